Background: an optimization exercise with open tools, aiming at small area and few clock cycles. Do not read the settings as production practice. Where RTL was checked, it was by simulation tests only, not by an equivalence proof against the original. Order is by start time. A run may have started before the one above it ended, and the first run may already hold edits. The series may have gaps, and a smaller design here may also do less where the tests do not look. The RTL of runs 1 and 3 to 8 was laid out without a check of its function. The flow treats the clock pin as an ideal source, which a real chip does not have. Power figures rest on the tool's default switching activity, not on a simulated workload.

$ cat flow/design.v
module adf4350_enc (
    input  wire        clk,
    input  wire        rst,          
    input  wire        cmd_valid,
    output wire        ready,
    input  wire [3:0]  cmd_op,
    input  wire [31:0] cmd_a,
    input  wire [15:0] cmd_b,
    output reg  [31:0] result,
    output wire        fault,
    output wire [1:0]  fault_code,
    output reg         cs_n,
    output reg         sclk,
    output reg         sdata
);
    localparam [3:0] OP_INIT        = 4'h1;
    localparam [3:0] OP_SET_FREQ    = 4'h2;
    localparam [3:0] OP_GET_FREQ    = 4'h3;
    localparam [3:0] OP_SET_PD      = 4'h4;
    localparam [3:0] OP_SET_RF_EN   = 4'h5;
    localparam [3:0] OP_SET_AUX_EN  = 4'h6;
    localparam [3:0] OP_SET_RF_PWR  = 4'h7;
    localparam [3:0] OP_SET_AUX_PWR = 4'h8;
    localparam [3:0] OP_SET_FB_TYPE = 4'h9;
    localparam [1:0] CAUSE_NONE     = 2'd0;
    localparam [1:0] CAUSE_NOT_INIT = 2'd1;
    localparam [1:0] CAUSE_REF_ZERO = 2'd2;
    localparam [2:0] ST_IDLE     = 3'd0;
    localparam [2:0] ST_PLAN     = 3'd1;    
    localparam [2:0] ST_DIV_INT  = 3'd2;    
    localparam [2:0] ST_DIV_FRAC = 3'd3;    
    localparam [2:0] ST_LOAD     = 3'd4;    
    localparam [2:0] ST_FRAME    = 3'd5;    
    reg [2:0]  state;
    reg        initd;
    reg        faulted;
    reg [1:0]  fault_cause;
    reg [31:0] fkhz;         
    reg [15:0] ref_mhz;      
    reg [2:0]  div;          
    reg [15:0] int_r;        
    reg [11:0] frac_r;       
    reg [11:0] mod_r;        
    reg        fb;
    reg        pd;
    reg        aux_en;
    reg        rf_en;
    reg [1:0]  aux_pwr;
    reg [1:0]  rf_pwr;
    reg [31:0] dv_quo;
    reg [25:0] dv_rem;
    reg [25:0] dv_den;
    reg [5:0]  dv_cnt;
    reg [2:0]  word_k;       
    reg [31:0] shreg;        
    reg [5:0]  bit_cnt;      
    assign ready      = (state == ST_IDLE) && !faulted;
    assign fault      = faulted;
    assign fault_code = fault_cause;
    reg [2:0] div_sel;
    always @(*) begin
        if      (fkhz < 32'd68750)   div_sel = 3'd6;
        else if (fkhz < 32'd137500)  div_sel = 3'd5;
        else if (fkhz < 32'd275000)  div_sel = 3'd4;
        else if (fkhz < 32'd550000)  div_sel = 3'd3;
        else if (fkhz < 32'd1100000) div_sel = 3'd2;
        else if (fkhz < 32'd2200000) div_sel = 3'd1;
        else                         div_sel = 3'd0;
    end
    wire [25:0] ref_x1000 = ref_mhz * 26'd1000;      
    wire [22:0] ref_x100  = ref_mhz * 23'd100;       
    wire [26:0] dv_trial = {1'b0, dv_rem, dv_quo[31]} - {1'b0, dv_den};
    wire        dv_ge    = !dv_trial[26];
    reg [31:0] word;
    always @(*) begin
        case (word_k)
            3'd0:    word = {1'b0, int_r, frac_r, 3'd0};
            3'd1:    word = {4'b0000, 1'b1, 12'd1, mod_r, 3'd1};
            3'd2:    word = {1'b0, 2'b11, 3'b110, 11'd0, 1'b1, 1'b0, 4'b1110,
                             2'b00, 1'b1, pd, 2'b00, 3'd2};
            3'd3:    word = {17'd0, 12'd150, 3'd3};
            3'd4:    word = {8'd0, fb, div, 8'd200, 3'b000, aux_en, aux_pwr,
                             rf_en, rf_pwr, 3'd4};
            3'd5:    word = {8'd0, 2'b01, 1'b0, 2'b11, 16'd0, 3'd5};
            default: word = 32'd0;
        endcase
    end
    wire accept = cmd_valid && ready;
    always @(posedge clk) begin
        if (rst) begin
            state       <= ST_IDLE;
            initd       <= 1'b0;
            faulted     <= 1'b0;
            fault_cause <= CAUSE_NONE;
            fb          <= 1'b0;
            pd          <= 1'b0;
            aux_en      <= 1'b0;
            rf_en       <= 1'b0;
            aux_pwr     <= 2'd0;
            rf_pwr      <= 2'd0;
            cs_n        <= 1'b1;
            sclk        <= 1'b0;
        end else begin
            case (state)
                ST_IDLE: begin
                    if (accept) begin
                        if (cmd_op >= OP_INIT && cmd_op <= OP_SET_FB_TYPE) begin
                            if (cmd_op != OP_INIT && !initd) begin
                                faulted     <= 1'b1;
                                fault_cause <= CAUSE_NOT_INIT;
                            end else begin
                                word_k <= 3'd5;
                                case (cmd_op)
                                    OP_INIT: begin
                                        if (cmd_b == 16'd0) begin
                                            faulted     <= 1'b1;
                                            fault_cause <= CAUSE_REF_ZERO;
                                        end else begin
                                            ref_mhz <= cmd_b;
                                            fkhz    <= cmd_a;
                                            initd   <= 1'b1;
                                            state   <= ST_PLAN;
                                        end
                                    end
                                    OP_SET_FREQ: begin
                                        fkhz  <= cmd_a;
                                        state <= ST_PLAN;
                                    end
                                    OP_GET_FREQ: begin
                                        result <= fkhz;
                                    end
                                    OP_SET_PD: begin
                                        pd    <= (cmd_a != 32'd0);
                                        state <= ST_LOAD;
                                    end
                                    OP_SET_RF_EN: begin
                                        rf_en <= (cmd_a != 32'd0);
                                        state <= ST_LOAD;
                                    end
                                    OP_SET_AUX_EN: begin
                                        aux_en <= (cmd_a != 32'd0);
                                        state  <= ST_LOAD;
                                    end
                                    OP_SET_RF_PWR: begin
                                        rf_pwr <= (cmd_a > 32'd3) ? 2'd3 : cmd_a[1:0];
                                        state  <= ST_LOAD;
                                    end
                                    OP_SET_AUX_PWR: begin
                                        aux_pwr <= (cmd_a > 32'd3) ? 2'd3 : cmd_a[1:0];
                                        state   <= ST_LOAD;
                                    end
                                    OP_SET_FB_TYPE: begin
                                        fb    <= (cmd_a != 32'd0);
                                        state <= ST_LOAD;
                                    end
                                    default: ;
                                endcase
                            end
                        end
                    end
                end
                ST_PLAN: begin
                    div    <= div_sel;
                    mod_r  <= ref_x100[11:0];
                    dv_quo <= fkhz << div_sel;       
                    dv_rem <= 26'd0;
                    dv_den <= ref_x1000;
                    dv_cnt <= 6'd0;
                    state  <= ST_DIV_INT;
                end
                ST_DIV_INT, ST_DIV_FRAC: begin
                    if (dv_cnt != 6'd32) begin
                        dv_rem <= dv_ge ? dv_trial[25:0] : {dv_rem[24:0], dv_quo[31]};
                        dv_quo <= {dv_quo[30:0], dv_ge};
                        dv_cnt <= dv_cnt + 6'd1;
                    end else if (state == ST_DIV_INT) begin
                        int_r  <= dv_quo[15:0];
                        dv_quo <= {6'd0, dv_rem} + 32'd5;
                        dv_rem <= 26'd0;
                        dv_den <= 26'd10;
                        dv_cnt <= 6'd0;
                        state  <= ST_DIV_FRAC;
                    end else begin
                        frac_r <= dv_quo[11:0];
                        state  <= ST_LOAD;
                    end
                end
                ST_LOAD: begin
                    cs_n    <= 1'b0;
                    sclk    <= 1'b0;
                    sdata   <= word[31];
                    shreg   <= {word[30:0], 1'b0};
                    bit_cnt <= 6'd0;
                    state   <= ST_FRAME;
                end
                ST_FRAME: begin
                    if (sclk) begin
                        sclk    <= 1'b0;
                        bit_cnt <= bit_cnt + 6'd1;
                        sdata   <= shreg[31];
                        shreg   <= {shreg[30:0], 1'b0};
                    end else if (bit_cnt == 6'd32) begin
                        cs_n <= 1'b1;
                        if (word_k == 3'd0) begin
                            state <= ST_IDLE;
                        end else begin
                            word_k <= word_k - 3'd1;
                            state  <= ST_LOAD;
                        end
                    end else begin
                        sclk <= 1'b1;
                    end
                end
                default: state <= ST_IDLE;
            endcase
        end
    end
endmodule
$ cat flow/run.sh
#!/bin/bash
# synth_recipe.tcl (not shown) runs the flow's synth.tcl, then flattens the netlist and writes it again
# the make line also repeats each setting of config.mk as NAME=value (left out here)
make -C /OpenROAD-flow-scripts/flow DESIGN_CONFIG=/design/flow/config.mk WORK_HOME=/design/flow/orfs CLKGATE_MAP_FILE= SYNTH_SCRIPT=/design/flow/synth_recipe.tcl finish
$ cat flow/config.mk
export PLATFORM = sky130hd
export DESIGN_NAME = adf4350_enc
export DESIGN_NICKNAME = adf4350_enc
export VERILOG_FILES = /design/flow/design.v
export SDC_FILE = /design/flow/constraint.sdc
export NUM_CORES = 4
export LEC_CHECK = 0
export CAP_MARGIN = 20
export CORE_MARGIN = 2
export CORE_UTILIZATION = 40
export SLEW_MARGIN = 20
$ cat flow/constraint.sdc
create_clock -name core_clock -period 10.0 [get_ports {clk}]
set_input_delay 2.0000 -clock core_clock [delete_from_list [all_inputs] [get_ports {clk}]]
set_output_delay 2.0000 -clock core_clock [all_outputs]
set_load 0.01 [all_outputs]
==> parameters.txt, run 1 <==
Parameter                              Value

Outcome
  Run status ... finished clean

Timing
  Final hold violation count ... 0
  Setup_tns ... 0 ps
  Max-slew violation count ... 0
  Setup repair after global routing missed its margin ... no
  Final setup violation count ... 0
  Final worst clock skew ... 20.7 ps
  Final period demand of the worst path ... 4920 ps
  Worst-case setup margin in the final layout ... 5080 ps
  Worst Tran Pin Value ... 1030 ps
  Fmax ... 203 MHz
  Tightest slew margin relative to the limit ... between 30% and 40%
  Ratio of final minimum period to clock period ... between 40% and 50%

Detailed routing
  Routed length per instance ... approximately 18 µm
  First-pass iteration count of the detailed router ... 5
  Drt via density ... 5.39
  Iter 0 DRT Violations ... about 910
  Total via count after detailed routing ... 11700
  DRT Wirelength ... 38100 µm
  DRC ... 0
  Remaining antenna violation count after routing ... 0

Final layout
  Number of fill cells ... around 3800
  Commonest cells after routing, fill and taps aside ... sky130_fd_sc_hd__edfxtp_1, sky130_fd_sc_hd__inv_1, sky130_fd_sc_hd__nor2_1
  Leading cell type in the layout, fill and taps excluded ... sky130_fd_sc_hd__edfxtp_1
  Fraction of final layout cells with drive strength greater than 1 ... approximately 5.7%
  Area used by sequential logic in the layout ... 7850 µm²
  Synth-to-Final Area Change ... 14.7%
  Number of nets in the final layout ... 1823
  Total area of multi-input combinational cells ... 7980 µm²
  Antenna diode count ... 0

Setup path
  Critical setup path kind ... flip-flop to flip-flop
  Startpoint class of the critical path ... flip-flop
  Cell family with most CP delay ... adder cells
  Critical path's largest stage delay ... approximately 520 ps
  Required @ worst endpoint ... 10310 ps
  CP bufs+invs ... 2
  CP endpoint kind ... flip-flop
  Largest fanout of any net on the critical path ... 5
  Most frequent cell on the critical path ... sky130_fd_sc_hd__fa_1
  Reg2reg setup slack ... 5080 ps
  CP cell instances ... inv_1 -> fa_1 -> fa_1 -> fa_1 -> fa_1 -> inv_1 -> ha_1 -> a21oi_1 -> nor2_1 -> a21oi_1 -> a31oi_1 -> o41ai_1 -> o21ba_2 -> xor2_1 -> nor2_1
  Reg2reg start ... ref_mhz[6]
  Critical-path cell with the highest stage delay ... sky130_fd_sc_hd__fa_1
  Reg2reg end ... dv_den[22]
  Crit path arrival time ... 5230 ps
  Worst Reg-to-Reg Cells ... 15

Synthesis
  Area of the mapped netlist ... 16600 µm²
  Count of mapped cells out of synthesis ... between 1500 and 2000
  Portion of the post-synthesis area used by sequential elements ... 47.3%
  Top_reg_cell synth ... sky130_fd_sc_hd__edfxtp_1
  Netlist cell types ... 80
  Post-synthesis net count ... 1750
  Count of flip-flops with a built-in enable after synthesis ... 250
  Synth Area per Inst ... 10.8 µm²
  Synth Register Bits ... roughly 270
  Warnings from Yosys ... 1
  Async set-reset flop share out of synthesis ... 0%

Floorplan
  Die W ... 208 µm
  Top-Level Pins ... 94
  Total die area ... 43100 µm²
  Die H ... 208 µm
  Number of placement rows ... 74
  CORE AREA ... 40800 µm²
  Effective utilization at floorplan ... 40.6%

Power and ir drop
  Leakage ... approximately 7.2 nW
  Part of the power in registers ... 45.8%
  Power density over cell area ... 169 nW/µm²
  Fraction of power spent switching nets ... 29.9%
  Part of the total power dissipated in combinational logic ... 21.8%
  Internal power contribution ... approximately 2.3 mW
  Share of total power in the clock network ... between 30% and 40%
  Largest vdd supply drop ... about 0.14 mV
  Net load switching power ... 961 µW
  Total power ... 3.22 mW

Clock network
  H-tree depth reported by CTS ... 1
  Quantity of gates resized following cts ... 0
  Post-CTS setup buffers ... 0
  Clock transition at the register clock pins on the worst setup and hold paths after CTS ... about 60 ps
  Clk latency of the worst-skew pair ... just under 600 ps
  Clock Tree Root ... sky130_fd_sc_hd__clkbuf_16
  Hold buffer count at cts ... 0
  CTS Buffer Depth ... 3
  TritonCTS clock tree ... built
  CTS Sinks ... 267
  CTS Buf Count ... 29

Min path
  Hold Path Class ... flip-flop to flip-flop
  Endpoint with the worst hold slack ... faulted
  Number of cells on the worst hold path ... 2
  Hold wc startpoint ... faulted

GRT
  Number of global-route vias before repair ... around 12000
  Overall track demand over capacity in global routing ... around 17%
  Residual overflow from global routing ... 0
  First-pass GRT wire length ... 60900 µm
  Pin count of the biggest net entering global routing ... 65
  Initial antenna violation count ... 0

Placed design
  Post-DP HPWL ... 28200 µm
  Final weighted congestion in routability-driven placement ... 0.870
  Worst Setup Slack post-DPL ... 5020 ps
  Quantity of I/O buffers inserted on ports ... 93

Run
  Max-cap check violation count ... 0
-- power by group through the flow --
stage                     Sequential (mW)  Combinational [mW]  Clock (mW)
after floorplan                      1.45               0.526           0
after global placement               1.49               0.692           0
after detailed placement             1.49               0.703           0
after CTS                            1.47               0.706        1.07
after global routing                 1.49               0.784        1.11
final                                1.47               0.701        1.04
-- per-stage QoR --
stage	cell area [µm²]	cells	util (%)	hold WS, ps
final	19000	2165	46.6	465
after global routing	19000	2165	46.6	499
after CTS	19000	2165	46.6	474
after detailed placement	18100	2111	44.3	465
after global placement	18100	2111	44.3	457
after floorplan	16600	1537	-	421
-- worst min-delay path: cells and delay by family (launching register included) --
kind	cells	cell delay [ps]
DFF	1	320
buffers and inverters	1	50
AOI/OAI and AO/OA	1	50
-- worst max-delay path by stage --
| stage | from | end | depth (start not counted) |
|---|---|---|---|
| after floorplan | rst | dv_cnt[0] | 3 |
| after global placement | cmd_op[0] | fkhz[28] | 7 |
| after detailed placement | cmd_op[0] | fkhz[28] | 7 |
| after CTS | ref_mhz[6] | dv_den[22] | 15 |
| after global routing | ref_mhz[7] | dv_den[24] | 15 |
| final | ref_mhz[6] | dv_den[22] | 15 |
-- synthesized netlist by cell type (all sizes together), types with 42 or more instances --
library cell    n  area, µm²
inv           148        556
edfxtp        250       7510
xnor2          42        368
fa             58       1160
nand2         113        424
nor2          141        529
ha            100       1250
clkbuf         53        199
a21oi          65        325
mux2i          42        424
o21ai          63        327
nand3          45        225
-- area by class of cell --
type / count / area share, %
flip-flops and latches: 267 / 41.3
clock inverters: 17 / 0.796
inverters: 149 / 2.94
multi-input cells: 1054 / 42.0
well taps: 532 / 3.50
clock buffers: 37 / 4.03
repair buffers: 109 / 5.53
-- per-layer routing --
layer,part of all wire (%),track usage [%],wire length (µm)
met2,48,29.2,18100
met1,45,23.3,17200
met5,0,0,0
met3,4.3,2.38,1640
met4,2.8,5.10,1050
-- flip-flops by register name, indices dropped and copies added (netlist names), 2 cells and up --
name,count
result,32
dv_den,24
aux_pwr,2
dv_quo,32
shreg,31
mod_r,10
state,3
frac_r,12
dv_cnt,6
bit_cnt,6
word_k,3
int_r,16
fault_cause,2
div,3
dv_rem,26
rf_pwr,2
ref_mhz,16
fkhz,32
-- cell families (layout without fill, tap and decap cells) --
family / count (synthesis) / in the layout / share of synthesized area, %
mux: 52 / 52 / 3.24
buf+inv: 216 / 312 / 4.99
fa+ha+maj: 158 / 158 / 14.6
compound gates: 322 / 322 / 13.2
flops: 267 / 267 / 47.3
simple gates: 448 / 448 / 12.8
xor+xnor: 74 / 74 / 3.91
==> run 2, diff against run 1 <==
==> flow/design.v (replaced) <==
module adf4350_enc (
    input  wire        clk,
    input  wire        rst,          
    input  wire        cmd_valid,
    output wire        ready,
    input  wire [3:0]  cmd_op,
    input  wire [31:0] cmd_a,
    input  wire [15:0] cmd_b,
    output reg  [31:0] result,
    output wire        fault,
    output wire [1:0]  fault_code,
    output reg         cs_n,
    output reg         sclk,
    output reg         sdata
);
    localparam [3:0] OP_INIT        = 4'h1;
    localparam [3:0] OP_SET_FREQ    = 4'h2;
    localparam [3:0] OP_GET_FREQ    = 4'h3;
    localparam [3:0] OP_SET_PD      = 4'h4;
    localparam [3:0] OP_SET_RF_EN   = 4'h5;
    localparam [3:0] OP_SET_AUX_EN  = 4'h6;
    localparam [3:0] OP_SET_RF_PWR  = 4'h7;
    localparam [3:0] OP_SET_AUX_PWR = 4'h8;
    localparam [3:0] OP_SET_FB_TYPE = 4'h9;
    reg        initd;
    reg [1:0]  fault_cause;
    reg [31:0] fkhz;         
    reg [15:0] ref_mhz;      
    reg        fb;
    reg        pd;
    reg        aux_en;
    reg        rf_en;
    reg [1:0]  aux_pwr;
    reg [1:0]  rf_pwr;
    reg        busy;         
    reg [2:0]  frame;        
    reg [4:0]  bitp;         
    reg        fin;          
    reg [3:0]  ra;           
    reg [6:0]  rb;           
    reg [15:0] rc;           
    assign fault      = |fault_cause;
    assign fault_code = fault_cause;
    assign ready      = !busy && !fault;
    reg [2:0] div;
    always @(*) begin
        if      (fkhz < 32'd68750)   div = 3'd6;
        else if (fkhz < 32'd137500)  div = 3'd5;
        else if (fkhz < 32'd275000)  div = 3'd4;
        else if (fkhz < 32'd550000)  div = 3'd3;
        else if (fkhz < 32'd1100000) div = 3'd2;
        else if (fkhz < 32'd2200000) div = 3'd1;
        else                         div = 3'd0;
    end
    wire [4:0] nj = {frame[0], bitp[3:0]};
    wire [4:0] fi = nj - {2'b00, div};
    wire       nb = fkhz[fi];
    wire [4:0]  xa = {ra, nb};
    wire        qa = (xa >= 5'd10);
    wire [3:0]  ra_n = qa ? (xa[3:0] - 4'd10) : xa[3:0];
    wire [7:0]  xb = {rb, qa};
    wire        qb = (xb >= 8'd100);
    wire [6:0]  rb_n = qb ? (xb[6:0] - 7'd100) : xb[6:0];
    wire [16:0] xc = {rc, qb};
    wire [17:0] dc = {1'b0, xc} - {2'b00, ref_mhz};
    wire        qc = !dc[17];
    wire [15:0] rc_n = qc ? dc[15:0] : xc[15:0];
    wire [9:0]  mx  = frame[0] ? ref_mhz[9:0] : rc[9:0];
    wire [6:0]  ma  = frame[0] ? 7'd0 : rb;
    wire        mi  = !frame[0] && (ra >= 4'd5);
    wire [11:0] mx12 = {2'b00, mx};
    wire [11:0] y   = (mx12 << 6) + (mx12 << 5) + (mx12 << 2)
                      + {5'd0, ma} + {11'd0, mi};
    reg [31:0] word;
    always @(*) begin
        case (frame)
            3'd0:    word = {1'b0, {16{qc}}, y, 3'd0};
            3'd1:    word = {4'b0000, 1'b1, 12'd1, y, 3'd1};
            3'd2:    word = {1'b0, 2'b11, 3'b110, 11'd0, 1'b1, 1'b0, 4'b1110,
                             2'b00, 1'b1, pd, 2'b00, 3'd2};
            3'd3:    word = {17'd0, 12'd150, 3'd3};
            3'd4:    word = {8'd0, fb, div, 8'd200, 3'b000, aux_en, aux_pwr,
                             rf_en, rf_pwr, 3'd4};
            default: word = {8'd0, 2'b01, 1'b0, 2'b11, 16'd0, 3'd5};
        endcase
    end
    wire [4:0] bitp_n = bitp - 5'd1;
    wire accept  = cmd_valid && ready;
    wire op_ok   = (cmd_op >= OP_INIT) && (cmd_op <= OP_SET_FB_TYPE);
    wire is_init = (cmd_op == OP_INIT);
    wire b_zero  = (cmd_b == 16'd0);
    wire no_init = op_ok && !is_init && !initd;
    wire ref_bad = is_init && b_zero;
    wire commit  = op_ok && (cmd_op != OP_GET_FREQ) && !no_init && !ref_bad;
    wire a_nz = |cmd_a;
    wire [1:0] a_sat = (|cmd_a[31:2]) ? 2'd3 : cmd_a[1:0];
    wire adv  = busy && !cs_n && sclk;
    wire step = adv && bitp[4] && (frame[2:1] == 2'b00);
    always @(posedge clk) begin
        if (rst) begin
            busy        <= 1'b0;
            cs_n        <= 1'b1;
            sclk        <= 1'b0;
            initd       <= 1'b0;
            fault_cause <= 2'd0;
            fb          <= 1'b0;
            pd          <= 1'b0;
            aux_en      <= 1'b0;
            rf_en       <= 1'b0;
            aux_pwr     <= 2'd0;
            rf_pwr      <= 2'd0;
        end else begin
            if (accept) begin
                if (no_init)
                    fault_cause <= 2'd1;
                else if (ref_bad)
                    fault_cause <= 2'd2;
                if (is_init && !b_zero)
                    initd <= 1'b1;
                if (commit) begin
                    busy  <= 1'b1;
                    cs_n  <= 1'b0;
                    sdata <= 1'b0;
                    frame <= 3'd5;
                    bitp  <= 5'd31;
                    fin   <= 1'b0;
                end
                case (cmd_op)
                    OP_SET_PD:      pd      <= a_nz;
                    OP_SET_RF_EN:   rf_en   <= a_nz;
                    OP_SET_AUX_EN:  aux_en  <= a_nz;
                    OP_SET_RF_PWR:  rf_pwr  <= a_sat;
                    OP_SET_AUX_PWR: aux_pwr <= a_sat;
                    OP_SET_FB_TYPE: fb      <= a_nz;
                    default: ;
                endcase
            end else if (busy) begin
                if (cs_n) begin
                    cs_n  <= 1'b0;               
                    sdata <= 1'b0;               
                end else if (!sclk) begin
                    if (fin) begin
                        cs_n <= 1'b1;
                        fin  <= 1'b0;
                        if (frame == 3'd0)
                            busy <= 1'b0;
                        else
                            frame <= frame - 3'd1;
                    end else begin
                        sclk <= 1'b1;
                    end
                end else begin
                    sclk <= 1'b0;
                    bitp <= bitp_n;              
                    if (bitp == 5'd0)
                        fin <= 1'b1;
                    else
                        sdata <= word[bitp_n];
                end
            end
        end
    end
    always @(posedge clk) begin
        if (accept && (cmd_op == OP_INIT || cmd_op == OP_SET_FREQ))
            fkhz <= cmd_a;
        if (accept && is_init)
            ref_mhz <= cmd_b;
        if (accept && cmd_op == OP_GET_FREQ)
            result <= fkhz;
    end
    always @(posedge clk) begin
        if (!busy) begin
            ra <= 4'd0;
            rb <= 7'd0;
            rc <= 16'd0;
        end else if (step) begin
            ra <= ra_n;
            rb <= rb_n;
            rc <= rc_n;
        end
    end
endmodule
==> run 2 against run 1 <==
  * Synthesized cell count fell by 50%
  * Design area fell by 49%
  * Still clean
  * Clock power fell by 39%
  * Critical path type unchanged
  * Largest power group is now clock
  * Synthesized area fell by 53%
  * Combinational power fell by 88%
  * Critical endpoint is now sdata
  * Largest cell class unchanged
==> parameters.txt, run 2 <==
Parameter                              Value

Setup path
  Crit path arrival time ... 7030 ps
  Startpoint class of the critical path ... flip-flop
  Largest fanout of any net on the critical path ... 30
  Required @ worst endpoint ... a little over 10000 ps
  Critical setup path kind ... flip-flop to flip-flop
  CP endpoint kind ... flip-flop

Timing
  Ratio of final minimum period to clock period ... 68.5%
  Max-slew violation count ... 0
  Worst Tran Pin Value ... 1070 ps
  Fmax ... approximately 150 MHz
  Final hold violation count ... 0
  Final setup violation count ... 0
  Tightest slew margin relative to the limit ... about 29%
  Worst-case setup margin in the final layout ... 3150 ps
  Setup_tns ... 0 ps
  Final period demand of the worst path ... 6850 ps
  Final worst clock skew ... 11.9 ps
  Setup repair after global routing missed its margin ... no

Placed design
  Final weighted congestion in routability-driven placement ... 0.895
  Worst Setup Slack post-DPL ... between 3000 and 4000 ps
  Post-DP HPWL ... around 14000 µm
  Post-placement cell area ... approximately 9000 µm²
  Quantity of I/O buffers inserted on ports ... 93

Synthesis
  Synth Register Bits ... 131
  Count of flip-flops with a built-in enable after synthesis ... 90
  Synth Area per Inst ... 10.3 µm²
  Largest cells by area after synthesis ... sky130_fd_sc_hd__edfxtp_1, sky130_fd_sc_hd__dfxtp_1, sky130_fd_sc_hd__ha_1, sky130_fd_sc_hd__nor2_1, sky130_fd_sc_hd__a21oi_1
  Post-synthesis net count ... 877
  Area fraction of the dominant cell type after synthesis ... 34.5%
  Netlist cell types ... 70
  Count of mapped cells out of synthesis ... 761
  Async set-reset flop share out of synthesis ... 0%
  Most numerous cell in the Yosys netlist ... sky130_fd_sc_hd__edfxtp_1
  Top_reg_cell synth ... sky130_fd_sc_hd__edfxtp_1
  Warnings from Yosys ... 1
  Most numerous cell types in the synthesized netlist ... sky130_fd_sc_hd__edfxtp_1, sky130_fd_sc_hd__nor2_1, sky130_fd_sc_hd__nand2_1
  Area of the mapped netlist ... between 7000 and 8000 µm²
  Dominant cell type by area after synthesis ... sky130_fd_sc_hd__edfxtp_1
  Portion of the post-synthesis area used by sequential elements ... 44.9%

Detailed routing
  Routed length per instance ... 17.1 µm
  DRT Wirelength ... 19200 µm
  Remaining antenna violation count after routing ... 0
  Drt via density ... 5.39
  DRC ... 0
  First-pass iteration count of the detailed router ... 5
  Total via count after detailed routing ... roughly 6100
  Iter 0 DRT Violations ... 440

Clock network
  Hold buffer count at cts ... 0
  Post-CTS setup buffers ... 0
  CTS Buf Count ... 17
  TritonCTS clock tree ... built
  Clk latency of the worst-skew pair ... 430 ps
  CTS Buffer Depth ... 2
  H-tree depth reported by CTS ... 4
  Clock transition at the register clock pins on the worst setup and hold paths after CTS ... 70 ps
  Quantity of gates resized following cts ... 0
  CTS Sinks ... roughly 130
  Clock Tree Root ... sky130_fd_sc_hd__clkbuf_16

Final layout
  Largest registers in the final layout ... fkhz (32), result (32)
  Commonest cells after routing, fill and taps aside ... sky130_fd_sc_hd__clkdlybuf4s50_1, sky130_fd_sc_hd__edfxtp_1, sky130_fd_sc_hd__nor2_1
  Synth-to-Final Area Change ... 23.2%
  Layout Cell Area excl Fill ... 9660 µm²
  Number of nets in the final layout ... 963
  Antenna diode count ... 0
  Leading cell type in the layout, fill and taps excluded ... sky130_fd_sc_hd__clkdlybuf4s50_1
  Fraction of final layout cells with drive strength greater than 1 ... 7.67%

Floorplan
  Number of placement rows ... a little over 50
  Effective utilization at floorplan ... about two fifths
  Die H ... approximately 140 µm
  CORE AREA ... between 15000 and 20000 µm²
  Total die area ... 20700 µm²
  Die W ... ~140 µm
  Top-Level Pins ... 94

GRT
  Residual overflow from global routing ... 0
  Number of global-route vias before repair ... 5789
  First-pass GRT wire length ... around 30000 µm
  Overall track demand over capacity in global routing ... around a fifth
  Initial antenna violation count ... 0
  Pin count of the biggest net entering global routing ... 33

Outcome
  Run status ... finished clean

Run
  Max-cap check violation count ... 0

Power and ir drop
  Total power ... 1.32 mW
  Power density over cell area ... 136 nW/µm²
  Leakage ... 3.81 nW
  Largest vdd supply drop ... 0.126 mV

Min path
  Hold Path Class ... flip-flop to flip-flop
## run 2: cell types whose count changed in the layout (fill, tap and decap cells not counted), sizes merged, moves of 20 or more
cell,previous run,this run
o211ai,28,6
and3,22,1
edfxtp,250,90
nor2,141,67
o21ai,63,37
nand2,113,53
ha,100,52
xor2,32,9
inv,149,51
fa,58,9
mux2i,42,16
nand3,45,21
clkbuf,37,17
dfxtp,17,41
## run 2: logic make-up after synthesis
group / count (synthesis) / synth area share, %
AND/OR/NAND/NOR: 242 / 15.2
AO/OA/AOI/OAI: 189 / 16.6
flip-flops: 131 / 44.9
buffers and inverters: 75 / 3.72
adder cells (fa/ha/maj): 61 / 10.6
XOR/XNOR: 32 / 3.57
multiplexers: 31 / 5.39
## run 2: path summary, 6_finish.rpt
kind / start / end / slack (ps) / cells after the start
setup / recovery: fkhz[16] / sdata / 3150 / 25
setup reg to reg: fkhz[16] / sdata / 3150 / 25
hold reg to reg: initd / initd / 480 / 2
hold / removal: initd / initd / 480 / 2
## run 2: final cells by class
type | instances | area (µm²)
clock buffer | 17 | 425
multi-input combinational | 555 | 4060
clock inverter | 15 | 184
timing repair buffer | 99 | 976
fill | 1775 | 9680
tap | 265 | 332
inverter | 43 | 161
sequential | 131 | 3520
## run 2: report_power, final
group / internal [mW] / leakage, nW / switching, mW
Combinational: 0.0435 / 2.37 / 0.0430
Sequential: 0.586 / 1.14 / 0.00812
Clock: 0.359 / 0.295 / 0.275
## run 2: critical path, cell delays in order, from the launching register on
cell	delay [ps]
sky130_fd_sc_hd__edfxtp_1	520
sky130_fd_sc_hd__or4_1	560
sky130_fd_sc_hd__a211oi_1	470
sky130_fd_sc_hd__nor2_1	80
sky130_fd_sc_hd__a21oi_1	190
sky130_fd_sc_hd__nor2_1	80
sky130_fd_sc_hd__ha_1	190
sky130_fd_sc_hd__inv_1	70
sky130_fd_sc_hd__fa_1	580
sky130_fd_sc_hd__mux4_2	350
sky130_fd_sc_hd__mux2_2	300
sky130_fd_sc_hd__nor3b_2	170
sky130_fd_sc_hd__a211oi_1	90
sky130_fd_sc_hd__a211oi_2	280
sky130_fd_sc_hd__o21ai_1	160
sky130_fd_sc_hd__inv_1	130
sky130_fd_sc_hd__ha_1	190
sky130_fd_sc_hd__nor2b_1	70
sky130_fd_sc_hd__o31a_1	270
sky130_fd_sc_hd__o21ai_1	240
sky130_fd_sc_hd__o21ai_1	270
sky130_fd_sc_hd__a2111oi_4	370
sky130_fd_sc_hd__buf_4	370
sky130_fd_sc_hd__a2111o_1	210
sky130_fd_sc_hd__nor3_1	60
sky130_fd_sc_hd__o311a_1	340
## run 2: layer usage
layer  share of wire, %  global-route usage, %
met5                  0                      0
met4                1.1                   6.19
met3                4.3                   3.94
met2                 45                   28.8
met1                 50                   27.7
## run 2: per-stage QoR
step	utilization (%)	hold slack, ps	instances
final	50.0	483	1125
after global routing	50.0	490	1125
after CTS	50.0	484	1125
after detailed placement	46.8	468	1093
after global placement	46.8	457	1093
after floorplan	-	417	761
Testbench counts for the RTL of run 2, summed over its fixed seeds: cycles 427,413.
==> run 3, diff against run 2 <==
--- a/flow/design.v
+++ b/flow/design.v
@@ -42,49 +42,103 @@
     assign fault      = |fault_cause;
     assign fault_code = fault_cause;
     assign ready      = !busy && !fault;
+    function [18:0] radd;
+        input [17:0] a;
+        input [17:0] b;
+        input        ci;
+        integer i;
+        reg c;
+        begin
+            c = ci;
+            for (i = 0; i < 18; i = i + 1) begin
+                radd[i] = a[i] ^ b[i] ^ c;
+                c = (a[i] & b[i]) | (c & (a[i] ^ b[i]));
+            end
+            radd[18] = c;
+        end
+    endfunction
+    localparam [16:0] T0 = 17'd68750;
+    function lt_t0;
+        input [16:0] v;
+        integer i;
+        reg lt, eq;
+        begin
+            lt = 1'b0;
+            eq = 1'b1;
+            for (i = 16; i >= 0; i = i - 1) begin
+                if (T0[i])
+                    lt = lt | (eq & !v[i]);
+                eq = eq & (v[i] == T0[i]);
+            end
+            lt_t0 = lt;
+        end
+    endfunction
+    wire [5:0] lt;
+    genvar k;
+    generate
+        for (k = 0; k < 6; k = k + 1) begin : g_lt
+            assign lt[k] = (fkhz[31:17+k] == 0) && lt_t0(fkhz[16+k:k]);
+        end
+    endgenerate
     reg [2:0] div;
     always @(*) begin
-        if      (fkhz < 32'd68750)   div = 3'd6;
-        else if (fkhz < 32'd137500)  div = 3'd5;
-        else if (fkhz < 32'd275000)  div = 3'd4;
-        else if (fkhz < 32'd550000)  div = 3'd3;
-        else if (fkhz < 32'd1100000) div = 3'd2;
-        else if (fkhz < 32'd2200000) div = 3'd1;
-        else                         div = 3'd0;
-    end
-    wire [4:0] nj = {frame[0], bitp[3:0]};
-    wire [4:0] fi = nj - {2'b00, div};
-    wire       nb = fkhz[fi];
-    wire [4:0]  xa = {ra, nb};
-    wire        qa = (xa >= 5'd10);
-    wire [3:0]  ra_n = qa ? (xa[3:0] - 4'd10) : xa[3:0];
-    wire [7:0]  xb = {rb, qa};
-    wire        qb = (xb >= 8'd100);
-    wire [6:0]  rb_n = qb ? (xb[6:0] - 7'd100) : xb[6:0];
-    wire [16:0] xc = {rc, qb};
-    wire [17:0] dc = {1'b0, xc} - {2'b00, ref_mhz};
-    wire        qc = !dc[17];
+        if      (lt[0]) div = 3'd6;
+        else if (lt[1]) div = 3'd5;
+        else if (lt[2]) div = 3'd4;
+        else if (lt[3]) div = 3'd3;
+        else if (lt[4]) div = 3'd2;
+        else if (lt[5]) div = 3'd1;
+        else            div = 3'd0;
+    end
+    wire [4:0]  nj  = {frame[0], bitp[3:0]};
+    wire [18:0] fis = radd({13'd0, nj}, {13'd0, 2'b11, ~div}, 1'b1);
+    wire [4:0]  fi  = fis[4:0];
+    wire        nb  = fkhz[fi];
+    wire [4:0]  xa   = {ra, nb};
+    wire        qa   = xa[4] | (xa[3] & (xa[2] | xa[1]));              
+    wire [18:0] xa6  = radd({14'd0, xa[3:0]}, 18'd6, 1'b0);            
+    wire [3:0]  ra_n = qa ? xa6[3:0] : xa[3:0];
+    wire [7:0]  xb   = {rb, qa};
+    wire        qb   = xb[7] | (xb[6] & xb[5] & (xb[4] | xb[3] | xb[2]));  
+    wire [18:0] xb28 = radd({11'd0, xb[6:0]}, 18'd28, 1'b0);           
+    wire [6:0]  rb_n = qb ? xb28[6:0] : xb[6:0];
+    wire [16:0] xc   = {rc, qb};
+    wire [18:0] dc   = radd({1'b0, xc}, {2'b01, ~ref_mhz}, 1'b1);      
+    wire        qc   = dc[17];                                         
     wire [15:0] rc_n = qc ? dc[15:0] : xc[15:0];
     wire [9:0]  mx  = frame[0] ? ref_mhz[9:0] : rc[9:0];
     wire [6:0]  ma  = frame[0] ? 7'd0 : rb;
-    wire        mi  = !frame[0] && (ra >= 4'd5);
-    wire [11:0] mx12 = {2'b00, mx};
-    wire [11:0] y   = (mx12 << 6) + (mx12 << 5) + (mx12 << 2)
-                      + {5'd0, ma} + {11'd0, mi};
-    reg [31:0] word;
+    wire        mi  = !frame[0] && (ra[3] | (ra[2] & (ra[1] | ra[0])));   
+    wire [18:0] ys1 = radd({6'd0, mx, 2'd0}, {11'd0, ma}, mi);         
+    wire [18:0] ys2 = radd({6'd0, mx[6:0], 5'd0}, {6'd0, mx[5:0], 6'd0}, 1'b0);  
+    wire [18:0] ys  = radd({6'd0, ys1[11:0]}, {6'd0, ys2[11:0]}, 1'b0);
+    wire [11:0] y   = ys[11:0];
+    wire [15:0] y16 = {y, 4'b0000};                  
+    wire        ylo = y16[bitp[3:0]];
+    wire [31:0] w2  = {1'b0, 2'b11, 3'b110, 11'd0, 1'b1, 1'b0, 4'b1110,
+                       2'b00, 1'b1, pd, 2'b00, 3'd2};
+    wire [31:0] w3  = {17'd0, 12'd150, 3'd3};
+    wire [31:0] w4  = {8'd0, fb, div, 8'd200, 3'b000, aux_en, aux_pwr,
+                       rf_en, rf_pwr, 3'd4};
+    wire [31:0] w5  = {8'd0, 2'b01, 1'b0, 2'b11, 16'd0, 3'd5};
+    wire [31:0] w2s = {w2[30:0], 1'b0};
+    wire [31:0] w3s = {w3[30:0], 1'b0};
+    wire [31:0] w4s = {w4[30:0], 1'b0};
+    wire [31:0] w5s = {w5[30:0], 1'b0};
+    reg nxt;
     always @(*) begin
         case (frame)
-            3'd0:    word = {1'b0, {16{qc}}, y, 3'd0};
-            3'd1:    word = {4'b0000, 1'b1, 12'd1, y, 3'd1};
-            3'd2:    word = {1'b0, 2'b11, 3'b110, 11'd0, 1'b1, 1'b0, 4'b1110,
-                             2'b00, 1'b1, pd, 2'b00, 3'd2};
-            3'd3:    word = {17'd0, 12'd150, 3'd3};
-            3'd4:    word = {8'd0, fb, div, 8'd200, 3'b000, aux_en, aux_pwr,
-                             rf_en, rf_pwr, 3'd4};
-            default: word = {8'd0, 2'b01, 1'b0, 2'b11, 16'd0, 3'd5};
+            3'd0:    nxt = bitp[4] ? qc : ylo;
+            3'd1:    nxt = bitp[4] ? (bitp[3:0] == 4'd12 || bitp[3:0] == 4'd0)
+                                   : (ylo || bitp[3:0] == 4'd1);
+            3'd2:    nxt = w2s[bitp];
+            3'd3:    nxt = w3s[bitp];
+            3'd4:    nxt = w4s[bitp];
+            default: nxt = w5s[bitp];
         endcase
     end
-    wire [4:0] bitp_n = bitp - 5'd1;
+    wire [18:0] bitp_s = radd({13'd0, bitp}, {13'd0, 5'h1f}, 1'b0);
+    wire [4:0]  bitp_n = bitp_s[4:0];
     wire accept  = cmd_valid && ready;
     wire op_ok   = (cmd_op >= OP_INIT) && (cmd_op <= OP_SET_FB_TYPE);
     wire is_init = (cmd_op == OP_INIT);
@@ -155,7 +209,7 @@
                     if (bitp == 5'd0)
                         fin <= 1'b1;
                     else
-                        sdata <= word[bitp_n];
+                        sdata <= nxt;
                 end
             end
         end
--- a/flow/config.mk
+++ b/flow/config.mk
@@ -8,4 +8,5 @@
 export CAP_MARGIN = 20
 export CORE_MARGIN = 2
 export CORE_UTILIZATION = 40
+export CTS_BUF_LIST = sky130_fd_sc_hd__clkbuf_4
 export SLEW_MARGIN = 20
==> run 3 against run 2 <==
  * Routed wire length down 14%
  * Core utilization down 1.4 points
  * Critical path depth down 1
  * Clock power down 37%
  * Worst setup slack worse by 540 ps
  * Total power down 18%
  * Clock skew up 6.8 ps
  * Flip-flop and latch count unchanged
  * Global-route usage down 1.6 points
  * Maximum frequency down 7.3%
  * Critical endpoint is now rc[4]
  * Highest routed layer unchanged
==> parameters.txt, run 3 <==
Parameter                              Value

Outcome
  Run status ... finished clean

Final layout
  Commonest cells after routing, fill and taps aside ... sky130_fd_sc_hd__clkdlybuf4s50_1, sky130_fd_sc_hd__edfxtp_1, sky130_fd_sc_hd__nand2_1
  Number of fill cells ... 1625
  Largest registers in the final layout ... fkhz (32), result (32)
  Area used by sequential logic in the layout ... 3520 µm²
  Synth-to-Final Area Change ... 19.8%
  Fraction of final layout cells with drive strength greater than 1 ... 7.81%
  Leading cell type in the layout, fill and taps excluded ... sky130_fd_sc_hd__clkdlybuf4s50_1
  Number of nets in the final layout ... 854
  Total area of multi-input combinational cells ... around 3400 µm²

Detailed routing
  Iter 0 DRT Violations ... 444
  Routed length per instance ... 16.8 µm
  DRC ... 0
  First-pass iteration count of the detailed router ... 6
  Drt via density ... 5.46
  Remaining antenna violation count after routing ... 0
  DRT Wirelength ... 16600 µm
  Total via count after detailed routing ... 5375

Setup path
  Critical setup path kind ... flip-flop to flip-flop
  Largest fanout of any net on the critical path ... 27
  Required @ worst endpoint ... 10420 ps
  Startpoint class of the critical path ... flip-flop
  CP endpoint kind ... flip-flop
  Crit path arrival time ... ~7800 ps

Synthesis
  Synth Area per Inst ... about 11 µm²
  Netlist cell types ... 58
  Most numerous cell types in the synthesized netlist ... sky130_fd_sc_hd__edfxtp_1, sky130_fd_sc_hd__nand2_1, sky130_fd_sc_hd__nor2_1
  Most numerous cell in the Yosys netlist ... sky130_fd_sc_hd__edfxtp_1
  Count of flip-flops with a built-in enable after synthesis ... 90
  Warnings from Yosys ... 1
  Count of mapped cells out of synthesis ... 656
  Area fraction of the dominant cell type after synthesis ... between 30% and 40%
  Dominant cell type by area after synthesis ... sky130_fd_sc_hd__edfxtp_1
  Largest cells by area after synthesis ... sky130_fd_sc_hd__edfxtp_1, sky130_fd_sc_hd__dfxtp_1, sky130_fd_sc_hd__fa_1, sky130_fd_sc_hd__ha_1, sky130_fd_sc_hd__nand2_1
  Area of the mapped netlist ... 7260 µm²
  Synth Register Bits ... 131
  Post-synthesis net count ... 768
  Top_reg_cell synth ... sky130_fd_sc_hd__edfxtp_1
  Async set-reset flop share out of synthesis ... 0%
  Portion of the post-synthesis area used by sequential elements ... about half

Timing
  Final hold violation count ... 0
  Worst Tran Pin Value ... ~1000 ps
  Final worst clock skew ... 18.7 ps
  Setup_tns ... 0 ps
  Final setup violation count ... 0
  Final period demand of the worst path ... between 7000 and 8000 ps
  Ratio of final minimum period to clock period ... 74.0%
  Fmax ... 135 MHz
  Worst-case setup margin in the final layout ... 2600 ps
  Tightest slew margin relative to the limit ... 32.5%
  Setup repair after global routing missed its margin ... no
  Max-slew violation count ... 0

Clock network
  Clock Tree Root ... sky130_fd_sc_hd__clkbuf_4
  Quantity of gates resized following cts ... 0
  CTS Buffer Depth ... 2
  Hold buffer count at cts ... 0
  Clk latency of the worst-skew pair ... about 550 ps
  TritonCTS clock tree ... built
  Post-CTS setup buffers ... 0
  H-tree depth reported by CTS ... 4
  CTS Buf Count ... 17
  Clock transition at the register clock pins on the worst setup and hold paths after CTS ... ~110 ps
  CTS Sinks ... 131

Floorplan
  Die W ... approximately 140 µm
  Die H ... 139 µm
  CORE AREA ... 17900 µm²
  Top-Level Pins ... 94
  Total die area ... 19300 µm²
  Number of placement rows ... 49
  Effective utilization at floorplan ... 40.6%

Min path
  Hold Path Class ... flip-flop to flip-flop

GRT
  Pin count of the biggest net entering global routing ... 33
  Number of global-route vias before repair ... 5245
  Initial antenna violation count ... 1
  Residual overflow from global routing ... 0
  First-pass GRT wire length ... about 27000 µm
  Overall track demand over capacity in global routing ... 17.5%

Power and ir drop
  Leakage ... slightly above 3 nW
  Largest vdd supply drop ... 0.0772 mV
  Power density over cell area ... 123 nW/µm²
  Total power ... 1.07 mW

Placed design
  Worst Setup Slack post-DPL ... 2650 ps
  Post-DP HPWL ... 12300 µm
  Quantity of I/O buffers inserted on ports ... 93
  Final weighted congestion in routability-driven placement ... 0.841

Run
  Max-cap check violation count ... 0
-- run 3: changes by cell type in the layout (fill, tap and decap cells not counted), sizes merged, moves of 11 or more --
cell / delta
o21ai: -18
xnor2: -11
nand2: +27
a21boi: +14
nor2: -13
fa: +22
a21oi: -25
ha: -26
-- run 3: kinds of logic (layout without fill, tap and decap cells) --
logic type,after synthesis,in the layout,synth area share (%)
AND/OR/NAND/NOR,220,220,14.1
XOR/XNOR,16,16,1.93
AO/OA/AOI/OAI,125,125,11.9
other,0,1,0
flip-flops,131,131,48.5
adder cells (fa/ha/maj),57,57,13.0
multiplexers,22,22,5.10
buffers and inverters,85,184,5.37
-- run 3: final timing paths --
path | startpoint | to | slack [ps] | depth (start not counted)
worst max-delay path | rb[2] | rc[4] | 2600 | 24
worst min register to register | rb[1] | rb[1] | 480 | 2
worst max register to register | rb[2] | rc[4] | 2600 | 24
worst min-delay path | rb[1] | rb[1] | 480 | 2
-- run 3: report_power, final --
part	switching [mW]	internal, mW
sequential	0.0101	0.585
clock	0.199	0.203
combinational	0.0353	0.0407
-- run 3: stage by stage --
stage | hold slack [ps] | std cells | cell area (µm²) | utilization, %
after floorplan | 421 | 656 | 7260 | -
after global placement | 453 | 951 | 8340 | 46.6
after detailed placement | 456 | 951 | 8340 | 46.6
after CTS | 484 | 983 | 8670 | 48.4
after global routing | 503 | 985 | 8700 | 48.6
final | 477 | 985 | 8700 | 48.6
-- run 3: cell type report --
cell class                 count  share of cell area [%]
tap                          229                    3.29
clock buffer                  19                    1.64
inverter                      54                    2.33
clock inverter                13                    2.10
sequential                   131                    40.5
timing repair buffer          98                    11.4
multi-input combinational    440                    38.7
antenna                        1                  0.0288
-- run 3: per-layer routing --
layer  part of all wire (%)  GRT usage [%]
met5                      0              0
met4                    1.8           6.06
met3                    5.4           4.70
met2                     47           28.0
met1                     46           23.2
-- run 3: worst max-delay path: stages (launching register included) --
cell and delay, ps:
sky130_fd_sc_hd__dfxtp_1 390, sky130_fd_sc_hd__inv_1 70, sky130_fd_sc_hd__nand3_1 80, sky130_fd_sc_hd__a31oi_1 280
sky130_fd_sc_hd__ha_1 310, sky130_fd_sc_hd__fa_1 380, sky130_fd_sc_hd__fa_1 380, sky130_fd_sc_hd__fa_1 390
sky130_fd_sc_hd__fa_1 380, sky130_fd_sc_hd__fa_1 390, sky130_fd_sc_hd__fa_1 400, sky130_fd_sc_hd__fa_1 390
sky130_fd_sc_hd__fa_1 390, sky130_fd_sc_hd__fa_1 400, sky130_fd_sc_hd__fa_1 400, sky130_fd_sc_hd__fa_1 410
sky130_fd_sc_hd__fa_1 380, sky130_fd_sc_hd__inv_1 80, sky130_fd_sc_hd__fa_1 190, sky130_fd_sc_hd__fa_1 190
sky130_fd_sc_hd__fa_1 220, sky130_fd_sc_hd__or2_2 430, sky130_fd_sc_hd__nand2_1 120, sky130_fd_sc_hd__o211ai_1 100
sky130_fd_sc_hd__a21boi_0 110
==> run 4, diff against run 3 <==
==> flow/flow/run.sh (new file) <==
#!/bin/bash
# Standard layout with smaller port buffers and a clock tree without dummy loads.
set -euo pipefail
cp standard.sh standard_sh_copy.txt
export BUFFER_PORTS_ARGS="-buffer_cell sky130_fd_sc_hd__buf_1"
export CTS_ARGS="-sink_clustering_enable -repair_clock_nets -dont_use_dummy_load -buf_list sky130_fd_sc_hd__clkbuf_8"
bash standard.sh > standard.log 2>&1
==> flow/standard.sh (new file) <==
#!/bin/bash
# synth_recipe.tcl (not shown) runs the flow's synth.tcl, then flattens the netlist and writes it again
# the make line also repeats each setting of config.mk as NAME=value (left out here)
make -C /OpenROAD-flow-scripts/flow DESIGN_CONFIG=/design/flow/config.mk WORK_HOME=/design/flow/orfs CLKGATE_MAP_FILE= SYNTH_SCRIPT=/design/flow/synth_recipe.tcl "${@:-finish}"
--- a/flow/config.mk
+++ b/flow/config.mk
@@ -8,5 +8,4 @@
 export CAP_MARGIN = 20
 export CORE_MARGIN = 2
 export CORE_UTILIZATION = 40
-export CTS_BUF_LIST = sky130_fd_sc_hd__clkbuf_4
 export SLEW_MARGIN = 20
removed: flow/run.sh
==> run 4 against run 3 <==
  * First-iteration DRC count rose by 17%
  * Die area did not move
  * Worst setup slack got worse by 64 ps
  * Core utilization fell by 3.9 points
  * Sequential share of layout area rose by 3.5 points
  * Global-route usage fell by 0.81 points
  * Synthesized cell count did not move
  * Highest routed layer unchanged
  * Hold slack improved by 2.4 ps
  * Sequential power barely moved
  * Combinational power fell by 25%
==> parameters.txt, run 4 <==
Parameter                              Value

Outcome
  Run status ... finished clean

Synthesis
  Area of the mapped netlist ... 7260 µm²
  Count of mapped cells out of synthesis ... 656
  Netlist cell types ... 58
  Largest cells by area after synthesis ... sky130_fd_sc_hd__edfxtp_1, sky130_fd_sc_hd__dfxtp_1, sky130_fd_sc_hd__fa_1, sky130_fd_sc_hd__ha_1, sky130_fd_sc_hd__nand2_1
  Most numerous cell in the Yosys netlist ... sky130_fd_sc_hd__edfxtp_1
  Post-synthesis net count ... between 700 and 800
  Synth Area per Inst ... 11.1 µm²
  Area fraction of the dominant cell type after synthesis ... 37.2%
  Async set-reset flop share out of synthesis ... 0%
  Count of flip-flops with a built-in enable after synthesis ... 90
  Synth Register Bits ... roughly 130
  Most numerous cell types in the synthesized netlist ... sky130_fd_sc_hd__edfxtp_1, sky130_fd_sc_hd__nand2_1, sky130_fd_sc_hd__nor2_1
  Warnings from Yosys ... 1
  Dominant cell type by area after synthesis ... sky130_fd_sc_hd__edfxtp_1
  Top_reg_cell synth ... sky130_fd_sc_hd__edfxtp_1
  Portion of the post-synthesis area used by sequential elements ... 48.5%

Power and ir drop
  Part of the total power dissipated in combinational logic ... 5.9%
  Power density over cell area ... 121 nW/µm²
  Net load switching power ... 212 µW
  Fraction of power spent switching nets ... between 20% and 30%
  Share of total power in the clock network ... about a third
  Part of the power in registers ... approximately 60%
  Largest vdd supply drop ... 0.0789 mV
  Leakage ... 2.76 nW
  Total power ... 969 µW
  Internal power contribution ... 757 µW

Final layout
  Non-filler instance count after layout ... 968
  Number of fill cells ... ~1700
  Synth-to-Final Area Change ... 10.1%
  Largest registers in the final layout ... fkhz (32), result (32)
  Antenna diode count ... 0
  Area used by sequential logic in the layout ... 3520 µm²
  Total area of multi-input combinational cells ... roughly 3400 µm²
  Fraction of final layout cells with drive strength greater than 1 ... 5.68%
  Commonest cells after routing, fill and taps aside ... sky130_fd_sc_hd__buf_1, sky130_fd_sc_hd__edfxtp_1, sky130_fd_sc_hd__nand2_1
  Leading cell type in the layout, fill and taps excluded ... sky130_fd_sc_hd__buf_1
  Number of nets in the final layout ... ~850
  Layout Cell Area excl Fill ... 8000 µm²
  Final Core Density ... 44.7%

Setup path
  Critical setup path kind ... flip-flop to flip-flop
  Cell family with most CP delay ... adder cells
  Largest fanout of any net on the critical path ... 27
  Crit path arrival time ... 7790 ps
  CP endpoint kind ... flip-flop
  CP cell instances ... inv_1 -> nand3_1 -> a31oi_1 -> ha_1 -> fa_1 -> fa_1 -> fa_1 -> fa_1 -> fa_1 -> fa_1 -> fa_1 -> fa_1 -> fa_1 -> fa_1 -> fa_1 -> fa_1 -> inv_1 -> fa_1 -> fa_1 -> fa_1 -> or2_2 -> o211ai_1 -> a21boi_0
  CP bufs+invs ... 2
  Critical-path cell with the highest stage delay ... sky130_fd_sc_hd__or2_2
  Required @ worst endpoint ... approximately 10000 ps
  Critical path's largest stage delay ... 440 ps
  Most frequent cell on the critical path ... sky130_fd_sc_hd__fa_1
  Startpoint class of the critical path ... flip-flop

Placed design
  Final weighted congestion in routability-driven placement ... 0.900
  Placed insts ... between 900 and 1000
  Post-placement cell area ... 7760 µm²
  Post-DP HPWL ... between 10000 and 15000 µm
  Quantity of I/O buffers inserted on ports ... 93
  Worst Setup Slack post-DPL ... 2620 ps

Clock network
  Post-CTS setup buffers ... 0
  Clock Tree Root ... sky130_fd_sc_hd__clkbuf_8
  Hold buffer count at cts ... 0
  CTS Buf Count ... 17
  CTS Buffer Depth ... 2
  CTS Sinks ... 131
  TritonCTS clock tree ... built
  H-tree depth reported by CTS ... 4
  Clock transition at the register clock pins on the worst setup and hold paths after CTS ... 70 ps
  Quantity of gates resized following cts ... 0
  Clk latency of the worst-skew pair ... around 450 ps

Detailed routing
  DRT Wirelength ... 15900 µm
  Remaining antenna violation count after routing ... 0
  Drt via density ... 5.41
  DRC ... 0
  Iter 0 DRT Violations ... approximately 520
  Routed length per instance ... 16.4 µm
  Total via count after detailed routing ... 5233
  First-pass iteration count of the detailed router ... 5

Floorplan
  Die W ... 139 µm
  Number of placement rows ... 49
  Total die area ... 19300 µm²
  Effective utilization at floorplan ... roughly two fifths
  CORE AREA ... 17900 µm²
  Die H ... 139 µm
  Top-Level Pins ... 94

Timing
  Tightest slew margin relative to the limit ... ~29%
  Setup repair after global routing missed its margin ... no
  Final hold violation count ... 0
  Setup_tns ... 0 ps
  Ratio of final minimum period to clock period ... 74.6%
  Final period demand of the worst path ... 7460 ps
  Worst Hold Slack ... approximately 480 ps
  Worst-case setup margin in the final layout ... around 2500 ps
  Fmax ... 134 MHz
  Final worst clock skew ... 32.2 ps
  Worst Tran Pin Value ... 1060 ps
  Max-slew violation count ... 0
  Final setup violation count ... 0

GRT
  Initial antenna violation count ... 0
  Residual overflow from global routing ... 0
  Number of global-route vias before repair ... 5093
  Overall track demand over capacity in global routing ... 16.7%
  First-pass GRT wire length ... 25700 µm
  Pin count of the biggest net entering global routing ... 33

Run
  Max-cap check violation count ... 0

Min path
  Hold Path Class ... flip-flop to flip-flop
==> run 4: cell families after synthesis <==
kind of cell | after synthesis | synth area share [%]
simple gates | 220 | 14.1
fa+ha+maj | 57 | 13.0
xor+xnor | 16 | 1.93
compound gates | 125 | 11.9
buf+inv | 85 | 5.37
flops | 131 | 48.5
mux | 22 | 5.10
==> run 4: final cells by class <==
type | count | area share [%]
inverters | 54 | 2.53
repair buffers | 97 | 4.79
multi-input cells | 440 | 42.1
flip-flops and latches | 131 | 44.0
well taps | 229 | 3.58
clock buffers | 17 | 2.93
==> run 4: worst paths after layout <==
path | startpoint | endpoint | slack, ps | depth (start not counted)
setup reg to reg | rb[2] | rc[5] | 2540 | 23
hold reg to reg | fkhz[0] | result[0] | 480 | 0
setup / recovery | rb[2] | rc[5] | 2540 | 23
hold / removal | fkhz[0] | result[0] | 480 | 0
==> run 4: power groups by stage <==
stage | Clock, mW | Sequential [mW] | Combinational [mW]
finish | 0.316 | 0.596 | 0.0571
global route | 0.351 | 0.597 | 0.0635
CTS | 0.330 | 0.595 | 0.0572
detailed placement | 0 | 0.607 | 0.0567
global placement | 0 | 0.607 | 0.0551
floorplan | 0 | 0.603 | 0.0363
==> run 4: routing by layer <==
metal,global-route usage (%),vias to the layer above,share of wire (%)
li1,-,2522,-
met1,22.4,2487,46
met2,26.6,203,46
met3,4.18,21,6.3
met4,5.90,0,1.9
met5,0,-,0
==> run 5, diff against run 4 <==
--- a/flow/design.v
+++ b/flow/design.v
@@ -9,8 +9,8 @@
     output reg  [31:0] result,
     output wire        fault,
     output wire [1:0]  fault_code,
-    output reg         cs_n,
-    output reg         sclk,
+    output wire        cs_n,
+    output wire        sclk,
     output reg         sdata
 );
     localparam [3:0] OP_INIT        = 4'h1;
@@ -34,8 +34,7 @@
     reg [1:0]  rf_pwr;
     reg        busy;         
     reg [2:0]  frame;        
-    reg [4:0]  bitp;         
-    reg        fin;          
+    reg [6:0]  cyc;          
     reg [3:0]  ra;           
     reg [6:0]  rb;           
     reg [15:0] rc;           
@@ -90,7 +89,8 @@
         else if (lt[5]) div = 3'd1;
         else            div = 3'd0;
     end
-    wire [4:0]  nj  = {frame[0], bitp[3:0]};
+    wire [3:0]  ci  = cyc[4:1];
+    wire [4:0]  nj  = {frame[0], ~ci};
     wire [18:0] fis = radd({13'd0, nj}, {13'd0, 2'b11, ~div}, 1'b1);
     wire [4:0]  fi  = fis[4:0];
     wire        nb  = fkhz[fi];
@@ -113,32 +113,34 @@
     wire [18:0] ys2 = radd({6'd0, mx[6:0], 5'd0}, {6'd0, mx[5:0], 6'd0}, 1'b0);  
     wire [18:0] ys  = radd({6'd0, ys1[11:0]}, {6'd0, ys2[11:0]}, 1'b0);
     wire [11:0] y   = ys[11:0];
-    wire [15:0] y16 = {y, 4'b0000};                  
-    wire        ylo = y16[bitp[3:0]];
-    wire [31:0] w2  = {1'b0, 2'b11, 3'b110, 11'd0, 1'b1, 1'b0, 4'b1110,
-                       2'b00, 1'b1, pd, 2'b00, 3'd2};
-    wire [31:0] w3  = {17'd0, 12'd150, 3'd3};
-    wire [31:0] w4  = {8'd0, fb, div, 8'd200, 3'b000, aux_en, aux_pwr,
-                       rf_en, rf_pwr, 3'd4};
-    wire [31:0] w5  = {8'd0, 2'b01, 1'b0, 2'b11, 16'd0, 3'd5};
-    wire [31:0] w2s = {w2[30:0], 1'b0};
-    wire [31:0] w3s = {w3[30:0], 1'b0};
-    wire [31:0] w4s = {w4[30:0], 1'b0};
-    wire [31:0] w5s = {w5[30:0], 1'b0};
-    reg nxt;
+    wire [31:0] w0 = {1'b0, {16{qc}}, y, 3'd0};
+    wire [31:0] w1 = {4'b0000, 1'b1, 12'd1, y, 3'd1};
+    wire [31:0] w2 = {1'b0, 2'b11, 3'b110, 11'd0, 1'b1, 1'b0, 4'b1110,
+                      2'b00, 1'b1, pd, 2'b00, 3'd2};
+    wire [31:0] w3 = {17'd0, 12'd150, 3'd3};
+    wire [31:0] w4 = {8'd0, fb, div, 8'd200, 3'b000, aux_en, aux_pwr,
+                      rf_en, rf_pwr, 3'd4};
+    wire [31:0] w5 = {8'd0, 2'b01, 1'b0, 2'b11, 16'd0, 3'd5};
+    reg  [31:0] wsel;
     always @(*) begin
         case (frame)
-            3'd0:    nxt = bitp[4] ? qc : ylo;
-            3'd1:    nxt = bitp[4] ? (bitp[3:0] == 4'd12 || bitp[3:0] == 4'd0)
-                                   : (ylo || bitp[3:0] == 4'd1);
-            3'd2:    nxt = w2s[bitp];
-            3'd3:    nxt = w3s[bitp];
-            3'd4:    nxt = w4s[bitp];
-            default: nxt = w5s[bitp];
+            3'd0:    wsel = w0;
+            3'd1:    wsel = w1;
+            3'd2:    wsel = w2;
+            3'd3:    wsel = w3;
+            3'd4:    wsel = w4;
+            default: wsel = w5;
         endcase
     end
-    wire [18:0] bitp_s = radd({13'd0, bitp}, {13'd0, 5'h1f}, 1'b0);
-    wire [4:0]  bitp_n = bitp_s[4:0];
+    wire [31:0] wnext;
+    genvar g;
+    generate
+        for (g = 0; g < 31; g = g + 1) begin : g_wn
+            assign wnext[g] = wsel[30 - g];
+        end
+    endgenerate
+    assign wnext[31] = 1'b0;
+    wire nxt = wnext[cyc[5:1]];
     wire accept  = cmd_valid && ready;
     wire op_ok   = (cmd_op >= OP_INIT) && (cmd_op <= OP_SET_FB_TYPE);
     wire is_init = (cmd_op == OP_INIT);
@@ -148,13 +150,13 @@
     wire commit  = op_ok && (cmd_op != OP_GET_FREQ) && !no_init && !ref_bad;
     wire a_nz = |cmd_a;
     wire [1:0] a_sat = (|cmd_a[31:2]) ? 2'd3 : cmd_a[1:0];
-    wire adv  = busy && !cs_n && sclk;
-    wire step = adv && bitp[4] && (frame[2:1] == 2'b00);
+    assign cs_n = !busy || (cyc[6] && cyc[0]);
+    assign sclk = busy && cyc[0] && !cyc[6];
+    wire [18:0] cyc_s = radd({11'd0, cyc}, 18'd1, 1'b0);
+    wire step = busy && cyc[0] && (cyc[6:5] == 2'b00) && (frame[2:1] == 2'b00);
     always @(posedge clk) begin
         if (rst) begin
             busy        <= 1'b0;
-            cs_n        <= 1'b1;
-            sclk        <= 1'b0;
             initd       <= 1'b0;
             fault_cause <= 2'd0;
             fb          <= 1'b0;
@@ -171,14 +173,8 @@
                     fault_cause <= 2'd2;
                 if (is_init && !b_zero)
                     initd <= 1'b1;
-                if (commit) begin
-                    busy  <= 1'b1;
-                    cs_n  <= 1'b0;
-                    sdata <= 1'b0;
-                    frame <= 3'd5;
-                    bitp  <= 5'd31;
-                    fin   <= 1'b0;
-                end
+                if (commit)
+                    busy <= 1'b1;
                 case (cmd_op)
                     OP_SET_PD:      pd      <= a_nz;
                     OP_SET_RF_EN:   rf_en   <= a_nz;
@@ -188,31 +184,24 @@
                     OP_SET_FB_TYPE: fb      <= a_nz;
                     default: ;
                 endcase
-            end else if (busy) begin
-                if (cs_n) begin
-                    cs_n  <= 1'b0;               
-                    sdata <= 1'b0;               
-                end else if (!sclk) begin
-                    if (fin) begin
-                        cs_n <= 1'b1;
-                        fin  <= 1'b0;
-                        if (frame == 3'd0)
-                            busy <= 1'b0;
-                        else
-                            frame <= frame - 3'd1;
-                    end else begin
-                        sclk <= 1'b1;
-                    end
-                end else begin
-                    sclk <= 1'b0;
-                    bitp <= bitp_n;              
-                    if (bitp == 5'd0)
-                        fin <= 1'b1;
-                    else
-                        sdata <= nxt;
-                end
             end
-        end
+            if (busy && frame == 3'd0 && cyc[6])
+                busy <= 1'b0;                    
+        end
+    end
+    always @(posedge clk) begin
+        if (!busy || (cyc[6] && cyc[0]))
+            cyc <= 7'd0;
+        else
+            cyc <= cyc_s[6:0];
+        if (!busy)
+            frame <= 3'd5;
+        else if (cyc[6] && cyc[0])
+            frame <= frame - 3'd1;
+        if (!busy || cyc[6])
+            sdata <= 1'b0;                       
+        else if (cyc[0])
+            sdata <= nxt;
     end
     always @(posedge clk) begin
         if (accept && (cmd_op == OP_INIT || cmd_op == OP_SET_FREQ))
==> flow/flow/run.sh (replaced) <==
#!/bin/bash
# Standard layout with smaller port buffers and a clock tree without dummy loads.
set -euo pipefail
export BUFFER_PORTS_ARGS="-buffer_cell sky130_fd_sc_hd__buf_1"
export CTS_ARGS="-sink_clustering_enable -repair_clock_nets -dont_use_dummy_load -buf_list sky130_fd_sc_hd__clkbuf_8"
bash standard.sh > standard.log 2>&1
==> run 5 against run 4 <==
  * Core utilization grew 0.86 points
  * Synthesized area shrank 2.3%
  * Combinational power decreased by 22%
  * Critical endpoint is now sdata
  * Largest power group unchanged
  * Highest routed layer unchanged
==> parameters.txt, run 5 <==
Parameter                              Value

Placed design
  Worst Setup Slack post-DPL ... 1360 ps
  Final weighted congestion in routability-driven placement ... 0.868
  Post-DP HPWL ... 11900 µm
  Quantity of I/O buffers inserted on ports ... 93
  Placed insts ... 925

Synthesis
  Largest cells by area after synthesis ... sky130_fd_sc_hd__edfxtp_1, sky130_fd_sc_hd__dfxtp_1, sky130_fd_sc_hd__fa_1, sky130_fd_sc_hd__ha_1, sky130_fd_sc_hd__nand2_1
  Netlist cell types ... 74
  Synth Register Bits ... 130
  Async set-reset flop share out of synthesis ... 0%
  Area fraction of the dominant cell type after synthesis ... 33.8%
  Most numerous cell types in the synthesized netlist ... sky130_fd_sc_hd__edfxtp_1, sky130_fd_sc_hd__nand2_1, sky130_fd_sc_hd__dfxtp_1
  Area of the mapped netlist ... approximately 7100 µm²
  Top_reg_cell synth ... sky130_fd_sc_hd__edfxtp_1
  Warnings from Yosys ... 1
  Post-synthesis net count ... 740
  Most numerous cell in the Yosys netlist ... sky130_fd_sc_hd__edfxtp_1
  Dominant cell type by area after synthesis ... sky130_fd_sc_hd__edfxtp_1
  Count of flip-flops with a built-in enable after synthesis ... 80
  Count of mapped cells out of synthesis ... 628
  Synth Area per Inst ... around 11 µm²
  Portion of the post-synthesis area used by sequential elements ... 47.9%

Power and ir drop
  Fraction of power spent switching nets ... 21.5%
  Part of the total power dissipated in combinational logic ... under 10%
  Power density over cell area ... 120 nW/µm²
  Net load switching power ... just over 200 µW
  Share of total power in the clock network ... 33.8%
  Part of the power in registers ... 61.5%
  Internal power contribution ... 741 µW
  Leakage ... 2.65 nW
  Largest vdd supply drop ... 0.0997 mV
  Total power ... approximately 940 µW

Clock network
  Quantity of gates resized following cts ... 0
  Clock transition at the register clock pins on the worst setup and hold paths after CTS ... around 70 ps
  Hold buffer count at cts ... 0
  CTS Buffer Depth ... 2
  TritonCTS clock tree ... built
  Post-CTS setup buffers ... 0
  CTS Buf Count ... 17
  CTS Sinks ... 130
  H-tree depth reported by CTS ... 4
  Clock Tree Root ... sky130_fd_sc_hd__clkbuf_8
  Clk latency of the worst-skew pair ... 450 ps

Min path
  Hold Path Class ... flip-flop to flip-flop
  Endpoint with the worst hold slack ... result[29]
  Number of cells on the worst hold path ... 0
  Hold wc startpoint ... fkhz[29]

GRT
  Residual overflow from global routing ... 0
  Met3 layer usage reported by global route ... 4.01%
  First-pass GRT wire length ... 26000 µm
  Global routing met1 resource utilization ... 25.6%
  Pin count of the biggest net entering global routing ... 40
  Initial antenna violation count ... 0
  Overall track demand over capacity in global routing ... between 10% and 20%
  Number of global-route vias before repair ... 5037
  Met2 usage ... 27.4%
  Gr busiest metal ... met2

Run
  Max-cap check violation count ... 0

Timing
  Final setup violation count ... 0
  Final hold violation count ... 0
  Final period demand of the worst path ... roughly 8700 ps
  Max-slew violation count ... 0
  Fmax ... 115 MHz
  Tightest slew margin relative to the limit ... 33.5%
  Setup_tns ... 0 ps
  Setup repair after global routing missed its margin ... no
  Worst Hold Slack ... 467 ps
  Worst Tran Pin Value ... 997 ps
  Ratio of final minimum period to clock period ... approximately 87%
  Final worst clock skew ... ~26 ps
  Worst-case setup margin in the final layout ... 1320 ps

Setup path
  Worst Reg-to-Reg Cells ... 26
  Largest fanout of any net on the critical path ... 31
  Crit path arrival time ... 9040 ps
  Cell family with most CP delay ... adder cells
  Reg2reg end ... sdata
  Crit path launch ... rb[1]
  Reg2reg setup slack ... 1320 ps
  Critical path's largest stage delay ... 480 ps
  Required @ worst endpoint ... between 10000 and 15000 ps
  Critical-path cell with the highest stage delay ... sky130_fd_sc_hd__or2_2
  Most frequent cell on the critical path ... sky130_fd_sc_hd__fa_1
  Reg2reg start ... rb[1]
  CP endpoint kind ... flip-flop
  Critical setup path kind ... flip-flop to flip-flop
  Startpoint class of the critical path ... flip-flop
  CP bufs+invs ... 2

Detailed routing
  Routed length per instance ... approximately 17 µm
  First-pass iteration count of the detailed router ... 4
  DRT Wirelength ... 15900 µm
  Drt via density ... roughly 5.4
  Remaining antenna violation count after routing ... 0
  Iter 0 DRT Violations ... 325
  Total via count after detailed routing ... between 5000 and 6000
  DRC ... 0

Floorplan
  Top-Level Pins ... 94
  Die W ... between 100 and 150 µm
  Number of placement rows ... 48
  Die H ... 137 µm
  Effective utilization at floorplan ... 41.0%
  Total die area ... 18800 µm²
  CORE AREA ... about 17000 µm²

Final layout
  Number of nets in the final layout ... between 800 and 900
  Commonest cells after routing, fill and taps aside ... sky130_fd_sc_hd__buf_1, sky130_fd_sc_hd__edfxtp_1, sky130_fd_sc_hd__nand2_1
  Number of fill cells ... between 1500 and 2000
  Leading cell type in the layout, fill and taps excluded ... sky130_fd_sc_hd__buf_1
  Non-filler instance count after layout ... roughly 940
  Fraction of final layout cells with drive strength greater than 1 ... 7.81%
  Antenna diode count ... 0
  Largest registers in the final layout ... fkhz (32), result (32)
  Synth-to-Final Area Change ... 11.0%

Outcome
  Run status ... finished clean
## run 5: final cells by class
| cell class | count | area (µm²) | share of cell area, % |
|---|---|---|---|
| multi-input combinational | 425 | 3400 | 43.1 |
| tap | 225 | 282 | 3.57 |
| inverter | 47 | 176 | 2.24 |
| sequential | 130 | 3400 | 43.2 |
| clock buffer | 17 | 234 | 2.97 |
| timing repair buffer | 98 | 387 | 4.91 |
## run 5: power groups by stage
stage	Combinational (mW)	Clock, mW	Sequential (mW)
2_1_floorplan	0.0245	0	0.590
4_1_cts	0.0453	0.330	0.580
5_1_grt	0.0507	0.352	0.581
3_5_place_dp	0.0451	0	0.592
3_3_place_gp	0.0438	0	0.592
6_report	0.0447	0.319	0.581
## run 5: logic make-up (layout without fill, tap and decap cells)
logic type	after synthesis	count (layout)	synth area share, %
and+or+nand+nor	203	203	14.3
buffers and inverters	73	162	4.26
xor gates and xnor gates	12	12	1.67
AOI/OAI and AO/OA	134	134	14.0
DFF	130	130	47.9
adders and majority gates	57	57	13.3
muxes	19	19	4.49
## run 5: layer usage
layer	part of all wire, %	vias to the layer above	wire length, µm
met2	46	141	7220
met4	1.3	0	212
met1	48	2447	7610
met3	5.1	16	809
met5	0	-	0
li1	-	2475	-
## run 5: how the worst max path moves through the flow
stage | cells past startpoint | to | slack, ps
finish | 26 | sdata | 1320
floorplan | 27 | sdata | 2200
detailed placement | 26 | sdata | 1360
CTS | 26 | sdata | 1320
global route | 26 | sdata | 830
global placement | 26 | sdata | 1510
## run 5: per-stage QoR
stage | utilization (%) | cell area [µm²]
floorplan | - | 7100
global placement | 44.2 | 7640
detailed placement | 44.2 | 7640
CTS | 45.5 | 7880
global route | 45.5 | 7880
finish | 45.5 | 7880
==> run 6, diff against run 5 <==
==> flow/flow/run.sh (replaced) <==
#!/bin/bash
# Standard layout with smaller port buffers and a clock tree without dummy loads.
set -euo pipefail
export BUFFER_PORTS_ARGS="-buffer_cell sky130_fd_sc_hd__buf_1"
export CTS_ARGS="-sink_clustering_enable -repair_clock_nets -dont_use_dummy_load -buf_list sky130_fd_sc_hd__clkbuf_8 -sink_clustering_size 40 -sink_clustering_max_diameter 150"
bash standard.sh > standard.log 2>&1
==> run 6 against run 5 <==
  * Still clean on timing, DRC and antenna
  * Routed wire length stayed put
  * Total power stayed put
  * Cell count stayed put
  * Design area stayed put
  * Critical endpoint unchanged
  * Largest cell class unchanged
==> parameters.txt, run 6 <==
Parameter                              Value

Synthesis
  Count of flip-flops with a built-in enable after synthesis ... 80
  Count of mapped cells out of synthesis ... 628
  Async set-reset flop share out of synthesis ... 0%
  Most numerous cell types in the synthesized netlist ... sky130_fd_sc_hd__edfxtp_1, sky130_fd_sc_hd__nand2_1, sky130_fd_sc_hd__dfxtp_1
  Top_reg_cell synth ... sky130_fd_sc_hd__edfxtp_1
  Dominant cell type by area after synthesis ... sky130_fd_sc_hd__edfxtp_1
  Warnings from Yosys ... 1
  Area fraction of the dominant cell type after synthesis ... 33.8%
  Largest cells by area after synthesis ... sky130_fd_sc_hd__edfxtp_1, sky130_fd_sc_hd__dfxtp_1, sky130_fd_sc_hd__fa_1, sky130_fd_sc_hd__ha_1, sky130_fd_sc_hd__nand2_1
  Post-synthesis net count ... 740
  Area of the mapped netlist ... 7100 µm²
  Most numerous cell in the Yosys netlist ... sky130_fd_sc_hd__edfxtp_1
  Synth Register Bits ... 130
  Portion of the post-synthesis area used by sequential elements ... 47.9%
  Synth Area per Inst ... 11.3 µm²
  Netlist cell types ... 74

GRT
  Pin count of the biggest net entering global routing ... 40
  Overall track demand over capacity in global routing ... 18.0%
  First-pass GRT wire length ... 26000 µm
  Initial antenna violation count ... 0
  Residual overflow from global routing ... 0
  Number of global-route vias before repair ... 5037

Timing
  Final setup violation count ... 0
  Worst Tran Pin Value ... 997 ps
  Fmax ... 115 MHz
  Worst-case setup margin in the final layout ... 1320 ps
  Setup_tns ... 0 ps
  Final worst clock skew ... 26.0 ps
  Final hold violation count ... 0
  Final period demand of the worst path ... 8680 ps
  Setup repair after global routing missed its margin ... no
  Max-slew violation count ... 0
  Tightest slew margin relative to the limit ... 33.5%
  Ratio of final minimum period to clock period ... 86.8%

Floorplan
  Effective utilization at floorplan ... about 41%
  Die H ... 137 µm
  Top-Level Pins ... 94
  Die W ... 137 µm
  Number of placement rows ... 48
  Total die area ... 18800 µm²
  CORE AREA ... 17300 µm²

Detailed routing
  Remaining antenna violation count after routing ... 0
  DRT Wirelength ... 15900 µm
  Iter 0 DRT Violations ... ~330
  Routed length per instance ... about 17 µm
  First-pass iteration count of the detailed router ... 4
  DRC ... 0
  Total via count after detailed routing ... approximately 5100
  Drt via density ... 5.39

Placed design
  Post-DP HPWL ... 11900 µm
  Final weighted congestion in routability-driven placement ... 0.868
  Quantity of I/O buffers inserted on ports ... 93
  Worst Setup Slack post-DPL ... ~1400 ps

Final layout
  Fraction of final layout cells with drive strength greater than 1 ... ~7.8%
  Number of fill cells ... 1635
  Commonest cells after routing, fill and taps aside ... sky130_fd_sc_hd__buf_1, sky130_fd_sc_hd__edfxtp_1, sky130_fd_sc_hd__nand2_1
  Area used by sequential logic in the layout ... roughly 3400 µm²
  Largest registers in the final layout ... fkhz (32), result (32)
  Number of nets in the final layout ... approximately 830
  Total area of multi-input combinational cells ... ~3400 µm²
  Final Core Density ... 45.5%
  Leading cell type in the layout, fill and taps excluded ... sky130_fd_sc_hd__buf_1
  Antenna diode count ... 0
  Synth-to-Final Area Change ... 11.0%

Clock network
  CTS Buffer Depth ... 2
  Post-CTS setup buffers ... 0
  Clock transition at the register clock pins on the worst setup and hold paths after CTS ... 70 ps
  Quantity of gates resized following cts ... 0
  Clk latency of the worst-skew pair ... between 400 and 500 ps
  Hold buffer count at cts ... 0
  CTS Buf Count ... 17
  TritonCTS clock tree ... built
  Clock Tree Root ... sky130_fd_sc_hd__clkbuf_8
  H-tree depth reported by CTS ... 4
  CTS Sinks ... 130

Setup path
  Most frequent cell on the critical path ... sky130_fd_sc_hd__fa_1
  Critical path's largest stage delay ... about 480 ps
  CP endpoint kind ... flip-flop
  Critical-path cell with the highest stage delay ... sky130_fd_sc_hd__or2_2
  Required @ worst endpoint ... 10350 ps
  Reg2reg setup slack ... 1320 ps
  Startpoint class of the critical path ... flip-flop
  Largest fanout of any net on the critical path ... 31
  Crit path arrival time ... 9040 ps
  Critical setup path kind ... flip-flop to flip-flop

Power and ir drop
  Leakage ... 2.65 nW
  Largest vdd supply drop ... ~0.10 mV
  Power density over cell area ... 120 nW/µm²

Run
  Max-cap check violation count ... 0

Min path
  Hold Path Class ... flip-flop to flip-flop

Outcome
  Run status ... finished clean
run 6: path summary, 6_finish.rpt:
| check | start | end | cells after the start |
|---|---|---|---|
| setup / recovery | rb[1] | sdata | 26 |
| hold / removal | fkhz[29] | result[29] | 0 |
| setup reg to reg | rb[1] | sdata | 26 |
| hold reg to reg | fkhz[29] | result[29] | 0 |
run 6: critical path: cells and delay by family (launching register included):
| kind | cells | cell delay, ps |
|---|---|---|
| AO/OA/AOI/OAI | 4 | 950 |
| adder cells (fa/ha/maj) | 16 | 6020 |
| flip-flops | 1 | 360 |
| buffers and inverters | 2 | 170 |
| AND/OR/NAND/NOR | 4 | 1090 |
run 6: cell type report:
type                    count  share of cell area (%)
repair buffers             98                    4.91
well taps                 225                    3.57
multi-input cells         425                    43.1
inverters                  47                    2.24
flip-flops and latches    130                    43.2
clock buffers              17                    2.97
run 6: cells by family after synthesis:
logic type / share of synthesized area [%]
XOR/XNOR: 1.67
adder cells (fa/ha/maj): 13.3
flip-flops: 47.9
buffers and inverters: 4.26
AO/OA/AOI/OAI: 14.0
AND/OR/NAND/NOR: 14.3
multiplexers: 4.49
run 6: power breakdown:
group          switching, mW  internal (mW)  total (mW)
clock network          0.170          0.149       0.319
registers            0.00647          0.574       0.581
logic                 0.0266         0.0182      0.0447
run 6: routing by layer:
metal / routed length, µm / global-route usage [%] / vias to the layer above
li1: - / - / 2475
met1: 7610 / 25.6 / 2447
met2: 7220 / 27.4 / 141
met3: 809 / 4.01 / 16
met4: 212 / 5.90 / 0
met5: 0 / 0 / -
run 6: stage by stage:
stage,power [mW],hold slack (ps),std cells,cell area (µm²)
global placement,0.636,449,925,7640
global route,0.984,488,942,7880
CTS,0.956,472,942,7880
detailed placement,0.637,470,925,7640
finish,0.944,467,942,7880
floorplan,0.615,421,628,7100
==> run 7, diff against run 6 <==
--- a/flow/design.v
+++ b/flow/design.v
@@ -109,9 +109,9 @@
     wire [9:0]  mx  = frame[0] ? ref_mhz[9:0] : rc[9:0];
     wire [6:0]  ma  = frame[0] ? 7'd0 : rb;
     wire        mi  = !frame[0] && (ra[3] | (ra[2] & (ra[1] | ra[0])));   
-    wire [18:0] ys1 = radd({6'd0, mx, 2'd0}, {11'd0, ma}, mi);         
-    wire [18:0] ys2 = radd({6'd0, mx[6:0], 5'd0}, {6'd0, mx[5:0], 6'd0}, 1'b0);  
-    wire [18:0] ys  = radd({6'd0, ys1[11:0]}, {6'd0, ys2[11:0]}, 1'b0);
+    wire [18:0] t3  = radd({8'd0, mx}, {7'd0, mx, 1'b0}, 1'b0);           
+    wire [18:0] t25 = radd({8'd0, mx}, {5'd0, t3[9:0], 3'd0}, 1'b0);      
+    wire [18:0] ys  = radd({6'd0, t25[9:0], 2'd0}, {11'd0, ma}, mi);
     wire [11:0] y   = ys[11:0];
     wire [31:0] w0 = {1'b0, {16{qc}}, y, 3'd0};
     wire [31:0] w1 = {4'b0000, 1'b1, 12'd1, y, 3'd1};
==> flow/flow/run.sh (replaced) <==
#!/bin/bash
# Standard layout with smaller port buffers and a clock tree without dummy loads.
set -euo pipefail
export BUFFER_PORTS_ARGS="-buffer_cell sky130_fd_sc_hd__buf_1"
export CTS_ARGS="-sink_clustering_enable -repair_clock_nets -dont_use_dummy_load -buf_list sky130_fd_sc_hd__clkbuf_8"
bash standard.sh > standard.log 2>&1
--- a/flow/config.mk
+++ b/flow/config.mk
@@ -7,5 +7,5 @@
 export LEC_CHECK = 0
 export CAP_MARGIN = 20
 export CORE_MARGIN = 2
-export CORE_UTILIZATION = 40
+export CORE_UTILIZATION = 70
 export SLEW_MARGIN = 20
==> run 7 against run 6 <==
  * Critical path depth is the same
  * Clock power is essentially flat
  * Synthesized area shrank 1.6%
  * Maximum frequency grew 3.9%
  * Non-clock buffer count shrank 2
  * Largest power group unchanged
==> parameters.txt, run 7 <==
Parameter                              Value

Clock network
  Clock Tree Root ... sky130_fd_sc_hd__clkbuf_8
  H-tree depth reported by CTS ... 4
  Hold buffer count at cts ... 0
  CTS Buffer Depth ... 2
  Quantity of gates resized following cts ... 0
  TritonCTS clock tree ... built
  Post-CTS setup buffers ... 0
  CTS Buf Count ... 17
  Clock transition at the register clock pins on the worst setup and hold paths after CTS ... approximately 70 ps
  Clk latency of the worst-skew pair ... 450 ps
  CTS Sinks ... 130

Timing
  Max-slew violation count ... 0
  Final worst clock skew ... 22.6 ps
  Worst Tran Pin Value ... 923 ps
  Tightest slew margin relative to the limit ... 38.4%
  Ratio of final minimum period to clock period ... 83.6%
  Final setup violation count ... 0
  Final hold violation count ... 0
  Fmax ... 120 MHz
  Worst-case setup margin in the final layout ... 1640 ps
  Setup repair after global routing missed its margin ... no
  Final period demand of the worst path ... about 8400 ps
  Setup_tns ... 0 ps

Placed design
  Worst Setup Slack post-DPL ... 1710 ps
  Quantity of I/O buffers inserted on ports ... 93
  Placed insts ... 840
  Post-DP HPWL ... 11200 µm
  Final weighted congestion in routability-driven placement ... about 0.94

Final layout
  Number of nets in the final layout ... 838
  Synth-to-Final Area Change ... 9.64%
  Antenna diode count ... 0
  Non-filler instance count after layout ... 857
  Largest registers in the final layout ... fkhz (32), result (32)
  Commonest cells after routing, fill and taps aside ... sky130_fd_sc_hd__nor2_1, sky130_fd_sc_hd__buf_1, sky130_fd_sc_hd__edfxtp_1
  Fraction of final layout cells with drive strength greater than 1 ... 5.94%

Setup path
  Crit path launch ... rb[2]
  Capture point of the worst path ... sdata
  Required @ worst endpoint ... 10390 ps
  Reg2reg end ... sdata
  Crit path arrival time ... just under 9000 ps
  CP endpoint kind ... flip-flop
  Startpoint class of the critical path ... flip-flop
  Reg2reg setup slack ... 1640 ps
  Critical setup path kind ... flip-flop to flip-flop
  Largest fanout of any net on the critical path ... 30
  Reg2reg start ... rb[2]
  Worst Reg-to-Reg Cells ... 26

Detailed routing
  DRT Wirelength ... 15300 µm
  Iter 0 DRT Violations ... 474
  Total via count after detailed routing ... around 5300
  Remaining antenna violation count after routing ... 0
  Drt via density ... 6.20
  First-pass iteration count of the detailed router ... 8
  Routed length per instance ... approximately 18 µm
  DRC ... 0

GRT
  Number of global-route vias before repair ... 5153
  First-pass GRT wire length ... 25300 µm
  Pin count of the biggest net entering global routing ... 54
  Initial antenna violation count ... 0
  Residual overflow from global routing ... 0
  Overall track demand over capacity in global routing ... 30.0%

Min path
  Hold wc startpoint ... fkhz[0]
  Hold Path Class ... flip-flop to flip-flop

Power and ir drop
  Part of the total power dissipated in combinational logic ... 4.7%
  Leakage ... ~2.6 nW
  Part of the power in registers ... between 60% and 70%
  Internal power contribution ... between 700 and 800 µW
  Largest vdd supply drop ... between 0.1 and 0.15 mV
  Net load switching power ... 203 µW
  Share of total power in the clock network ... 33.6%
  Fraction of power spent switching nets ... 21.5%
  Power density over cell area ... 123 nW/µm²

Synthesis
  Count of flip-flops with a built-in enable after synthesis ... 80
  Async set-reset flop share out of synthesis ... 0%
  Warnings from Yosys ... 1
  Count of mapped cells out of synthesis ... 636
  Top_reg_cell synth ... sky130_fd_sc_hd__edfxtp_1
  Area of the mapped netlist ... 6990 µm²
  Netlist cell types ... 62
  Post-synthesis net count ... 748
  Most numerous cell in the Yosys netlist ... sky130_fd_sc_hd__nor2_1
  Most numerous cell types in the synthesized netlist ... sky130_fd_sc_hd__nor2_1, sky130_fd_sc_hd__edfxtp_1, sky130_fd_sc_hd__dfxtp_1
  Portion of the post-synthesis area used by sequential elements ... 48.7%
  Largest cells by area after synthesis ... sky130_fd_sc_hd__edfxtp_1, sky130_fd_sc_hd__dfxtp_1, sky130_fd_sc_hd__fa_1, sky130_fd_sc_hd__nor2_1, sky130_fd_sc_hd__ha_1
  Dominant cell type by area after synthesis ... sky130_fd_sc_hd__edfxtp_1
  Synth Register Bits ... 130
  Area fraction of the dominant cell type after synthesis ... 34.4%
  Synth Area per Inst ... 11.0 µm²

Floorplan
  Die W ... 104 µm
  CORE AREA ... 9730 µm²
  Number of placement rows ... 36
  Effective utilization at floorplan ... 71.8%
  Total die area ... 10800 µm²
  Top-Level Pins ... 94
  Die H ... 104 µm

Run
  Max-cap check violation count ... 0

Outcome
  Run status ... finished clean
[run 7: cell types whose count changed in the layout (fill, tap and decap cells not counted), moves of 13 or more]
| cell | delta |
|---|---|
| sky130_fd_sc_hd__a211oi_1 | +16 |
| sky130_fd_sc_hd__a21boi_0 | -19 |
| sky130_fd_sc_hd__a21oi_1 | +23 |
| sky130_fd_sc_hd__nand2_1 | -37 |
| sky130_fd_sc_hd__nor2_1 | +56 |
| sky130_fd_sc_hd__o211ai_1 | -13 |
[run 7: how the worst min path moves through the flow]
| stage | end | slack (ps) | cells past startpoint |
|---|---|---|---|
| 6_report | result[0] | 480 | 0 |
| 5_1_grt | result[0] | 510 | 0 |
| 4_1_cts | result[0] | 480 | 0 |
| 3_5_place_dp | result[0] | 450 | 0 |
| 3_3_place_gp | result[0] | 440 | 0 |
| 2_1_floorplan | result[0] | 420 | 0 |
[run 7: final cells by class]
class	instances	area (µm²)
Tap cell	133	166
Multi-Input combinational cell	431	3300
Fill cell	652	2070
Timing Repair Buffer	96	372
Sequential cell	130	3400
Clock buffer	17	234
Inverter	50	188
[run 7: through the flow]
step | total power, mW | instance area, µm² | utilization, % | hold WS [ps]
final | 0.943 | 7660 | 78.7 | 483
after detailed placement | 0.636 | 7420 | 76.3 | 449
after global placement | 0.634 | 7420 | 76.3 | 438
after floorplan | 0.615 | 6990 | - | 421
after CTS | 0.947 | 7660 | 78.7 | 483
after global routing | 0.975 | 7660 | 78.7 | 505
[run 7: worst max-delay path, stage by stage, from the launching register on]
cell                       delay (ps)
sky130_fd_sc_hd__dfxtp_1          350
sky130_fd_sc_hd__inv_1             90
sky130_fd_sc_hd__nand3_1          100
sky130_fd_sc_hd__a31oi_1          270
sky130_fd_sc_hd__ha_1             310
sky130_fd_sc_hd__fa_1             380
sky130_fd_sc_hd__fa_1             390
sky130_fd_sc_hd__fa_1             390
sky130_fd_sc_hd__fa_1             390
sky130_fd_sc_hd__fa_1             380
sky130_fd_sc_hd__fa_1             390
sky130_fd_sc_hd__fa_1             390
sky130_fd_sc_hd__fa_1             380
sky130_fd_sc_hd__fa_1             380
sky130_fd_sc_hd__fa_1             390
sky130_fd_sc_hd__fa_1             410
sky130_fd_sc_hd__fa_1             400
sky130_fd_sc_hd__fa_1             390
sky130_fd_sc_hd__fa_1             360
sky130_fd_sc_hd__inv_1             80
sky130_fd_sc_hd__fa_1             210
sky130_fd_sc_hd__or2_2            480
sky130_fd_sc_hd__and3_1           250
sky130_fd_sc_hd__a311oi_1          60
sky130_fd_sc_hd__a211oi_1         330
sky130_fd_sc_hd__o2111a_1         240
sky130_fd_sc_hd__a211o_1           90
[run 7: logic make-up after synthesis]
group | share of synthesized area, %
and+or+nand+nor | 14.2
xor gates and xnor gates | 1.70
AOI/OAI and AO/OA | 12.9
muxes | 4.89
DFF | 48.7
adders and majority gates | 13.5
buffers and inverters | 4.14
[run 7: power groups by stage]
stage                     Combinational (mW)  Sequential, mW  Clock [mW]
final                                 0.0440           0.582       0.317
after CTS                             0.0438           0.582       0.321
after global routing                  0.0490           0.582       0.344
after detailed placement              0.0435           0.593           0
after global placement                0.0412           0.593           0
after floorplan                       0.0247           0.590           0
[run 7: metal layers]
metal | share of wire [%] | routed length [µm] | vias to the layer above | GRT usage, %
li1 | - | - | 2471 | -
met4 | 1.9 | 295 | 0 | 9.85
met1 | 43 | 6570 | 2548 | 42.8
met5 | 0 | 0 | - | 0
met3 | 8.6 | 1320 | 35 | 9.34
met2 | 46 | 7090 | 257 | 44.3
==> run 8, diff against run 7 <==
==> flow/flow/run.sh (replaced) <==
#!/bin/bash
set -euo pipefail
export BUFFER_PORTS_ARGS="-buffer_cell sky130_fd_sc_hd__buf_1"
export CTS_ARGS="-sink_clustering_enable -repair_clock_nets -dont_use_dummy_load -buf_list sky130_fd_sc_hd__clkbuf_8 -sink_clustering_size 40 -sink_buffer_max_cap_derate 1.0"
bash standard.sh > standard.log 2>&1
--- a/flow/config.mk
+++ b/flow/config.mk
@@ -7,5 +7,5 @@
 export LEC_CHECK = 0
 export CAP_MARGIN = 20
 export CORE_MARGIN = 2
-export CORE_UTILIZATION = 70
+export CORE_UTILIZATION = 40
 export SLEW_MARGIN = 20
==> run 8 against run 7 <==
  * Still clean
  * Clock power is 1% higher
  * Maximum frequency grew 0.73%
  * Count of clock-buffer cells in the layout did not move
  * Cell count grew 11%
  * Synthesized cell count unchanged
  * Largest cell class unchanged
==> parameters.txt, run 8 <==
Parameter                              Value

Setup path
  Critical setup path kind ... flip-flop to flip-flop
  Critical-path cell with the highest stage delay ... sky130_fd_sc_hd__or2_2
  CP endpoint kind ... flip-flop
  Most frequent cell on the critical path ... sky130_fd_sc_hd__fa_1
  Critical path's largest stage delay ... between 400 and 500 ps
  Required @ worst endpoint ... roughly 10000 ps
  Largest fanout of any net on the critical path ... 30
  Crit path arrival time ... 8670 ps
  Startpoint class of the critical path ... flip-flop

Timing
  Ratio of final minimum period to clock period ... about 83%
  Worst-case setup margin in the final layout ... 1700 ps
  Final setup violation count ... 0
  Final hold violation count ... 0
  Max-slew violation count ... 0
  Tightest slew margin relative to the limit ... 38.0%
  Setup repair after global routing missed its margin ... no
  Setup_tns ... 0 ps
  Final worst clock skew ... 34.6 ps
  Worst Hold Slack ... 469 ps
  Final period demand of the worst path ... between 8000 and 9000 ps
  Fmax ... 121 MHz
  Worst Tran Pin Value ... a little over 900 ps

Clock network
  CTS Buffer Depth ... 2
  Clock transition at the register clock pins on the worst setup and hold paths after CTS ... ~60 ps
  TritonCTS clock tree ... built
  H-tree depth reported by CTS ... 4
  Clk latency of the worst-skew pair ... 450 ps
  CTS Sinks ... 130
  Quantity of gates resized following cts ... 0
  Hold buffer count at cts ... 0
  Clock Tree Root ... sky130_fd_sc_hd__clkbuf_8
  Post-CTS setup buffers ... 0
  CTS Buf Count ... 17

Final layout
  Largest registers in the final layout ... fkhz (32), result (32)
  Layout Cell Area excl Fill ... 7780 µm²
  Number of nets in the final layout ... 839
  Non-filler instance count after layout ... 950
  Synth-to-Final Area Change ... 11.4%
  Commonest cells after routing, fill and taps aside ... sky130_fd_sc_hd__nor2_1, sky130_fd_sc_hd__buf_1, sky130_fd_sc_hd__edfxtp_1
  Fraction of final layout cells with drive strength greater than 1 ... under 10%
  Antenna diode count ... 0
  Number of fill cells ... 1672
  Final Core Density ... 45.3%

Power and ir drop
  Leakage ... 2.60 nW
  Total power ... roughly 950 µW
  Power density over cell area ... 122 nW/µm²
  Largest vdd supply drop ... between 0.06 and 0.07 mV

Synthesis
  Netlist cell types ... 62
  Largest cells by area after synthesis ... sky130_fd_sc_hd__edfxtp_1, sky130_fd_sc_hd__dfxtp_1, sky130_fd_sc_hd__fa_1, sky130_fd_sc_hd__nor2_1, sky130_fd_sc_hd__ha_1
  Async set-reset flop share out of synthesis ... 0%
  Synth Area per Inst ... 11.0 µm²
  Count of flip-flops with a built-in enable after synthesis ... 80
  Area fraction of the dominant cell type after synthesis ... 34.4%
  Most numerous cell in the Yosys netlist ... sky130_fd_sc_hd__nor2_1
  Synth Register Bits ... 130
  Area of the mapped netlist ... 6990 µm²
  Top_reg_cell synth ... sky130_fd_sc_hd__edfxtp_1
  Warnings from Yosys ... 1
  Portion of the post-synthesis area used by sequential elements ... 48.7%
  Dominant cell type by area after synthesis ... sky130_fd_sc_hd__edfxtp_1
  Post-synthesis net count ... 748
  Most numerous cell types in the synthesized netlist ... sky130_fd_sc_hd__nor2_1, sky130_fd_sc_hd__edfxtp_1, sky130_fd_sc_hd__dfxtp_1
  Count of mapped cells out of synthesis ... 636

Floorplan
  Die W ... 136 µm
  Total die area ... 18500 µm²
  Effective utilization at floorplan ... 40.7%
  Top-Level Pins ... 94
  Number of placement rows ... 48
  CORE AREA ... 17200 µm²
  Die H ... around 140 µm

Detailed routing
  First-pass iteration count of the detailed router ... 6
  Iter 0 DRT Violations ... about 270
  Routed length per instance ... about 16 µm
  Remaining antenna violation count after routing ... 0
  DRT Wirelength ... roughly 15000 µm
  DRC ... 0
  Total via count after detailed routing ... 5201
  Drt via density ... 5.47

GRT
  Initial antenna violation count ... 0
  Overall track demand over capacity in global routing ... 17.7%
  Pin count of the biggest net entering global routing ... 54
  Residual overflow from global routing ... 0
  Number of global-route vias before repair ... 5079
  First-pass GRT wire length ... 25600 µm

Placed design
  Placed insts ... 933
  Post-placement cell area ... 7550 µm²
  Post-DP HPWL ... 11500 µm
  Worst Setup Slack post-DPL ... 1700 ps
  Final weighted congestion in routability-driven placement ... 0.896
  Quantity of I/O buffers inserted on ports ... 93

Outcome
  Run status ... finished clean

Min path
  Hold Path Class ... flip-flop to flip-flop

Run
  Max-cap check violation count ... 0
==> run 8: logic make-up after synthesis <==
group                      count (synthesis)  synth area share (%)
and+or+nand+nor                          209                  14.2
AOI/OAI and AO/OA                        132                  12.9
DFF                                      130                  48.7
buffers and inverters                     75                  4.14
adders and majority gates                 57                  13.5
muxes                                     21                  4.89
xor gates and xnor gates                  12                  1.70
==> run 8: power by group <==
part / internal (mW) / leakage [nW] / switching (mW)
Clock: 0.149 / 0.122 / 0.172
Combinational: 0.0171 / 1.35 / 0.0279
Sequential: 0.574 / 1.13 / 0.00659
==> run 8: worst max-delay path: cells and delay by family, from the launching register on <==
kind	cells	cell delay [ps]
AOI/OAI and AO/OA	5	980
adders and majority gates	16	5920
buffers and inverters	2	170
DFF	1	360
and+or+nand+nor	3	800
==> run 8: layout make-up <==
class	count	area [µm²]	share of cell area (%)
sequential	130	3400	43.7
tap	225	282	3.62
timing repair buffer	97	379	4.87
clock buffer	17	234	3.01
multi-input combinational	431	3300	42.4
inverter	50	188	2.41
==> run 8: worst paths after layout <==
kind	start	to	slack (ps)	depth (start not counted)
worst max-delay path	rb[2]	sdata	1700	26
worst min-delay path	initd	initd	470	2
worst max register to register	rb[2]	sdata	1700	26
worst min register to register	initd	initd	470	2
==> run 8: metal layers <==
layer | share of wire [%] | global-route usage (%) | up-vias
li1 | - | - | 2475
met1 | 46 | 24.7 | 2504
met2 | 47 | 27.6 | 203
met3 | 6.2 | 3.80 | 19
met4 | 1.5 | 5.84 | 0
met5 | 0 | 0 | -
==> run 9, diff against run 8 <==
--- a/flow/design.v
+++ b/flow/design.v
@@ -32,7 +32,6 @@
     reg        rf_en;
     reg [1:0]  aux_pwr;
     reg [1:0]  rf_pwr;
-    reg        busy;         
     reg [2:0]  frame;        
     reg [6:0]  cyc;          
     reg [3:0]  ra;           
@@ -40,6 +39,7 @@
     reg [15:0] rc;           
     assign fault      = |fault_cause;
     assign fault_code = fault_cause;
+    wire   busy       = !(frame[2] && frame[1]);    
     assign ready      = !busy && !fault;
     function [18:0] radd;
         input [17:0] a;
@@ -156,7 +156,7 @@
     wire step = busy && cyc[0] && (cyc[6:5] == 2'b00) && (frame[2:1] == 2'b00);
     always @(posedge clk) begin
         if (rst) begin
-            busy        <= 1'b0;
+            frame       <= 3'd7;
             initd       <= 1'b0;
             fault_cause <= 2'd0;
             fb          <= 1'b0;
@@ -174,7 +174,7 @@
                 if (is_init && !b_zero)
                     initd <= 1'b1;
                 if (commit)
-                    busy <= 1'b1;
+                    frame <= 3'd5;
                 case (cmd_op)
                     OP_SET_PD:      pd      <= a_nz;
                     OP_SET_RF_EN:   rf_en   <= a_nz;
@@ -185,8 +185,8 @@
                     default: ;
                 endcase
             end
-            if (busy && frame == 3'd0 && cyc[6])
-                busy <= 1'b0;                    
+            if (busy && cyc[6] && (cyc[0] || frame == 3'd0))
+                frame <= frame - 3'd1;
         end
     end
     always @(posedge clk) begin
@@ -194,10 +194,6 @@
             cyc <= 7'd0;
         else
             cyc <= cyc_s[6:0];
-        if (!busy)
-            frame <= 3'd5;
-        else if (cyc[6] && cyc[0])
-            frame <= frame - 3'd1;
         if (!busy || cyc[6])
             sdata <= 1'b0;                       
         else if (cyc[0])
==> flow/flow/run.sh (replaced) <==
#!/bin/bash
# The standard layout (standard.sh), with two changes made through ORFS's own
# variables: the port buffers are buf_1 cells, and CTS inserts no dummy loads
# and builds the tree from clkbuf_8 cells.
set -euo pipefail
export BUFFER_PORTS_ARGS="-buffer_cell sky130_fd_sc_hd__buf_1"
export CTS_ARGS="-sink_clustering_enable -repair_clock_nets -dont_use_dummy_load -buf_list sky130_fd_sc_hd__clkbuf_8"
bash standard.sh > standard.log 2>&1
--- a/flow/config.mk
+++ b/flow/config.mk
@@ -7,5 +7,5 @@
 export LEC_CHECK = 0
 export CAP_MARGIN = 20
 export CORE_MARGIN = 2
-export CORE_UTILIZATION = 40
+export CORE_UTILIZATION = 70
 export SLEW_MARGIN = 20
==> run 9 against run 8 <==
  * Global-route usage is 13 points higher
  * Synthesized cell count is 0.16% lower
  * Sequential share of layout area is 0.55 points higher
  * Synthesized area is 0.88% lower
  * Highest routed layer unchanged
  * Critical path type unchanged
  * Register-to-register slack better by 410 ps
  * Critical path depth is 1 higher
==> parameters.txt, run 9 <==
Parameter                              Value

Final layout
  Antenna diode count ... 0
  Number of nets in the final layout ... 836
  Leading cell type in the layout, fill and taps excluded ... sky130_fd_sc_hd__buf_1
  Total area of multi-input combinational cells ... roughly 3300 µm²
  Fraction of final layout cells with drive strength greater than 1 ... 5.96%
  Number of fill cells ... ~620
  Area used by sequential logic in the layout ... around 3400 µm²
  Largest registers in the final layout ... fkhz (32), result (32)
  Synth-to-Final Area Change ... 10.3%
  Final Core Density ... 78.9%
  Commonest cells after routing, fill and taps aside ... sky130_fd_sc_hd__buf_1, sky130_fd_sc_hd__edfxtp_1, sky130_fd_sc_hd__nand2_1

Synthesis
  Dominant cell type by area after synthesis ... sky130_fd_sc_hd__edfxtp_1
  Post-synthesis net count ... between 700 and 800
  Most numerous cell in the Yosys netlist ... sky130_fd_sc_hd__edfxtp_1
  Area fraction of the dominant cell type after synthesis ... approximately a third
  Netlist cell types ... 60
  Area of the mapped netlist ... roughly 7000 µm²
  Count of mapped cells out of synthesis ... 635
  Largest cells by area after synthesis ... sky130_fd_sc_hd__edfxtp_1, sky130_fd_sc_hd__dfxtp_1, sky130_fd_sc_hd__fa_1, sky130_fd_sc_hd__ha_1, sky130_fd_sc_hd__nand2_1
  Portion of the post-synthesis area used by sequential elements ... 48.9%
  Warnings from Yosys ... 1
  Synth Area per Inst ... approximately 11 µm²
  Most numerous cell types in the synthesized netlist ... sky130_fd_sc_hd__edfxtp_1, sky130_fd_sc_hd__nand2_1, sky130_fd_sc_hd__nor2_1
  Synth Register Bits ... between 100 and 150
  Async set-reset flop share out of synthesis ... 0%
  Top_reg_cell synth ... sky130_fd_sc_hd__edfxtp_1
  Count of flip-flops with a built-in enable after synthesis ... 80

Timing
  Final period demand of the worst path ... just under 8000 ps
  Final hold violation count ... 0
  Max-slew violation count ... 0
  Setup_tns ... 0 ps
  Worst Tran Pin Value ... around 920 ps
  Final worst clock skew ... between 20 and 25 ps
  Tightest slew margin relative to the limit ... about 39%
  Setup repair after global routing missed its margin ... no
  Fmax ... ~130 MHz
  Final setup violation count ... 0
  Ratio of final minimum period to clock period ... 78.9%
  Worst Hold Slack ... between 400 and 500 ps
  Worst-case setup margin in the final layout ... around 2100 ps

Power and ir drop
  Largest vdd supply drop ... 0.140 mV
  Internal power contribution ... 739 µW
  Leakage ... 2.62 nW
  Share of total power in the clock network ... 33.1%
  Power density over cell area ... 124 nW/µm²
  Net load switching power ... 205 µW
  Part of the power in registers ... between 60% and 70%
  Part of the total power dissipated in combinational logic ... 5.6%
  Total power ... 944 µW
  Fraction of power spent switching nets ... between 20% and 30%

GRT
  Initial antenna violation count ... 0
  Number of global-route vias before repair ... 4946
  Residual overflow from global routing ... 0
  Overall track demand over capacity in global routing ... 30.5%
  Pin count of the biggest net entering global routing ... 33
  First-pass GRT wire length ... 24000 µm

Clock network
  Quantity of gates resized following cts ... 0
  Post-CTS setup buffers ... 0
  Hold buffer count at cts ... 0
  CTS Sinks ... 129
  TritonCTS clock tree ... built
  Clk latency of the worst-skew pair ... 450 ps
  CTS Buffer Depth ... 2
  CTS Buf Count ... 17
  Clock transition at the register clock pins on the worst setup and hold paths after CTS ... 50 ps
  Clock Tree Root ... sky130_fd_sc_hd__clkbuf_8
  H-tree depth reported by CTS ... 4

Detailed routing
  First-pass iteration count of the detailed router ... 5
  DRC ... 0
  Remaining antenna violation count after routing ... 0
  Iter 0 DRT Violations ... 398
  Total via count after detailed routing ... 5315
  Routed length per instance ... 17.7 µm
  DRT Wirelength ... between 15000 and 20000 µm
  Drt via density ... approximately 6.2

Floorplan
  Effective utilization at floorplan ... a little under three quarters
  CORE AREA ... roughly 9700 µm²
  Die H ... 103 µm
  Die W ... 103 µm
  Top-Level Pins ... 94
  Number of placement rows ... 36
  Total die area ... 10700 µm²

Outcome
  Run status ... finished clean

Setup path
  Startpoint class of the critical path ... flip-flop
  Critical setup path kind ... flip-flop to flip-flop
  CP endpoint kind ... flip-flop
  Crit path arrival time ... 8240 ps
  Largest fanout of any net on the critical path ... 9
  Required @ worst endpoint ... 10350 ps

Placed design
  Worst Setup Slack post-DPL ... 2120 ps
  Final weighted congestion in routability-driven placement ... about 0.9
  Quantity of I/O buffers inserted on ports ... 93
  Post-DP HPWL ... 11100 µm

Run
  Max-cap check violation count ... 0

Min path
  Hold Path Class ... flip-flop to flip-flop
==> run 9: cell types whose count changed after synthesis, sizes merged, moves of 5 or more <==
cell / change
o21ai: -5
nor2: -41
nand2: +41
a211oi: -13
and2: -6
clkbuf: +5
a21oi: -5
a311oi: -5
o211ai: +13
==> run 9: path summary, 6_finish.rpt <==
path	start	to	slack, ps	cells past startpoint
min reg2reg	rb[3]	rb[3]	470	2
min	rb[3]	rb[3]	470	2
max reg2reg	rb[1]	sdata	2110	27
max	rb[1]	sdata	2110	27
==> run 9: critical path, cell delays in order, from the launching register on <==
cell and delay [ps]:
sky130_fd_sc_hd__dfxtp_1 360, sky130_fd_sc_hd__inv_1 90, sky130_fd_sc_hd__nand3_1 70, sky130_fd_sc_hd__a31oi_1 260
sky130_fd_sc_hd__ha_1 300, sky130_fd_sc_hd__fa_1 380, sky130_fd_sc_hd__fa_1 390, sky130_fd_sc_hd__fa_1 390
sky130_fd_sc_hd__fa_1 390, sky130_fd_sc_hd__fa_1 390, sky130_fd_sc_hd__fa_1 390, sky130_fd_sc_hd__fa_1 400
sky130_fd_sc_hd__fa_1 400, sky130_fd_sc_hd__fa_1 390, sky130_fd_sc_hd__fa_1 380, sky130_fd_sc_hd__fa_1 390
sky130_fd_sc_hd__fa_1 390, sky130_fd_sc_hd__fa_1 390, sky130_fd_sc_hd__fa_1 360, sky130_fd_sc_hd__inv_1 80
sky130_fd_sc_hd__fa_1 200, sky130_fd_sc_hd__or2_0 200, sky130_fd_sc_hd__a32oi_1 100, sky130_fd_sc_hd__o32a_1 210
sky130_fd_sc_hd__nand2_1 70, sky130_fd_sc_hd__a311o_1 180, sky130_fd_sc_hd__a31oi_1 50, sky130_fd_sc_hd__a211oi_1 180
==> run 9: final cells by class <==
type	count	area share, %
Clock buffer	17	3.06
Inverter	46	2.26
Multi-Input combinational cell	430	42.9
Sequential cell	129	44.3
Tap cell	133	2.18
Timing Repair Buffer	100	5.26
==> run 9: power by group through the flow <==
| stage | Combinational (mW) | Clock [mW] | Sequential [mW] |
|---|---|---|---|
| finish | 0.0525 | 0.313 | 0.579 |
| global route | 0.0584 | 0.335 | 0.579 |
| CTS | 0.0523 | 0.320 | 0.578 |
| detailed placement | 0.0514 | 0 | 0.590 |
| global placement | 0.0486 | 0 | 0.589 |
| floorplan | 0.0290 | 0 | 0.589 |
==> run 9: logic make-up (layout without fill, tap and decap cells) <==
kind of cell             after synthesis  count (layout)  share of synthesized area [%]
flip-flops                           129             129                           48.9
adder cells (fa/ha/maj)               57              57                           13.7
XOR/XNOR                              10              10                           1.46
AND/OR/NAND/NOR                      215             215                           14.6
AO/OA/AOI/OAI                        127             127                           12.5
buffers and inverters                 76             163                           4.12
multiplexers                          21              21                           4.84
==> run 9: routing by layer <==
| metal | up-vias | global-route usage (%) | wire (µm) |
|---|---|---|---|
| met4 | 0 | 11.5 | 283 |
| met5 | - | 0 | 0 |
| met3 | 29 | 8.20 | 1320 |
| met2 | 235 | 46.6 | 7020 |
| li1 | 2485 | - | - |
| met1 | 2566 | 42.2 | 6510 |
==> run 9: through the flow <==
stage / instance area, µm² / instances
6_report: 7640 / 855
5_1_grt: 7640 / 855
4_1_cts: 7640 / 855
3_5_place_dp: 7400 / 838
3_3_place_gp: 7400 / 838
2_1_floorplan: 6920 / 635
Testbench counts for the RTL of run 9, summed over its fixed seeds: cycles 427,413.
==> run 10, diff against run 9 <==
==> flow/flow/run.sh (replaced) <==
#!/bin/bash
# The standard layout (standard.sh), with two changes made through ORFS's own
# variables: the port buffers are buf_1 cells, and CTS inserts no dummy loads
# and builds the tree from clkbuf_8 cells.
set -euo pipefail
export BUFFER_PORTS_ARGS="-buffer_cell sky130_fd_sc_hd__buf_1"
export CTS_ARGS="-sink_clustering_enable -repair_clock_nets -dont_use_dummy_load -buf_list sky130_fd_sc_hd__clkbuf_4"
bash standard.sh > standard.log 2>&1
==> run 10 against run 9 <==
  * Global-route usage down 0.67 points
  * Hold slack better by 2.8 ps
  * Maximum frequency down 0.31%
  * Still clean on timing, DRC and antenna
  * Sequential share of layout area up 0.63 points
  * First-iteration DRC count down 7.8%
==> parameters.txt, run 10 <==
Parameter                              Value

GRT
  Initial antenna violation count ... 0
  Met2 usage ... a little under half
  Global routing met1 resource utilization ... a little over two fifths
  Pin count of the biggest net entering global routing ... 33
  Gr busiest metal ... met2
  Number of global-route vias before repair ... 4921
  Overall track demand over capacity in global routing ... 29.8%
  Residual overflow from global routing ... 0
  Met3 layer usage reported by global route ... 8.27%
  First-pass GRT wire length ... about 24000 µm

Setup path
  Startpoint class of the critical path ... flip-flop
  Reg2reg end ... sdata
  Most frequent cell on the critical path ... sky130_fd_sc_hd__fa_1
  Critical-path cell with the highest stage delay ... sky130_fd_sc_hd__fa_1
  Reg2reg start ... rb[1]
  Critical setup path kind ... flip-flop to flip-flop
  Critical path's largest stage delay ... 410 ps
  CP endpoint kind ... flip-flop
  Required @ worst endpoint ... approximately 10000 ps
  Largest fanout of any net on the critical path ... 9
  Worst Reg-to-Reg Cells ... 27
  Reg2reg setup slack ... between 2000 and 2500 ps
  Crit path arrival time ... about 8300 ps

Synthesis
  Count of flip-flops with a built-in enable after synthesis ... 80
  Portion of the post-synthesis area used by sequential elements ... 48.9%
  Fraction of synthesized cell area in xor and xnor cells ... 1.46%
  Synth Area per Inst ... 10.9 µm²
  Warnings from Yosys ... 1
  Largest cells by area after synthesis ... sky130_fd_sc_hd__edfxtp_1, sky130_fd_sc_hd__dfxtp_1, sky130_fd_sc_hd__fa_1, sky130_fd_sc_hd__ha_1, sky130_fd_sc_hd__nand2_1
  Area fraction in compound gates after synthesis ... between 10% and 20%
  Synth Register Bits ... 129
  Area fraction in and, or, nand and nor cells after synthesis ... ~15%
  Post-synthesis net count ... 747
  Netlist cell types ... 60
  Async set-reset flop share out of synthesis ... 0%
  Top_reg_cell synth ... sky130_fd_sc_hd__edfxtp_1
  Dominant cell type by area after synthesis ... sky130_fd_sc_hd__edfxtp_1
  Most numerous cell types in the synthesized netlist ... sky130_fd_sc_hd__edfxtp_1, sky130_fd_sc_hd__nand2_1, sky130_fd_sc_hd__nor2_1
  Main combinational cell family by area after synthesis ... simple AND/OR/NAND/NOR gates
  Area fraction of the dominant cell type after synthesis ... 34.7%
  Most numerous cell in the Yosys netlist ... sky130_fd_sc_hd__edfxtp_1
  Area of the mapped netlist ... approximately 7000 µm²
  Count of mapped cells out of synthesis ... 635
  Post-synthesis mux area share ... 4.84%
  Adder-cell share of the synthesized area ... 13.7%

Power and ir drop
  Power density over cell area ... 114 nW/µm²
  Total power ... 859 µW
  Largest vdd supply drop ... 0.120 mV
  Leakage ... 2.58 nW

Floorplan
  Number of placement rows ... 36
  Die W ... between 100 and 150 µm
  Top-Level Pins ... 94
  Effective utilization at floorplan ... between 70% and 80%
  CORE AREA ... 9680 µm²
  Die H ... a little over 100 µm
  Total die area ... 10700 µm²

Timing
  Setup repair after global routing missed its margin ... no
  Final period demand of the worst path ... 7910 ps
  Setup_tns ... 0 ps
  Tightest slew margin relative to the limit ... 38.5%
  Final worst clock skew ... 36.0 ps
  Max-slew violation count ... 0
  Final setup violation count ... 0
  Ratio of final minimum period to clock period ... 79.1%
  Worst Hold Slack ... 471 ps
  Fmax ... approximately 130 MHz
  Final hold violation count ... 0
  Worst Tran Pin Value ... 923 ps

Final layout
  Largest registers in the final layout ... fkhz (32), result (32)
  Leading cell type in the layout, fill and taps excluded ... sky130_fd_sc_hd__buf_1
  Number of nets in the final layout ... approximately 840
  Non-filler instance count after layout ... 855
  Synth-to-Final Area Change ... 8.78%
  Commonest cells after routing, fill and taps aside ... sky130_fd_sc_hd__buf_1, sky130_fd_sc_hd__edfxtp_1, sky130_fd_sc_hd__nand2_1
  Antenna diode count ... 0
  Final Core Density ... 77.8%
  Fraction of final layout cells with drive strength greater than 1 ... 5.96%

Min path
  Endpoint with the worst hold slack ... ra[1]
  Hold Path Class ... flip-flop to flip-flop
  Hold wc startpoint ... ra[1]
  Number of cells on the worst hold path ... 2

Clock network
  Quantity of gates resized following cts ... 0
  Hold buffer count at cts ... 0
  CTS Buffer Depth ... 2
  Clock transition at the register clock pins on the worst setup and hold paths after CTS ... 80 ps
  CTS Buf Count ... 17
  Post-CTS setup buffers ... 0
  Clock Tree Root ... sky130_fd_sc_hd__clkbuf_4
  Clk latency of the worst-skew pair ... 530 ps
  H-tree depth reported by CTS ... 4
  TritonCTS clock tree ... built
  CTS Sinks ... 129

Detailed routing
  DRT Wirelength ... 15100 µm
  Iter 0 DRT Violations ... 367
  First-pass iteration count of the detailed router ... 6
  Drt via density ... approximately 6.3
  Total via count after detailed routing ... 5358
  Remaining antenna violation count after routing ... 0
  DRC ... 0
  Routed length per instance ... roughly 18 µm

Outcome
  Run status ... finished clean

Placed design
  Post-DP HPWL ... 11100 µm
  Final weighted congestion in routability-driven placement ... 0.903
  Quantity of I/O buffers inserted on ports ... 93
  Placed insts ... about 840

Run
  Max-cap check violation count ... 0
## run 10: cell counts after synthesis
Identical to the previous run, type by type.
## run 10: worst max path at each step
stage,start,endpoint,slack (ps),cells after the start
floorplan,rb[1],rc[6],2460,25
global placement,rb[1],sdata,2350,27
detailed placement,rb[1],sdata,2120,27
CTS,rb[1],sdata,2090,27
global route,rb[1],sdata,1740,27
finish,rb[1],sdata,2090,27
## run 10: area by class of cell
class                   count  area [µm²]
clock buffers              17         128
inverters                  46         173
fillers                   639        2150
multi-input cells         430        3280
well taps                 133         166
flip-flops and latches    129        3380
repair buffers            100         402
## run 10: power breakdown
part           internal [mW]  switching [mW]
Sequential             0.570         0.00722
Combinational         0.0192          0.0333
Clock                 0.0775           0.151
## run 10: logic make-up (layout without fill, tap and decap cells)
group,count (synthesis),count (layout)
flops,129,129
xor+xnor,10,10
buf+inv,76,163
compound gates,127,127
simple gates,215,215
mux,21,21
fa+ha+maj,57,57
## run 10: per-stage QoR
step	setup slack, ps	area [µm²]
global placement	2350	7400
detailed placement	2120	7400
CTS	2090	7530
global route	1740	7530
floorplan	2460	6920
finish	2090	7530
## run 10: per-layer routing
metal / routed length [µm] / vias up / share of wire (%)
met5: 0 / - / 0
met3: 1280 / 14 / 8.5
li1: - / 2492 / -
met1: 6530 / 2621 / 43
met2: 7100 / 231 / 47
met4: 170 / 0 / 1.1
## run 10: critical path: cells and delay by family (launching register included)
kind	cells	cell delay (ps)
buf+inv	2	170
fa+ha+maj	16	5980
simple gates	3	340
compound gates	6	960
flops	1	370
==> run 11, diff against run 10 <==
==> flow/flow/run.sh (replaced) <==
#!/bin/bash
# The standard layout (standard.sh) with these changes:
# - synthesis maps the logic with flow/abc.script in place of ORFS's
#   abc_speed.script (everything else in synthesis is unchanged, so the
#   registers are the standard synthesis's);
# - the port buffers are buf_1 cells;
# - CTS builds the tree from clkbuf_4 cells and inserts no dummy loads.
set -euo pipefail
here=$(pwd)
rm -rf "$here/scripts_abc"
cp -r "$FLOW_HOME/scripts" "$here/scripts_abc"
cp "$here/flow/abc.script" "$here/scripts_abc/abc_speed.script"
export BUFFER_PORTS_ARGS="-buffer_cell sky130_fd_sc_hd__buf_1"
export CTS_ARGS="-sink_clustering_enable -repair_clock_nets -dont_use_dummy_load -buf_list sky130_fd_sc_hd__clkbuf_4"
SCRIPTS_DIR="$here/scripts_abc" bash standard.sh synth > synth.log 2>&1
bash standard.sh > standard.log 2>&1
==> flow/flow/abc.script (new file) <==
strash
&get -n
&st
&deepsyn -T 20
&put
strash
&get -n
&dch -f
&nf
&put
topo
stime -c
dnsize -c
==> run 11 against run 10 <==
  * Die area decreased by 5.9%
  * Hold slack worse by 15 ps
  * Core utilization grew 1.0 points
  * Largest power group unchanged
==> parameters.txt, run 11 <==
Parameter                              Value

Synthesis
  Portion of the post-synthesis area used by sequential elements ... roughly 52%
  Synth Area per Inst ... around 11 µm²
  Async set-reset flop share out of synthesis ... 0%
  Count of flip-flops with a built-in enable after synthesis ... 80
  Netlist cell types ... between 50 and 60
  Adder-cell share of the synthesized area ... between 10% and 20%
  Post-synthesis mux area share ... under 10%
  Main combinational cell family by area after synthesis ... compound AO/OA/AOI/OAI gates
  Largest cells by area after synthesis ... sky130_fd_sc_hd__edfxtp_1, sky130_fd_sc_hd__dfxtp_1, sky130_fd_sc_hd__fa_1, sky130_fd_sc_hd__ha_1, sky130_fd_sc_hd__nor2_1
  Post-synthesis net count ... 685
  Area fraction in compound gates after synthesis ... 15.0%
  Area fraction in and, or, nand and nor cells after synthesis ... 13.1%
  Top_reg_cell synth ... sky130_fd_sc_hd__edfxtp_1
  Area fraction of the dominant cell type after synthesis ... 36.9%
  Most numerous cell types in the synthesized netlist ... sky130_fd_sc_hd__edfxtp_1, sky130_fd_sc_hd__nor2_1, sky130_fd_sc_hd__clkinv_1
  Dominant cell type by area after synthesis ... sky130_fd_sc_hd__edfxtp_1
  Synth Register Bits ... 129
  Most numerous cell in the Yosys netlist ... sky130_fd_sc_hd__edfxtp_1
  Fraction of synthesized cell area in xor and xnor cells ... less than 1%
  Area of the mapped netlist ... 6500 µm²
  Warnings from Yosys ... 1
  Count of mapped cells out of synthesis ... around 570

Setup path
  Startpoint class of the critical path ... flip-flop
  CP bufs+invs ... 4
  Required @ worst endpoint ... 10360 ps
  Critical path's largest stage delay ... a little over 400 ps
  Largest fanout of any net on the critical path ... 16
  Reg2reg start ... rb[1]
  Crit path arrival time ... 8160 ps
  CP endpoint kind ... flip-flop
  Critical setup path kind ... flip-flop to flip-flop
  Critical-path cell with the highest stage delay ... sky130_fd_sc_hd__fa_1
  Most frequent cell on the critical path ... sky130_fd_sc_hd__fa_1
  Crit path launch ... rb[1]
  Cell family with most CP delay ... adder cells

Clock network
  CTS Buf Count ... 17
  Clock transition at the register clock pins on the worst setup and hold paths after CTS ... 110 ps
  H-tree depth reported by CTS ... 4
  CTS Buffer Depth ... 2
  Hold buffer count at cts ... 0
  Post-CTS setup buffers ... 0
  Clock Tree Root ... sky130_fd_sc_hd__clkbuf_4
  Quantity of gates resized following cts ... 0
  Clk latency of the worst-skew pair ... 520 ps
  CTS Sinks ... 129
  TritonCTS clock tree ... built

Floorplan
  Number of placement rows ... 35
  Effective utilization at floorplan ... a little under three quarters
  Die W ... approximately 100 µm
  Total die area ... 10100 µm²
  CORE AREA ... 9110 µm²
  Top-Level Pins ... 94
  Die H ... 100 µm

GRT
  Overall track demand over capacity in global routing ... 28.4%
  Residual overflow from global routing ... 0
  Pin count of the biggest net entering global routing ... 33
  Initial antenna violation count ... 0
  Number of global-route vias before repair ... 4843
  First-pass GRT wire length ... 22200 µm

Detailed routing
  First-pass iteration count of the detailed router ... 5
  DRC ... 0
  Drt via density ... 6.27
  DRT Wirelength ... 13600 µm
  Total via count after detailed routing ... 5014
  Iter 0 DRT Violations ... roughly 300
  Routed length per instance ... 17.0 µm
  Remaining antenna violation count after routing ... 0

Final layout
  Leading cell type in the layout, fill and taps excluded ... sky130_fd_sc_hd__buf_1
  Number of nets in the final layout ... between 800 and 900
  Largest registers in the final layout ... fkhz (32), result (32)
  Commonest cells after routing, fill and taps aside ... sky130_fd_sc_hd__buf_1, sky130_fd_sc_hd__edfxtp_1, sky130_fd_sc_hd__nor2_1
  Total area of multi-input combinational cells ... ~2900 µm²
  Fraction of final layout cells with drive strength greater than 1 ... 4.06%
  Area used by sequential logic in the layout ... ~3400 µm²
  Number of fill cells ... 576
  Antenna diode count ... 0
  Layout Cell Area excl Fill ... 7180 µm²
  Synth-to-Final Area Change ... 10.4%

Timing
  Setup repair after global routing missed its margin ... no
  Tightest slew margin relative to the limit ... 40.0%
  Final period demand of the worst path ... 7790 ps
  Setup_tns ... 0 ps
  Final setup violation count ... 0
  Final hold violation count ... 0
  Max-slew violation count ... 0
  Worst Tran Pin Value ... 895 ps
  Fmax ... 128 MHz
  Final worst clock skew ... approximately 35 ps
  Ratio of final minimum period to clock period ... between 70% and 80%

Power and ir drop
  Largest vdd supply drop ... 0.0875 mV
  Power density over cell area ... 118 nW/µm²
  Leakage ... about 2.4 nW

Placed design
  Post-DP HPWL ... between 10000 and 15000 µm
  Final weighted congestion in routability-driven placement ... 0.923
  Quantity of I/O buffers inserted on ports ... 93
  Post-placement cell area ... 7050 µm²

Run
  Max-cap check violation count ... 0

Min path
  Hold wc startpoint ... fkhz[0]
  Hold Path Class ... flip-flop to flip-flop

Outcome
  Run status ... finished clean
-- run 11: layout make-up --
cell class,count,area share (%)
clock buffers,17,1.78
inverters,53,2.77
multi-input cells,391,40.9
flip-flops and latches,129,47.1
well taps,111,1.94
repair buffers,99,5.49
-- run 11: worst paths after layout --
check              endpoint  slack, ps  cells past startpoint
setup / recovery      rc[9]       2210                     25
hold / removal    result[0]        460                      0
setup reg to reg      rc[9]       2210                     25
hold reg to reg   result[0]        460                      0
-- run 11: cells by family (layout without fill, tap and decap cells) --
kind of cell	count (synthesis)	after routing
AOI/OAI and AO/OA	143	143
xor gates and xnor gates	6	6
adders and majority gates	57	57
buffers and inverters	53	169
DFF	129	129
muxes	7	7
and+or+nand+nor	178	178
-- run 11: where the power goes --
part | internal, mW | total [mW] | switching (mW)
logic | 0.0139 | 0.0367 | 0.0228
registers | 0.569 | 0.575 | 0.00537
clock network | 0.0777 | 0.232 | 0.154
-- run 11: per-stage QoR --
stage,power (mW),util (%),worst slack [ps],hold WS (ps),cells
floorplan,0.604,-,2810,421,573
global placement,0.622,77.4,2500,456,783
detailed placement,0.623,77.4,2310,454,783
CTS,0.847,78.8,2230,462,800
global route,0.870,78.8,1910,459,800
finish,0.843,78.8,2210,456,800
-- run 11: layer usage --
metal	track usage, %	share of wire [%]
met1	34.7	41
met3	6.20	6.1
met2	49.6	51
met4	10.7	2.5
met5	0	0
==> run 12, diff against run 11 <==
--- a/flow/design.v
+++ b/flow/design.v
@@ -22,8 +22,8 @@
     localparam [3:0] OP_SET_RF_PWR  = 4'h7;
     localparam [3:0] OP_SET_AUX_PWR = 4'h8;
     localparam [3:0] OP_SET_FB_TYPE = 4'h9;
-    reg        initd;
-    reg [1:0]  fault_cause;
+    reg [1:0]  status;
+    wire       initd = status[0];
     reg [31:0] fkhz;         
     reg [15:0] ref_mhz;      
     reg        fb;
@@ -37,8 +37,8 @@
     reg [3:0]  ra;           
     reg [6:0]  rb;           
     reg [15:0] rc;           
-    assign fault      = |fault_cause;
-    assign fault_code = fault_cause;
+    assign fault      = status[1];
+    assign fault_code = {status[1] & status[0], status[1] & !status[0]};
     wire   busy       = !(frame[2] && frame[1]);    
     assign ready      = !busy && !fault;
     function [18:0] radd;
@@ -157,8 +157,7 @@
     always @(posedge clk) begin
         if (rst) begin
             frame       <= 3'd7;
-            initd       <= 1'b0;
-            fault_cause <= 2'd0;
+            status      <= 2'd0;
             fb          <= 1'b0;
             pd          <= 1'b0;
             aux_en      <= 1'b0;
@@ -168,11 +167,11 @@
         end else begin
             if (accept) begin
                 if (no_init)
-                    fault_cause <= 2'd1;
+                    status <= 2'd2;
                 else if (ref_bad)
-                    fault_cause <= 2'd2;
-                if (is_init && !b_zero)
-                    initd <= 1'b1;
+                    status <= 2'd3;
+                else if (is_init)
+                    status <= 2'd1;
                 if (commit)
                     frame <= 3'd5;
                 case (cmd_op)
==> flow/flow/run.sh (replaced) <==
#!/bin/bash
# The standard layout (standard.sh) with these changes:
# - synthesis maps the logic with flow/abc.script in place of ORFS's
#   abc_speed.script (everything else in synthesis is unchanged, so the
#   registers are the standard synthesis's);
# - the port buffers are buf_1 cells;
# - CTS builds the tree from clkbuf_8 cells and inserts no dummy loads.
set -euo pipefail
here=$(pwd)
rm -rf "$here/scripts_abc"
cp -r "$FLOW_HOME/scripts" "$here/scripts_abc"
cp "$here/flow/abc.script" "$here/scripts_abc/abc_speed.script"
export BUFFER_PORTS_ARGS="-buffer_cell sky130_fd_sc_hd__buf_1"
export CTS_ARGS="-sink_clustering_enable -repair_clock_nets -dont_use_dummy_load -buf_list sky130_fd_sc_hd__clkbuf_8"
SCRIPTS_DIR="$here/scripts_abc" bash standard.sh synth > synth.log 2>&1
bash standard.sh > standard.log 2>&1
==> run 12 against run 11 <==
  * Maximum frequency decreased by 1.2%
  * Synthesized area decreased by 0.58%
  * Register-to-register slack lost 90 ps
  * Total power grew 11%
  * Non-clock buffer count is 1 lower
  * Highest routed layer unchanged
  * Clock power grew 36%
  * Synthesized cell count is 0.52% higher
  * Combinational power up 24%
  * Sequential power about the same
  * Cell count grew 0.25%
==> parameters.txt, run 12 <==
Parameter                              Value

Setup path
  Startpoint class of the critical path ... flip-flop
  Reg2reg setup slack ... 2110 ps
  Crit path arrival time ... between 8000 and 9000 ps
  Critical setup path kind ... flip-flop to flip-flop
  Largest fanout of any net on the critical path ... 6
  Required @ worst endpoint ... around 10000 ps
  Reg2reg start ... rb[3]
  Reg2reg end ... sdata
  CP endpoint kind ... flip-flop
  Worst Reg-to-Reg Cells ... 27

Final layout
  Area used by sequential logic in the layout ... 3360 µm²
  Leading cell type in the layout, fill and taps excluded ... sky130_fd_sc_hd__buf_1
  Fraction of final layout cells with drive strength greater than 1 ... ~3.5%
  Largest registers in the final layout ... fkhz (32), result (32)
  Total area of multi-input combinational cells ... around 3000 µm²
  Number of nets in the final layout ... 805
  Non-filler instance count after layout ... 802
  Antenna diode count ... 0
  Synth-to-Final Area Change ... 11.8%
  Layout Cell Area excl Fill ... 7230 µm²
  Number of fill cells ... 608
  Commonest cells after routing, fill and taps aside ... sky130_fd_sc_hd__buf_1, sky130_fd_sc_hd__edfxtp_1, sky130_fd_sc_hd__o21ai_0

Clock network
  Clk latency of the worst-skew pair ... 430 ps
  CTS Buffer Depth ... 2
  TritonCTS clock tree ... built
  Quantity of gates resized following cts ... 0
  Clock transition at the register clock pins on the worst setup and hold paths after CTS ... 90 ps
  CTS Sinks ... roughly 130
  Hold buffer count at cts ... 0
  H-tree depth reported by CTS ... 4
  Clock Tree Root ... sky130_fd_sc_hd__clkbuf_8
  CTS Buf Count ... 17
  Post-CTS setup buffers ... 0

Power and ir drop
  Share of total power in the clock network ... approximately 34%
  Internal power contribution ... 733 µW
  Fraction of power spent switching nets ... 21.6%
  Part of the total power dissipated in combinational logic ... 4.9%
  Largest vdd supply drop ... 0.132 mV
  Part of the power in registers ... 61.4%
  Net load switching power ... 202 µW
  Leakage ... 2.43 nW
  Power density over cell area ... around 130 nW/µm²

Timing
  Tightest slew margin relative to the limit ... 36.2%
  Fmax ... roughly 130 MHz
  Final setup violation count ... 0
  Worst Hold Slack ... 477 ps
  Final worst clock skew ... ~29 ps
  Worst Tran Pin Value ... 948 ps
  Final hold violation count ... 0
  Setup_tns ... 0 ps
  Final period demand of the worst path ... 7890 ps
  Setup repair after global routing missed its margin ... no
  Max-slew violation count ... 0
  Ratio of final minimum period to clock period ... 78.9%

Floorplan
  Number of placement rows ... 35
  CORE AREA ... 9110 µm²
  Top-Level Pins ... 94
  Total die area ... between 10000 and 15000 µm²
  Effective utilization at floorplan ... 71.0%
  Die H ... 100 µm
  Die W ... around 100 µm

Detailed routing
  Routed length per instance ... 17.8 µm
  First-pass iteration count of the detailed router ... 5
  Total via count after detailed routing ... 4994
  DRT Wirelength ... about 14000 µm
  Iter 0 DRT Violations ... 396
  Drt via density ... 6.23
  DRC ... 0
  Remaining antenna violation count after routing ... 0

Synthesis
  Top_reg_cell synth ... sky130_fd_sc_hd__edfxtp_1
  Warnings from Yosys ... 1
  Netlist cell types ... ~50
  Portion of the post-synthesis area used by sequential elements ... a little over half
  Largest cells by area after synthesis ... sky130_fd_sc_hd__edfxtp_1, sky130_fd_sc_hd__dfxtp_1, sky130_fd_sc_hd__fa_1, sky130_fd_sc_hd__ha_1, sky130_fd_sc_hd__o21ai_0
  Dominant cell type by area after synthesis ... sky130_fd_sc_hd__edfxtp_1
  Count of mapped cells out of synthesis ... 576
  Synth Area per Inst ... roughly 11 µm²
  Count of flip-flops with a built-in enable after synthesis ... 80
  Post-synthesis net count ... 688
  Async set-reset flop share out of synthesis ... 0%
  Synth Register Bits ... between 100 and 150
  Most numerous cell in the Yosys netlist ... sky130_fd_sc_hd__edfxtp_1
  Most numerous cell types in the synthesized netlist ... sky130_fd_sc_hd__edfxtp_1, sky130_fd_sc_hd__o21ai_0, sky130_fd_sc_hd__clkinv_1
  Area of the mapped netlist ... 6460 µm²
  Area fraction of the dominant cell type after synthesis ... 37.2%

Placed design
  Post-DP HPWL ... 10600 µm
  Post-placement cell area ... 7000 µm²
  Quantity of I/O buffers inserted on ports ... 93
  Final weighted congestion in routability-driven placement ... roughly 1
  Placed insts ... about 790

GRT
  Pin count of the biggest net entering global routing ... 33
  First-pass GRT wire length ... ~23000 µm
  Initial antenna violation count ... 0
  Residual overflow from global routing ... 0
  Number of global-route vias before repair ... between 4000 and 5000
  Overall track demand over capacity in global routing ... a little under 30%

Run
  Max-cap check violation count ... 0

Min path
  Hold Path Class ... flip-flop to flip-flop
  Number of cells on the worst hold path ... 0
  Endpoint with the worst hold slack ... result[0]
  Hold wc startpoint ... fkhz[0]

Outcome
  Run status ... finished clean
run 12: critical path, cell delays in order (launching register included):
cell and delay, ps:
sky130_fd_sc_hd__dfxtp_1 370, sky130_fd_sc_hd__clkinv_1 140, sky130_fd_sc_hd__nand3_1 130, sky130_fd_sc_hd__a31o_1 280, sky130_fd_sc_hd__clkinv_1 100, sky130_fd_sc_hd__ha_1 200, sky130_fd_sc_hd__fa_1 370, sky130_fd_sc_hd__fa_1 380
sky130_fd_sc_hd__fa_1 380, sky130_fd_sc_hd__fa_1 380, sky130_fd_sc_hd__fa_1 380, sky130_fd_sc_hd__fa_1 400, sky130_fd_sc_hd__fa_1 390, sky130_fd_sc_hd__fa_1 380, sky130_fd_sc_hd__fa_1 380, sky130_fd_sc_hd__fa_1 380
sky130_fd_sc_hd__fa_1 390, sky130_fd_sc_hd__fa_1 390, sky130_fd_sc_hd__fa_1 400, sky130_fd_sc_hd__fa_1 380, sky130_fd_sc_hd__clkinv_1 70, sky130_fd_sc_hd__fa_1 220, sky130_fd_sc_hd__nor2_1 60, sky130_fd_sc_hd__o21ai_0 280
sky130_fd_sc_hd__a311oi_1 80, sky130_fd_sc_hd__nor4_1 230, sky130_fd_sc_hd__a41oi_1 80, sky130_fd_sc_hd__o21ai_0 170
run 12: kinds of logic after synthesis:
family / after synthesis / share of synthesized area (%)
AOI/OAI and AO/OA: 149 / 14.9
xor gates and xnor gates: 8 / 1.30
adders and majority gates: 57 / 14.6
buffers and inverters: 52 / 3.02
DFF: 128 / 52.0
muxes: 3 / 0.465
and+or+nand+nor: 179 / 13.6
run 12: metrics by stage:
step | power, mW | worst slack (ps) | utilization (%)
after floorplan | 0.606 | 2760 | -
after global placement | 0.626 | 2510 | 76.8
after detailed placement | 0.629 | 2120 | 76.8
after CTS | 0.936 | 2110 | 79.4
after global routing | 0.961 | 1710 | 79.4
final | 0.934 | 2110 | 79.4
run 12: area by class of cell:
class	count	area share, %
well taps	111	1.92
multi-input cells	396	40.3
inverters	52	2.70
repair buffers	98	5.35
flip-flops and latches	128	46.5
clock buffers	17	3.24
run 12: worst max-delay path by stage:
| stage | startpoint | to | slack [ps] | depth (start not counted) |
|---|---|---|---|---|
| global placement | rb[1] | sdata | 2510 | 27 |
| CTS | rb[3] | sdata | 2110 | 27 |
| finish | rb[3] | sdata | 2110 | 27 |
| floorplan | rb[1] | sdata | 2760 | 27 |
| global route | rb[1] | sdata | 1710 | 27 |
| detailed placement | rb[3] | sdata | 2120 | 27 |
run 12: power groups by stage:
stage	registers [mW]	clock network, mW	logic (mW)
6_report	0.573	0.316	0.0454
5_1_grt	0.574	0.336	0.0513
4_1_cts	0.573	0.318	0.0453
3_5_place_dp	0.585	0	0.0446
3_3_place_gp	0.584	0	0.0422
2_1_floorplan	0.583	0	0.0228
run 12: per-layer routing:
layer	global-route usage [%]	vias to the layer above	routed length, µm
met5	0	-	0
met3	5.99	20	939
met1	42.4	2377	6280
li1	-	2368	-
met2	47.6	229	6870
met4	7.48	0	153
Testbench counts for the RTL of run 12, summed over its fixed seeds: cycles 427,413.
==> run 13, diff against run 12 <==
--- a/flow/flow/run.sh
+++ b/flow/flow/run.sh
@@ -4,7 +4,11 @@
 #   abc_speed.script (everything else in synthesis is unchanged, so the
 #   registers are the standard synthesis's);
 # - the port buffers are buf_1 cells;
-# - CTS builds the tree from clkbuf_8 cells and inserts no dummy loads.
+# - CTS builds the tree from clkbuf_8 cells and inserts no dummy loads;
+#   flow/post_cts.tcl then downsizes clock buffers where the flip-flop
+#   clock-pin slew stays under 105 ps.
+# Each step's full output is in synth.log / standard.log here and in ORFS's
+# own logs under orfs/logs.
 set -euo pipefail
 here=$(pwd)
 rm -rf "$here/scripts_abc"
@@ -12,5 +16,7 @@
 cp "$here/flow/abc.script" "$here/scripts_abc/abc_speed.script"
 export BUFFER_PORTS_ARGS="-buffer_cell sky130_fd_sc_hd__buf_1"
 export CTS_ARGS="-sink_clustering_enable -repair_clock_nets -dont_use_dummy_load -buf_list sky130_fd_sc_hd__clkbuf_8"
+export POST_CTS_TCL="$here/flow/post_cts.tcl"
+export CLK_SLEW_TARGET_PS=105
 SCRIPTS_DIR="$here/scripts_abc" bash standard.sh synth > synth.log 2>&1
 bash standard.sh > standard.log 2>&1
==> flow/flow/post_cts.tcl (new file) <==
# Downsize clock buffers where the flip-flop clock-pin slew stays well under
# the limit: each clkbuf_8 that CTS placed is tried as clkbuf_2 and then
# clkbuf_4, and keeps the first that holds every clock-pin slew at or under
# CLK_SLEW_TARGET_PS with placement parasitics; otherwise it stays clkbuf_8.
set target [expr {[info exists ::env(CLK_SLEW_TARGET_PS)] ? $::env(CLK_SLEW_TARGET_PS) : 105.0}]
set db [ord::get_db]
set block [ord::get_db_block]
proc clk_slew_worst {} {
  set worst 0
  foreach pin [all_registers -clock_pins -edge_triggered] {
    foreach e {rise fall} {
      foreach an {min max} {
        set ps [expr {[sta::time_ui_sta [get_property $pin slew_${an}_$e]] * 1e12}]
        if {$ps > $worst} { set worst $ps }
      }
    }
  }
  return $worst
}
estimate_parasitics -placement
puts "post_cts: clock-pin slew before downsizing [clk_slew_worst] ps"
set bufs {}
foreach inst [$block getInsts] {
  if {[[$inst getMaster] getName] eq "sky130_fd_sc_hd__clkbuf_8"} { lappend bufs $inst }
}
# Leaves first (buffers that drive flip-flops), root last.
set leaves {}; set others {}
foreach inst $bufs {
  set leaf 0
  set net [[$inst findITerm X] getNet]
  foreach it [$net getITerms] { if {[[$it getMTerm] getName] eq "CLK"} { set leaf 1; break } }
  if {$leaf} { lappend leaves $inst } else { lappend others $inst }
}
set orig [$db findMaster sky130_fd_sc_hd__clkbuf_8]
foreach inst [concat $leaves $others] {
  foreach cand {sky130_fd_sc_hd__clkbuf_2 sky130_fd_sc_hd__clkbuf_4} {
    $inst swapMaster [$db findMaster $cand]
    estimate_parasitics -placement
    if {[clk_slew_worst] <= $target} { break }
    $inst swapMaster $orig
  }
}
estimate_parasitics -placement
set n2 0; set n4 0; set n8 0
foreach inst $bufs {
  switch [[$inst getMaster] getName] {
    sky130_fd_sc_hd__clkbuf_2 { incr n2 }
    sky130_fd_sc_hd__clkbuf_4 { incr n4 }
    default { incr n8 }
  }
}
puts "post_cts: clkbuf_2 $n2, clkbuf_4 $n4, clkbuf_8 $n8; clock-pin slew after [clk_slew_worst] ps"
==> run 13 against run 12 <==
  * Combinational power is essentially flat
  * Maximum frequency is essentially flat
  * Sequential share of layout area is 0.59 points higher
  * Total power decreased by 7.6%
  * First-iteration DRC count is 17% lower
  * Worst setup slack improved by 5.3 ps
==> parameters.txt, run 13 <==
Parameter                              Value

Outcome
  Run status ... finished clean

GRT
  Pin count of the biggest net entering global routing ... 33
  Residual overflow from global routing ... 0
  First-pass GRT wire length ... roughly 23000 µm
  Number of global-route vias before repair ... 4852
  Initial antenna violation count ... 0
  Overall track demand over capacity in global routing ... a little under 30%

Timing
  Fmax ... 127 MHz
  Max-slew violation count ... 0
  Final worst clock skew ... around 34 ps
  Setup_tns ... 0 ps
  Final hold violation count ... 0
  Ratio of final minimum period to clock period ... 78.8%
  Worst-case setup margin in the final layout ... 2120 ps
  Tightest slew margin relative to the limit ... between 30% and 40%
  Final period demand of the worst path ... 7880 ps
  Final setup violation count ... 0
  Worst Tran Pin Value ... 946 ps
  Setup repair after global routing missed its margin ... no

Floorplan
  Top-Level Pins ... between 90 and 100
  Effective utilization at floorplan ... between 70% and 80%
  Die W ... 100 µm
  CORE AREA ... around 9000 µm²
  Total die area ... 10000 µm²
  Number of placement rows ... 35
  Die H ... between 100 and 150 µm

Synthesis
  Post-synthesis net count ... 688
  Area of the mapped netlist ... 6460 µm²
  Count of mapped cells out of synthesis ... 576
  Netlist cell types ... 49
  Area fraction of the dominant cell type after synthesis ... around 37%
  Portion of the post-synthesis area used by sequential elements ... 52.0%
  Top_reg_cell synth ... sky130_fd_sc_hd__edfxtp_1
  Synth Area per Inst ... 11.2 µm²
  Largest cells by area after synthesis ... sky130_fd_sc_hd__edfxtp_1, sky130_fd_sc_hd__dfxtp_1, sky130_fd_sc_hd__fa_1, sky130_fd_sc_hd__ha_1, sky130_fd_sc_hd__o21ai_0
  Dominant cell type by area after synthesis ... sky130_fd_sc_hd__edfxtp_1
  Most numerous cell types in the synthesized netlist ... sky130_fd_sc_hd__edfxtp_1, sky130_fd_sc_hd__o21ai_0, sky130_fd_sc_hd__clkinv_1
  Warnings from Yosys ... 1
  Synth Register Bits ... between 100 and 150
  Count of flip-flops with a built-in enable after synthesis ... 80
  Async set-reset flop share out of synthesis ... 0%
  Most numerous cell in the Yosys netlist ... sky130_fd_sc_hd__edfxtp_1

Setup path
  CP endpoint kind ... flip-flop
  Crit path launch ... rb[3]
  Capture point of the worst path ... sdata
  Largest fanout of any net on the critical path ... 6
  Cell family with most CP delay ... adder cells
  Worst path depth ... 27
  Startpoint class of the critical path ... flip-flop
  Critical-path cell with the highest stage delay ... sky130_fd_sc_hd__fa_1
  Required @ worst endpoint ... 10310 ps
  Critical setup path kind ... flip-flop to flip-flop
  Worst Reg-to-Reg Cells ... 27
  Reg2reg setup slack ... 2120 ps
  Critical path's largest stage delay ... approximately 400 ps
  Most frequent cell on the critical path ... sky130_fd_sc_hd__fa_1
  Reg2reg start ... rb[3]
  CP bufs+invs ... 3
  Crit path arrival time ... 8200 ps
  Reg2reg end ... sdata

Detailed routing
  Total via count after detailed routing ... 4982
  Drt via density ... 6.21
  Remaining antenna violation count after routing ... 0
  DRT Wirelength ... 14200 µm
  WL met2 ... 6780 µm
  Iter 0 DRT Violations ... around 330
  Highest Signal Layer ... met4
  Detailed-routing wirelength on met1 ... approximately 6000 µm
  First-pass iteration count of the detailed router ... 5
  Routed length per instance ... 17.7 µm
  Met3 Wirelength ... 1020 µm
  DRC ... 0

Final layout
  Fraction of final layout cells with drive strength greater than 1 ... 3.47%
  Layout Cell Area excl Fill ... 7140 µm²
  Largest registers in the final layout ... fkhz (32), result (32)
  Commonest cells after routing, fill and taps aside ... sky130_fd_sc_hd__buf_1, sky130_fd_sc_hd__edfxtp_1, sky130_fd_sc_hd__o21ai_0
  Synth-to-Final Area Change ... 10.5%
  Leading cell type in the layout, fill and taps excluded ... sky130_fd_sc_hd__buf_1
  Antenna diode count ... 0
  Number of nets in the final layout ... 805

Run
  Max-cap check violation count ... 0

Power and ir drop
  Largest vdd supply drop ... 0.121 mV
  Power density over cell area ... ~120 nW/µm²
  Leakage ... 2.40 nW

Clock network
  Clock transition at the register clock pins on the worst setup and hold paths after CTS ... 80 ps
  Clk latency of the worst-skew pair ... about 400 ps
  CTS Sinks ... 128
  TritonCTS clock tree ... built

Placed design
  Post-placement cell area ... 7000 µm²
  Post-DP HPWL ... 10600 µm
  Worst Setup Slack post-DPL ... 2120 ps
  Final weighted congestion in routability-driven placement ... 0.979
  Quantity of I/O buffers inserted on ports ... 93

Min path
  Hold Path Class ... flip-flop to flip-flop
run 13: cell counts after synthesis:
Identical to the previous run, type by type.
run 13: worst reg2reg max path, stage by stage, from the launching register on:
cell	delay, ps
sky130_fd_sc_hd__dfxtp_1	370
sky130_fd_sc_hd__clkinv_1	130
sky130_fd_sc_hd__nand3_1	130
sky130_fd_sc_hd__a31o_1	270
sky130_fd_sc_hd__clkinv_1	100
sky130_fd_sc_hd__ha_1	200
sky130_fd_sc_hd__fa_1	370
sky130_fd_sc_hd__fa_1	380
sky130_fd_sc_hd__fa_1	390
sky130_fd_sc_hd__fa_1	380
sky130_fd_sc_hd__fa_1	380
sky130_fd_sc_hd__fa_1	400
sky130_fd_sc_hd__fa_1	390
sky130_fd_sc_hd__fa_1	380
sky130_fd_sc_hd__fa_1	380
sky130_fd_sc_hd__fa_1	380
sky130_fd_sc_hd__fa_1	390
sky130_fd_sc_hd__fa_1	390
sky130_fd_sc_hd__fa_1	400
sky130_fd_sc_hd__fa_1	380
sky130_fd_sc_hd__clkinv_1	70
sky130_fd_sc_hd__fa_1	220
sky130_fd_sc_hd__nor2_1	60
sky130_fd_sc_hd__o21ai_0	290
sky130_fd_sc_hd__a311oi_1	80
sky130_fd_sc_hd__nor4_1	220
sky130_fd_sc_hd__a41oi_1	80
sky130_fd_sc_hd__o21ai_0	170
run 13: final cells by class:
cell class / count / area [µm²]
inverters: 52 / 195
well taps: 111 / 139
repair buffers: 98 / 387
fillers: 625 / 1970
multi-input cells: 396 / 2910
clock buffers: 17 / 144
flip-flops and latches: 128 / 3360
run 13: cells by family after synthesis:
group	after synthesis	share of synthesized area (%)
mux	3	0.465
simple gates	179	13.6
buf+inv	52	3.02
xor+xnor	8	1.30
flops	128	52.0
compound gates	149	14.9
fa+ha+maj	57	14.6
run 13: worst min-delay path by stage:
stage | start | cells after the start | endpoint
after floorplan | rf_pwr[0] | 2 | rf_pwr[0]
after global placement | ra[1] | 2 | ra[1]
after global routing | rb[0] | 2 | rb[0]
after detailed placement | ra[1] | 2 | ra[1]
final | ra[1] | 2 | ra[1]
run 13: per-layer routing:
layer  GRT usage [%]  vias to the layer above
li1                -                     2371
met1            42.3                     2355
met2            47.3                      234
met3            6.13                       22
met4            7.80                        0
met5               0                        -
run 13: through the flow:
| stage | utilization, % | power, mW | hold WS, ps | instances |
|---|---|---|---|---|
| detailed placement | 76.8 | 0.629 | 463 | 785 |
| finish | 78.4 | 0.863 | 483 | 802 |
| global route | 78.4 | 0.892 | 498 | 802 |
| floorplan | - | 0.606 | 421 | 576 |
| global placement | 76.8 | 0.626 | 443 | 785 |
run 13: power breakdown:
group / internal, mW / switching (mW) / total, mW / leakage, nW
registers: 0.566 / 0.00659 / 0.572 / 1.11
logic: 0.0163 / 0.0290 / 0.0454 / 1.20
clock network: 0.0900 / 0.155 / 0.245 / 0.0855
total: 0.672 / 0.191 / 0.863 / 2.40
==> run 14, diff against run 13 <==
--- a/flow/config.mk
+++ b/flow/config.mk
@@ -7,5 +7,5 @@
 export LEC_CHECK = 0
 export CAP_MARGIN = 20
 export CORE_MARGIN = 2
-export CORE_UTILIZATION = 70
+export CORE_UTILIZATION = 85
 export SLEW_MARGIN = 20
==> run 14 against run 13 <==
  * The run now fails in 3_3_place_gp
  * Synthesized cell count is the same
  * Synthesized area is the same
==> parameters.txt, run 14 <==
Parameter                              Value

Outcome
  Run status ... aborted with a tool error
  Failed at ... 3_3_place_gp
  Log Error ... [ERROR GPL-0301] Utilization 100.482 % exceeds 100%.

Synthesis
  Count of flip-flops with a built-in enable after synthesis ... 80
  Top_reg_cell synth ... sky130_fd_sc_hd__edfxtp_1
  Area fraction of the dominant cell type after synthesis ... 37.2%
  Async set-reset flop share out of synthesis ... 0%
  Synth Area per Inst ... 11.2 µm²
  Most numerous cell in the Yosys netlist ... sky130_fd_sc_hd__edfxtp_1
  Portion of the post-synthesis area used by sequential elements ... 52.0%
  Area fraction in and, or, nand and nor cells after synthesis ... 13.6%
  Area of the mapped netlist ... 6460 µm²
  Post-synthesis net count ... 688
  Synth Register Bits ... 128
  Main combinational cell family by area after synthesis ... compound AO/OA/AOI/OAI gates
  Dominant cell type by area after synthesis ... sky130_fd_sc_hd__edfxtp_1
  Warnings from Yosys ... 1
  Count of mapped cells out of synthesis ... 576
  Most numerous cell types in the synthesized netlist ... sky130_fd_sc_hd__edfxtp_1, sky130_fd_sc_hd__o21ai_0, sky130_fd_sc_hd__clkinv_1
  Netlist cell types ... 49
  Area fraction in compound gates after synthesis ... between 10 and 15%
  Largest cells by area after synthesis ... sky130_fd_sc_hd__edfxtp_1, sky130_fd_sc_hd__dfxtp_1, sky130_fd_sc_hd__fa_1, sky130_fd_sc_hd__ha_1, sky130_fd_sc_hd__o21ai_0
  Adder-cell share of the synthesized area ... 14.6%
  Fraction of synthesized cell area in xor and xnor cells ... 1.30%
  Post-synthesis mux area share ... 0.464%

Placed design
  Quantity of I/O buffers inserted on ports ... 93

Floorplan
  Top-Level Pins ... 94
  Die H ... 91.2 µm
  Effective utilization at floorplan ... 88.7%
  Number of placement rows ... 31
  Die W ... 91.2 µm
## run 14: kinds of logic after synthesis
family / count (synthesis)
simple gates: 179
compound gates: 149
flops: 128
fa+ha+maj: 57
buf+inv: 52
xor+xnor: 8
mux: 3
==> run 15, diff against run 14 <==
--- a/flow/config.mk
+++ b/flow/config.mk
@@ -7,5 +7,6 @@
 export LEC_CHECK = 0
 export CAP_MARGIN = 20
 export CORE_MARGIN = 2
-export CORE_UTILIZATION = 85
+export CORE_UTILIZATION = 70
+export GPL_TIMING_DRIVEN = 0
 export SLEW_MARGIN = 20
==> run 15 against run 14 <==
  * Synthesized cell count unchanged
  * Synthesized area is the same
  * The run now finishes clean
==> parameters.txt, run 15 <==
Parameter                              Value

Outcome
  Run status ... finished clean

Placed design
  Quantity of I/O buffers inserted on ports ... 93
  Post-DP HPWL ... approximately 10000 µm
  Worst Setup Slack post-DPL ... about 2100 ps
  Post-placement cell area ... 7000 µm²
  Final weighted congestion in routability-driven placement ... 0.915

Setup path
  Startpoint class of the critical path ... flip-flop
  Reg2reg setup slack ... 2040 ps
  Critical setup path kind ... flip-flop to flip-flop
  Worst path depth ... 27
  Critical path's largest stage delay ... 420 ps
  Crit path arrival time ... approximately 8500 ps
  CP bufs+invs ... 3
  Most frequent cell on the critical path ... sky130_fd_sc_hd__fa_1
  Cell family with most CP delay ... adder cells
  Largest fanout of any net on the critical path ... 6
  Worst Reg-to-Reg Cells ... 27
  Critical-path cell with the highest stage delay ... sky130_fd_sc_hd__fa_1
  CP endpoint kind ... flip-flop
  Required @ worst endpoint ... 10560 ps

Synthesis
  Adder-cell share of the synthesized area ... between 10% and 20%
  Netlist cell types ... between 40 and 50
  Synth Area per Inst ... 11.2 µm²
  Largest cells by area after synthesis ... sky130_fd_sc_hd__edfxtp_1, sky130_fd_sc_hd__dfxtp_1, sky130_fd_sc_hd__fa_1, sky130_fd_sc_hd__ha_1, sky130_fd_sc_hd__o21ai_0
  Main combinational cell family by area after synthesis ... compound AO/OA/AOI/OAI gates
  Most numerous cell types in the synthesized netlist ... sky130_fd_sc_hd__edfxtp_1, sky130_fd_sc_hd__o21ai_0, sky130_fd_sc_hd__clkinv_1
  Count of mapped cells out of synthesis ... 576
  Portion of the post-synthesis area used by sequential elements ... a little over half
  Area fraction of the dominant cell type after synthesis ... 37.2%
  Count of flip-flops with a built-in enable after synthesis ... 80
  Top_reg_cell synth ... sky130_fd_sc_hd__edfxtp_1
  Post-synthesis mux area share ... 0.464%
  Post-synthesis net count ... 688
  Most numerous cell in the Yosys netlist ... sky130_fd_sc_hd__edfxtp_1
  Dominant cell type by area after synthesis ... sky130_fd_sc_hd__edfxtp_1
  Area fraction in compound gates after synthesis ... approximately 15%
  Synth Register Bits ... 128
  Fraction of synthesized cell area in xor and xnor cells ... ~1.3%
  Area of the mapped netlist ... ~6500 µm²
  Warnings from Yosys ... 1
  Async set-reset flop share out of synthesis ... 0%
  Area fraction in and, or, nand and nor cells after synthesis ... 13.6%

GRT
  Number of global-route vias before repair ... ~4900
  Initial antenna violation count ... 0
  First-pass GRT wire length ... around 23000 µm
  Residual overflow from global routing ... 0
  Overall track demand over capacity in global routing ... 29.5%
  Pin count of the biggest net entering global routing ... 33

Final layout
  Synth-to-Final Area Change ... 10.3%
  Largest registers in the final layout ... fkhz (32), result (32)
  Leading cell type in the layout, fill and taps excluded ... sky130_fd_sc_hd__buf_1
  Layout Cell Area excl Fill ... 7130 µm²
  Fraction of final layout cells with drive strength greater than 1 ... 3.63%
  Antenna diode count ... 0
  Number of nets in the final layout ... 803
  Commonest cells after routing, fill and taps aside ... sky130_fd_sc_hd__buf_1, sky130_fd_sc_hd__edfxtp_1, sky130_fd_sc_hd__o21ai_0

Floorplan
  CORE AREA ... just over 9000 µm²
  Total die area ... 10000 µm²
  Top-Level Pins ... 94
  Effective utilization at floorplan ... 71.0%
  Die W ... 100 µm
  Die H ... 100 µm
  Number of placement rows ... 35

Detailed routing
  Remaining antenna violation count after routing ... 0
  Total via count after detailed routing ... a little over 5000
  Drt via density ... 6.43
  Iter 0 DRT Violations ... 463
  DRC ... 0
  DRT Wirelength ... ~14000 µm
  Routed length per instance ... between 15 and 20 µm
  First-pass iteration count of the detailed router ... 7

Power and ir drop
  Largest vdd supply drop ... 0.101 mV
  Power density over cell area ... 120 nW/µm²
  Leakage ... 2.39 nW

Timing
  Worst-case setup margin in the final layout ... 2040 ps
  Setup repair after global routing missed its margin ... no
  Final setup violation count ... 0
  Max-slew violation count ... 0
  Tightest slew margin relative to the limit ... approximately 30%
  Fmax ... 126 MHz
  Ratio of final minimum period to clock period ... 79.6%
  Setup_tns ... 0 ps
  Worst Tran Pin Value ... 1060 ps
  Final worst clock skew ... 67.6 ps
  Final hold violation count ... 0
  Final period demand of the worst path ... 7960 ps

Clock network
  Clk latency of the worst-skew pair ... 660 ps
  Clock transition at the register clock pins on the worst setup and hold paths after CTS ... 90 ps
  TritonCTS clock tree ... built
  CTS Sinks ... 128

Min path
  Number of cells on the worst hold path ... 0
  Hold Path Class ... flip-flop to flip-flop

Run
  Max-cap check violation count ... 0
run 15: cell counts after synthesis:
Identical to the previous run, type by type.
run 15: layout make-up:
| class | instances | area [µm²] |
|---|---|---|
| fill | 599 | 1980 |
| multi-input combinational | 396 | 2920 |
| tap | 111 | 139 |
| sequential | 128 | 3360 |
| timing repair buffer | 96 | 375 |
| inverter | 52 | 195 |
| clock buffer | 17 | 135 |
run 15: through the flow:
stage / hold WS (ps) / util, % / cells / total power, mW
detailed placement: 467 / 76.8 / 783 / 0.629
global placement: 441 / 76.3 / 780 / 0.625
finish: 484 / 78.3 / 800 / 0.856
global route: 504 / 78.3 / 800 / 0.886
floorplan: 421 / - / 576 / 0.606
run 15: per-layer routing:
layer / global-route usage (%) / wire (µm)
met1: 42.2 / 6080
met2: 46.0 / 6690
met3: 5.36 / 1090
met4: 10.4 / 234
met5: 0 / 0
run 15: final timing paths:
| path | startpoint | end |
|---|---|---|
| hold reg to reg | fkhz[27] | result[27] |
| hold / removal | fkhz[27] | result[27] |
| setup reg to reg | rb[1] | sdata |
| setup / recovery | rb[1] | sdata |
run 15: cells by family (layout without fill, tap and decap cells):
family | count (synthesis) | after routing
AO/OA/AOI/OAI | 149 | 149
XOR/XNOR | 8 | 8
adder cells (fa/ha/maj) | 57 | 57
buffers and inverters | 52 | 165
flip-flops | 128 | 128
multiplexers | 3 | 3
AND/OR/NAND/NOR | 179 | 179
run 15: worst reg2reg max path: stages (launching register included):
cell,delay (ps)
sky130_fd_sc_hd__dfxtp_1,390
sky130_fd_sc_hd__clkinv_1,140
sky130_fd_sc_hd__nand3_1,100
sky130_fd_sc_hd__a31o_1,260
sky130_fd_sc_hd__clkinv_1,110
sky130_fd_sc_hd__ha_1,200
sky130_fd_sc_hd__fa_1,380
sky130_fd_sc_hd__fa_1,390
sky130_fd_sc_hd__fa_1,390
sky130_fd_sc_hd__fa_1,390
sky130_fd_sc_hd__fa_1,420
sky130_fd_sc_hd__fa_1,410
sky130_fd_sc_hd__fa_1,390
sky130_fd_sc_hd__fa_1,390
sky130_fd_sc_hd__fa_1,400
sky130_fd_sc_hd__fa_1,390
sky130_fd_sc_hd__fa_1,380
sky130_fd_sc_hd__fa_1,390
sky130_fd_sc_hd__fa_1,400
sky130_fd_sc_hd__fa_1,380
sky130_fd_sc_hd__clkinv_1,60
sky130_fd_sc_hd__fa_1,230
sky130_fd_sc_hd__nor2_1,70
sky130_fd_sc_hd__o21ai_0,260
sky130_fd_sc_hd__a311oi_1,70
sky130_fd_sc_hd__nor4_1,180
sky130_fd_sc_hd__a41oi_1,90
sky130_fd_sc_hd__o21ai_0,200
run 15: power breakdown:
| part | internal [mW] | switching, mW |
|---|---|---|
| clock | 0.0815 | 0.156 |
| sequential | 0.566 | 0.00663 |
| combinational | 0.0165 | 0.0292 |
| total | 0.664 | 0.192 |

==> afterwards: timing with drivers on the ports <==
Ports are ideal in the flow. The routed layouts listed here were re-timed in OpenROAD. Step 1 sets driving cells, clkbuf_16 on the clock port and buf_2 on the other inputs (assumed; they add their load-dependent delay and slew). Step 2 adds t to the input delays and takes it off the output delays; t is the mean of the earliest and latest rising clock arrival at the registers after step 1. Input paths then give back, and output paths get back, about the clock's delay inside the block. Three values: ideal ports, drivers, drivers and shift; two values: the first two.
| run | t, ns | slack for setup (ns) | cell pins on the clock port's net |
|---|---|---|---|
| run 1 | 0.629 | 5.085 / 5.085 / 5.015 | 1 |
| run 2 | 0.469 | 3.145 / 3.145 / 3.145 | 1 |
| run 3 | 0.572 | 2.604 / 2.604 / 2.604 | 1 |
| run 4 | 0.468 | 2.540 / 2.540 / 2.540 | 1 |
| run 5 | 0.472 | 1.316 / 1.316 / 1.316 | 1 |
| run 6 | 0.472 | 1.316 / 1.316 / 1.316 | 1 |
| run 7 | 0.472 | 1.642 / 1.642 / 1.642 | 1 |
| run 8 | 0.467 | 1.703 / 1.703 / 1.703 | 1 |
| run 9 | 0.474 | 2.112 / 2.112 / 2.112 | 1 |
| run 10 | 0.546 | 2.088 / 2.088 / 2.088 | 1 |
| run 11 | 0.533 | 2.206 / 2.206 / 2.206 | 1 |
| run 12 | 0.445 | 2.112 / 2.112 / 2.112 | 1 |
| run 13 | 0.414 | 2.117 / 2.117 / 2.117 | 1 |
| run 15 | 0.654 | 2.036 / 2.036 / 2.036 | 1 |
After both steps setup and hold are still met in every run listed. For run 1, which loses most, drivers alone change the setup slack by 0.000 ns; drivers and shift together by -0.070 ns.
